Context: an optimization exercise on an open-source flow, tuned for small area, a short achievable clock period and few clock cycles per item. The choices shown serve that exercise and are no tape-out recipe.
RTL that was checked went through simulation tests only; none was proved equivalent to the original.
Runs are listed by start time; runs that overlapped did not see each other's results, and the first one shown may already differ from the original design.
Some runs may be left out. An edit can pass the tests and still lose a function that they never use.
The RTL of runs 2 to 5 and 9 to 20 was laid out without a check of its function.
Power is estimated from default activity; no workload was simulated.

**flow/run.sh**
```bash
#!/bin/bash
# synth_recipe.tcl (not shown) runs the flow's synth.tcl, then flattens the netlist and writes it again
# the make line also repeats each setting of config.mk as NAME=value (left out here)
make -C /OpenROAD-flow-scripts/flow DESIGN_CONFIG=/design/flow/config.mk WORK_HOME=/design/flow/orfs CLKGATE_MAP_FILE= SYNTH_SCRIPT=/design/flow/synth_recipe.tcl finish
```
**flow/config.mk**
```make
export PLATFORM = sky130hd
export DESIGN_NAME = sscore_enc
export DESIGN_NICKNAME = sscore_enc
export VERILOG_FILES = /design/flow/design.v
export SDC_FILE = /design/flow/constraint.sdc
export NUM_CORES = 4
export LEC_CHECK = 0
export CAP_MARGIN = 20
export CORE_MARGIN = 2
export CORE_UTILIZATION = 40
export SLEW_MARGIN = 20
```
**flow/design.v**
```verilog
module sscore_enc (
    input             clk,
    input             rst,         
    input             start,
    input      [47:0] in_len,
    output            idle,
    input             in_valid,
    output            in_ready,
    input       [7:0] in_data,
    output            out_valid,
    input             out_ready,
    output     [15:0] out_cp
);
    localparam T      = 4;
    localparam MAXLEN = 10'd1023;
    localparam [2:0] S_IDLE = 3'd0,
                     S_HDR  = 3'd1,    
                     S_SCAN = 3'd2,    
                     S_RUN  = 3'd3,    
                     S_PAT0 = 3'd4,    
                     S_PAT1 = 3'd5,    
                     S_FIN  = 3'd6;    
    localparam [1:0] K_ZERO = 2'b01, K_FF = 2'b10, K_PAT = 2'b11;
    reg  [2:0]  state;
    reg  [47:0] len_q;       
    reg  [47:0] rem;         
    reg  [1:0]  hidx;        
    reg  [1:0]  kind;        
    reg  [9:0]  cnt;         
    reg  [7:0]  p0, p1;      
    reg         run_done;    
    reg  [7:0]  w [0:7];
    reg  [3:0]  wc;
    reg         ovalid;
    reg  [11:0] osym;
    assign idle      = (state == S_IDLE);
    assign in_ready  = (state != S_IDLE) && (rem != 48'd0) && (wc != 4'd8);
    assign out_valid = ovalid;
    assign out_cp    = {4'hE, osym};
    wire can_emit = !ovalid || out_ready;
    wire push     = in_valid && in_ready;
    wire zero4 = (wc >= 4) && (w[0] == 8'h00) && (w[1] == 8'h00) &&
                 (w[2] == 8'h00) && (w[3] == 8'h00);
    wire ff4   = (wc >= 4) && (w[0] == 8'hFF) && (w[1] == 8'hFF) &&
                 (w[2] == 8'hFF) && (w[3] == 8'hFF);
    wire pat4  = (wc == 8) && (w[2] == w[0]) && (w[4] == w[0]) && (w[6] == w[0]) &&
                 (w[3] == w[1]) && (w[5] == w[1]) && (w[7] == w[1]);
    wire have  = (wc == 4'd8) || (rem == 48'd0);
    wire [7:0] unit     = (kind == K_ZERO) ? 8'h00 : 8'hFF;
    wire       run_more = (kind == K_PAT) ? ((wc >= 2) && (w[0] == p0) && (w[1] == p1))
                                          : ((wc >= 1) && (w[0] == unit));
    wire       run_end  = (kind == K_PAT) ? (((wc >= 2) && !run_more) || ((rem == 48'd0) && (wc < 2)))
                                          : (((wc >= 1) && !run_more) || ((rem == 48'd0) && (wc == 0)));
    reg  [2:0]  n_state;
    reg  [3:0]  pop;
    reg         emit;
    reg  [11:0] esym;
    always @(*) begin
        n_state = state;
        pop     = 4'd0;
        emit    = 1'b0;
        esym    = 12'd0;
        case (state)
            S_HDR: begin
                if (can_emit) begin
                    emit = 1'b1;
                    case (hidx)
                        2'd0: esym = len_q[47:36];
                        2'd1: esym = len_q[35:24];
                        2'd2: esym = len_q[23:12];
                        default: esym = len_q[11:0];
                    endcase
                    if (hidx == 2'd3) n_state = S_SCAN;
                end
            end
            S_SCAN: begin
                if (wc == 4'd0 && rem == 48'd0) begin
                    n_state = S_FIN;
                end else if (have) begin
                    if (zero4 || ff4) begin
                        pop     = 4'd4;
                        n_state = S_RUN;
                    end else if (pat4) begin
                        pop     = 4'd8;
                        n_state = S_RUN;
                    end else if (can_emit) begin
                        pop  = 4'd1;
                        emit = 1'b1;
                        esym = {4'b0000, w[0]};
                    end
                end
            end
            S_RUN: begin
                if (cnt == MAXLEN) begin
                    if (can_emit) begin
                        emit = 1'b1;
                        esym = {kind, cnt};
                        if (kind == K_PAT) n_state = S_PAT0;
                    end
                end else if (run_more) begin
                    pop = (kind == K_PAT) ? 4'd2 : 4'd1;
                end else if (run_end) begin
                    if (cnt == 10'd0) begin
                        n_state = S_SCAN;
                    end else if (can_emit) begin
                        emit = 1'b1;
                        esym = {kind, cnt};
                        n_state = (kind == K_PAT) ? S_PAT0 : S_SCAN;
                    end
                end
            end
            S_PAT0: begin
                if (can_emit) begin
                    emit    = 1'b1;
                    esym    = {4'b0000, p0};
                    n_state = S_PAT1;
                end
            end
            S_PAT1: begin
                if (can_emit) begin
                    emit    = 1'b1;
                    esym    = {4'b0000, p1};
                    n_state = run_done ? S_SCAN : S_RUN;
                end
            end
            S_FIN: begin
                if (!ovalid) n_state = S_IDLE;
            end
            default: begin
                if (start) n_state = S_HDR;
            end
        endcase
    end
    wire [3:0] wc_keep = wc - pop;
    integer j;
    always @(posedge clk) begin
        if (rst) begin
            state  <= S_IDLE;
            wc     <= 4'd0;
            ovalid <= 1'b0;
        end else begin
            state <= n_state;
            for (j = 0; j < 8; j = j + 1) begin
                if (j + pop < wc)
                    w[j] <= w[j + pop];
                else if (push && (j == wc_keep))
                    w[j] <= in_data;
            end
            wc <= wc_keep + {3'b000, push};
            if (push) rem <= rem - 48'd1;
            if (emit) begin
                ovalid <= 1'b1;
                osym   <= esym;
            end else if (out_ready) begin
                ovalid <= 1'b0;
            end
            case (state)
                S_IDLE: if (start) begin
                    len_q <= in_len;
                    rem   <= in_len;
                    hidx  <= 2'd0;
                    wc    <= 4'd0;
                end
                S_HDR: if (emit) hidx <= hidx + 2'd1;
                S_SCAN: begin
                    if (have && (zero4 || ff4)) begin
                        kind <= zero4 ? K_ZERO : K_FF;
                        cnt  <= T;
                    end else if (have && pat4) begin
                        kind <= K_PAT;
                        cnt  <= T;
                        p0   <= w[0];
                        p1   <= w[1];
                    end
                end
                S_RUN: begin
                    if (cnt == MAXLEN) begin
                        if (emit) begin
                            cnt      <= 10'd0;
                            run_done <= 1'b0;
                        end
                    end else if (run_more) begin
                        cnt <= cnt + 10'd1;
                    end else if (emit) begin
                        run_done <= 1'b1;
                    end
                end
                default: ;
            endcase
        end
    end
endmodule
```
**flow/constraint.sdc**
```tcl
create_clock -name core_clock -period 8.0 [get_ports {clk}]
set_input_delay 1.6000 -clock core_clock [delete_from_list [all_inputs] [get_ports {clk}]]
set_output_delay 1.6000 -clock core_clock [all_outputs]
set_load 0.01 [all_outputs]
```
==> impl_metrics.ini, run 1 <==
[status]
status = finished clean

[power]
powerDensity_nw_per_um2 = 214
ir_drop_mv = 0.170
p_leak_nw = 5.60
power_mw = 3.61

[flow_run]
drv_cap = 0

[timing]
max_freq_mhz = 167
hold_viol = 0
worst_slew_pin_slew_ns = 1.23
rsz0062_at_grt = false
layout_min_cycle_time_ns = 5.99
relSlewSlack = 0.172
finalCritPeriodShare = 0.749
setup_viol = 0
clock_skew_ns = 0.0179
finalMaxSlewViolations = 0
tns_ns = 0

[floorplanning]
die_h_um = 198
io_pins = 80
rows = 70
die-area_um2 = 39100
die_x_um = 198
core_area_um2 = 36800
start_util = 0.408

[min_path]
min_path_type = reg2reg
hold_path.startpoint = state[2]

[logic_synthesis]
syn_inst = 1595
syn_area_um2 = 15000
avgSynthCellArea_um2 = 9.41
yosysWarnings = 2
ys_ff_latch = 211
synthArstFlopShare = 0
netlist.area_leader.share = 0.406
yosysTopAreaCell = edfxtp_1
yosysUniqueCellTypes = 77
synth-edff-count = 203
ys.flop_type = edfxtp_1
synth_area_leaders = edfxtp_1 41%, mux2_2 4.4%, a222oi_1 4.3%, ha_1 4.3%, nand2_1 4.1%
yosysSeqAreaShare = 0.417

[place]
dp.final_hpwl_um = 38000
dp_cells = 2015
numPortBuffers = 75
gp_congestion = 0.965

[setup_path]
startpoint = rem[27]
cpMostUsedCell = ha_1
start_kind = flop
slowest_delay_ns = 0.62
cp_num_buf_inv = 4
arrival_ns = 6.20
critPathMaxFanout = 33
crit_path_top_delay_cell = or4b_4
path_cells = nor4_1 > nand4_1 > or4b_4 > a211oi_2 > nand4bb_2 > nand2_2 > inv_2 > ha_1 > ha_1 > buf_4 > inv_1 > ha_1 > a21oi_1 > o21ai_1 > buf_4 > nor2_1 > a31oi_1 > nor2_1
crit_required_ns = 8.21
worstReg2RegStart = rem[27]
cp-end-kind = flop
cp_top_family = simple AND/OR/NAND/NOR gates
critPathKind = reg2reg

[clock_network]
cts_num_sinks = 211
htreeDepth = 1
clkTransAtPathRegs_ns = 0.06
holdBufCountCts = 0
cts_resized = 0
cts_buffers = 27
clkLatencyLatePin_ns = 0.58
cts.path.max_buffers = 3
cts_setup_buffers = 0
cts-root-buf = clkbuf_16
tritoncts = built

[route]
routed_wl_um = 56600
drt_iter0_drc = 1906
drt.antenna.violating_nets = 0
routedWlPerCell_um = 27.4
vias = 13900
viasPerCell = 6.74
dr.pass1.iters = 11
drc = 0

[layout]
seq_area_um2 = 6260
final_cells = 2065
drive_gt1_frac = 0.0952
area_growth_pct = 12.6
multiInputGateArea_um2 = 8020
fin_nets = 1689
fillers = 3515

[grt]
grt_pass1_vias = 13300
grt_overflow = 0
grt_max_degree = 80
grt_pass1_wl_um = 83500
antenna_found_initial = 1
grt_use_total = 0.285
[metal layers]
| layer | vias up | part of all wire | GRT usage | routed length (um) |
|---|---|---|---|---|
| met3 | 224 | 0.10 | 0.0593 | 5810 |
| met2 | 924 | 0.44 | 0.442 | 24700 |
| li1 | 6090 | - | - | - |
| met5 | - | 0 | 0 | 0 |
| met4 | 0 | 0.057 | 0.144 | 3240 |
| met1 | 6677 | 0.40 | 0.379 | 22800 |
[final timing paths]
kind / end / slack (ns) / depth (start not counted)
hold reg to reg: state[2] / 0.57 / 2
hold / removal: state[2] / 0.57 / 2
setup / recovery: w[7][2] / 2.01 / 18
setup reg to reg: w[7][2] / 2.01 / 18
[cells by family (layout without fill, tap and decap cells)]
family / after synthesis / after routing / share of synthesized area
simple gates: 505 / 505 / 0.168
compound gates: 452 / 452 / 0.207
other cells: 2 / 5 / 0.000500
flops: 211 / 211 / 0.417
mux: 83 / 83 / 0.0602
xor+xnor: 88 / 88 / 0.0513
buf+inv: 202 / 201 / 0.0526
fa+ha+maj: 52 / 52 / 0.0438
[cell type report]
cell class	instances	area share
Timing Repair Buffer	103	0.0568
Clock buffer	35	0.0417
Tap cell	468	0.0346
Clock inverter	14	0.0110
Inverter	49	0.0109
Sequential cell	211	0.370
Multi-Input combinational cell	1184	0.475
Antenna cell	1	0.000148
[cell usage in the layout, fill, tap and decap left out, drive strengths merged, types with 28 or more instances in the layout]
cell type / n
a21oi: 87
a221oi: 31
a222oi: 64
buf: 28
clkbuf: 35
clkdlybuf4s50: 75
edfxtp: 203
ha: 51
inv: 49
mux2: 58
nand2: 166
nand3: 40
nor2: 102
nor3: 43
nor4: 43
o21ai: 115
xnor2: 49
xor2: 39
[power by group]
part / internal [mW] / total [mW] / switching, mW
clock network: 0.752 / 1.26 / 0.505
registers: 1.40 / 1.54 / 0.142
logic: 0.305 / 0.820 / 0.514
[Yosys cell counts (24+ instances only)]
master,instances
a21oi_1,87
a221oi_1,31
a222oi_1,64
a31oi_1,24
clkbuf_1,119
edfxtp_1,203
ha_1,51
inv_1,45
mux2_2,58
mux2i_1,25
nand2_1,165
nand3_1,39
nor2_1,102
nor3_1,42
nor4_1,42
o21ai_0,109
xnor2_1,49
xor2_1,39
[registers in the layout, summed over array words and instances, names as in the netlist, 2 cells and up]
signal and cells:
kind 2, hidx 2, w 64, len_q 48, state 3, wc 4, p0 8, osym 12
rem 48, p1 8, cnt 10
[worst register-to-register path, delay by kind of cell, from the launching register on]
family	cells	cell delay [ns]
and+or+nand+nor	7	2.68
buffers and inverters	4	0.94
adders and majority gates	3	1.07
DFF	1	0.44
AOI/OAI and AO/OA	4	0.49
[metrics by stage]
step	cell area, um^2	utilization	setup slack, ns	hold slack [ns]
after floorplan	15000	-	2.41	0.424
after global placement	16000	0.435	1.93	0.558
after detailed placement	16000	0.435	1.80	0.552
after CTS	16900	0.459	2.10	0.564
after global routing	16900	0.459	1.59	0.594
final	16900	0.460	2.01	0.572
Testbench counts, summed over its fixed seeds: cycles 95,870, bytes 62,998.
==> run 2: changes to the inputs <==
==> flow/design.v (replaced) <==
module sscore_enc (
    input             clk,
    input             rst,         
    input             start,
    input      [47:0] in_len,
    output            idle,
    input             in_valid,
    output            in_ready,
    input       [7:0] in_data,
    output            out_valid,
    input             out_ready,
    output     [15:0] out_cp
);
    localparam [1:0] M_SCAN = 2'b00, M_ZERO = 2'b01, M_FF = 2'b10, M_PAT = 2'b11;
    reg         idle_q;
    reg         hdr;         
    reg  [1:0]  hidx;
    reg  [47:0] R;           
    reg  [3:0]  wc;          
    reg  [7:0]  w [0:8];
    reg         inrdy;
    reg         eoi;         
    reg         ovalid;
    reg  [11:0] osym;
    reg  [1:0]  mode;
    reg  [9:0]  c;           
    reg         ph;          
    reg  [1:0]  pe;          
    reg         ending;      
    reg         lastpair;    
    reg         sflag;       
    reg  [1:0]  se;          
    assign idle      = idle_q;
    assign in_ready  = inrdy;
    assign out_valid = ovalid;
    assign out_cp    = {4'hE, osym};
    wire can  = !ovalid || out_ready;
    wire push = in_valid && inrdy;
    wire [7:0] w0 = w[0], w1 = w[1], w2 = w[2], w3 = w[3];
    wire [7:0] w4 = w[4], w5 = w[5], w6 = w[6], w7 = w[7];
    wire z0 = (w0 == 8'h00), z1 = (w1 == 8'h00), z2 = (w2 == 8'h00), z3 = (w3 == 8'h00);
    wire f0 = (w0 == 8'hFF), f1 = (w1 == 8'hFF), f2 = (w2 == 8'hFF), f3 = (w3 == 8'hFF);
    wire e0 = (w0 == w2), e1 = (w1 == w3), e2 = (w2 == w4);
    wire e3 = (w3 == w5), e4 = (w4 == w6), e5 = (w5 == w7);
    wire ge2 = (wc >= 4'd2), ge4 = (wc >= 4'd4), ge5 = (wc >= 4'd5);
    wire ge6 = (wc >= 4'd6), ge8 = (wc >= 4'd8);
    wire zero4 = ge4 && z0 && z1 && z2 && z3;
    wire ff4   = ge4 && f0 && f1 && f2 && f3;
    wire pat4  = ge8 && e0 && e1 && e2 && e3 && e4 && e5;
    wire m1    = ge4 && e0 && e1;            
    wire m2    = ge6 && e2 && e3;            
    wire m1n   = ge5 && e1 && e2;            
    wire cont  = ge2 && ((mode == M_ZERO) ? z1 : f1);
    wire [9:0] c1 = c + 10'd1;
    wire [9:0] c2 = c + 10'd2;
    wire c1max = (c == 10'd1022);
    wire hi0   = (R[47:4] == 44'd0);
    wire rdone = hi0 && (R[3:0] == 4'd0);
    wire ready = ge8 || (eoi && (wc != 4'd0));
    wire body  = !idle_q && !hdr && !rdone;
    wire sblk  = (mode == M_PAT) && !ph && sflag && (se != 2'd3);
    wire step  = body && can && ready && !sblk;
    reg         emit;
    reg  [11:0] esym;
    always @(*) begin
        emit = 1'b0;
        esym = {4'h0, w0};
        if (!idle_q && hdr) begin
            emit = can;
            case (hidx)
                2'd0: esym = R[47:36];
                2'd1: esym = R[35:24];
                2'd2: esym = R[23:12];
                default: esym = R[11:0];
            endcase
        end else if (body && can && ready && sblk) begin
            emit = 1'b1;
            case (se)
                2'd0: esym = {M_PAT, c1};
                2'd1: esym = {4'h0, w0};
                default: esym = {4'h0, w1};
            endcase
        end else if (step) begin
            case (mode)
                M_SCAN: begin
                    emit = !(zero4 || ff4 || pat4);
                    esym = {4'h0, w0};
                end
                M_PAT: begin
                    if (!ph && !ending && !sflag && !m2) begin
                        emit = 1'b1;
                        esym = {M_PAT, c2};
                    end else begin
                        emit = (pe != 2'd0);
                        esym = {4'h0, w1};
                    end
                end
                default: begin
                    emit = !cont || (c1 == 10'd1023);
                    esym = {mode, c1};
                end
            endcase
        end
    end
    wire [3:0] wpos = wc - {3'b000, step};
    integer j;
    always @(posedge clk) begin
        for (j = 0; j < 9; j = j + 1) begin
            if (push && (wpos == j))
                w[j] <= in_data;
            else if (step && j < 8)
                w[j] <= w[j + 1];
        end
        if (emit) osym <= esym;
        if (idle_q) begin
            R <= in_len;
            hidx <= 2'd0;
        end else begin
            if (step) R <= R - 48'd1;
            if (hdr && can) hidx <= hidx + 2'd1;
        end
        if (step) begin
            case (mode)
                M_SCAN: begin
                    c <= 10'd1;
                end
                M_PAT: begin
                    if (!ph && !ending && !sflag) c <= c1;
                    else if (!ph && sflag && m1) c <= 10'd0;
                end
                default: begin
                    c <= (!cont || (c1 == 10'd1023)) ? 10'd0 : c1;
                end
            endcase
        end
        if (rst) begin
            idle_q <= 1'b1;
            hdr    <= 1'b0;
            wc     <= 4'd0;
            inrdy  <= 1'b0;
            eoi    <= 1'b0;
            ovalid <= 1'b0;
            mode   <= M_SCAN;
            ph     <= 1'b0;
            pe     <= 2'd0;
            ending <= 1'b0;
            lastpair <= 1'b0;
            sflag  <= 1'b0;
            se     <= 2'd0;
        end else begin
            if (emit) ovalid <= 1'b1;
            else if (out_ready) ovalid <= 1'b0;
            if (idle_q) begin
                if (start) begin
                    idle_q <= 1'b0;
                    hdr    <= 1'b1;
                    inrdy  <= (in_len != 48'd0);
                    eoi    <= (in_len == 48'd0);
                end
            end else begin
                wc    <= wc - {3'b000, step} + {3'b000, push};
                eoi   <= hi0 && (R[3:0] == wc + {3'b000, push});
                inrdy <= !(hi0 && (R[3:0] == wc + {3'b000, push})) &&
                         ((wc - {3'b000, step} + {3'b000, push}) != 4'd9);
                if (hdr && can && hidx == 2'd3) hdr <= 1'b0;
                if (!hdr && rdone && can) idle_q <= 1'b1;
                if (body && can && ready && sblk)
                    se <= se + 2'd1;
                if (step) begin
                    case (mode)
                        M_SCAN: begin
                            if (zero4)      mode <= M_ZERO;
                            else if (ff4)   mode <= M_FF;
                            else if (pat4) begin
                                mode <= M_PAT;
                                ph   <= 1'b1;
                            end
                        end
                        M_PAT: begin
                            if (!ph) begin
                                ph <= 1'b1;
                                if (ending) begin
                                    if (pe != 2'd0) pe <= pe - 2'd1;
                                    lastpair <= 1'b1;
                                end else if (sflag) begin
                                    se    <= 2'd0;
                                    sflag <= 1'b0;
                                    if (!m1) lastpair <= 1'b1;
                                end else if (!m2) begin
                                    pe     <= 2'd2;
                                    ending <= 1'b1;
                                end
                            end else begin
                                if (pe != 2'd0) pe <= pe - 2'd1;
                                if (lastpair) begin
                                    mode     <= M_SCAN;
                                    ph       <= 1'b0;
                                    ending   <= 1'b0;
                                    lastpair <= 1'b0;
                                end else begin
                                    ph    <= 1'b0;
                                    sflag <= !ending && (!m1n || c1max);
                                end
                            end
                        end
                        default: begin
                            if (!cont) mode <= M_SCAN;
                        end
                    endcase
                end
            end
        end
    end
endmodule
==> run 2 against run 1 <==
  * Largest cell class unchanged
  * Sequential power decreased by 34%
  * Die area decreased by 31%
  * Hold slack got worse by 0.11 ns
  * Wire length decreased by 48%
  * Setup slack improved by 0.30 ns
  * Utilization increased by 1.1 points
  * Highest routed layer unchanged
==> impl_metrics.ini, run 2 <==
[layout]
multiInputGateArea_um2 = 5330
final_cells = 1417
largest_reg_flops = 72
fin_nets = 1159
drive_gt1_frac = 0.114
fin_area_um2 = 11900
reg_top3 = w (72), R (48), osym (12)
fin_util = 0.470
final_common_cell = edfxtp_1
area_growth_pct = 15.1
top_register = w
fillers = 2449
final_cell_mix = 142 x edfxtp_1, 116 x nand2_1, 75 x clkdlybuf4s50_1, 73 x nor2_1, 70 x mux2_2
seq_area_um2 = 4690
n_antenna_cell = 0

[power]
power_mw = 1.99
p_leak_nw = 3.98
ir_drop_mv = 0.108
powerDensity_nw_per_um2 = 167

[logic_synthesis]
yosys-top-cells-count = 142 x edfxtp_1, 117 x nand2_1, 73 x nor2_1, 71 x o21ai_0, 70 x mux2_2
ys.flop_type = edfxtp_1
yosysMostFrequentCell = edfxtp_1
synthArstFlopShare = 0
synth_area_leaders = edfxtp_1 41%, mux2_2 7.6%, xor2_1 5.6%, xnor2_1 4.3%, nand2_1 4.3%
avgSynthCellArea_um2 = 10.1
netlist.area_leader.share = 0.414
yosysTopAreaCell = edfxtp_1
yosysSeqAreaShare = 0.454
syn_inst = 1018
ys_ff_latch = 163
synth-edff-count = 142
yosysWarnings = 2
yosysUniqueCellTypes = 76
syn_area_um2 = 10300

[route]
drt.antenna.violating_nets = 0
vias = 8309
viasPerCell = 5.86
drt_iter0_drc = 837
drc = 0
routedWlPerCell_um = 20.8
routed_wl_um = 29500
dr.pass1.iters = 6

[timing]
hold_viol = 0
tns_ns = 0
finalCritPeriodShare = 0.711
worst_slew_pin_slew_ns = 1.01
layout_min_cycle_time_ns = 5.69
max_freq_mhz = 176
setup_viol = 0
relSlewSlack = 0.316
rsz0062_at_grt = false
clock_skew_ns = 0.0156
finalMaxSlewViolations = 0

[clock_network]
holdBufCountCts = 0
cts_num_sinks = 163
clkLatencyLatePin_ns = 0.44
cts-root-buf = clkbuf_16
tritoncts = built
clkTransAtPathRegs_ns = 0.07
htreeDepth = 4
cts_resized = 0
cts_buffers = 17
cts_setup_buffers = 0
cts.path.max_buffers = 2

[grt]
antenna_found_initial = 0
grt_pass1_vias = 7961
grt_use_total = 0.222
grt_overflow = 0
grt_max_degree = 102
grt_pass1_wl_um = 45600

[setup_path]
critPathKind = in2reg
cp-end-kind = flop
critPathMaxFanout = 23
arrival_ns = 5.78
start_kind = primary input
crit_required_ns = 8.09

[floorplanning]
start_util = 0.408
die_h_um = 165
core_area_um2 = 25300
die_x_um = 165
die-area_um2 = 27100
io_pins = 80
rows = 58

[min_path]
min_path_type = reg2reg

[place]
gp_congestion = 0.922
dp.final_hpwl_um = 21400
postPlaceCellArea_um2 = 11300
dp_cells = 1385
numPortBuffers = 75

[status]
status = finished clean

[flow_run]
drv_cap = 0
run 2: cell count changes in the layout (fill, tap and decap cells not counted), sizes merged, moves of 23 or more:
cell,previous run,this run
edfxtp,203,142
buf,28,5
o21ai,115,75
xor2,39,66
a222oi,64,12
nand2,166,117
ha,51,24
a221oi,31,7
a21oi,87,33
nor2,102,74
run 2: worst max-delay path: stages:
cell and delay [ns]:
clkdlybuf4s50_1 0.47, nor2b_1 0.07, nor3_1 0.25, o21ai_0 0.20, a41oi_2 0.19, buf_4 0.28
nand2_1 0.43, inv_2 0.39, ha_1 0.24, ha_1 0.34, nor2_1 0.07, a21oi_1 0.52
nor2_1 0.08, nand2_1 0.32, nand2_1 0.31
run 2: routing by layer:
layer / wire (um) / track usage
met4: 467 / 0.0609
met3: 1860 / 0.0439
met5: 0 / 0
met1: 13400 / 0.310
met2: 13700 / 0.352
run 2: final cells by class:
class                   instances  area share
clock buffers                  20      0.0368
multi-input cells             783       0.449
repair buffers                 80      0.0664
inverters                      29     0.00917
flip-flops and latches        163       0.395
well taps                     330      0.0348
clock inverters                12     0.00896
run 2: kinds of logic after synthesis:
family                     Yosys count  share of synthesized area
muxes                               77                     0.0833
DFF                                163                      0.454
AOI/OAI and AO/OA                  194                      0.124
other                                2                   0.000728
buffers and inverters               74                     0.0294
xor gates and xnor gates           117                     0.0994
and+or+nand+nor                    367                      0.180
adders and majority gates           24                     0.0291
run 2: final timing paths:
path	startpoint	to	slack [ns]	depth (start not counted)
worst min register to register	eoi	eoi	0.46	2
worst max-delay path	out_ready	w[3][4]	2.31	15
worst max register to register	R[11]	w[0][2]	2.83	12
worst min-delay path	eoi	eoi	0.46	2
run 2: stage by stage:
stage / setup slack (ns) / hold slack (ns)
floorplan: 3.65 / 0.437
global placement: 2.16 / 0.445
detailed placement: 2.02 / 0.456
CTS: 2.47 / 0.465
global route: 2.03 / 0.486
finish: 2.31 / 0.464
run 2: report_power, final:
part	internal, mW	switching [mW]	total, mW
Combinational	0.0896	0.105	0.195
Sequential	0.963	0.0490	1.01
Clock	0.429	0.351	0.780
==> run 3: changes to the inputs <==
==> flow/design.v (replaced) <==
module sscore_enc (
    input             clk,
    input             rst,         
    input             start,
    input      [47:0] in_len,
    output            idle,
    input             in_valid,
    output            in_ready,
    input       [7:0] in_data,
    output            out_valid,
    input             out_ready,
    output     [15:0] out_cp
);
    localparam [1:0] M_SCAN = 2'b00, M_ZERO = 2'b01, M_FF = 2'b10, M_PAT = 2'b11;
    reg         idle_q;
    reg         hdr;         
    reg  [1:0]  hidx;
    reg  [47:0] R;           
    reg  [3:0]  wc;          
    reg  [7:0]  w [0:8];
    reg         inrdy;
    reg         eoi;         
    reg         ovalid;
    reg  [11:0] osym;
    reg         go;          
    reg         sgo;         
    reg  [1:0]  mode;
    reg  [9:0]  c;           
    reg         ph;          
    reg         ending;      
    reg         lastpair;    
    reg         sblk;        
    reg  [1:0]  se;          
    assign idle      = idle_q;
    assign in_ready  = inrdy;
    assign out_valid = ovalid;
    assign out_cp    = {4'hE, osym};
    wire can   = !ovalid || out_ready;
    wire push  = in_valid && inrdy;
    wire step  = go && can;
    wire sfire = sgo && can;
    wire hfire = hdr && can;
    wire [7:0] w0 = w[0], w1 = w[1], w2 = w[2], w3 = w[3];
    wire [7:0] w4 = w[4], w5 = w[5], w6 = w[6], w7 = w[7];
    wire z0 = (w0 == 8'h00), z1 = (w1 == 8'h00), z2 = (w2 == 8'h00), z3 = (w3 == 8'h00);
    wire f0 = (w0 == 8'hFF), f1 = (w1 == 8'hFF), f2 = (w2 == 8'hFF), f3 = (w3 == 8'hFF);
    wire e0 = (w0 == w2), e1 = (w1 == w3), e2 = (w2 == w4);
    wire e3 = (w3 == w5), e4 = (w4 == w6), e5 = (w5 == w7);
    wire ge2 = (wc >= 4'd2), ge4 = (wc >= 4'd4), ge5 = (wc >= 4'd5);
    wire ge6 = (wc >= 4'd6), ge8 = (wc >= 4'd8);
    wire zero4 = ge4 && z0 && z1 && z2 && z3;
    wire ff4   = ge4 && f0 && f1 && f2 && f3;
    wire pat4  = ge8 && e0 && e1 && e2 && e3 && e4 && e5;
    wire m1    = ge4 && e0 && e1;            
    wire m2    = ge6 && e2 && e3;            
    wire m1n   = ge5 && e1 && e2;            
    wire cont  = ge2 && ((mode == M_ZERO) ? z1 : f1);
    wire [9:0] c1 = c + 10'd1;
    wire [9:0] c2 = c + 10'd2;
    wire c1max = (c == 10'd1022);
    wire zfend = !cont || (c1 == 10'd1023);
    reg         demit;
    reg  [11:0] dsym;
    always @(*) begin
        demit = 1'b0;
        dsym  = {4'h0, w0};
        case (mode)
            M_SCAN: demit = !(zero4 || ff4 || pat4);
            M_PAT: begin
                if (!ph && !ending && (se != 2'd3) && !m2) begin
                    demit = 1'b1;
                    dsym  = {M_PAT, c2};
                end else begin
                    demit = ending && !(ph && lastpair);
                    dsym  = {4'h0, w1};
                end
            end
            default: begin
                demit = zfend;
                dsym  = {mode, c1};
            end
        endcase
    end
    reg  [11:0] hsym, ssym;
    always @(*) begin
        case (hidx)
            2'd0: hsym = R[47:36];
            2'd1: hsym = R[35:24];
            2'd2: hsym = R[23:12];
            default: hsym = R[11:0];
        endcase
        case (se)
            2'd0: ssym = {M_PAT, c1};
            2'd1: ssym = {4'h0, w0};
            default: ssym = {4'h0, w1};
        endcase
    end
    wire        emit = hfire || sfire || (step && demit);
    wire [11:0] esym = hdr ? hsym : (sgo ? ssym : dsym);
    wire fin    = !idle_q && !hdr && eoi && (wc == 4'd0) && can;
    wire hdr_n  = hdr && !(can && hidx == 2'd3);
    wire body_n = !idle_q && !fin && !hdr_n;
    reg sblk_n;
    always @(*) begin
        sblk_n = sblk;
        if (sfire)
            sblk_n = (se != 2'd2);
        else if (step && mode == M_PAT) begin
            if (!ph) sblk_n = 1'b0;
            else if (!lastpair) sblk_n = !ending && (!m1n || c1max);
        end
    end
    wire [3:0] wc_n   = wc - {3'b000, step} + {3'b000, push};
    wire       hi0    = (R[47:4] == 44'd0);
    wire       eoi_n  = hi0 && (R[3:0] == wc + {3'b000, push});
    wire       rdy_n  = (wc_n >= 4'd8) || (eoi_n && (wc_n != 4'd0));
    integer j;
    always @(posedge clk) begin
        for (j = 0; j < 9; j = j + 1) begin
            if (push && (step ? (wc == j + 1) : (wc == j)))
                w[j] <= in_data;
            else if (step && j < 8)
                w[j] <= w[j + 1];
        end
        if (emit) osym <= esym;
        R <= idle_q ? in_len : R - {47'd0, step};
        if (idle_q)      hidx <= 2'd0;
        else if (hfire)  hidx <= hidx + 2'd1;
        if (step) begin
            case (mode)
                M_SCAN: c <= 10'd1;
                M_PAT: begin
                    if (!ph && !ending && (se != 2'd3)) c <= c1;
                    else if (!ph && (se == 2'd3) && m1) c <= 10'd0;
                end
                default: c <= zfend ? 10'd0 : c1;
            endcase
        end
        if (rst) begin
            idle_q <= 1'b1;
            hdr    <= 1'b0;
            wc     <= 4'd0;
            inrdy  <= 1'b0;
            ovalid <= 1'b0;
            go     <= 1'b0;
            sgo    <= 1'b0;
            mode   <= M_SCAN;
            ph     <= 1'b0;
            ending <= 1'b0;
            lastpair <= 1'b0;
            sblk   <= 1'b0;
            se     <= 2'd0;
        end else begin
            if (emit) ovalid <= 1'b1;
            else if (out_ready) ovalid <= 1'b0;
            if (idle_q) begin
                wc <= 4'd0;
                if (start) begin
                    idle_q <= 1'b0;
                    hdr    <= 1'b1;
                    inrdy  <= (in_len != 48'd0);
                    eoi    <= (in_len == 48'd0);
                end
            end else begin
                wc    <= wc_n;
                eoi   <= eoi_n;
                inrdy <= !fin && !eoi_n && (wc_n != 4'd9);
                if (fin) idle_q <= 1'b1;
                hdr   <= hdr_n;
            end
            go   <= body_n && rdy_n && !sblk_n;
            sgo  <= body_n && rdy_n && sblk_n;
            sblk <= sblk_n;
            if (sfire) se <= se + 2'd1;
            if (step) begin
                case (mode)
                    M_SCAN: begin
                        if (zero4)      mode <= M_ZERO;
                        else if (ff4)   mode <= M_FF;
                        else if (pat4) begin
                            mode <= M_PAT;
                            ph   <= 1'b1;
                        end
                    end
                    M_PAT: begin
                        if (!ph) begin
                            ph <= 1'b1;
                            if (ending) begin
                                lastpair <= 1'b1;
                            end else if (se == 2'd3) begin
                                se <= 2'd0;
                                if (!m1) lastpair <= 1'b1;
                            end else if (!m2) begin
                                ending <= 1'b1;
                            end
                        end else begin
                            ph <= 1'b0;
                            if (lastpair) begin
                                mode     <= M_SCAN;
                                ending   <= 1'b0;
                                lastpair <= 1'b0;
                            end
                        end
                    end
                    default: begin
                        if (!cont) mode <= M_SCAN;
                    end
                endcase
            end
        end
    end
endmodule
==> run 3 against run 2 <==
  * Die area down 4.2%
  * Clock-buffer cell count down 3
  * Critical path depth down 3
  * Utilization up 0.51 points
  * Area after synthesis down 4.3%
  * Clock power up 14%
  * Highest routed layer unchanged
  * Critical endpoint is now R[32]
  * Clock skew up 0.0025 ns
==> impl_metrics.ini, run 3 <==
[clock_network]
holdBufCountCts = 0
cts.path.max_buffers = 2
clkTransAtPathRegs_ns = 0.08
cts-root-buf = clkbuf_16
cts_num_sinks = 163
clkLatencyLatePin_ns = 0.45
cts_buffers = 17
cts_setup_buffers = 0
htreeDepth = 4
cts_resized = 0
tritoncts = built

[route]
routedWlPerCell_um = 18.9
routed_wl_um = 26400
viasPerCell = 5.64
drt_iter0_drc = 802
vias = 7857
drc = 0
drt.antenna.violating_nets = 0
dr.pass1.iters = 8

[place]
postPlaceCellArea_um2 = 10900
numPortBuffers = 75
dp_slack_ns = 2.14
dp.final_hpwl_um = 20000
gp_congestion = 0.849
dp_cells = 1362

[timing]
setup_ws_ns = 2.49
clock_skew_ns = 0.0181
relSlewSlack = 0.285
rsz0062_at_grt = false
finalCritPeriodShare = 0.689
tns_ns = 0
layout_min_cycle_time_ns = 5.51
worst_slew_pin_slew_ns = 1.07
max_freq_mhz = 181
whs_ns = 0.518
finalMaxSlewViolations = 0
setup_viol = 0
hold_viol = 0

[layout]
seq_area_um2 = 4220
reg_top3 = w (72), R (48), osym (12)
drive_gt1_frac = 0.120
final_cell_mix = 126 x nand2_1, 95 x edfxtp_1, 79 x xnor2_1, 77 x o21ai_0, 75 x clkdlybuf4s50_1
largest_reg_flops = 72
multiInputGateArea_um2 = 5340
area_growth_pct = 16.8
fillers = 2311
final_cells = 1394
final_common_cell = nand2_1
n_antenna_cell = 0
fin_util = 0.475
top_register = w
fin_area_um2 = 11500
fin_nets = 1149

[logic_synthesis]
yosysSeqAreaShare = 0.427
yosysMostFrequentCell = nand2_1
ys_ff_latch = 163
netlist.area_leader.share = 0.289
avgSynthCellArea_um2 = 9.85
synthArstFlopShare = 0
yosysUniqueCellTypes = 74
yosysTopAreaCell = edfxtp_1
yosys-top-cells-count = 126 x nand2_1, 95 x edfxtp_1, 79 x xnor2_1, 78 x o21ai_0, 68 x dfxtp_1
synth_area_leaders = edfxtp_1 29%, dfxtp_1 14%, mux2_2 7.7%, xnor2_1 7.0%, nand2_1 4.8%
syn_inst = 1001
synth-edff-count = 95
ys.flop_type = edfxtp_1
yosysWarnings = 2
syn_area_um2 = 9860

[min_path]
holdPathStages = 1
hold_path.startpoint = lastpair
min_path_type = reg2reg
hold-path-endpoint = ending

[setup_path]
r2r_setup_slack_ns = 3.84
critPathKind = in2reg
cp-end-kind = flop
arrival_ns = 5.80
start_kind = primary input
slowest_delay_ns = 0.59
rr_endpoint = R[32]
r2r_cells = 11
worstReg2RegStart = ovalid
path_cells = clkdlybuf4s50_1 > nand2b_1 > nand2_1 > inv_1 > ha_1 > ha_1 > nor3b_1 > nand4_1 > nor3_4 > nand3_1 > xor2_1 > o21ai_0
critPathMaxFanout = 15
cpMostUsedCell = ha_1
crit_required_ns = 8.29
crit_path_top_delay_cell = nor3b_1

[floorplanning]
die_x_um = 161
die-area_um2 = 25900
rows = 57
io_pins = 80
core_area_um2 = 24200
start_util = 0.407
die_h_um = 161

[grt]
grt_pass1_vias = 7401
grt_pass1_wl_um = 41900
antenna_found_initial = 0
grt_util_met2 = 0.314
gr-usage-met3 = 0.0378
grt_busiest_layer = met2
grt_overflow = 0
grtUsageMet1 = 0.308
grt_max_degree = 107
grt_use_total = 0.206

[status]
status = finished clean

[power]
powerDensity_nw_per_um2 = 182
power_mw = 2.10
p_leak_nw = 3.98
ir_drop_mv = 0.121

[flow_run]
drv_cap = 0
-- run 3: cell count changes after synthesis, sizes merged, moves of 16 or more --
cell / before / now
xor2: 66 / 37
edfxtp: 142 / 95
nor2: 74 / 44
nand4: 21 / 37
xnor2: 51 / 79
dfxtp: 21 / 68
-- run 3: logic make-up after synthesis --
| group | count (synthesis) | synth area share |
|---|---|---|
| buf+inv | 76 | 0.0331 |
| compound gates | 186 | 0.124 |
| fa+ha+maj | 31 | 0.0401 |
| simple gates | 351 | 0.186 |
| mux | 76 | 0.0856 |
| flops | 163 | 0.427 |
| xor+xnor | 116 | 0.103 |
| other cells | 2 | 0.000762 |
-- run 3: how the worst max path moves through the flow --
stage	start	endpoint	slack, ns	depth (start not counted)
after floorplan	out_ready	R[44]	3.52	13
after global placement	out_ready	R[44]	2.25	12
after detailed placement	out_ready	R[44]	2.14	12
after CTS	out_ready	R[44]	2.58	12
after global routing	out_ready	R[40]	2.12	12
final	out_ready	R[32]	2.49	12
-- run 3: layout make-up --
type	instances	area share
multi-input cells	764	0.463
flip-flops and latches	163	0.366
repair buffers	82	0.0697
clock buffers	17	0.0369
well taps	324	0.0352
clock inverters	15	0.0195
inverters	29	0.00945
-- run 3: where the power goes --
group	switching, mW	internal [mW]
clock	0.445	0.444
sequential	0.0599	0.924
combinational	0.116	0.108
-- run 3: per-layer routing --
layer,share of wire,vias up
met5,0,-
met4,0.0090,0
met3,0.062,19
met2,0.45,262
met1,0.48,3748
li1,-,3828
-- run 3: critical path, delay by kind of cell --
kind	cells	cell delay, ns
buffers and inverters	2	0.95
XOR/XNOR	1	0.15
AND/OR/NAND/NOR	6	2.55
AO/OA/AOI/OAI	1	0.08
adder cells (fa/ha/maj)	2	0.46
==> run 4: changes to the inputs <==
--- a/flow/design.v
+++ b/flow/design.v
@@ -22,6 +22,7 @@
     reg         eoi;         
     reg         ovalid;
     reg  [11:0] osym;
+    reg         al;          
     reg         go;          
     reg         sgo;         
     reg  [1:0]  mode;
@@ -97,7 +98,8 @@
     end
     wire        emit = hfire || sfire || (step && demit);
     wire [11:0] esym = hdr ? hsym : (sgo ? ssym : dsym);
-    wire fin    = !idle_q && !hdr && eoi && (wc == 4'd0) && can;
+    wire hi0    = (R[47:4] == 44'd0);
+    wire fin    = !idle_q && !hdr && hi0 && (R[3:0] == 4'd0) && can;
     wire hdr_n  = hdr && !(can && hidx == 2'd3);
     wire body_n = !idle_q && !fin && !hdr_n;
     reg sblk_n;
@@ -110,18 +112,23 @@
             else if (!lastpair) sblk_n = !ending && (!m1n || c1max);
         end
     end
-    wire [3:0] wc_n   = wc - {3'b000, step} + {3'b000, push};
-    wire       hi0    = (R[47:4] == 44'd0);
-    wire       eoi_n  = hi0 && (R[3:0] == wc + {3'b000, push});
-    wire       rdy_n  = (wc_n >= 4'd8) || (eoi_n && (wc_n != 4'd0));
+    wire       shA    = !al && (push || eoi);
+    wire       sh     = step || shA;
+    wire       al_up  = shA && (wc == 4'd7);
+    wire       al_n   = al || al_up;
+    wire [3:0] wc_n   = al_up ? (eoi ? R[3:0] : 4'd8) :
+                        (wc - {3'b000, step} + {3'b000, push || shA});
+    wire       eoi_n  = eoi || (hi0 && (R[3:0] == wc + {3'b000, push}));
+    wire       rdy_n  = al_n && ((wc_n >= 4'd8) || (eoi_n && (wc_n != 4'd0)));
+    wire       ld7    = push && (!al || (step ? (wc == 4'd8) : (wc == 4'd7)));
+    wire       ld8    = push && al && (step ? (wc == 4'd9) : (wc == 4'd8));
     integer j;
     always @(posedge clk) begin
-        for (j = 0; j < 9; j = j + 1) begin
-            if (push && (step ? (wc == j + 1) : (wc == j)))
-                w[j] <= in_data;
-            else if (step && j < 8)
-                w[j] <= w[j + 1];
-        end
+        for (j = 0; j < 7; j = j + 1)
+            if (sh) w[j] <= w[j + 1];
+        if (ld7)     w[7] <= in_data;
+        else if (sh) w[7] <= w[8];
+        if (ld8)     w[8] <= in_data;
         if (emit) osym <= esym;
         R <= idle_q ? in_len : R - {47'd0, step};
         if (idle_q)      hidx <= 2'd0;
@@ -155,6 +162,7 @@
             else if (out_ready) ovalid <= 1'b0;
             if (idle_q) begin
                 wc <= 4'd0;
+                al <= 1'b0;
                 if (start) begin
                     idle_q <= 1'b0;
                     hdr    <= 1'b1;
@@ -163,6 +171,7 @@
                 end
             end else begin
                 wc    <= wc_n;
+                al    <= al_n;
                 eoi   <= eoi_n;
                 inrdy <= !fin && !eoi_n && (wc_n != 4'd9);
                 if (fin) idle_q <= 1'b1;
--- a/flow/config.mk
+++ b/flow/config.mk
@@ -5,7 +5,9 @@
 export SDC_FILE = /design/flow/constraint.sdc
 export NUM_CORES = 4
 export LEC_CHECK = 0
+export ABC_CLOCK_PERIOD_IN_PS = 2500
 export CAP_MARGIN = 20
 export CORE_MARGIN = 2
 export CORE_UTILIZATION = 40
+export SETUP_SLACK_MARGIN = 5
 export SLEW_MARGIN = 20
==> run 4 against run 3 <==
  * Hold slack got worse by 0.040 ns
  * Flip-flop and latch count grew 1
  * Register-to-register slack better by 0.93 ns
  * Largest cell class unchanged
  * Via count down 3.1%
==> impl_metrics.ini, run 4 <==
[status]
status = finished clean

[route]
viasPerCell = 5.74
routedWlPerCell_um = 19.2
drc = 0
drt.antenna.violating_nets = 0
dr.pass1.iters = 7
routed_wl_um = 25400
vias = 7610
drt_iter0_drc = 756

[timing]
clock_skew_ns = 0.0149
finalMaxSlewViolations = 0
hold_viol = 0
max_freq_mhz = 283
worst_slew_pin_slew_ns = 0.902
rsz0062_at_grt = true
setup_viol = 0
layout_min_cycle_time_ns = 3.53
relSlewSlack = 0.399
finalCritPeriodShare = 0.442
whs_ns = 0.478
tns_ns = 0

[floorplanning]
rows = 55
start_util = 0.406
die_x_um = 155
die_h_um = 155
io_pins = 80
core_area_um2 = 22600
die-area_um2 = 24100

[flow_run]
drv_cap = 0

[logic_synthesis]
ys.flop_type = edfxtp_1
synthArstFlopShare = 0
yosysMostFrequentCell = nand2_1
synth_area_leaders = edfxtp_1 31%, dfxtp_1 15%, xnor2_1 7.6%, nand2_1 4.5%, ha_1 3.8%
yosys-top-cells-count = 109 x nand2_1, 96 x edfxtp_1, 79 x xnor2_1, 68 x dfxtp_1, 65 x o21ai_0
ys_ff_latch = 164
syn_area_um2 = 9160
syn_inst = 942
yosysTopAreaCell = edfxtp_1
avgSynthCellArea_um2 = 9.73
synth-edff-count = 96
yosysSeqAreaShare = 0.463
netlist.area_leader.share = 0.315
yosysUniqueCellTypes = 58
yosysWarnings = 2

[layout]
area_growth_pct = 27.6
n_antenna_cell = 0
final_cells = 1326
fin_nets = 1118
largest_reg_flops = 72
drive_gt1_frac = 0.162
reg_top3 = w (72), R (48), osym (12)
final_common_cell = nand2_1
top_register = w
final_cell_mix = 106 x nand2_1, 96 x edfxtp_1, 76 x xnor2_1, 72 x clkdlybuf4s50_1, 66 x dfxtp_1

[clock_network]
cts.path.max_buffers = 2
clkLatencyLatePin_ns = 0.45
cts_buffers = 17
htreeDepth = 4
cts-root-buf = clkbuf_16
cts_num_sinks = 164
clkTransAtPathRegs_ns = 0.08
tritoncts = built

[setup_path]
rr_endpoint = R[46]
worstReg2RegStart = R[31]
cp-end-kind = flop
critPathMaxFanout = 7
r2r_cells = 6
critPathKind = in2reg
r2r_setup_slack_ns = 4.77
crit_required_ns = 8.29
arrival_ns = 3.82
start_kind = primary input

[grt]
grt_use_total = 0.209
grt_pass1_wl_um = 39300
antenna_found_initial = 0
grt_pass1_vias = 7096
grt_overflow = 0
grt_max_degree = 102

[power]
powerDensity_nw_per_um2 = 186
ir_drop_mv = 0.149
power_mw = 2.18
p_leak_nw = 4.14

[place]
dp_cells = 1259
numPortBuffers = 75
dp.final_hpwl_um = 17900
gp_congestion = 0.857

[min_path]
min_path_type = reg2reg
holdPathStages = 0
hold_path.startpoint = w[7][5]
hold-path-endpoint = w[6][5]
==> run 4: changes by cell type after synthesis, sizes merged, moves of 8 or more <==
cell   before  now
and2       12    4
mux2       67   12
nand2     126  109
nand4      37   29
nor2       44   53
nor4       34   43
o21ai      81   70
or3         3   15
==> run 4: cells by family after synthesis <==
| family | after synthesis | share of synthesized area |
|---|---|---|
| AOI/OAI and AO/OA | 183 | 0.132 |
| xor gates and xnor gates | 115 | 0.110 |
| adders and majority gates | 29 | 0.0404 |
| buffers and inverters | 87 | 0.0392 |
| DFF | 164 | 0.463 |
| muxes | 24 | 0.0279 |
| other | 2 | 0.000820 |
| and+or+nand+nor | 338 | 0.187 |
==> run 4: final cells by class <==
cell class	instances	area (um^2)
Clock buffer	17	425
Clock inverter	15	194
Fill cell	2084	10900
Tap cell	285	357
Multi-Input combinational cell	693	5200
Inverter	36	143
Sequential cell	164	4250
Timing Repair Buffer	116	1130
==> run 4: worst max-delay path by stage <==
| stage | end | cells past startpoint | from | slack (ns) |
|---|---|---|---|---|
| 2_1_floorplan | R[42] | 13 | out_ready | 3.86 |
| 3_3_place_gp | R[42] | 12 | out_ready | 3.12 |
| 3_5_place_dp | R[46] | 12 | out_ready | 3.08 |
| 4_1_cts | R[46] | 12 | out_ready | 4.31 |
| 5_1_grt | R[39] | 13 | out_ready | 4.34 |
| 6_report | R[39] | 13 | out_ready | 4.47 |
==> run 4: worst max-delay path: stages <==
cell      delay (ns)
buf_8           0.08
nand2b_4        0.15
nand2_8         0.07
inv_8           0.07
ha_4            0.13
buf_4           0.11
nor4b_4         0.27
nand4_1         0.13
buf_4           0.19
or4_4           0.55
nor4_2          0.23
xnor2_1         0.15
o21ai_0         0.09
==> run 4: through the flow <==
| stage | instance area, um^2 | setup slack, ns | utilization |
|---|---|---|---|
| 2_1_floorplan | 9410 | 3.86 | - |
| 3_3_place_gp | 10300 | 3.12 | 0.457 |
| 3_5_place_dp | 10300 | 3.08 | 0.457 |
| 4_1_cts | 11300 | 4.31 | 0.501 |
| 5_1_grt | 11700 | 4.34 | 0.518 |
| 6_report | 11700 | 4.47 | 0.518 |
==> run 4: power breakdown <==
part           switching (mW)  internal [mW]
sequential             0.0903          0.961
combinational           0.134          0.133
clock                   0.427          0.431
==> run 4: metal layers <==
| layer | global-route usage | vias to the layer above | routed length, um |
|---|---|---|---|
| met1 | 0.303 | 3674 | 12000 |
| met5 | 0 | - | 0 |
| met2 | 0.323 | 244 | 11700 |
| li1 | - | 3663 | - |
| met4 | 0.0555 | 0 | 311 |
| met3 | 0.0357 | 29 | 1460 |
==> run 4: repair_timing <==
item / in CTS / in global routing
pin swaps: 20 / 18
gates resized for setup: 42 / 50
setup buffers: 23 / 12
endpoints found under the hold margin: 0 / 0
gates cloned: 0 / 0
endpoints found under the setup margin: 153 / 69
hold buffers: 0 / 0
==> run 5: changes to the inputs <==
--- a/flow/config.mk
+++ b/flow/config.mk
@@ -8,6 +8,6 @@
 export ABC_CLOCK_PERIOD_IN_PS = 2500
 export CAP_MARGIN = 20
 export CORE_MARGIN = 2
-export CORE_UTILIZATION = 40
+export CORE_UTILIZATION = 60
 export SETUP_SLACK_MARGIN = 5
 export SLEW_MARGIN = 20
==> run 5 against run 4 <==
  * Still clean on timing, DRC and antenna
  * Non-clock buffer count is 23 higher
  * Wire length up 8.0%
  * Power shrank 0.73%
  * Critical path depth is 1 lower
  * Critical path type unchanged
  * Largest power group unchanged
==> impl_metrics.ini, run 5 <==
[setup_path]
critPathMaxFanout = 4
crit_path_top_delay_cell = or4_4
arrival_ns = 3.91
cp_top_family = simple AND/OR/NAND/NOR gates
slowest_delay_ns = 0.53
cp_num_buf_inv = 2
cp-end-kind = flop
crit_required_ns = 8.27
critPathKind = in2reg
path_cells = buf_6 > nand2b_4 > nand2_8 > inv_8 > ha_4 > ha_4 > nor3b_4 > nand4_1 > or4_4 > or4_4 > xor2_1 > o21ai_1
start_kind = primary input

[clock_network]
clkLatencyLatePin_ns = 0.43
cts_buffers = 17
cts.path.max_buffers = 2
holdBufCountCts = 0
htreeDepth = 4
cts-root-buf = clkbuf_16
clkTransAtPathRegs_ns = 0.07
tritoncts = built
cts_num_sinks = 164

[grt]
grt_use_total = 0.323
grt_pass1_wl_um = 40900
grt_busiest_layer = met2
grt_max_degree = 102
grt_pass1_vias = 7713
grt_overflow = 0
antenna_found_initial = 0
grt_util_met2 = 0.520
grtUsageMet1 = 0.453
gr-usage-met3 = 0.0503

[timing]
tns_ns = 0
setup_viol = 0
hold_viol = 0
finalMaxSlewViolations = 0
relSlewSlack = 0.377
max_freq_mhz = 275
finalCritPeriodShare = 0.455
whs_ns = 0.474
worst_slew_pin_slew_ns = 0.927
clock_skew_ns = 0.0103
rsz0062_at_grt = true
layout_min_cycle_time_ns = 3.64

[status]
status = finished clean

[logic_synthesis]
avgSynthCellArea_um2 = 9.73
synth_comb_area_leader = simple AND/OR/NAND/NOR gates
ys.flop_type = edfxtp_1
syn_area_um2 = 9160
yosysUniqueCellTypes = 58
synth_xor_area_frac = 0.110
yosysSeqAreaShare = 0.463
synth_area_leaders = edfxtp_1 31%, dfxtp_1 15%, xnor2_1 7.6%, nand2_1 4.5%, ha_1 3.8%
synthArstFlopShare = 0
synth_mux_area_frac = 0.0279
syn_inst = 942
synthAdderAreaFrac = 0.0404
yosysWarnings = 2
ys_ff_latch = 164
netlist.area_leader.share = 0.315
yosys.area_share.simple = 0.187
yosys-top-cells-count = 109 x nand2_1, 96 x edfxtp_1, 79 x xnor2_1, 68 x dfxtp_1, 65 x o21ai_0
yosysMostFrequentCell = nand2_1
synth_compound_area_frac = 0.132
synth-edff-count = 96
yosysTopAreaCell = edfxtp_1

[layout]
final_cell_mix = 105 x nand2_1, 96 x edfxtp_1, 75 x xnor2_1, 71 x clkdlybuf4s50_1, 67 x dfxtp_1
area_growth_pct = 29.7
drive_gt1_frac = 0.189
n_antenna_cell = 0
top_register = w
final_common_cell = nand2_1
reg_top3 = w (72), R (48), osym (12)
largest_reg_flops = 72
fin_nets = 1141

[floorplanning]
die_h_um = 128
start_util = 0.609
core_area_um2 = 15000
rows = 45
io_pins = 80
die-area_um2 = 16300
die_x_um = 128

[route]
drt_iter0_drc = 971
dr.pass1.iters = 9
routed_wl_um = 27500
vias = 8205
viasPerCell = 6.55
drc = 0
drt.antenna.violating_nets = 0
routedWlPerCell_um = 21.9

[power]
p_leak_nw = 4.27
powerDensity_nw_per_um2 = 182
ir_drop_mv = 0.144

[flow_run]
drv_cap = 0

[min_path]
min_path_type = reg2reg

[place]
gp_congestion = 0.936
dp.final_hpwl_um = 18100
numPortBuffers = 75
run 5: path summary, 6_finish.rpt:
kind	start	end	slack, ns	cells after the start
hold reg to reg	w[6][7]	w[5][7]	0.47	0
hold / removal	w[6][7]	w[5][7]	0.47	0
setup reg to reg	R[31]	R[46]	4.57	6
setup / recovery	out_ready	R[46]	4.36	12
run 5: layer usage:
layer,up-vias,part of all wire
met3,75,0.083
met2,467,0.48
met4,0,0.026
li1,3700,-
met5,-,0
met1,3963,0.41
run 5: worst register-to-register path, delay by kind of cell (launching register included):
kind / cells / cell delay, ns
and+or+nand+nor: 3 / 2.17
xor gates and xnor gates: 1 / 0.15
AOI/OAI and AO/OA: 1 / 0.09
DFF: 1 / 0.41
buffers and inverters: 1 / 0.45
run 5: repair_timing:
item                                   4_1_cts  5_1_grt
pin swaps                                   33       44
endpoints found under the hold margin        0        0
setup buffers                               28       30
setup endpoints to repair                  154      136
resized for setup                           67       57
run 5: layout make-up:
| type | count | area (um^2) |
|---|---|---|
| clock buffer | 17 | 425 |
| clock inverter | 15 | 165 |
| fill | 871 | 3150 |
| inverter | 36 | 143 |
| multi-input combinational | 693 | 5320 |
| sequential | 164 | 4250 |
| tap | 188 | 235 |
| timing repair buffer | 139 | 1340 |
run 5: power breakdown:
group | leakage [nW] | internal [mW] | switching, mW
sequential | 1.48 | 0.961 | 0.0970
clock | 0.288 | 0.422 | 0.397
combinational | 2.50 | 0.138 | 0.145
total | 4.27 | 1.52 | 0.639
run 5: per-stage QoR:
| step | instance area [um^2] | setup WS [ns] | cells | utilization | total power, mW |
|---|---|---|---|---|---|
| after global placement | 10200 | 3.17 | 1162 | 0.678 | 1.30 |
| after floorplan | 9410 | 3.86 | 944 | - | 1.20 |
| after CTS | 11300 | 4.25 | 1222 | 0.755 | 2.13 |
| final | 11900 | 4.36 | 1252 | 0.790 | 2.16 |
| after detailed placement | 10200 | 3.05 | 1162 | 0.678 | 1.31 |
| after global routing | 11900 | 4.28 | 1252 | 0.790 | 2.22 |
run 5: cells by family (layout without fill, tap and decap cells):
kind of cell / Yosys count / count (layout)
flip-flops: 164 / 164
AND/OR/NAND/NOR: 338 / 338
multiplexers: 24 / 24
XOR/XNOR: 115 / 115
buffers and inverters: 87 / 207
adder cells (fa/ha/maj): 29 / 29
AO/OA/AOI/OAI: 183 / 183
other: 2 / 4
==> run 6: changes to the inputs <==
--- a/flow/design.v
+++ b/flow/design.v
@@ -18,11 +18,11 @@
     reg  [47:0] R;           
     reg  [3:0]  wc;          
     reg  [7:0]  w [0:8];
+    reg         al;          
     reg         inrdy;
     reg         eoi;         
     reg         ovalid;
     reg  [11:0] osym;
-    reg         al;          
     reg         go;          
     reg         sgo;         
     reg  [1:0]  mode;
@@ -39,8 +39,6 @@
     wire can   = !ovalid || out_ready;
     wire push  = in_valid && inrdy;
     wire step  = go && can;
-    wire sfire = sgo && can;
-    wire hfire = hdr && can;
     wire [7:0] w0 = w[0], w1 = w[1], w2 = w[2], w3 = w[3];
     wire [7:0] w4 = w[4], w5 = w[5], w6 = w[6], w7 = w[7];
     wire z0 = (w0 == 8'h00), z1 = (w1 == 8'h00), z2 = (w2 == 8'h00), z3 = (w3 == 8'h00);
@@ -96,32 +94,45 @@
             default: ssym = {4'h0, w1};
         endcase
     end
-    wire        emit = hfire || sfire || (step && demit);
+    wire        emit = can && (hdr || sgo || (go && demit));
     wire [11:0] esym = hdr ? hsym : (sgo ? ssym : dsym);
-    wire hi0    = (R[47:4] == 44'd0);
-    wire fin    = !idle_q && !hdr && hi0 && (R[3:0] == 4'd0) && can;
-    wire hdr_n  = hdr && !(can && hidx == 2'd3);
-    wire body_n = !idle_q && !fin && !hdr_n;
-    reg sblk_n;
-    always @(*) begin
-        sblk_n = sblk;
-        if (sfire)
-            sblk_n = (se != 2'd2);
-        else if (step && mode == M_PAT) begin
-            if (!ph) sblk_n = 1'b0;
-            else if (!lastpair) sblk_n = !ending && (!m1n || c1max);
+    wire sblk_step = (mode != M_PAT) ? sblk :
+                     (!ph ? 1'b0 : (lastpair ? sblk : (!ending && (!m1n || c1max))));
+    wire sblk_c    = sgo ? (se != 2'd2) : (go ? sblk_step : sblk);
+    wire hi0     = (R[47:4] == 44'd0);
+    wire finrdy  = !idle_q && !hdr && hi0 && (R[3:0] == 4'd0);
+    wire body_c1 = !idle_q && !finrdy && (!hdr || (hidx == 2'd3));
+    wire body_c0 = !idle_q && !hdr;
+    wire [2:0] nv [0:3];
+    genvar k;
+    generate
+        for (k = 0; k < 4; k = k + 1) begin : g_nx
+            wire       cc   = (k >= 2);
+            wire       pp   = (k % 2) == 1;
+            wire       st   = go && cc;
+            wire       shA  = !al && (pp || eoi);
+            wire       alup = shA && (wc == 4'd7);
+            wire       aln  = al || alup;
+            wire [3:0] wcn  = alup ? (eoi ? R[3:0] : 4'd8) :
+                              (wc - {3'b000, st} + {3'b000, pp || shA});
+            wire       eoin = eoi || (hi0 && (R[3:0] == wc + {3'b000, pp}));
+            wire       rdyn = aln && ((wcn >= 4'd8) || (eoin && (wcn != 4'd0)));
+            wire       bodn = cc ? body_c1 : body_c0;
+            wire       sbn  = cc ? sblk_c : sblk;
+            wire       finn = cc && finrdy;
+            assign nv[k] = {bodn && rdyn && !sbn, bodn && rdyn && sbn,
+                            !finn && !eoin && (wcn != 4'd9)};
         end
-    end
-    wire       shA    = !al && (push || eoi);
-    wire       sh     = step || shA;
-    wire       al_up  = shA && (wc == 4'd7);
-    wire       al_n   = al || al_up;
-    wire [3:0] wc_n   = al_up ? (eoi ? R[3:0] : 4'd8) :
-                        (wc - {3'b000, step} + {3'b000, push || shA});
-    wire       eoi_n  = eoi || (hi0 && (R[3:0] == wc + {3'b000, push}));
-    wire       rdy_n  = al_n && ((wc_n >= 4'd8) || (eoi_n && (wc_n != 4'd0)));
-    wire       ld7    = push && (!al || (step ? (wc == 4'd8) : (wc == 4'd7)));
-    wire       ld8    = push && al && (step ? (wc == 4'd9) : (wc == 4'd8));
+    endgenerate
+    wire [2:0] nsel = can ? (push ? nv[3] : nv[2]) : (push ? nv[1] : nv[0]);
+    wire       shA   = !al && (push || eoi);
+    wire       sh    = step || shA;
+    wire       al_up = shA && (wc == 4'd7);
+    wire       ld7   = push && (!al || (step ? (wc == 4'd8) : (wc == 4'd7)));
+    wire       ld8   = push && al && (step ? (wc == 4'd9) : (wc == 4'd8));
+    wire [3:0] wc_n  = al_up ? (eoi ? R[3:0] : 4'd8) :
+                       (wc - {3'b000, step} + {3'b000, push || shA});
+    wire       eoi_n = eoi || (hi0 && (R[3:0] == wc + {3'b000, push}));
     integer j;
     always @(posedge clk) begin
         for (j = 0; j < 7; j = j + 1)
@@ -130,9 +141,10 @@
         else if (sh) w[7] <= w[8];
         if (ld8)     w[8] <= in_data;
         if (emit) osym <= esym;
-        R <= idle_q ? in_len : R - {47'd0, step};
-        if (idle_q)      hidx <= 2'd0;
-        else if (hfire)  hidx <= hidx + 2'd1;
+        if (idle_q)    R <= in_len;
+        else if (step) R <= R - 48'd1;
+        if (idle_q)     hidx <= 2'd0;
+        else if (hdr && can) hidx <= hidx + 2'd1;
         if (step) begin
             case (mode)
                 M_SCAN: c <= 10'd1;
@@ -147,6 +159,7 @@
             idle_q <= 1'b1;
             hdr    <= 1'b0;
             wc     <= 4'd0;
+            al     <= 1'b0;
             inrdy  <= 1'b0;
             ovalid <= 1'b0;
             go     <= 1'b0;
@@ -161,26 +174,26 @@
             if (emit) ovalid <= 1'b1;
             else if (out_ready) ovalid <= 1'b0;
             if (idle_q) begin
-                wc <= 4'd0;
-                al <= 1'b0;
+                wc    <= 4'd0;
+                al    <= 1'b0;
+                go    <= 1'b0;
+                sgo   <= 1'b0;
+                inrdy <= start && (in_len != 48'd0);
+                eoi   <= (in_len == 48'd0);
                 if (start) begin
                     idle_q <= 1'b0;
                     hdr    <= 1'b1;
-                    inrdy  <= (in_len != 48'd0);
-                    eoi    <= (in_len == 48'd0);
                 end
             end else begin
                 wc    <= wc_n;
-                al    <= al_n;
+                al    <= al || al_up;
                 eoi   <= eoi_n;
-                inrdy <= !fin && !eoi_n && (wc_n != 4'd9);
-                if (fin) idle_q <= 1'b1;
-                hdr   <= hdr_n;
-            end
-            go   <= body_n && rdy_n && !sblk_n;
-            sgo  <= body_n && rdy_n && sblk_n;
-            sblk <= sblk_n;
-            if (sfire) se <= se + 2'd1;
+                {go, sgo, inrdy} <= nsel;
+                if (can && finrdy) idle_q <= 1'b1;
+                if (can && hidx == 2'd3) hdr <= 1'b0;
+            end
+            if (can) sblk <= sblk_c;
+            if (sgo && can) se <= se + 2'd1;
             if (step) begin
                 case (mode)
                     M_SCAN: begin
--- a/flow/config.mk
+++ b/flow/config.mk
@@ -8,6 +8,6 @@
 export ABC_CLOCK_PERIOD_IN_PS = 2500
 export CAP_MARGIN = 20
 export CORE_MARGIN = 2
-export CORE_UTILIZATION = 60
+export CORE_UTILIZATION = 40
 export SETUP_SLACK_MARGIN = 5
 export SLEW_MARGIN = 20
==> run 6 against run 5 <==
  * Still clean
  * Clock-buffer cell count increased by 1
  * Synthesized cell count increased by 7.4%
  * Hold slack got worse by 0.030 ns
  * First-iteration DRC count decreased by 7.1%
  * Power increased by 3.6%
  * Clock skew increased by 0.0013 ns
==> impl_metrics.ini, run 6 <==
[route]
drt_iter0_drc = 902
viasPerCell = 5.80
drt.antenna.violating_nets = 0
dr.pass1.iters = 7
vias = 8291
drc = 0
routedWlPerCell_um = 19.5
routed_wl_um = 27800

[power]
comb_power_share = 0.139
power.internal_mw = 1.61
power_mw = 2.24
p_seq_frac = 0.510
p_clk_frac = 0.351
p_switching_mw = 0.633
powerDensity_nw_per_um2 = 183
p_leak_nw = 4.35
ir_drop_mv = 0.128
p_sw_frac = 0.283

[layout]
seq_area_um2 = 4730
reg_top3 = w (72), R (48), osym (12)
fillers = 2349
final_cell_mix = 143 x edfxtp_1, 106 x nand2_1, 86 x xor2_1, 70 x o21ai_0, 69 x clkdlybuf4s50_1
largest_reg_flops = 72
area_growth_pct = 19.8
final_cells = 1429
multiInputGateArea_um2 = 5390
final_common_cell = edfxtp_1
fin_util = 0.486
n_antenna_cell = 0
fin_area_um2 = 12200
fin_nets = 1189
top_register = w
drive_gt1_frac = 0.123

[floorplanning]
die-area_um2 = 26800
core_area_um2 = 25100
io_pins = 80
die_x_um = 164
start_util = 0.406
die_h_um = 164
rows = 58

[logic_synthesis]
yosysWarnings = 2
yosys-top-cells-count = 143 x edfxtp_1, 109 x nand2_1, 87 x xor2_1, 73 x o21ai_0, 64 x nor2_1
synth-edff-count = 143
yosysSeqAreaShare = 0.462
avgSynthCellArea_um2 = 10.1
ys.flop_type = edfxtp_1
yosysTopAreaCell = edfxtp_1
netlist.area_leader.share = 0.421
ys_ff_latch = 164
synthArstFlopShare = 0
syn_area_um2 = 10200
yosysMostFrequentCell = edfxtp_1
yosysUniqueCellTypes = 74
synth_area_leaders = edfxtp_1 42%, xor2_1 7.5%, ha_1 5.0%, dfxtp_1 4.1%, nand2_1 4.0%
syn_inst = 1012

[grt]
antenna_found_initial = 0
grt_max_degree = 85
grt_pass1_vias = 7693
grt_pass1_wl_um = 43400
grt_overflow = 0
grt_use_total = 0.210

[place]
dp_slack_ns = 4.13
numPortBuffers = 75
gp_congestion = 0.887
postPlaceCellArea_um2 = 11300
dp_cells = 1373
dp.final_hpwl_um = 20100

[setup_path]
critPathKind = in2reg
crit_path_top_delay_cell = clkdlybuf4s50_1
r2r_setup_slack_ns = 5.10
r2r_cells = 7
crit_required_ns = 8.31
cp-end-kind = flop
rr_endpoint = go
arrival_ns = 3.27
critPathMaxFanout = 2
start_kind = primary input
worstReg2RegStart = R[32]
slowest_delay_ns = 0.46
path_cells = clkdlybuf4s50_1 > nor4_4 > nand4_1 > or3_4 > a22o_1

[timing]
rsz0062_at_grt = false
finalCritPeriodShare = 0.370
whs_ns = 0.445
worst_slew_pin_slew_ns = 0.979
setup_viol = 0
tns_ns = 0
layout_min_cycle_time_ns = 2.96
clock_skew_ns = 0.0116
finalMaxSlewViolations = 0
relSlewSlack = 0.347
hold_viol = 0
max_freq_mhz = 338
setup_ws_ns = 5.04

[clock_network]
cts_num_sinks = 164
clkTransAtPathRegs_ns = 0.06
htreeDepth = 4
cts.path.max_buffers = 2
clkLatencyLatePin_ns = 0.43
tritoncts = built
cts-root-buf = clkbuf_16
cts_buffers = 17

[min_path]
hold-path-endpoint = go
holdPathStages = 1
hold_path.startpoint = sblk
min_path_type = reg2reg

[flow_run]
drv_cap = 0

[status]
status = finished clean
-- run 6: routing by layer --
metal | global-route usage | up-vias | share of wire
met3 | 0.0432 | 41 | 0.072
li1 | - | 3932 | -
met5 | 0 | - | 0
met4 | 0.0534 | 0 | 0.019
met1 | 0.311 | 3994 | 0.46
met2 | 0.312 | 324 | 0.45
-- run 6: worst max-delay path, delay by kind of cell --
family / cells / cell delay [ns]
AND/OR/NAND/NOR: 3 / 1.01
buffers and inverters: 1 / 0.46
AO/OA/AOI/OAI: 1 / 0.21
-- run 6: power by group through the flow --
stage / sequential [mW] / clock (mW) / combinational (mW)
final: 1.14 / 0.786 / 0.311
after CTS: 1.14 / 0.798 / 0.288
after global routing: 1.15 / 0.837 / 0.343
after detailed placement: 1.16 / 0 / 0.281
after global placement: 1.16 / 0 / 0.278
after floorplan: 1.11 / 0 / 0.200
-- run 6: worst max path at each step --
stage,startpoint,depth (start not counted),to,slack [ns]
final,in_len[4],5,inrdy,5.04
after global routing,wc[0],11,inrdy,5.00
after CTS,out_ready,11,wc[3],5.00
after detailed placement,in_len[7],5,inrdy,4.13
after global placement,in_len[7],5,inrdy,4.04
after floorplan,out_ready,10,wc[1],4.88
-- run 6: area by class of cell --
cell class,count,share of cell area
timing repair buffer,103,0.0791
clock buffer,18,0.0351
clock inverter,14,0.0103
multi-input combinational,761,0.441
sequential,164,0.387
inverter,39,0.0131
tap,330,0.0338
-- run 6: what timing repair did --
action	in CTS	in global routing
gates cloned	0	0
hold buffers	0	0
endpoints found under the setup margin	150	35
setup buffers	3	21
pin swaps	2	12
resized for setup	23	29
-- run 6: kinds of logic (layout without fill, tap and decap cells) --
logic type / count (synthesis) / count (layout) / synth area share
AOI/OAI and AO/OA: 219 / 219 / 0.142
DFF: 164 / 164 / 0.462
muxes: 20 / 20 / 0.0212
xor gates and xnor gates: 127 / 127 / 0.109
adders and majority gates: 42 / 42 / 0.0523
other: 2 / 4 / 0.000737
buffers and inverters: 89 / 174 / 0.0356
and+or+nand+nor: 349 / 349 / 0.177
Testbench counts for the RTL of run 6, summed over its fixed seeds: cycles 65,110, bytes 62,998.
==> run 7: changes to the inputs <==
--- a/flow/design.v
+++ b/flow/design.v
@@ -16,6 +16,7 @@
     reg         hdr;         
     reg  [1:0]  hidx;
     reg  [47:0] R;           
+    reg  [4:0]  rb;          
     reg  [3:0]  wc;          
     reg  [7:0]  w [0:8];
     reg         al;          
@@ -66,8 +67,8 @@
         case (mode)
             M_SCAN: demit = !(zero4 || ff4 || pat4);
             M_PAT: begin
-                if (!ph && !ending && (se != 2'd3) && !m2) begin
-                    demit = 1'b1;
+                if (!ph && !ending && (se != 2'd3)) begin
+                    demit = !m2;
                     dsym  = {M_PAT, c2};
                 end else begin
                     demit = ending && !(ph && lastpair);
@@ -130,8 +131,11 @@
     wire       al_up = shA && (wc == 4'd7);
     wire       ld7   = push && (!al || (step ? (wc == 4'd8) : (wc == 4'd7)));
     wire       ld8   = push && al && (step ? (wc == 4'd9) : (wc == 4'd8));
-    wire [3:0] wc_n  = al_up ? (eoi ? R[3:0] : 4'd8) :
-                       (wc - {3'b000, step} + {3'b000, push || shA});
+    wire [3:0] wc_p1 = wc + 4'd1;
+    wire [3:0] wc_m1 = wc - 4'd1;
+    wire [3:0] wc_a1 = (wc == 4'd7) ? (eoi ? R[3:0] : 4'd8) : wc_p1;
+    wire [3:0] wc_n  = al ? (push ? (step ? wc : wc_p1) : (step ? wc_m1 : wc)) :
+                            ((push || eoi) ? wc_a1 : wc);
     wire       eoi_n = eoi || (hi0 && (R[3:0] == wc + {3'b000, push}));
     integer j;
     always @(posedge clk) begin
@@ -141,8 +145,17 @@
         else if (sh) w[7] <= w[8];
         if (ld8)     w[8] <= in_data;
         if (emit) osym <= esym;
-        if (idle_q)    R <= in_len;
-        else if (step) R <= R - 48'd1;
+        if (idle_q) begin
+            R  <= in_len;
+            rb <= 5'd0;
+        end else begin
+            if (step) R[7:0] <= R[7:0] - 8'd1;
+            for (j = 1; j < 6; j = j + 1)
+                if (rb[j - 1]) R[8 * j +: 8] <= R[8 * j +: 8] - 8'd1;
+            rb[0] <= step && (R[7:0] == 8'd0);
+            for (j = 1; j < 5; j = j + 1)
+                rb[j] <= rb[j - 1] && (R[8 * j +: 8] == 8'd0);
+        end
         if (idle_q)     hidx <= 2'd0;
         else if (hdr && can) hidx <= hidx + 2'd1;
         if (step) begin
==> flow/flow/run.sh (new file) <==
#!/bin/bash
# Layout flow: the standard flow (standard synthesis unchanged), with the
# ports buffered by the smallest buffer and setup repair aimed 5.35 ns past the
# clock period.  make's output goes to standard.log; ORFS's own per-step logs
# stay under orfs/logs.
set -euo pipefail
bash standard.sh SETUP_SLACK_MARGIN=5.35 "BUFFER_PORTS_ARGS=-buffer_cell sky130_fd_sc_hd__buf_1" finish > standard.log 2>&1
==> flow/standard.sh (new file) <==
#!/bin/bash
# synth_recipe.tcl (not shown) runs the flow's synth.tcl, then flattens the netlist and writes it again
# the make line also repeats each setting of config.mk as NAME=value (left out here)
make -C /OpenROAD-flow-scripts/flow DESIGN_CONFIG=/design/flow/config.mk WORK_HOME=/design/flow/orfs CLKGATE_MAP_FILE= SYNTH_SCRIPT=/design/flow/synth_recipe.tcl "${@:-finish}"
--- a/flow/config.mk
+++ b/flow/config.mk
@@ -9,5 +9,4 @@
 export CAP_MARGIN = 20
 export CORE_MARGIN = 2
 export CORE_UTILIZATION = 40
-export SETUP_SLACK_MARGIN = 5
 export SLEW_MARGIN = 20
removed: flow/run.sh
==> run 7 against run 6 <==
  * Combinational power is 19% higher
  * Fmax is 7.9% higher
  * Global-route usage is 0.99 points higher
  * Flip-flop and latch count is 5 higher
  * Critical path depth is 2 higher
  * Power is 6.1% higher
  * Clock skew is 0.0062 ns higher
  * Area after synthesis is 0.63% higher
  * Critical path type unchanged
==> impl_metrics.ini, run 7 <==
[place]
numPortBuffers = 75
dp.final_hpwl_um = 20800
dp_cells = 1377
dp_slack_ns = 4.38
gp_congestion = 0.879
postPlaceCellArea_um2 = 10800

[setup_path]
path_cells = buf_6 > nand2b_4 > and2_4 > nand3_4 > a31oi_4 > clkbuf_16 > mux2_2
critPathMaxFanout = 4
cp-end-kind = flop
crit_path_top_delay_cell = mux2_2
start_kind = primary input
arrival_ns = 2.95
crit_required_ns = 8.21
slowest_delay_ns = 0.32
cp_top_family = simple AND/OR/NAND/NOR gates
cp_num_buf_inv = 2
critPathKind = in2reg

[route]
drc = 0
drt_iter0_drc = 818
viasPerCell = 5.71
drt.antenna.violating_nets = 0
routed_wl_um = 29700
vias = 8558
dr.pass1.iters = 7
routedWlPerCell_um = 19.8

[logic_synthesis]
synth_compound_area_frac = 0.134
synthAdderAreaFrac = 0.0488
netlist.area_leader.share = 0.419
ys_ff_latch = 169
synthArstFlopShare = 0
ys.flop_type = edfxtp_1
synth_comb_area_leader = simple AND/OR/NAND/NOR gates
avgSynthCellArea_um2 = 10.1
yosysWarnings = 2
yosysUniqueCellTypes = 78
syn_area_um2 = 10300
synth_area_leaders = edfxtp_1 42%, xor2_1 6.5%, dfxtp_1 5.1%, ha_1 4.9%, nand2_1 4.1%
synth_xor_area_frac = 0.102
syn_inst = 1016
yosysTopAreaCell = edfxtp_1
synth_mux_area_frac = 0.0170
yosys-top-cells-count = 143 x edfxtp_1, 111 x nand2_1, 76 x xor2_1, 65 x o21ai_0, 58 x nor2_1
yosys.area_share.simple = 0.189
synth-edff-count = 143
yosysMostFrequentCell = edfxtp_1
yosysSeqAreaShare = 0.469

[grt]
grt_overflow = 0
grt_pass1_wl_um = 44900
grt_max_degree = 111
grt_use_total = 0.220
grt_pass1_vias = 7880
antenna_found_initial = 0

[power]
power.internal_mw = 1.65
p_seq_frac = 0.474
ir_drop_mv = 0.135
p_sw_frac = 0.308
p_switching_mw = 0.731
comb_power_share = 0.156
powerDensity_nw_per_um2 = 188
power_mw = 2.38
p_leak_nw = 4.60
p_clk_frac = 0.370

[layout]
n_antenna_cell = 0
final_cells = 1500
fillers = 2299
final_cell_mix = 143 x edfxtp_1, 109 x nand2_1, 91 x buf_4, 73 x xor2_1, 72 x buf_1
final_common_cell = edfxtp_1
top_register = w
drive_gt1_frac = 0.195
largest_reg_flops = 72
reg_top3 = w (72), R (48), osym (12)
area_growth_pct = 23.3
fin_area_um2 = 12600
fin_nets = 1258

[clock_network]
clkTransAtPathRegs_ns = 0.08
tritoncts = built
cts_num_sinks = 169
clkLatencyLatePin_ns = 0.45
cts-root-buf = clkbuf_16
cts.path.max_buffers = 2
cts_buffers = 17
htreeDepth = 4

[timing]
hold_viol = 0
relSlewSlack = 0.339
layout_min_cycle_time_ns = 2.74
finalMaxSlewViolations = 0
finalCritPeriodShare = 0.343
clock_skew_ns = 0.0178
setup_ws_ns = 5.26
rsz0062_at_grt = true
worst_slew_pin_slew_ns = 0.992
tns_ns = 0
setup_viol = 0
max_freq_mhz = 365

[flow_run]
drv_cap = 0

[floorplanning]
io_pins = 80
rows = 58
start_util = 0.407
die_x_um = 164
die-area_um2 = 26900
core_area_um2 = 25200
die_h_um = 164

[status]
status = finished clean

[min_path]
min_path_type = reg2reg
==> run 7: cell count changes in the layout (fill, tap and decap cells not counted), sizes merged, moves of 10 or more <==
cell,previous run,this run
buf,29,171
clkdlybuf4s50,69,0
xor2,87,76
a21oi,45,35
nor3,23,33
==> run 7: area by class of cell <==
| cell class | instances | area (um^2) | share of cell area |
|---|---|---|---|
| Multi-Input combinational cell | 754 | 5510 | 0.435 |
| Sequential cell | 169 | 4830 | 0.382 |
| Clock buffer | 17 | 425 | 0.0336 |
| Inverter | 42 | 174 | 0.0138 |
| Tap cell | 330 | 413 | 0.0327 |
| Timing Repair Buffer | 173 | 1090 | 0.0859 |
| Clock inverter | 15 | 214 | 0.0169 |
==> run 7: metal layers <==
layer	vias to the layer above	routed length, um	GRT usage
li1	4048	-	-
met4	0	689	0.0702
met3	45	1760	0.0402
met1	4138	13200	0.301
met5	-	0	0
met2	327	14100	0.352
==> run 7: metrics by stage <==
step           hold slack, ns  utilization
4_1_cts                 0.448        0.477
3_5_place_dp            0.426        0.431
3_3_place_gp            0.451        0.430
5_1_grt                 0.463        0.502
6_report                0.454        0.502
2_1_floorplan           0.410            -
==> run 7: path summary, 6_finish.rpt <==
check             startpoint       to  slack, ns  depth (start not counted)
setup / recovery   out_ready  w[7][0]       5.26                          7
hold / removal         rb[0]    rb[1]       0.45                          2
setup reg to reg     w[3][4]  osym[5]       5.34                          9
hold reg to reg        rb[0]    rb[1]       0.45                          2
==> run 7: cell families after synthesis <==
kind of cell	count (synthesis)
AOI/OAI and AO/OA	209
xor gates and xnor gates	119
adders and majority gates	40
buffers and inverters	95
DFF	169
muxes	16
other	2
and+or+nand+nor	366
==> run 7: repair_timing <==
item | CTS | global route
cloned | 0 | 1
gates resized for setup | 44 | 48
pin swaps | 13 | 28
setup buffers | 36 | 54
hold buffers | 0 | 0
endpoints found under the setup margin | 115 | 36
==> run 7: power groups by stage <==
stage               clock network, mW  registers [mW]  logic [mW]
floorplan                           0            1.12       0.204
global placement                    0            1.16       0.272
detailed placement                  0            1.16       0.273
CTS                             0.892            1.13       0.317
global route                    0.926            1.13       0.403
finish                          0.880            1.13       0.371
==> run 7: tightest hold or removal path: stages, from the launching register on <==
cell     delay (ns)
dfxtp_1        0.32
inv_1          0.05
nor4_1         0.05
Testbench counts for the RTL of run 7, summed over its fixed seeds: cycles 65,110, bytes 62,998.
==> run 8: changes to the inputs <==
==> flow/flow/run.sh (replaced) <==
#!/bin/bash
# Layout flow: the standard flow (standard synthesis unchanged), with the
# ports buffered by the smallest buffer and setup repair aimed 5.2 ns past the
# clock period.  make's output goes to standard.log; ORFS's own per-step logs
# stay under orfs/logs.
set -euo pipefail
bash standard.sh SETUP_SLACK_MARGIN=5.2 "BUFFER_PORTS_ARGS=-buffer_cell sky130_fd_sc_hd__buf_1" finish > standard.log 2>&1
==> run 8 against run 7 <==
  * First-iteration DRC count is 2.6% lower
  * Setup slack worse by 0.051 ns
  * Hold slack better by 0.018 ns
  * Fmax is 1.8% lower
  * Sequential power hardly changed
  * Utilization is 3.2 points lower
  * Critical endpoint is now osym[6]
  * Still clean on timing, DRC and antenna
  * Clock skew is 0.00089 ns higher
==> impl_metrics.ini, run 8 <==
[status]
status = finished clean

[setup_path]
critPathKind = reg2reg
worstReg2RegStart = c[5]
cp-end-kind = flop
start_kind = flop
rr_endpoint = osym[6]
crit_required_ns = 8.15
r2r_setup_slack_ns = 5.21
arrival_ns = 2.95
critPathMaxFanout = 8
r2r_cells = 9

[timing]
clock_skew_ns = 0.0187
setup_viol = 0
finalMaxSlewViolations = 0
max_freq_mhz = 358
setup_ws_ns = 5.21
whs_ns = 0.472
layout_min_cycle_time_ns = 2.79
rsz0062_at_grt = false
hold_viol = 0
tns_ns = 0
worst_slew_pin_slew_ns = 0.831
relSlewSlack = 0.446
finalCritPeriodShare = 0.349

[grt]
antenna_found_initial = 0
grt_pass1_wl_um = 44100
grt_use_total = 0.213
grt_max_degree = 82
grt_overflow = 0
grt_pass1_vias = 7955

[min_path]
min_path_type = reg2reg
hold-path-endpoint = rb[1]
hold_path.startpoint = rb[0]
holdPathStages = 2

[place]
numPortBuffers = 75
postPlaceCellArea_um2 = 10800
gp_congestion = 0.899
dp.final_hpwl_um = 20600
dp_slack_ns = 3.81

[route]
vias = 8257
drt.antenna.violating_nets = 0
viasPerCell = 5.77
routedWlPerCell_um = 19.9
drt_iter0_drc = 797
drc = 0
routed_wl_um = 28400
dr.pass1.iters = 9

[floorplanning]
die-area_um2 = 26900
io_pins = 80
start_util = 0.407
die_x_um = 164
core_area_um2 = 25200
rows = 58
die_h_um = 164

[layout]
fin_nets = 1189
fillers = 2347
reg_top3 = w (72), R (48), osym (12)
area_growth_pct = 15.4
final_cell_mix = 143 x edfxtp_1, 109 x nand2_1, 75 x xor2_1, 74 x buf_1, 64 x o21ai_0
fin_area_um2 = 11800
top_register = w
drive_gt1_frac = 0.119
final_common_cell = edfxtp_1
fin_util = 0.470
n_antenna_cell = 0
largest_reg_flops = 72

[clock_network]
tritoncts = built
htreeDepth = 4
cts_num_sinks = 169
cts-root-buf = clkbuf_16
clkTransAtPathRegs_ns = 0.07
clkLatencyLatePin_ns = 0.44
cts_buffers = 17
holdBufCountCts = 0
cts.path.max_buffers = 2

[logic_synthesis]
syn_inst = 1016
yosysSeqAreaShare = 0.469
yosysUniqueCellTypes = 78
netlist.area_leader.share = 0.419
yosys.area_share.simple = 0.189
synth_compound_area_frac = 0.134
ys_ff_latch = 169
synth-edff-count = 143
yosys-top-cells-count = 143 x edfxtp_1, 111 x nand2_1, 76 x xor2_1, 65 x o21ai_0, 58 x nor2_1
yosysTopAreaCell = edfxtp_1
synthArstFlopShare = 0
avgSynthCellArea_um2 = 10.1
synth_comb_area_leader = simple AND/OR/NAND/NOR gates
synth_area_leaders = edfxtp_1 42%, xor2_1 6.5%, dfxtp_1 5.1%, ha_1 4.9%, nand2_1 4.1%
synthAdderAreaFrac = 0.0488
yosysWarnings = 2
yosysMostFrequentCell = edfxtp_1
ys.flop_type = edfxtp_1
synth_xor_area_frac = 0.102
syn_area_um2 = 10300
synth_mux_area_frac = 0.0170

[power]
powerDensity_nw_per_um2 = 190
p_leak_nw = 4.19
ir_drop_mv = 0.147

[flow_run]
drv_cap = 0
run 8: changes by cell type in the layout (fill, tap and decap cells not counted), sizes merged:
cell      change
clkinvlp      -1
buf          -68
inv           +3
clkinv        -3
run 8: what timing repair did:
item / in CTS / in global routing
pin swaps: 5 / 6
gates resized for setup: 25 / 21
hold endpoints to repair: 0 / 0
endpoints found under the setup margin: 124 / 37
setup buffers: 12 / 12
run 8: critical path: stages (launching register included):
cell and delay, ns:
edfxtp_1 0.52, nand4_1 0.25, or3_4 0.45, a2111oi_4 0.34, a311oi_2 0.21, nor2b_1 0.19, a211oi_2 0.09, buf_4 0.18
nor2_4 0.14, buf_12 0.15
run 8: final cells by class:
class                      instances  area (um^2)  share of cell area
tap                              330          413              0.0349
clock inverter                    14          149              0.0126
timing repair buffer             104          554              0.0468
sequential                       169         4830               0.408
clock buffer                      18          429              0.0362
inverter                          42          163              0.0137
multi-input combinational        754         5310               0.448
run 8: cells by family after synthesis:
family | after synthesis
other cells | 2
xor+xnor | 119
mux | 16
buf+inv | 95
flops | 169
compound gates | 209
fa+ha+maj | 40
simple gates | 366
run 8: routing by layer:
layer	part of all wire	global-route usage
met1	0.44	0.287
met2	0.47	0.353
met3	0.061	0.0331
met4	0.023	0.0678
met5	0	0
run 8: power by group:
group | leakage (nW) | switching [mW] | total (mW) | internal, mW
registers | 1.60 | 0.0968 | 1.14 | 1.04
logic | 2.31 | 0.171 | 0.298 | 0.127
clock network | 0.284 | 0.400 | 0.817 | 0.417
run 8: per-stage QoR:
step / instances / power (mW)
global placement: 1375 / 1.43
global route: 1431 / 2.34
CTS: 1419 / 2.25
floorplan: 1018 / 1.32
detailed placement: 1375 / 1.43
finish: 1431 / 2.26
run 8: worst max path at each step:
| stage | start | endpoint | slack (ns) |
|---|---|---|---|
| after floorplan | in_valid | w[7][0] | 4.59 |
| after global placement | out_ready | w[7][1] | 3.93 |
| after detailed placement | out_ready | w[7][4] | 3.81 |
| after CTS | rst | sgo | 5.19 |
| after global routing | c[5] | osym[1] | 5.15 |
| final | c[5] | osym[6] | 5.21 |
==> run 9: changes to the inputs <==
--- a/flow/design.v
+++ b/flow/design.v
@@ -28,6 +28,7 @@
     reg         sgo;         
     reg  [1:0]  mode;
     reg  [9:0]  c;           
+    reg         cmax;        
     reg         ph;          
     reg         ending;      
     reg         lastpair;    
@@ -57,8 +58,8 @@
     wire cont  = ge2 && ((mode == M_ZERO) ? z1 : f1);
     wire [9:0] c1 = c + 10'd1;
     wire [9:0] c2 = c + 10'd2;
-    wire c1max = (c == 10'd1022);
-    wire zfend = !cont || (c1 == 10'd1023);
+    wire c1max = cmax;
+    wire zfend = !cont || cmax;
     reg         demit;
     reg  [11:0] dsym;
     always @(*) begin
@@ -146,7 +147,7 @@
         if (ld8)     w[8] <= in_data;
         if (emit) osym <= esym;
         if (idle_q) begin
-            R  <= in_len;
+            if (start) R <= in_len;
             rb <= 5'd0;
         end else begin
             if (step) R[7:0] <= R[7:0] - 8'd1;
@@ -160,12 +161,23 @@
         else if (hdr && can) hidx <= hidx + 2'd1;
         if (step) begin
             case (mode)
-                M_SCAN: c <= 10'd1;
+                M_SCAN: begin
+                    c    <= 10'd1;
+                    cmax <= 1'b0;
+                end
                 M_PAT: begin
-                    if (!ph && !ending && (se != 2'd3)) c <= c1;
-                    else if (!ph && (se == 2'd3) && m1) c <= 10'd0;
-                end
-                default: c <= zfend ? 10'd0 : c1;
+                    if (!ph && !ending && (se != 2'd3)) begin
+                        c    <= c1;
+                        cmax <= (c == 10'd1021);
+                    end else if (!ph && (se == 2'd3) && m1) begin
+                        c    <= 10'd0;
+                        cmax <= 1'b0;
+                    end
+                end
+                default: begin
+                    c    <= zfend ? 10'd0 : c1;
+                    cmax <= !zfend && (c == 10'd1021);
+                end
             endcase
         end
         if (rst) begin
==> flow/flow/run.sh (replaced) <==
#!/bin/bash
# Layout flow: the standard flow (standard synthesis unchanged), with the
# ports buffered by the smallest buffer and setup repair aimed 5.25 ns past the
# clock period.  make's output goes to standard.log; ORFS's own per-step logs
# stay under orfs/logs.
set -euo pipefail
bash standard.sh SETUP_SLACK_MARGIN=5.25 "BUFFER_PORTS_ARGS=-buffer_cell sky130_fd_sc_hd__buf_1" finish > standard.log 2>&1
--- a/flow/config.mk
+++ b/flow/config.mk
@@ -5,8 +5,7 @@
 export SDC_FILE = /design/flow/constraint.sdc
 export NUM_CORES = 4
 export LEC_CHECK = 0
-export ABC_CLOCK_PERIOD_IN_PS = 2500
 export CAP_MARGIN = 20
 export CORE_MARGIN = 2
-export CORE_UTILIZATION = 40
+export CORE_UTILIZATION = 50
 export SLEW_MARGIN = 20
==> run 9 against run 8 <==
  * Area after synthesis shrank 0.41%
  * Global-route usage grew 4.6 points
  * Non-clock buffer count grew 12
  * Final cell count shrank 2.8%
  * Design area grew 0.44%
  * Flip-flop and latch count grew 1
  * Clock-buffer cell count shrank 1
  * Register-to-register slack gained 0.04 ns
  * Critical path type is now in2reg
  * Highest routed layer unchanged
==> impl_metrics.ini, run 9 <==
[layout]
final_common_cell = edfxtp_1
top_register = w
drive_gt1_frac = 0.133
final_cell_mix = 144 x edfxtp_1, 116 x nand2_1, 80 x o21ai_0, 73 x buf_1, 70 x xnor2_1
area_growth_pct = 16.4
n_antenna_cell = 0
largest_reg_flops = 72
fin_area_um2 = 11900
reg_top3 = w (72), R (48), osym (12)
final_cells = 1391
fin_nets = 1208

[route]
drt.antenna.violating_nets = 0
dr.pass1.iters = 9
drc = 0
routed_wl_um = 27700
viasPerCell = 5.97
drt_iter0_drc = 844
vias = 8298
routedWlPerCell_um = 19.9

[setup_path]
path_cells = buf_1 > nor4_2 > nand4_1 > or3_1 > a21oi_1 > a311oi_1
critPathKind = in2reg
arrival_ns = 3.06
start_kind = primary input
crit_required_ns = 8.29
crit_path_top_delay_cell = or3_1
cp-end-kind = flop
cp_top_family = simple AND/OR/NAND/NOR gates
critPathMaxFanout = 2
slowest_delay_ns = 0.47
cp_num_buf_inv = 1

[logic_synthesis]
syn_area_um2 = 10200
yosysWarnings = 2
yosysUniqueCellTypes = 78
yosys-top-cells-count = 144 x edfxtp_1, 119 x nand2_1, 85 x o21ai_0, 72 x xnor2_1, 62 x nor2_1
syn_inst = 1027
yosysSeqAreaShare = 0.474
ys.flop_type = edfxtp_1
ys_ff_latch = 170
synth-edff-count = 144
avgSynthCellArea_um2 = 9.95
yosysTopAreaCell = edfxtp_1
yosysMostFrequentCell = edfxtp_1
netlist.area_leader.share = 0.423
synthArstFlopShare = 0
synth_area_leaders = edfxtp_1 42%, xnor2_1 6.2%, dfxtp_1 5.1%, ha_1 4.8%, nand2_1 4.4%

[place]
dp.final_hpwl_um = 19800
gp_congestion = 0.928
postPlaceCellArea_um2 = 10800
dp_cells = 1325
numPortBuffers = 75

[power]
power_mw = 2.23
powerDensity_nw_per_um2 = 187
p_leak_nw = 4.15
ir_drop_mv = 0.145

[clock_network]
htreeDepth = 4
cts_buffers = 17
cts.path.max_buffers = 2
clkLatencyLatePin_ns = 0.44
clkTransAtPathRegs_ns = 0.08
cts-root-buf = clkbuf_16
cts_num_sinks = 170
tritoncts = built
holdBufCountCts = 0

[timing]
layout_min_cycle_time_ns = 2.76
clock_skew_ns = 0.0153
finalMaxSlewViolations = 0
max_freq_mhz = 362
relSlewSlack = 0.540
tns_ns = 0
hold_viol = 0
rsz0062_at_grt = true
finalCritPeriodShare = 0.345
worst_slew_pin_slew_ns = 0.689
setup_viol = 0

[floorplanning]
rows = 52
die-area_um2 = 21600
io_pins = 80
core_area_um2 = 20200
die_h_um = 147
start_util = 0.507
die_x_um = 147

[grt]
grt_max_degree = 58
grt_pass1_vias = 7763
grt_overflow = 0
antenna_found_initial = 0
grt_use_total = 0.260
grt_pass1_wl_um = 43500

[status]
status = finished clean

[flow_run]
drv_cap = 0

[min_path]
min_path_type = reg2reg
run 9: worst paths after layout:
| path | end | slack, ns | cells past startpoint | start |
|---|---|---|---|---|
| setup / recovery | inrdy | 5.24 | 6 | in_len[10] |
| hold / removal | rb[2] | 0.47 | 2 | rb[1] |
| setup reg to reg | go | 5.25 | 7 | R[12] |
| hold reg to reg | rb[2] | 0.47 | 2 | rb[1] |
run 9: area by class of cell:
| cell class | count | area [um^2] |
|---|---|---|
| Fill cell | 1753 | 8270 |
| Multi-Input combinational cell | 756 | 5280 |
| Sequential cell | 170 | 4860 |
| Timing Repair Buffer | 116 | 613 |
| Clock buffer | 17 | 425 |
| Tap cell | 270 | 338 |
| Inverter | 47 | 196 |
| Clock inverter | 15 | 189 |
run 9: logic make-up (layout without fill, tap and decap cells):
kind of cell / count (synthesis) / count (layout) / synth area share
multiplexers: 16 / 16 / 0.0168
flip-flops: 170 / 170 / 0.474
buffers and inverters: 103 / 195 / 0.0396
XOR/XNOR: 116 / 116 / 0.0994
AO/OA/AOI/OAI: 219 / 219 / 0.140
adder cells (fa/ha/maj): 39 / 39 / 0.0478
other: 2 / 4 / 0.000735
AND/OR/NAND/NOR: 362 / 362 / 0.182
run 9: worst reg2reg max path, stage by stage (launching register included):
cell and delay (ns):
edfxtp_1 0.39, or4_4 0.57, nor4b_4 0.37, nand4_2 0.20
or4_4 0.45, and2_4 0.18, o41a_1 0.40, o22ai_1 0.13
run 9: per-layer routing:
layer | global-route usage | vias to the layer above | part of all wire
met5 | 0 | - | 0
met4 | 0.0769 | 0 | 0.021
met3 | 0.0488 | 40 | 0.070
met2 | 0.379 | 316 | 0.43
met1 | 0.394 | 3975 | 0.48
li1 | - | 3967 | -
run 9: what timing repair did:
item | 4_1_cts | 5_1_grt
gates resized for setup | 27 | 21
setup buffers | 26 | 8
pin swaps | 6 | 3
endpoints found under the setup margin | 23 | 25
run 9: per-stage QoR:
step	hold slack, ns	setup slack [ns]	utilization
after global placement	0.448	4.56	0.536
after CTS	0.470	5.23	0.581
after detailed placement	0.445	4.46	0.536
final	0.467	5.24	0.590
after floorplan	0.432	4.61	-
after global routing	0.488	5.14	0.590
run 9: power by group:
group	leakage, nW	switching [mW]	internal, mW
combinational	2.28	0.154	0.116
clock	0.299	0.421	0.427
sequential	1.58	0.0746	1.03
total	4.15	0.649	1.58
==> run 10: changes to the inputs <==
--- a/flow/design.v
+++ b/flow/design.v
@@ -12,13 +12,15 @@
     output     [15:0] out_cp
 );
     localparam [1:0] M_SCAN = 2'b00, M_ZERO = 2'b01, M_FF = 2'b10, M_PAT = 2'b11;
-    reg         idle_q;
+    reg         idle_q;      
+    reg         busy;        
     reg         hdr;         
     reg  [1:0]  hidx;
     reg  [47:0] R;           
     reg  [4:0]  rb;          
     reg  [3:0]  wc;          
     reg  [7:0]  w [0:8];
+    reg  [6:0]  eq;          
     reg         al;          
     reg         inrdy;
     reg         eoi;         
@@ -35,6 +37,7 @@
     reg         sblk;        
     reg  [1:0]  se;          
     assign idle      = idle_q;
+    wire   idl       = !busy;
     assign in_ready  = inrdy;
     assign out_valid = ovalid;
     assign out_cp    = {4'hE, osym};
@@ -45,8 +48,7 @@
     wire [7:0] w4 = w[4], w5 = w[5], w6 = w[6], w7 = w[7];
     wire z0 = (w0 == 8'h00), z1 = (w1 == 8'h00), z2 = (w2 == 8'h00), z3 = (w3 == 8'h00);
     wire f0 = (w0 == 8'hFF), f1 = (w1 == 8'hFF), f2 = (w2 == 8'hFF), f3 = (w3 == 8'hFF);
-    wire e0 = (w0 == w2), e1 = (w1 == w3), e2 = (w2 == w4);
-    wire e3 = (w3 == w5), e4 = (w4 == w6), e5 = (w5 == w7);
+    wire e0 = eq[0], e1 = eq[1], e2 = eq[2], e3 = eq[3], e4 = eq[4], e5 = eq[5];
     wire ge2 = (wc >= 4'd2), ge4 = (wc >= 4'd4), ge5 = (wc >= 4'd5);
     wire ge6 = (wc >= 4'd6), ge8 = (wc >= 4'd8);
     wire zero4 = ge4 && z0 && z1 && z2 && z3;
@@ -102,9 +104,9 @@
                      (!ph ? 1'b0 : (lastpair ? sblk : (!ending && (!m1n || c1max))));
     wire sblk_c    = sgo ? (se != 2'd2) : (go ? sblk_step : sblk);
     wire hi0     = (R[47:4] == 44'd0);
-    wire finrdy  = !idle_q && !hdr && hi0 && (R[3:0] == 4'd0);
-    wire body_c1 = !idle_q && !finrdy && (!hdr || (hidx == 2'd3));
-    wire body_c0 = !idle_q && !hdr;
+    wire finrdy  = busy && !hdr && hi0 && (R[3:0] == 4'd0);
+    wire body_c1 = busy && !finrdy && (!hdr || (hidx == 2'd3));
+    wire body_c0 = busy && !hdr;
     wire [2:0] nv [0:3];
     genvar k;
     generate
@@ -145,8 +147,12 @@
         if (ld7)     w[7] <= in_data;
         else if (sh) w[7] <= w[8];
         if (ld8)     w[8] <= in_data;
+        if (sh) eq[4:0] <= eq[5:1];
+        if (ld7)     eq[5] <= sh ? (w[6] == in_data) : (w[5] == in_data);
+        else if (sh) eq[5] <= eq[6];
+        if (ld8)     eq[6] <= sh ? (w[7] == in_data) : (w[6] == in_data);
         if (emit) osym <= esym;
-        if (idle_q) begin
+        if (idl) begin
             if (start) R <= in_len;
             rb <= 5'd0;
         end else begin
@@ -157,7 +163,7 @@
             for (j = 1; j < 5; j = j + 1)
                 rb[j] <= rb[j - 1] && (R[8 * j +: 8] == 8'd0);
         end
-        if (idle_q)     hidx <= 2'd0;
+        if (idl)        hidx <= 2'd0;
         else if (hdr && can) hidx <= hidx + 2'd1;
         if (step) begin
             case (mode)
@@ -182,6 +188,7 @@
         end
         if (rst) begin
             idle_q <= 1'b1;
+            busy   <= 1'b0;
             hdr    <= 1'b0;
             wc     <= 4'd0;
             al     <= 1'b0;
@@ -198,7 +205,7 @@
         end else begin
             if (emit) ovalid <= 1'b1;
             else if (out_ready) ovalid <= 1'b0;
-            if (idle_q) begin
+            if (idl) begin
                 wc    <= 4'd0;
                 al    <= 1'b0;
                 go    <= 1'b0;
@@ -207,6 +214,7 @@
                 eoi   <= (in_len == 48'd0);
                 if (start) begin
                     idle_q <= 1'b0;
+                    busy   <= 1'b1;
                     hdr    <= 1'b1;
                 end
             end else begin
@@ -214,7 +222,10 @@
                 al    <= al || al_up;
                 eoi   <= eoi_n;
                 {go, sgo, inrdy} <= nsel;
-                if (can && finrdy) idle_q <= 1'b1;
+                if (can && finrdy) begin
+                    idle_q <= 1'b1;
+                    busy   <= 1'b0;
+                end
                 if (can && hidx == 2'd3) hdr <= 1'b0;
             end
             if (can) sblk <= sblk_c;
==> flow/flow/run.sh (replaced) <==
#!/bin/bash
# Layout flow: the standard flow (standard synthesis unchanged), with the
# ports buffered by the smallest buffer and setup repair aimed 5.3 ns past the
# clock period.  make's output goes to standard.log; ORFS's own per-step logs
# stay under orfs/logs.
set -euo pipefail
bash standard.sh SETUP_SLACK_MARGIN=5.3 "BUFFER_PORTS_ARGS=-buffer_cell sky130_fd_sc_hd__buf_1" finish > standard.log 2>&1
==> run 10 against run 9 <==
  * Still clean on timing, DRC and antenna
  * Non-clock buffer count shrank 21
  * Via count shrank 4.1%
  * Register-to-register slack gained 0.13 ns
  * Final cell count shrank 2.7%
  * Synthesized cell count shrank 1.9%
  * Sequential share of layout area grew 1.8 points
  * Power grew 3.3%
  * Setup slack lost 0.063 ns
  * Utilization shrank 0.11 points
  * First-iteration DRC count shrank 7.7%
  * Fmax shrank 2.2%
  * Critical path type unchanged
  * Critical endpoint unchanged
  * Largest power group unchanged
  * Highest routed layer unchanged
==> impl_metrics.ini, run 10 <==
[status]
status = finished clean

[timing]
tns_ns = 0
setup_viol = 0
finalMaxSlewViolations = 0
worst_slew_pin_slew_ns = 0.856
relSlewSlack = 0.428
hold_viol = 0
rsz0062_at_grt = true
finalCritPeriodShare = 0.353
clock_skew_ns = 0.0182
max_freq_mhz = 354
setup_ws_ns = 5.18
whs_ns = 0.420
layout_min_cycle_time_ns = 2.82

[logic_synthesis]
yosysTopAreaCell = edfxtp_1
syn_area_um2 = 10400
synth_mux_area_frac = 0.0253
synthAdderAreaFrac = 0.0470
synth_area_leaders = edfxtp_1 44%, dfxtp_1 5.2%, xnor2_1 5.0%, ha_1 4.7%, nor2_1 4.2%
yosysUniqueCellTypes = 76
synth_compound_area_frac = 0.128
netlist.area_leader.share = 0.437
ys_ff_latch = 178
avgSynthCellArea_um2 = 10.3
yosys-top-cells-count = 151 x edfxtp_1, 116 x nor2_1, 82 x nand2_1, 76 x a21oi_1, 59 x xnor2_1
synth_xor_area_frac = 0.0841
yosysWarnings = 2
yosysMostFrequentCell = edfxtp_1
synth-edff-count = 151
syn_inst = 1007
synth_comb_area_leader = simple AND/OR/NAND/NOR gates
synthArstFlopShare = 0
yosysSeqAreaShare = 0.489
yosys.area_share.simple = 0.188
ys.flop_type = edfxtp_1

[floorplanning]
start_util = 0.511
die_h_um = 148
io_pins = 80
core_area_um2 = 20300
rows = 52
die-area_um2 = 21900
die_x_um = 148

[layout]
area_growth_pct = 15.1
final_cell_mix = 151 x edfxtp_1, 112 x nor2_1, 80 x nand2_1, 75 x a21oi_1, 72 x buf_1
top_register = w
n_antenna_cell = 0
fin_nets = 1171
final_common_cell = edfxtp_1
largest_reg_flops = 72
drive_gt1_frac = 0.124
fin_util = 0.589
fillers = 1776
fin_area_um2 = 12000
reg_top3 = w (72), R (48), osym (12)

[setup_path]
cp_num_buf_inv = 1
r2r_setup_slack_ns = 5.38
crit_path_top_delay_cell = nor4_4
r2r_cells = 11
slowest_delay_ns = 0.39
crit_required_ns = 8.32
rr_endpoint = sgo
critPathMaxFanout = 2
start_kind = primary input
path_cells = buf_6 > nor4_4 > nand4_1 > nor3_4 > nor2_2 > a31oi_1 > o31a_1 > o211ai_1
cp-end-kind = flop
cp_top_family = simple AND/OR/NAND/NOR gates
worstReg2RegStart = go
startpoint = in_len[5]
critPathKind = in2reg
arrival_ns = 3.15

[route]
dr.pass1.iters = 8
routedWlPerCell_um = 19.4
drt.antenna.violating_nets = 0
drc = 0
drt_iter0_drc = 779
vias = 7955
routed_wl_um = 26300
viasPerCell = 5.88

[clock_network]
htreeDepth = 4
clkLatencyLatePin_ns = 0.44
cts-root-buf = clkbuf_16
cts_num_sinks = 178
cts_buffers = 17
cts.path.max_buffers = 2
holdBufCountCts = 0
clkTransAtPathRegs_ns = 0.08
tritoncts = built

[place]
numPortBuffers = 75
dp.final_hpwl_um = 19300
postPlaceCellArea_um2 = 10900
gp_congestion = 0.854
dp_slack_ns = 4.23

[min_path]
hold-path-endpoint = w[3][4]
holdPathStages = 0
min_path_type = reg2reg
hold_path.startpoint = w[4][4]

[grt]
antenna_found_initial = 0
grt_use_total = 0.245
grt_max_degree = 88
grt_overflow = 0
grt_pass1_wl_um = 41600
grt_pass1_vias = 7398

[flow_run]
drv_cap = 0

[power]
ir_drop_mv = 0.161
p_leak_nw = 4.09
powerDensity_nw_per_um2 = 193
## run 10: cell count changes in the layout (fill, tap and decap cells not counted), sizes merged, moves of 6 or more
cell	change
mux2	+9
a21oi	+47
nand2	-35
nor3	+6
nor4	-6
nor2	+54
inv	-7
o21ai	-58
nand2b	+6
edfxtp	+7
xor2	-6
buf	-22
or3	-11
xnor2	-13
## run 10: worst register-to-register path, stage by stage, from the launching register on
cell	delay (ns)
dfxtp_2	0.46
ha_2	0.25
ha_4	0.20
inv_1	0.07
ha_1	0.15
xor3_1	0.23
nor3_1	0.15
o2bb2ai_1	0.09
o31a_1	0.25
o2bb2ai_1	0.12
nand4b_1	0.24
a32o_1	0.31
## run 10: logic make-up (layout without fill, tap and decap cells)
logic type,Yosys count,after routing
simple gates,375,375
xor+xnor,98,98
flops,178,178
mux,24,24
buf+inv,94,169
compound gates,197,197
fa+ha+maj,39,39
other cells,2,4
## run 10: stage by stage
stage | power, mW | instances
floorplan | 1.32 | 1009
global placement | 1.41 | 1307
detailed placement | 1.41 | 1307
CTS | 2.31 | 1346
global route | 2.39 | 1354
finish | 2.30 | 1354
## run 10: repair_timing
| action | in CTS | in global routing |
|---|---|---|
| gates cloned | 1 | 0 |
| setup buffers | 6 | 8 |
| endpoints found under the setup margin | 111 | 48 |
| pin swaps | 2 | 14 |
| gates resized for setup | 19 | 32 |
## run 10: layout make-up
cell class / count / area [um^2] / share of cell area
Clock inverter: 15 / 228 / 0.0191
Multi-Input combinational cell: 737 / 5190 / 0.435
Tap cell: 270 / 338 / 0.0283
Sequential cell: 178 / 5090 / 0.426
Clock buffer: 17 / 425 / 0.0356
Inverter: 42 / 174 / 0.0146
Timing Repair Buffer: 95 / 498 / 0.0417
## run 10: worst max-delay path by stage
stage	to	cells past startpoint
CTS	inrdy	8
finish	inrdy	8
detailed placement	inrdy	8
global placement	inrdy	8
global route	inrdy	8
floorplan	eq[5]	5
## run 10: metal layers
metal	vias to the layer above	share of wire	global-route usage	wire length [um]
met3	22	0.058	0.0408	1510
met1	3820	0.47	0.363	12300
met4	0	0.014	0.0562	376
met5	-	0	0	0
li1	3858	-	-	-
met2	255	0.46	0.380	12200
## run 10: where the power goes
group	switching, mW	internal [mW]
Clock	0.432	0.463
Sequential	0.0651	1.09
Combinational	0.152	0.104
==> run 11: changes to the inputs <==
--- a/flow/design.v
+++ b/flow/design.v
@@ -12,15 +12,13 @@
     output     [15:0] out_cp
 );
     localparam [1:0] M_SCAN = 2'b00, M_ZERO = 2'b01, M_FF = 2'b10, M_PAT = 2'b11;
-    reg         idle_q;      
-    reg         busy;        
+    reg         idle_q;
     reg         hdr;         
     reg  [1:0]  hidx;
     reg  [47:0] R;           
     reg  [4:0]  rb;          
     reg  [3:0]  wc;          
     reg  [7:0]  w [0:8];
-    reg  [6:0]  eq;          
     reg         al;          
     reg         inrdy;
     reg         eoi;         
@@ -29,7 +27,7 @@
     reg         go;          
     reg         sgo;         
     reg  [1:0]  mode;
-    reg  [9:0]  c;           
+    reg  [9:0]  cp;          
     reg         cmax;        
     reg         ph;          
     reg         ending;      
@@ -37,7 +35,6 @@
     reg         sblk;        
     reg  [1:0]  se;          
     assign idle      = idle_q;
-    wire   idl       = !busy;
     assign in_ready  = inrdy;
     assign out_valid = ovalid;
     assign out_cp    = {4'hE, osym};
@@ -46,20 +43,20 @@
     wire step  = go && can;
     wire [7:0] w0 = w[0], w1 = w[1], w2 = w[2], w3 = w[3];
     wire [7:0] w4 = w[4], w5 = w[5], w6 = w[6], w7 = w[7];
-    wire z0 = (w0 == 8'h00), z1 = (w1 == 8'h00), z2 = (w2 == 8'h00), z3 = (w3 == 8'h00);
-    wire f0 = (w0 == 8'hFF), f1 = (w1 == 8'hFF), f2 = (w2 == 8'hFF), f3 = (w3 == 8'hFF);
-    wire e0 = eq[0], e1 = eq[1], e2 = eq[2], e3 = eq[3], e4 = eq[4], e5 = eq[5];
+    wire z0 = (w0 == 8'h00), z1 = (w1 == 8'h00);
+    wire f0 = (w0 == 8'hFF), f1 = (w1 == 8'hFF);
+    wire e0 = (w0 == w2), e1 = (w1 == w3), e2 = (w2 == w4);
+    wire e3 = (w3 == w5), e4 = (w4 == w6), e5 = (w5 == w7);
     wire ge2 = (wc >= 4'd2), ge4 = (wc >= 4'd4), ge5 = (wc >= 4'd5);
     wire ge6 = (wc >= 4'd6), ge8 = (wc >= 4'd8);
-    wire zero4 = ge4 && z0 && z1 && z2 && z3;
-    wire ff4   = ge4 && f0 && f1 && f2 && f3;
+    wire zero4 = ge4 && z0 && z1 && e0 && e1;     
+    wire ff4   = ge4 && f0 && f1 && e0 && e1;
     wire pat4  = ge8 && e0 && e1 && e2 && e3 && e4 && e5;
     wire m1    = ge4 && e0 && e1;            
     wire m2    = ge6 && e2 && e3;            
     wire m1n   = ge5 && e1 && e2;            
     wire cont  = ge2 && ((mode == M_ZERO) ? z1 : f1);
-    wire [9:0] c1 = c + 10'd1;
-    wire [9:0] c2 = c + 10'd2;
+    wire [9:0] cp1 = cp + 10'd1;
     wire c1max = cmax;
     wire zfend = !cont || cmax;
     reg         demit;
@@ -72,7 +69,7 @@
             M_PAT: begin
                 if (!ph && !ending && (se != 2'd3)) begin
                     demit = !m2;
-                    dsym  = {M_PAT, c2};
+                    dsym  = {M_PAT, cp1};
                 end else begin
                     demit = ending && !(ph && lastpair);
                     dsym  = {4'h0, w1};
@@ -80,7 +77,7 @@
             end
             default: begin
                 demit = zfend;
-                dsym  = {mode, c1};
+                dsym  = {mode, cp};
             end
         endcase
     end
@@ -93,7 +90,7 @@
             default: hsym = R[11:0];
         endcase
         case (se)
-            2'd0: ssym = {M_PAT, c1};
+            2'd0: ssym = {M_PAT, cp};
             2'd1: ssym = {4'h0, w0};
             default: ssym = {4'h0, w1};
         endcase
@@ -104,9 +101,9 @@
                      (!ph ? 1'b0 : (lastpair ? sblk : (!ending && (!m1n || c1max))));
     wire sblk_c    = sgo ? (se != 2'd2) : (go ? sblk_step : sblk);
     wire hi0     = (R[47:4] == 44'd0);
-    wire finrdy  = busy && !hdr && hi0 && (R[3:0] == 4'd0);
-    wire body_c1 = busy && !finrdy && (!hdr || (hidx == 2'd3));
-    wire body_c0 = busy && !hdr;
+    wire finrdy  = !idle_q && !hdr && hi0 && (R[3:0] == 4'd0);
+    wire body_c1 = !idle_q && !finrdy && (!hdr || (hidx == 2'd3));
+    wire body_c0 = !idle_q && !hdr;
     wire [2:0] nv [0:3];
     genvar k;
     generate
@@ -147,12 +144,8 @@
         if (ld7)     w[7] <= in_data;
         else if (sh) w[7] <= w[8];
         if (ld8)     w[8] <= in_data;
-        if (sh) eq[4:0] <= eq[5:1];
-        if (ld7)     eq[5] <= sh ? (w[6] == in_data) : (w[5] == in_data);
-        else if (sh) eq[5] <= eq[6];
-        if (ld8)     eq[6] <= sh ? (w[7] == in_data) : (w[6] == in_data);
         if (emit) osym <= esym;
-        if (idl) begin
+        if (idle_q) begin
             if (start) R <= in_len;
             rb <= 5'd0;
         end else begin
@@ -163,32 +156,31 @@
             for (j = 1; j < 5; j = j + 1)
                 rb[j] <= rb[j - 1] && (R[8 * j +: 8] == 8'd0);
         end
-        if (idl)        hidx <= 2'd0;
+        if (idle_q)     hidx <= 2'd0;
         else if (hdr && can) hidx <= hidx + 2'd1;
         if (step) begin
             case (mode)
                 M_SCAN: begin
-                    c    <= 10'd1;
+                    cp   <= 10'd2;
                     cmax <= 1'b0;
                 end
                 M_PAT: begin
                     if (!ph && !ending && (se != 2'd3)) begin
-                        c    <= c1;
-                        cmax <= (c == 10'd1021);
+                        cp   <= cp1;
+                        cmax <= (cp == 10'd1022);
                     end else if (!ph && (se == 2'd3) && m1) begin
-                        c    <= 10'd0;
+                        cp   <= 10'd1;
                         cmax <= 1'b0;
                     end
                 end
                 default: begin
-                    c    <= zfend ? 10'd0 : c1;
-                    cmax <= !zfend && (c == 10'd1021);
+                    cp   <= zfend ? 10'd1 : cp1;
+                    cmax <= !zfend && (cp == 10'd1022);
                 end
             endcase
         end
         if (rst) begin
             idle_q <= 1'b1;
-            busy   <= 1'b0;
             hdr    <= 1'b0;
             wc     <= 4'd0;
             al     <= 1'b0;
@@ -205,7 +197,7 @@
         end else begin
             if (emit) ovalid <= 1'b1;
             else if (out_ready) ovalid <= 1'b0;
-            if (idl) begin
+            if (idle_q) begin
                 wc    <= 4'd0;
                 al    <= 1'b0;
                 go    <= 1'b0;
@@ -214,7 +206,6 @@
                 eoi   <= (in_len == 48'd0);
                 if (start) begin
                     idle_q <= 1'b0;
-                    busy   <= 1'b1;
                     hdr    <= 1'b1;
                 end
             end else begin
@@ -222,10 +213,7 @@
                 al    <= al || al_up;
                 eoi   <= eoi_n;
                 {go, sgo, inrdy} <= nsel;
-                if (can && finrdy) begin
-                    idle_q <= 1'b1;
-                    busy   <= 1'b0;
-                end
+                if (can && finrdy) idle_q <= 1'b1;
                 if (can && hidx == 2'd3) hdr <= 1'b0;
             end
             if (can) sblk <= sblk_c;
==> flow/flow/run.sh (replaced) <==
#!/bin/bash
# Layout flow: the standard flow (standard synthesis unchanged), with the
# ports buffered by the smallest buffer and setup repair aimed 5.2 ns past the
# clock period.  make's output goes to standard.log; ORFS's own per-step logs
# stay under orfs/logs.
set -euo pipefail
bash standard.sh SETUP_SLACK_MARGIN=5.2 "BUFFER_PORTS_ARGS=-buffer_cell sky130_fd_sc_hd__buf_1" finish > standard.log 2>&1
--- a/flow/config.mk
+++ b/flow/config.mk
@@ -7,5 +7,5 @@
 export LEC_CHECK = 0
 export CAP_MARGIN = 20
 export CORE_MARGIN = 2
-export CORE_UTILIZATION = 50
+export CORE_UTILIZATION = 45
 export SLEW_MARGIN = 20
==> run 11 against run 10 <==
  * Clock skew shrank 0.0011 ns
  * Hold slack gained 0.044 ns
  * Non-clock buffer count shrank 7
  * Critical endpoint is now go
  * Sequential power shrank 4%
  * First-iteration DRC count grew 13%
  * Design area shrank 3.1%
  * Die area grew 8.7%
  * Still clean
  * Highest routed layer unchanged
  * Utilization shrank 7.2 points
  * Largest cell class unchanged
==> impl_metrics.ini, run 11 <==
[grt]
antenna_found_initial = 0
grt_max_degree = 74
grt_use_total = 0.230
grt_overflow = 0
grt_pass1_wl_um = 42500
grt_pass1_vias = 7633

[logic_synthesis]
yosysSeqAreaShare = 0.476
ys.flop_type = edfxtp_1
yosysUniqueCellTypes = 80
syn_inst = 1023
netlist.area_leader.share = 0.425
yosysTopAreaCell = edfxtp_1
yosysMostFrequentCell = edfxtp_1
yosysWarnings = 2
syn_area_um2 = 10200
synthArstFlopShare = 0
yosys-top-cells-count = 144 x edfxtp_1, 126 x nand2_1, 84 x xnor2_1, 83 x o21ai_0, 59 x nor2_1
avgSynthCellArea_um2 = 9.95
synth-edff-count = 144
synth_area_leaders = edfxtp_1 42%, xnor2_1 7.2%, dfxtp_1 5.1%, ha_1 4.7%, nand2_1 4.6%
ys_ff_latch = 170

[timing]
relSlewSlack = 0.483
clock_skew_ns = 0.0171
layout_min_cycle_time_ns = 2.77
finalMaxSlewViolations = 0
setup_ws_ns = 5.23
hold_viol = 0
finalCritPeriodShare = 0.346
rsz0062_at_grt = true
tns_ns = 0
setup_viol = 0
worst_slew_pin_slew_ns = 0.775
max_freq_mhz = 361

[setup_path]
endpoint = go
critPathKind = in2reg
critPathMaxFanout = 15
cp-end-kind = flop
startpoint = rst
arrival_ns = 3.14
crit_required_ns = 8.37
r2r_setup_slack_ns = 5.29
rr_endpoint = go
start_kind = primary input
r2r_cells = 9
worstReg2RegStart = eoi

[clock_network]
tritoncts = built
cts_buffers = 17
htreeDepth = 4
clkTransAtPathRegs_ns = 0.08
clkLatencyLatePin_ns = 0.45
cts.path.max_buffers = 2
cts_num_sinks = 170
cts-root-buf = clkbuf_16
holdBufCountCts = 0

[power]
powerDensity_nw_per_um2 = 186
ir_drop_mv = 0.138
p_leak_nw = 3.91
power_mw = 2.16

[place]
gp_congestion = 0.881
postPlaceCellArea_um2 = 10800
dp.final_hpwl_um = 19700
dp_slack_ns = 4.41
numPortBuffers = 75

[route]
drt_iter0_drc = 882
dr.pass1.iters = 6
routed_wl_um = 27300
routedWlPerCell_um = 19.9
vias = 8109
viasPerCell = 5.90
drc = 0
drt.antenna.violating_nets = 0

[layout]
final_common_cell = edfxtp_1
final_cell_mix = 144 x edfxtp_1, 125 x nand2_1, 83 x xnor2_1, 80 x o21ai_0, 73 x buf_1
n_antenna_cell = 0
fin_util = 0.516
fin_area_um2 = 11600
area_growth_pct = 13.8
largest_reg_flops = 72
reg_top3 = w (72), R (48), osym (12)
fin_nets = 1175
top_register = w
drive_gt1_frac = 0.100

[min_path]
holdPathStages = 2
min_path_type = reg2reg

[floorplanning]
die-area_um2 = 23800
start_util = 0.454
die_x_um = 154
rows = 55
core_area_um2 = 22400
io_pins = 80
die_h_um = 154

[flow_run]
drv_cap = 0

[status]
status = finished clean
## run 11: cell types whose count changed in the layout (fill, tap and decap cells not counted), sizes merged, moves of 5 or more
cell / change
xor2: -13
nand4: -6
buf: -7
clkinv: -5
nand2: +43
o21ai: +57
xnor2: +25
a21oi: -36
nor3: -6
nor2: -56
edfxtp: -7
mux2: -7
## run 11: what timing repair did
item                                    CTS  global route
endpoints found under the setup margin   41            41
setup buffers                             3             3
resized for setup                        17            18
pin swaps                                 1             4
## run 11: kinds of logic (layout without fill, tap and decap cells)
| logic type | after synthesis | after routing | share of synthesized area |
|---|---|---|---|
| other | 2 | 4 | 0.000738 |
| multiplexers | 18 | 18 | 0.0191 |
| buffers and inverters | 99 | 163 | 0.0388 |
| adder cells (fa/ha/maj) | 38 | 38 | 0.0467 |
| flip-flops | 170 | 170 | 0.476 |
| XOR/XNOR | 111 | 111 | 0.0984 |
| AO/OA/AOI/OAI | 225 | 225 | 0.144 |
| AND/OR/NAND/NOR | 360 | 360 | 0.177 |
## run 11: worst min-delay path by stage
stage | from | slack [ns] | endpoint
6_report | rb[2] | 0.46 | rb[3]
5_1_grt | rb[3] | 0.48 | rb[4]
3_3_place_gp | rb[3] | 0.45 | rb[4]
2_1_floorplan | rb[0] | 0.44 | rb[1]
3_5_place_dp | rb[3] | 0.45 | rb[4]
4_1_cts | rb[1] | 0.46 | rb[2]
## run 11: power breakdown
part | internal, mW | switching [mW] | leakage (nW)
registers | 1.03 | 0.0681 | 1.60
clock network | 0.412 | 0.397 | 0.270
logic | 0.104 | 0.144 | 2.04
## run 11: final cells by class
class | instances | area (um^2)
fill | 2065 | 10900
clock buffer | 19 | 433
clock inverter | 13 | 130
timing repair buffer | 88 | 422
inverter | 43 | 170
multi-input combinational | 756 | 5220
tap | 285 | 357
sequential | 170 | 4850
## run 11: routing by layer
metal,vias to the layer above,track usage,share of wire
met5,-,0,0
met4,0,0.0732,0.022
met3,44,0.0443,0.061
met2,293,0.350,0.44
met1,3895,0.334,0.47
li1,3877,-,-
## run 11: stage by stage
stage	std cells	hold slack, ns
after floorplan	1025	0.440
after global placement	1335	0.453
after detailed placement	1336	0.453
after CTS	1371	0.463
after global routing	1374	0.483
final	1374	0.464
## run 11: worst max-delay path, cell delays in order
cell and delay, ns:
buf_2 0.20, or4_1 0.57, a311oi_1 0.39, o21a_1 0.16
a211oi_1 0.06, o22ai_1 0.15
==> run 12: changes to the inputs <==
==> flow/flow/run.sh (replaced) <==
#!/bin/bash
# Layout flow: the standard flow (standard synthesis unchanged), with the
# ports buffered by the smallest buffer and setup repair aimed 5.25 ns past the
# clock period.  make's output goes to standard.log; ORFS's own per-step logs
# stay under orfs/logs.
set -euo pipefail
bash standard.sh SETUP_SLACK_MARGIN=5.25 "BUFFER_PORTS_ARGS=-buffer_cell sky130_fd_sc_hd__buf_1" finish > standard.log 2>&1
--- a/flow/config.mk
+++ b/flow/config.mk
@@ -7,5 +7,5 @@
 export LEC_CHECK = 0
 export CAP_MARGIN = 20
 export CORE_MARGIN = 2
-export CORE_UTILIZATION = 45
+export CORE_UTILIZATION = 50
 export SLEW_MARGIN = 20
==> run 12 against run 11 <==
  * Global-route usage grew 2.2 points
  * Critical path type unchanged
  * Critical endpoint is now w[7][6]
  * Design area grew 2.2%
  * Critical path depth grew 2
  * Hold slack gained 0.0068 ns
  * Sequential power is essentially flat
  * Power grew 3.8%
  * Combinational power grew 2%
==> impl_metrics.ini, run 12 <==
[route]
vias = 8124
drc = 0
viasPerCell = 5.93
drt.antenna.violating_nets = 0
drt_iter0_drc = 807
top_layer = met4
wl_met3_um = 1540
routed_wl_um = 26900
routedWlPerCell_um = 19.6
dr.pass1.iters = 7
wl_met1_um = 12500
route.met2.wl_um = 12300

[timing]
layout_min_cycle_time_ns = 2.79
whs_ns = 0.470
worst_slew_pin_slew_ns = 1.12
clock_skew_ns = 0.0122
finalMaxSlewViolations = 0
setup_ws_ns = 5.21
setup_viol = 0
hold_viol = 0
max_freq_mhz = 359
finalCritPeriodShare = 0.349
relSlewSlack = 0.252
rsz0062_at_grt = true
tns_ns = 0

[logic_synthesis]
avgSynthCellArea_um2 = 9.95
syn_area_um2 = 10200
yosysWarnings = 2
syn_inst = 1023
synth_area_leaders = edfxtp_1 42%, xnor2_1 7.2%, dfxtp_1 5.1%, ha_1 4.7%, nand2_1 4.6%
yosysSeqAreaShare = 0.476
synth-edff-count = 144
ys.flop_type = edfxtp_1
yosys-top-cells-count = 144 x edfxtp_1, 126 x nand2_1, 84 x xnor2_1, 83 x o21ai_0, 59 x nor2_1
yosysUniqueCellTypes = 80
synthArstFlopShare = 0
ys_ff_latch = 170
yosysTopAreaCell = edfxtp_1
netlist.area_leader.share = 0.425
yosysMostFrequentCell = edfxtp_1

[layout]
fin_nets = 1187
final_cells = 1371
final_common_cell = edfxtp_1
drive_gt1_frac = 0.121
fin_util = 0.589
top_register = w
area_growth_pct = 16.3
fillers = 1760
n_antenna_cell = 0
largest_reg_flops = 72
fin_area_um2 = 11800
final_cell_mix = 144 x edfxtp_1, 125 x nand2_1, 83 x xnor2_1, 77 x o21ai_0, 72 x buf_1
reg_top3 = w (72), R (48), osym (12)

[grt]
grt_pass1_vias = 7686
grt_use_total = 0.253
grt_overflow = 0
grt_pass1_wl_um = 42400
antenna_found_initial = 0
grt_max_degree = 96

[setup_path]
critPathKind = in2reg
arrival_ns = 2.98
r2r_cells = 7
cp-end-kind = flop
critPathMaxFanout = 9
start_kind = primary input
crit_required_ns = 8.20
r2r_setup_slack_ns = 5.36

[clock_network]
clkLatencyLatePin_ns = 0.44
htreeDepth = 4
cts.path.max_buffers = 2
cts_num_sinks = 170
tritoncts = built
holdBufCountCts = 0
cts-root-buf = clkbuf_16
clkTransAtPathRegs_ns = 0.08
cts_buffers = 17

[min_path]
holdPathStages = 2
min_path_type = reg2reg

[floorplanning]
core_area_um2 = 20100
die_h_um = 147
rows = 52
io_pins = 80
die_x_um = 147
start_util = 0.506
die-area_um2 = 21500

[power]
p_sw_frac = 0.294
p_switching_mw = 0.658
powerDensity_nw_per_um2 = 189
power.internal_mw = 1.58
p_leak_nw = 4.06
p_seq_frac = 0.491
comb_power_share = 0.113
ir_drop_mv = 0.149
power_mw = 2.24
p_clk_frac = 0.396

[place]
dp_cells = 1318
postPlaceCellArea_um2 = 10700
gp_congestion = 0.901
numPortBuffers = 75
dp_slack_ns = 4.22
dp.final_hpwl_um = 19100

[flow_run]
drv_cap = 0

[status]
status = finished clean
run 12: cell counts after synthesis:
Identical to the previous run, type by type.
run 12: final cells by class:
type                       count  area (um^2)  share of cell area
timing repair buffer         100          543              0.0459
clock buffer                  17          425              0.0359
clock inverter                15          220              0.0186
inverter                      43          166              0.0141
multi-input combinational    756         5280               0.446
tap                          270          338              0.0285
sequential                   170         4860               0.411
run 12: final timing paths:
| check | start | endpoint |
|---|---|---|
| max reg2reg | w[2][4] | osym[1] |
| min | rb[3] | rb[4] |
| max | out_ready | w[7][6] |
| min reg2reg | rb[3] | rb[4] |
run 12: per-layer routing:
layer,vias up,global-route usage
met4,0,0.0791
met3,39,0.0350
li1,3902,-
met5,-,0
met1,3880,0.368
met2,303,0.393
run 12: repair_timing:
action,CTS,global route
pin swaps,5,14
setup endpoints to repair,60,40
gates cloned,0,1
gates resized for setup,22,28
setup buffers,4,16
run 12: power by group through the flow:
stage,Combinational [mW],Sequential [mW],Clock [mW]
after floorplan,0.170,1.09,0
after global placement,0.229,1.12,0
final,0.253,1.10,0.886
after CTS,0.240,1.10,0.898
after global routing,0.280,1.11,0.935
after detailed placement,0.230,1.12,0
run 12: kinds of logic (layout without fill, tap and decap cells):
kind of cell	after synthesis	in the layout	share of synthesized area
buf+inv	99	175	0.0388
other cells	2	4	0.000738
fa+ha+maj	38	38	0.0467
flops	170	170	0.476
xor+xnor	111	111	0.0984
simple gates	360	360	0.177
mux	18	18	0.0191
compound gates	225	225	0.144
run 12: worst max-delay path, cell delays in order:
cell	delay, ns
buf_1	0.10
nand2b_4	0.21
nand2_8	0.08
nor4_4	0.25
a21oi_2	0.07
a21oi_4	0.17
buf_12	0.15
mux2_2	0.33
==> run 13: changes to the inputs <==
--- a/flow/design.v
+++ b/flow/design.v
@@ -12,11 +12,13 @@
     output     [15:0] out_cp
 );
     localparam [1:0] M_SCAN = 2'b00, M_ZERO = 2'b01, M_FF = 2'b10, M_PAT = 2'b11;
-    reg         idle_q;
+    reg         idle_q;      
+    reg         busy;        
     reg         hdr;         
     reg  [1:0]  hidx;
     reg  [47:0] R;           
     reg  [4:0]  rb;          
+    reg  [5:1]  gz;          
     reg  [3:0]  wc;          
     reg  [7:0]  w [0:8];
     reg         al;          
@@ -100,10 +102,10 @@
     wire sblk_step = (mode != M_PAT) ? sblk :
                      (!ph ? 1'b0 : (lastpair ? sblk : (!ending && (!m1n || c1max))));
     wire sblk_c    = sgo ? (se != 2'd2) : (go ? sblk_step : sblk);
-    wire hi0     = (R[47:4] == 44'd0);
-    wire finrdy  = !idle_q && !hdr && hi0 && (R[3:0] == 4'd0);
-    wire body_c1 = !idle_q && !finrdy && (!hdr || (hidx == 2'd3));
-    wire body_c0 = !idle_q && !hdr;
+    wire hi0     = (&gz) && (R[7:4] == 4'd0);
+    wire finrdy  = busy && !hdr && hi0 && (R[3:0] == 4'd0);
+    wire body_c1 = busy && !finrdy && (!hdr || (hidx == 2'd3));
+    wire body_c0 = busy && !hdr;
     wire [2:0] nv [0:3];
     genvar k;
     generate
@@ -144,11 +146,15 @@
         if (ld7)     w[7] <= in_data;
         else if (sh) w[7] <= w[8];
         if (ld8)     w[8] <= in_data;
-        if (emit) osym <= esym;
-        if (idle_q) begin
+        if (can) osym <= esym;
+        if (!busy) begin
             if (start) R <= in_len;
+            for (j = 1; j < 6; j = j + 1)
+                gz[j] <= (in_len[8 * j +: 8] == 8'd0);
             rb <= 5'd0;
         end else begin
+            for (j = 1; j < 6; j = j + 1)
+                if (rb[j - 1]) gz[j] <= (R[8 * j +: 8] == 8'd1);
             if (step) R[7:0] <= R[7:0] - 8'd1;
             for (j = 1; j < 6; j = j + 1)
                 if (rb[j - 1]) R[8 * j +: 8] <= R[8 * j +: 8] - 8'd1;
@@ -156,7 +162,7 @@
             for (j = 1; j < 5; j = j + 1)
                 rb[j] <= rb[j - 1] && (R[8 * j +: 8] == 8'd0);
         end
-        if (idle_q)     hidx <= 2'd0;
+        if (!busy)      hidx <= 2'd0;
         else if (hdr && can) hidx <= hidx + 2'd1;
         if (step) begin
             case (mode)
@@ -181,6 +187,7 @@
         end
         if (rst) begin
             idle_q <= 1'b1;
+            busy   <= 1'b0;
             hdr    <= 1'b0;
             wc     <= 4'd0;
             al     <= 1'b0;
@@ -197,7 +204,7 @@
         end else begin
             if (emit) ovalid <= 1'b1;
             else if (out_ready) ovalid <= 1'b0;
-            if (idle_q) begin
+            if (!busy) begin
                 wc    <= 4'd0;
                 al    <= 1'b0;
                 go    <= 1'b0;
@@ -206,6 +213,7 @@
                 eoi   <= (in_len == 48'd0);
                 if (start) begin
                     idle_q <= 1'b0;
+                    busy   <= 1'b1;
                     hdr    <= 1'b1;
                 end
             end else begin
@@ -213,7 +221,10 @@
                 al    <= al || al_up;
                 eoi   <= eoi_n;
                 {go, sgo, inrdy} <= nsel;
-                if (can && finrdy) idle_q <= 1'b1;
+                if (can && finrdy) begin
+                    idle_q <= 1'b1;
+                    busy   <= 1'b0;
+                end
                 if (can && hidx == 2'd3) hdr <= 1'b0;
             end
             if (can) sblk <= sblk_c;
==> flow/flow/run.sh (replaced) <==
#!/bin/bash
# Layout flow: the standard flow (standard synthesis unchanged), with the
# ports buffered by the smallest buffer and setup repair aimed 5.3 ns past the
# clock period.  make's output goes to standard.log; ORFS's own per-step logs
# stay under orfs/logs.
set -euo pipefail
bash standard.sh SETUP_SLACK_MARGIN=5.3 "BUFFER_PORTS_ARGS=-buffer_cell sky130_fd_sc_hd__buf_1" finish > standard.log 2>&1
==> run 13 against run 12 <==
  * Critical path depth shrank 1
  * Utilization up 0.10 points
  * Register-to-register slack better by 0.08 ns
  * Sequential power grew 5%
  * Critical endpoint is now inrdy
==> impl_metrics.ini, run 13 <==
[power]
p_sw_frac = 0.292
comb_power_share = 0.119
p_seq_frac = 0.501
ir_drop_mv = 0.140
p_leak_nw = 4.11
powerDensity_nw_per_um2 = 193
power.internal_mw = 1.63
p_switching_mw = 0.674
p_clk_frac = 0.380

[logic_synthesis]
synth_comb_area_leader = simple AND/OR/NAND/NOR gates
synthAdderAreaFrac = 0.0462
synth-edff-count = 149
syn_area_um2 = 10300
yosys-top-cells-count = 149 x edfxtp_1, 107 x nor2_1, 81 x nand2_1, 75 x a21oi_1, 73 x xnor2_1
yosysSeqAreaShare = 0.487
netlist.area_leader.share = 0.435
ys.flop_type = edfxtp_1
synth_mux_area_frac = 0.0283
synth_area_leaders = edfxtp_1 43%, xnor2_1 6.2%, dfxtp_1 5.3%, ha_1 4.6%, nor2_1 3.9%
ys_ff_latch = 176
synth_compound_area_frac = 0.125
avgSynthCellArea_um2 = 10.1
yosysUniqueCellTypes = 73
syn_inst = 1015
yosysTopAreaCell = edfxtp_1
yosysMostFrequentCell = edfxtp_1
synth_xor_area_frac = 0.0969
synthArstFlopShare = 0
yosysWarnings = 2
yosys.area_share.simple = 0.179

[place]
gp_congestion = 0.931
dp.final_hpwl_um = 19300
numPortBuffers = 75

[layout]
area_growth_pct = 15.9
final_common_cell = edfxtp_1
fin_nets = 1184
multiInputGateArea_um2 = 5180
seq_area_um2 = 5030
reg_top3 = w (72), R (48), osym (12)
fillers = 1755
largest_reg_flops = 72
n_antenna_cell = 0
drive_gt1_frac = 0.119
final_cell_mix = 149 x edfxtp_1, 105 x nor2_1, 79 x nand2_1, 73 x a21oi_1, 73 x xnor2_1
top_register = w

[setup_path]
slowest_delay_ns = 0.59
critPathMaxFanout = 2
start_kind = primary input
cp_num_buf_inv = 1
cp_top_family = simple AND/OR/NAND/NOR gates
path_depth = 7
crit_required_ns = 8.33
crit_path_top_delay_cell = or4_4
path_cells = buf_1 > nor4_2 > nand2_1 > or4_4 > nor3_4 > nor3_1 > a21o_1
r2r_cells = 9
cp-end-kind = flop
critPathKind = in2reg
arrival_ns = 3.07

[floorplanning]
core_area_um2 = 20200
io_pins = 80
die-area_um2 = 21700
start_util = 0.509
die_h_um = 147
rows = 52
die_x_um = 147

[clock_network]
cts-root-buf = clkbuf_16
holdBufCountCts = 0
tritoncts = built
cts.path.max_buffers = 2
cts_num_sinks = 176
clkTransAtPathRegs_ns = 0.08
htreeDepth = 4
cts_buffers = 17
clkLatencyLatePin_ns = 0.44

[grt]
grt_use_total = 0.247
grt_pass1_vias = 7731
antenna_found_initial = 0
grt_overflow = 0
grt_max_degree = 73
grt_pass1_wl_um = 42200

[timing]
max_freq_mhz = 365
finalCritPeriodShare = 0.343
hold_viol = 0
finalMaxSlewViolations = 0
whs_ns = 0.450
rsz0062_at_grt = true
setup_viol = 0
worst_slew_pin_slew_ns = 0.733
layout_min_cycle_time_ns = 2.74
relSlewSlack = 0.511
clock_skew_ns = 0.0102
tns_ns = 0

[route]
drt.antenna.violating_nets = 0
dr.pass1.iters = 10
routed_wl_um = 27000
routedWlPerCell_um = 19.7
drc = 0
viasPerCell = 5.96
drt_iter0_drc = 816
vias = 8147

[min_path]
holdPathStages = 2
min_path_type = reg2reg

[status]
status = finished clean

[flow_run]
drv_cap = 0
-- run 13: changes by cell type after synthesis, moves of 5 or more --
cell | previous run | this run
o21ai_0 | 83 | 37
nand2_1 | 126 | 81
or4_1 | 2 | 10
mux2_2 | 11 | 17
xor2_1 | 25 | 39
a21oi_1 | 39 | 75
edfxtp_1 | 144 | 149
nor2_1 | 59 | 107
xnor2_1 | 84 | 73
nand4_1 | 23 | 12
nor4b_1 | 0 | 7
-- run 13: metal layers --
metal / GRT usage / vias to the layer above / part of all wire
met5: 0 / - / 0
met4: 0.0784 / 0 / 0.025
met3: 0.0500 / 48 / 0.067
met2: 0.384 / 328 / 0.46
met1: 0.351 / 3880 / 0.45
li1: - / 3891 / -
-- run 13: power groups by stage --
stage / Combinational, mW / Clock, mW / Sequential (mW)
6_report: 0.274 / 0.877 / 1.16
5_1_grt: 0.302 / 0.922 / 1.16
4_1_cts: 0.265 / 0.886 / 1.15
3_5_place_dp: 0.250 / 0 / 1.18
3_3_place_gp: 0.248 / 0 / 1.17
2_1_floorplan: 0.183 / 0 / 1.14
-- run 13: repair_timing --
action / in CTS / in global routing
gates cloned: 2 / 1
setup buffers: 6 / 11
endpoints found under the hold margin: 0 / 0
gates resized for setup: 28 / 30
pin swaps: 5 / 14
setup endpoints to repair: 113 / 36
-- run 13: logic make-up (layout without fill, tap and decap cells) --
logic type                 after synthesis  after routing
buffers and inverters                   93            173
AOI/OAI and AO/OA                      201            201
adders and majority gates               38             38
DFF                                    176            176
other                                    2              4
xor gates and xnor gates               113            113
and+or+nand+nor                        365            366
muxes                                   27             27
-- run 13: path summary, 6_finish.rpt --
kind / endpoint / startpoint / slack, ns
setup reg to reg: sgo / wc[1] / 5.44
hold reg to reg: idle_q / idle_q / 0.45
hold / removal: idle_q / idle_q / 0.45
setup / recovery: inrdy / in_len[18] / 5.26
-- run 13: worst reg2reg max path, delay by kind of cell, from the launching register on --
| kind | cells | cell delay, ns |
|---|---|---|
| AOI/OAI and AO/OA | 3 | 0.50 |
| buffers and inverters | 2 | 0.25 |
| and+or+nand+nor | 2 | 0.62 |
| adders and majority gates | 2 | 0.59 |
| DFF | 1 | 0.48 |
-- run 13: per-stage QoR --
| stage | area, um^2 | setup WS (ns) | std cells | power (mW) | util |
|---|---|---|---|---|---|
| final | 11900 | 5.26 | 1368 | 2.31 | 0.590 |
| after global routing | 11900 | 5.14 | 1368 | 2.39 | 0.590 |
| after CTS | 11700 | 5.25 | 1356 | 2.31 | 0.578 |
| after detailed placement | 10800 | 4.14 | 1316 | 1.43 | 0.535 |
| after global placement | 10800 | 4.22 | 1316 | 1.42 | 0.535 |
| after floorplan | 10400 | 4.59 | 1017 | 1.33 | - |
-- run 13: cell type report --
type	instances	area share
Clock buffer	17	0.0357
Clock inverter	15	0.0183
Inverter	42	0.0149
Multi-Input combinational cell	749	0.434
Sequential cell	176	0.422
Tap cell	270	0.0283
Timing Repair Buffer	99	0.0471
==> run 14: changes to the inputs <==
==> flow/flow/run.sh (replaced) <==
#!/bin/bash
# Layout flow: the standard flow (standard synthesis unchanged), with the
# ports buffered by the smallest buffer and setup repair aimed 5.2 ns past the
# clock period.  make's output goes to standard.log; ORFS's own per-step logs
# stay under orfs/logs.
set -euo pipefail
bash standard.sh SETUP_SLACK_MARGIN=5.2 "BUFFER_PORTS_ARGS=-buffer_cell sky130_fd_sc_hd__buf_1" finish > standard.log 2>&1
--- a/flow/config.mk
+++ b/flow/config.mk
@@ -7,5 +7,5 @@
 export LEC_CHECK = 0
 export CAP_MARGIN = 20
 export CORE_MARGIN = 2
-export CORE_UTILIZATION = 50
+export CORE_UTILIZATION = 45
 export SLEW_MARGIN = 20
==> run 14 against run 13 <==
  * Still clean on timing, DRC and antenna
  * Utilization shrank 6.9 points
  * Combinational power shrank 5%
  * Fmax shrank 1.2%
  * Register-to-register slack lost 0.12 ns
==> impl_metrics.ini, run 14 <==
[place]
dp.final_hpwl_um = 18800
gp_congestion = 0.930
numPortBuffers = 75
dp_slack_ns = 4.22

[layout]
drive_gt1_frac = 0.106
area_growth_pct = 14.2
reg_top3 = w (72), R (48), osym (12)
fin_nets = 1175
fillers = 2059
final_common_cell = edfxtp_1
final_cell_mix = 149 x edfxtp_1, 105 x nor2_1, 79 x nand2_1, 73 x a21oi_1, 73 x xnor2_1
largest_reg_flops = 72
multiInputGateArea_um2 = 5110
top_register = w
n_antenna_cell = 0
seq_area_um2 = 5030

[route]
top_layer = met4
drt_iter0_drc = 809
route.met2.wl_um = 11500
drt.antenna.violating_nets = 0
drc = 0
wl_met1_um = 12400
vias = 8066
dr.pass1.iters = 7
wl_met3_um = 1670
routedWlPerCell_um = 18.9
routed_wl_um = 26000
viasPerCell = 5.87

[timing]
setup_viol = 0
finalCritPeriodShare = 0.347
finalMaxSlewViolations = 0
relSlewSlack = 0.411
setup_ws_ns = 5.22
max_freq_mhz = 360
tns_ns = 0
worst_slew_pin_slew_ns = 0.884
clock_skew_ns = 0.0148
layout_min_cycle_time_ns = 2.78
rsz0062_at_grt = true
hold_viol = 0

[clock_network]
cts_buffers = 17
clkLatencyLatePin_ns = 0.44
htreeDepth = 4
tritoncts = built
cts-root-buf = clkbuf_16
cts.path.max_buffers = 2
cts_num_sinks = 176
clkTransAtPathRegs_ns = 0.08

[logic_synthesis]
avgSynthCellArea_um2 = 10.1
syn_area_um2 = 10300
synth_area_leaders = edfxtp_1 43%, xnor2_1 6.2%, dfxtp_1 5.3%, ha_1 4.6%, nor2_1 3.9%
ys_ff_latch = 176
yosysWarnings = 2
ys.flop_type = edfxtp_1
syn_inst = 1015
synth-edff-count = 149
yosysMostFrequentCell = edfxtp_1
synthArstFlopShare = 0
yosysTopAreaCell = edfxtp_1
yosysSeqAreaShare = 0.487
netlist.area_leader.share = 0.435
yosysUniqueCellTypes = 73
yosys-top-cells-count = 149 x edfxtp_1, 107 x nor2_1, 81 x nand2_1, 75 x a21oi_1, 73 x xnor2_1

[grt]
grt_use_total = 0.219
grt_pass1_vias = 7512
grt_pass1_wl_um = 41200
grt_max_degree = 93
antenna_found_initial = 0
grt_overflow = 0

[setup_path]
critPathKind = in2reg
cp-end-kind = flop
crit_required_ns = 8.33
start_kind = primary input
arrival_ns = 3.10
critPathMaxFanout = 2

[power]
powerDensity_nw_per_um2 = 193
p_leak_nw = 4.02
ir_drop_mv = 0.131

[floorplanning]
rows = 55
start_util = 0.456
die-area_um2 = 24100
core_area_um2 = 22600
die_x_um = 155
io_pins = 80
die_h_um = 155

[status]
status = finished clean

[flow_run]
drv_cap = 0

[min_path]
min_path_type = reg2reg
==> run 14: cell counts after synthesis <==
No cell type changed its count.
==> run 14: cells by family (layout without fill, tap and decap cells) <==
group | after synthesis | in the layout | synth area share
and+or+nand+nor | 365 | 365 | 0.179
buffers and inverters | 93 | 165 | 0.0368
xor gates and xnor gates | 113 | 113 | 0.0969
adders and majority gates | 38 | 38 | 0.0462
muxes | 27 | 27 | 0.0283
DFF | 176 | 176 | 0.487
other | 2 | 4 | 0.000730
AOI/OAI and AO/OA | 201 | 201 | 0.125
==> run 14: area by class of cell <==
class | count | share of cell area
Sequential cell | 176 | 0.428
Multi-Input combinational cell | 748 | 0.434
Inverter | 42 | 0.0148
Clock buffer | 17 | 0.0362
Tap cell | 285 | 0.0303
Clock inverter | 15 | 0.0158
Timing Repair Buffer | 91 | 0.0406
==> run 14: per-layer routing <==
layer | GRT usage | vias up
met2 | 0.328 | 292
met1 | 0.329 | 3882
met3 | 0.0365 | 26
li1 | - | 3866
met5 | 0 | -
met4 | 0.0581 | 0
==> run 14: path summary, 6_finish.rpt <==
path              start  endpoint  slack [ns]  cells after the start
max          in_len[34]     inrdy        5.22                      7
min               rb[3]     rb[4]        0.47                      2
max reg2reg       wc[0]        go        5.32                     10
min reg2reg       rb[3]     rb[4]        0.47                      2
==> run 14: critical path, cell delays in order <==
cell and delay, ns:
buf_6 0.09, nor4_2 0.28, nand2_1 0.13, or4_4 0.58, nor3_4 0.17, nor3_2 0.07
a21o_1 0.18
==> run 14: what timing repair did <==
action	4_1_cts	5_1_grt
pin swaps	1	4
cloned	1	0
setup endpoints to repair	104	34
gates resized for setup	23	24
hold buffers	0	0
setup buffers	1	10
==> run 14: power breakdown <==
group	internal [mW]	total (mW)	switching (mW)
Combinational	0.114	0.259	0.145
Clock	0.426	0.852	0.426
Sequential	1.07	1.16	0.0818
Total	1.61	2.27	0.653
==> run 14: stage by stage <==
stage / hold slack (ns) / cell area [um^2] / util / total power [mW] / cells
5_1_grt: 0.489 / 11800 / 0.521 / 2.36 / 1374
3_3_place_gp: 0.451 / 10800 / 0.480 / 1.42 / 1330
4_1_cts: 0.477 / 11600 / 0.513 / 2.27 / 1364
6_report: 0.474 / 11800 / 0.521 / 2.27 / 1374
2_1_floorplan: 0.446 / 10400 / - / 1.33 / 1017
3_5_place_dp: 0.456 / 10800 / 0.480 / 1.42 / 1330
==> run 15: changes to the inputs <==
--- a/flow/design.v
+++ b/flow/design.v
@@ -61,44 +61,28 @@
     wire [9:0] cp1 = cp + 10'd1;
     wire c1max = cmax;
     wire zfend = !cont || cmax;
-    reg         demit;
-    reg  [11:0] dsym;
+    wire pnorm = !ph && !ending && (se != 2'd3);    
+    reg  demit;
     always @(*) begin
-        demit = 1'b0;
-        dsym  = {4'h0, w0};
         case (mode)
-            M_SCAN: demit = !(zero4 || ff4 || pat4);
-            M_PAT: begin
-                if (!ph && !ending && (se != 2'd3)) begin
-                    demit = !m2;
-                    dsym  = {M_PAT, cp1};
-                end else begin
-                    demit = ending && !(ph && lastpair);
-                    dsym  = {4'h0, w1};
-                end
-            end
-            default: begin
-                demit = zfend;
-                dsym  = {mode, cp};
-            end
+            M_SCAN:  demit = !(zero4 || ff4 || pat4);
+            M_PAT:   demit = pnorm ? !m2 : (ending && !(ph && lastpair));
+            default: demit = zfend;
         endcase
     end
-    reg  [11:0] hsym, ssym;
-    always @(*) begin
-        case (hidx)
-            2'd0: hsym = R[47:36];
-            2'd1: hsym = R[35:24];
-            2'd2: hsym = R[23:12];
-            default: hsym = R[11:0];
-        endcase
-        case (se)
-            2'd0: ssym = {M_PAT, cp};
-            2'd1: ssym = {4'h0, w0};
-            default: ssym = {4'h0, w1};
-        endcase
-    end
+    wire s_h0  = hdr && (hidx == 2'd0);
+    wire s_h1  = hdr && (hidx == 2'd1);
+    wire s_h2  = hdr && (hidx == 2'd2);
+    wire s_h3  = hdr && (hidx == 2'd3);
+    wire s_w0  = !hdr && (sgo ? (se == 2'd1) : (mode == M_SCAN));
+    wire s_w1  = !hdr && (sgo ? (se == 2'd2) : ((mode == M_PAT) && !pnorm));
+    wire s_cp  = !hdr && (sgo ? (se == 2'd0) : ((mode == M_ZERO) || (mode == M_FF)));
+    wire s_cp1 = !hdr && !sgo && (mode == M_PAT) && pnorm;
     wire        emit = can && (hdr || sgo || (go && demit));
-    wire [11:0] esym = hdr ? hsym : (sgo ? ssym : dsym);
+    wire [11:0] esym = ({12{s_h0}}  & R[47:36])      | ({12{s_h1}} & R[35:24]) |
+                       ({12{s_h2}}  & R[23:12])      | ({12{s_h3}} & R[11:0])  |
+                       ({12{s_w0}}  & {4'h0, w0})    | ({12{s_w1}} & {4'h0, w1}) |
+                       ({12{s_cp}}  & {mode, cp})    | ({12{s_cp1}} & {M_PAT, cp1});
     wire sblk_step = (mode != M_PAT) ? sblk :
                      (!ph ? 1'b0 : (lastpair ? sblk : (!ending && (!m1n || c1max))));
     wire sblk_c    = sgo ? (se != 2'd2) : (go ? sblk_step : sblk);
==> flow/flow/run.sh (replaced) <==
#!/bin/bash
# Layout flow: the standard flow (standard synthesis unchanged), with the
# ports buffered by the smallest buffer and setup repair aimed 5.3 ns past the
# clock period.  make's output goes to standard.log; ORFS's own per-step logs
# stay under orfs/logs.
set -euo pipefail
bash standard.sh SETUP_SLACK_MARGIN=5.3 "BUFFER_PORTS_ARGS=-buffer_cell sky130_fd_sc_hd__buf_1" finish > standard.log 2>&1
==> run 15 against run 14 <==
  * Largest power group unchanged
  * Final cell count decreased by 3.6%
  * Combinational power increased by about 20%
  * Sequential power about the same
  * Clock skew decreased by 0.0019 ns
  * Critical path depth unchanged
  * Still clean
  * Via count decreased by 2.5%
==> impl_metrics.ini, run 15 <==
[status]
status = finished clean

[layout]
final_common_cell = edfxtp_1
drive_gt1_frac = 0.135
final_cell_mix = 149 x edfxtp_1, 84 x nor2_1, 84 x xnor2_1, 75 x nand2_1, 63 x buf_1
largest_reg_flops = 72
fin_nets = 1130
top_register = w
area_growth_pct = 17.2
reg_top3 = w (72), R (48), osym (12)
n_antenna_cell = 0

[power]
p_switching_mw = 0.695
power.internal_mw = 1.64
ir_drop_mv = 0.151
p_clk_frac = 0.368
p_leak_nw = 4.07
p_sw_frac = 0.297
p_seq_frac = 0.500
powerDensity_nw_per_um2 = 198
comb_power_share = 0.132
power_mw = 2.34

[setup_path]
crit_path_top_delay_cell = or4_4
startpoint = in_len[7]
rr_endpoint = inrdy
worstReg2RegStart = wc[0]
critPathKind = in2reg
crit_required_ns = 8.30
r2r_cells = 11
cp_top_family = simple AND/OR/NAND/NOR gates
r2r_setup_slack_ns = 5.35
start_kind = primary input
critPathMaxFanout = 2
arrival_ns = 3.10
cp-end-kind = flop
path_cells = buf_8 > nor4_4 > nand2_2 > or4_4 > nor3_4 > buf_4 > o32ai_2
slowest_delay_ns = 0.55
cp_num_buf_inv = 2

[clock_network]
cts_num_sinks = 176
tritoncts = built
cts_buffers = 17
holdBufCountCts = 0
clkTransAtPathRegs_ns = 0.08
cts.path.max_buffers = 2
clkLatencyLatePin_ns = 0.44
htreeDepth = 4
cts-root-buf = clkbuf_16

[grt]
grt_max_degree = 85
grt_overflow = 0
grt_pass1_wl_um = 41900
antenna_found_initial = 0
grt_use_total = 0.226
grt_pass1_vias = 7510

[min_path]
holdPathStages = 0
min_path_type = reg2reg
hold_path.startpoint = w[6][7]
hold-path-endpoint = w[5][7]

[timing]
rsz0062_at_grt = true
tns_ns = 0
finalMaxSlewViolations = 0
setup_viol = 0
clock_skew_ns = 0.0128
relSlewSlack = 0.443
finalCritPeriodShare = 0.349
worst_slew_pin_slew_ns = 0.832
max_freq_mhz = 358
whs_ns = 0.472
layout_min_cycle_time_ns = 2.79
hold_viol = 0

[route]
viasPerCell = 5.94
dr.pass1.iters = 6
vias = 7862
routedWlPerCell_um = 20.1
routed_wl_um = 26600
drt_iter0_drc = 758
drc = 0
drt.antenna.violating_nets = 0

[logic_synthesis]
avgSynthCellArea_um2 = 10.5
yosysMostFrequentCell = edfxtp_1
netlist.area_leader.share = 0.444
syn_area_um2 = 10100
yosysUniqueCellTypes = 72
synth-edff-count = 149
yosysSeqAreaShare = 0.498
synth_area_leaders = edfxtp_1 44%, xnor2_1 7.3%, dfxtp_1 5.4%, ha_1 4.7%, nor2_1 3.1%
ys_ff_latch = 176
yosys-top-cells-count = 149 x edfxtp_1, 84 x nor2_1, 84 x xnor2_1, 81 x nand2_1, 57 x a21oi_1
yosysTopAreaCell = edfxtp_1
ys.flop_type = edfxtp_1
yosysWarnings = 2
syn_inst = 959
synthArstFlopShare = 0

[floorplanning]
io_pins = 80
die_h_um = 154
start_util = 0.460
die_x_um = 154
rows = 54
core_area_um2 = 21900
die-area_um2 = 23600

[place]
gp_congestion = 0.901
dp.final_hpwl_um = 19000
numPortBuffers = 75

[flow_run]
drv_cap = 0
==> run 15: cell type report <==
cell class | instances | area (um^2)
clock buffers | 17 | 425
multi-input cells | 697 | 5060
inverters | 41 | 174
clock inverters | 15 | 183
repair buffers | 97 | 558
fillers | 1982 | 10100
repair inverters | 1 | 6.26
flip-flops and latches | 176 | 5030
well taps | 280 | 350
==> run 15: through the flow <==
step / std cells / util / setup WS, ns / instance area [um^2]
finish: 1324 / 0.539 / 5.21 / 11800
floorplan: 961 / - / 4.73 / 10200
detailed placement: 1272 / 0.487 / 4.19 / 10700
global placement: 1272 / 0.487 / 4.23 / 10700
CTS: 1312 / 0.526 / 5.18 / 11500
global route: 1324 / 0.539 / 5.17 / 11800
==> run 15: metal layers <==
metal	routed length, um	vias to the layer above	track usage
li1	-	3716	-
met1	12200	3822	0.328
met2	12300	293	0.354
met3	1680	31	0.0344
met4	365	0	0.0651
met5	0	-	0
==> run 15: power by group through the flow <==
stage / clock network [mW] / registers (mW) / logic, mW
after floorplan: 0 / 1.16 / 0.207
after global routing: 0.906 / 1.18 / 0.340
final: 0.860 / 1.17 / 0.310
after global placement: 0 / 1.19 / 0.279
after detailed placement: 0 / 1.19 / 0.282
after CTS: 0.867 / 1.17 / 0.298
==> run 15: repair_timing <==
item | in CTS | in global routing
setup buffers | 7 | 11
setup endpoints to repair | 110 | 31
pin swaps | 14 | 18
endpoints found under the hold margin | 0 | 0
cloned | 1 | 1
gates resized for setup | 45 | 41
==> run 15: logic make-up after synthesis <==
logic type	count (synthesis)	share of synthesized area
AO/OA/AOI/OAI	182	0.124
XOR/XNOR	111	0.0994
adder cells (fa/ha/maj)	38	0.0472
buffers and inverters	88	0.0352
flip-flops	176	0.498
multiplexers	23	0.0256
other	2	0.000746
AND/OR/NAND/NOR	339	0.170
==> run 15: worst max-delay path by stage <==
stage,end,slack (ns),cells after the start
4_1_cts,eoi,5.18,7
3_3_place_gp,w[7][0],4.23,7
5_1_grt,eoi,5.17,7
2_1_floorplan,w[7][0],4.73,3
3_5_place_dp,w[7][6],4.19,7
6_report,inrdy,5.21,7
==> run 15: worst reg2reg max path, cell delays in order, from the launching register on <==
cell and delay [ns]:
dfxtp_4 0.39, clkinvlp_4 0.14, ha_4 0.30, inv_1 0.06, ha_1 0.20, ha_1 0.20
xor3_1 0.18, a211o_1 0.28, a221oi_2 0.27, o211ai_1 0.13, a32oi_1 0.25, o32ai_2 0.12
==> run 16: changes to the inputs <==
==> flow/flow/run.sh (replaced) <==
#!/bin/bash
# Layout flow: the standard flow (standard synthesis unchanged), with the
# ports buffered by the smallest buffer and setup repair aimed 5.2 ns past the
# clock period.  make's output goes to standard.log; ORFS's own per-step logs
# stay under orfs/logs.
set -euo pipefail
bash standard.sh SETUP_SLACK_MARGIN=5.2 "BUFFER_PORTS_ARGS=-buffer_cell sky130_fd_sc_hd__buf_1" finish > standard.log 2>&1
==> run 16 against run 15 <==
  * Via count down 0.71%
  * Non-clock buffer count down 11
  * Flip-flop and latch count is the same
  * Hold slack better by 0.0062 ns
  * Wire length fell by 2.0%
  * Critical path type unchanged
  * Highest routed layer unchanged
==> impl_metrics.ini, run 16 <==
[route]
routedWlPerCell_um = 19.8
drc = 0
dr.pass1.iters = 5
drt_iter0_drc = 710
routed_wl_um = 26000
viasPerCell = 5.95
drt.antenna.violating_nets = 0
vias = 7806

[logic_synthesis]
yosys-top-cells-count = 149 x edfxtp_1, 84 x nor2_1, 84 x xnor2_1, 81 x nand2_1, 57 x a21oi_1
synth-edff-count = 149
synth_comb_area_leader = simple AND/OR/NAND/NOR gates
synthArstFlopShare = 0
yosysSeqAreaShare = 0.498
avgSynthCellArea_um2 = 10.5
yosysUniqueCellTypes = 72
synth_xor_area_frac = 0.0994
synthAdderAreaFrac = 0.0472
ys_ff_latch = 176
netlist.area_leader.share = 0.444
yosys.area_share.simple = 0.170
yosysWarnings = 2
synth_area_leaders = edfxtp_1 44%, xnor2_1 7.3%, dfxtp_1 5.4%, ha_1 4.7%, nor2_1 3.1%
syn_inst = 959
synth_mux_area_frac = 0.0256
yosysMostFrequentCell = edfxtp_1
syn_area_um2 = 10100
ys.flop_type = edfxtp_1
yosysTopAreaCell = edfxtp_1
synth_compound_area_frac = 0.124

[place]
dp.final_hpwl_um = 18800
gp_congestion = 0.897
numPortBuffers = 75
dp_slack_ns = 4.16

[grt]
grt_max_degree = 92
grt_overflow = 0
antenna_found_initial = 0
grt_use_total = 0.221
grt_pass1_wl_um = 41200
grt_pass1_vias = 7423

[power]
p_leak_nw = 3.99
powerDensity_nw_per_um2 = 200
ir_drop_mv = 0.159

[timing]
worst_slew_pin_slew_ns = 0.916
setup_ws_ns = 5.12
hold_viol = 0
setup_viol = 0
clock_skew_ns = 0.0158
layout_min_cycle_time_ns = 2.88
finalMaxSlewViolations = 0
rsz0062_at_grt = true
max_freq_mhz = 347
tns_ns = 0
finalCritPeriodShare = 0.360
relSlewSlack = 0.387

[setup_path]
cp-end-kind = flop
rr_endpoint = inrdy
r2r_setup_slack_ns = 5.27
worstReg2RegStart = wc[0]
crit_required_ns = 8.29
start_kind = primary input
critPathKind = in2reg
critPathMaxFanout = 2
r2r_cells = 11
arrival_ns = 3.17

[clock_network]
cts-root-buf = clkbuf_16
htreeDepth = 4
clkTransAtPathRegs_ns = 0.08
cts.path.max_buffers = 2
tritoncts = built
cts_num_sinks = 176
clkLatencyLatePin_ns = 0.44
cts_buffers = 17

[floorplanning]
die_x_um = 154
io_pins = 80
die_h_um = 154
start_util = 0.460
core_area_um2 = 21900
die-area_um2 = 23600
rows = 54

[layout]
fillers = 1968
drive_gt1_frac = 0.112
top_register = w
final_common_cell = edfxtp_1
fin_nets = 1119
largest_reg_flops = 72
area_growth_pct = 15.0
fin_util = 0.529
n_antenna_cell = 0
final_cell_mix = 149 x edfxtp_1, 84 x nor2_1, 84 x xnor2_1, 77 x nand2_1, 66 x buf_1
reg_top3 = w (72), R (48), osym (12)

[status]
status = finished clean

[min_path]
hold_path.startpoint = w[6][4]
holdPathStages = 0
hold-path-endpoint = w[5][4]
min_path_type = reg2reg

[flow_run]
drv_cap = 0
## run 16: routing by layer
layer | global-route usage | vias up | part of all wire
li1 | - | 3687 | -
met1 | 0.320 | 3767 | 0.45
met2 | 0.340 | 320 | 0.46
met3 | 0.0437 | 32 | 0.073
met4 | 0.0633 | 0 | 0.019
met5 | 0 | - | 0
## run 16: power by group
group | switching, mW | total, mW | internal, mW | leakage, nW
combinational | 0.175 | 0.302 | 0.127 | 2.04
sequential | 0.0830 | 1.17 | 1.08 | 1.65
clock | 0.418 | 0.845 | 0.427 | 0.298
## run 16: through the flow
step | std cells | hold WS (ns) | power, mW | cell area [um^2]
4_1_cts | 1309 | 0.479 | 2.31 | 11300
6_report | 1313 | 0.478 | 2.31 | 11600
5_1_grt | 1313 | 0.487 | 2.41 | 11600
2_1_floorplan | 961 | 0.444 | 1.36 | 10200
3_5_place_dp | 1272 | 0.457 | 1.47 | 10600
3_3_place_gp | 1272 | 0.449 | 1.47 | 10600
## run 16: cell type report
type / count / area (um^2) / area share
Multi-Input combinational cell: 697 / 4970 / 0.429
Tap cell: 280 / 350 / 0.0303
Inverter: 41 / 175 / 0.0151
Sequential cell: 176 / 5030 / 0.435
Timing Repair Buffer: 86 / 438 / 0.0378
Clock inverter: 15 / 176 / 0.0152
Timing Repair inverter: 1 / 8.76 / 0.000757
Clock buffer: 17 / 425 / 0.0368
## run 16: how the worst max path moves through the flow
stage                from       to  slack, ns  cells after the start
2_1_floorplan    in_valid  w[7][0]       4.73                      3
3_3_place_gp    out_ready  w[7][1]       4.22                      7
3_5_place_dp    out_ready  w[7][5]       4.16                      7
4_1_cts        in_len[14]      eoi       5.17                      7
5_1_grt        in_len[31]      eoi       5.07                      7
6_report       in_len[31]      eoi       5.12                      7
## run 16: what timing repair did
item	4_1_cts	5_1_grt
gates cloned	0	1
setup endpoints to repair	108	41
hold buffers	0	0
pin swaps	3	14
gates resized for setup	18	53
setup buffers	5	3
## run 16: logic make-up (layout without fill, tap and decap cells)
logic type / after synthesis / in the layout
flops: 176 / 176
mux: 23 / 23
compound gates: 182 / 182
other cells: 2 / 4
xor+xnor: 111 / 111
fa+ha+maj: 38 / 38
simple gates: 339 / 339
buf+inv: 88 / 160
## run 16: worst max-delay path: stages
cell	delay [ns]
buf_6	0.10
nor4_4	0.28
nand2_2	0.12
or4_4	0.57
nor3_4	0.30
nor2_1	0.08
a21oi_1	0.12
==> run 17: changes to the inputs <==
==> flow/design.v: back to that of run 11 <==
--- a/flow/config.mk
+++ b/flow/config.mk
@@ -8,4 +8,5 @@
 export CAP_MARGIN = 20
 export CORE_MARGIN = 2
 export CORE_UTILIZATION = 45
+export CTS_BUF_LIST = sky130_fd_sc_hd__clkbuf_8
 export SLEW_MARGIN = 20
==> run 17 against run 16 <==
  * Flip-flop and latch count is 6 lower
  * Fmax up 4.7%
  * Sequential share of layout area fell by 0.81 points
  * Setup slack improved by 0.13 ns
  * Wire length rose by 4.5%
  * Critical path type unchanged
  * Largest power group unchanged
  * Highest routed layer unchanged
==> impl_metrics.ini, run 17 <==
[place]
dp.final_hpwl_um = 19700
dp_slack_ns = 4.41
numPortBuffers = 75
gp_congestion = 0.881
postPlaceCellArea_um2 = 10800

[logic_synthesis]
syn_inst = 1023
ys.flop_type = edfxtp_1
synth_xor_area_frac = 0.0984
yosys-top-cells-count = 144 x edfxtp_1, 126 x nand2_1, 84 x xnor2_1, 83 x o21ai_0, 59 x nor2_1
yosys.area_share.simple = 0.177
synthAdderAreaFrac = 0.0467
yosysMostFrequentCell = edfxtp_1
synth_mux_area_frac = 0.0191
yosysWarnings = 2
avgSynthCellArea_um2 = 9.95
netlist.area_leader.share = 0.425
synth_comb_area_leader = simple AND/OR/NAND/NOR gates
synth-edff-count = 144
yosysSeqAreaShare = 0.476
synthArstFlopShare = 0
yosysUniqueCellTypes = 80
ys_ff_latch = 170
yosysTopAreaCell = edfxtp_1
synth_compound_area_frac = 0.144
syn_area_um2 = 10200
synth_area_leaders = edfxtp_1 42%, xnor2_1 7.2%, dfxtp_1 5.1%, ha_1 4.7%, nand2_1 4.6%

[clock_network]
holdBufCountCts = 0
cts_num_sinks = 170
clkTransAtPathRegs_ns = 0.11
cts-root-buf = clkbuf_8
clkLatencyLatePin_ns = 0.49
cts.path.max_buffers = 2
cts_buffers = 17
tritoncts = built
htreeDepth = 4

[power]
ir_drop_mv = 0.108
p_clk_frac = 0.306
power.internal_mw = 1.36
p_switching_mw = 0.578
p_seq_frac = 0.566
powerDensity_nw_per_um2 = 170
p_leak_nw = 3.84
comb_power_share = 0.128
p_sw_frac = 0.298

[setup_path]
path_cells = buf_2 > or4_1 > nor3_1 > and2_1 > a41o_2 > a211oi_1 > o22ai_1
start_kind = primary input
cp-end-kind = flop
crit_required_ns = 8.41
crit_path_top_delay_cell = or4_1
arrival_ns = 3.16
critPathKind = in2reg
critPathMaxFanout = 15
slowest_delay_ns = 0.56
cp_top_family = simple AND/OR/NAND/NOR gates
cp_num_buf_inv = 1

[layout]
top_register = w
reg_top3 = w (72), R (48), osym (12)
fin_nets = 1176
largest_reg_flops = 72
area_growth_pct = 11.8
seq_area_um2 = 4850
n_antenna_cell = 0
fin_area_um2 = 11400
multiInputGateArea_um2 = 5190
final_common_cell = edfxtp_1
final_cell_mix = 144 x edfxtp_1, 125 x nand2_1, 83 x xnor2_1, 81 x o21ai_0, 73 x buf_1
fillers = 2097
drive_gt1_frac = 0.100

[timing]
relSlewSlack = 0.455
hold_viol = 0
clock_skew_ns = 0.0238
finalMaxSlewViolations = 0
setup_ws_ns = 5.25
tns_ns = 0
max_freq_mhz = 364
worst_slew_pin_slew_ns = 0.816
layout_min_cycle_time_ns = 2.75
rsz0062_at_grt = true
whs_ns = 0.464
setup_viol = 0
finalCritPeriodShare = 0.344

[status]
status = finished clean

[grt]
grt_pass1_vias = 7643
grt_pass1_wl_um = 42500
grt_max_degree = 74
antenna_found_initial = 0
grt_overflow = 0
grt_use_total = 0.229

[floorplanning]
start_util = 0.454
die_h_um = 154
die_x_um = 154
rows = 55
io_pins = 80
die-area_um2 = 23800
core_area_um2 = 22400

[flow_run]
drv_cap = 0

[route]
drc = 0
drt.antenna.violating_nets = 0
drt_iter0_drc = 869
dr.pass1.iters = 7
routed_wl_um = 27200
routedWlPerCell_um = 19.8
vias = 8143
viasPerCell = 5.92

[min_path]
min_path_type = reg2reg
## run 17: worst paths after layout
path               from    end  slack (ns)  depth (start not counted)
setup / recovery    rst     go        5.25                          7
hold / removal    rb[2]  rb[3]        0.46                          2
setup reg to reg    eoi     go        5.28                          9
hold reg to reg   rb[2]  rb[3]        0.46                          2
## run 17: power by group through the flow
stage                     combinational [mW]  clock [mW]  sequential [mW]
final                                  0.248       0.594             1.10
after global routing                   0.275       0.637             1.11
after detailed placement               0.233           0             1.12
after global placement                 0.230           0             1.12
after CTS                              0.242       0.603             1.10
after floorplan                        0.170           0             1.09
## run 17: final cells by class
cell class / count / area share
clock buffer: 17 / 0.0206
clock inverter: 15 / 0.0121
inverter: 43 / 0.0150
multi-input combinational: 756 / 0.457
sequential: 170 / 0.427
tap: 285 / 0.0313
timing repair buffer: 89 / 0.0377
## run 17: routing by layer
layer / global-route usage / up-vias / routed length (um)
met2: 0.348 / 303 / 12100
met4: 0.0825 / 0 / 621
met3: 0.0345 / 41 / 1730
met1: 0.335 / 3920 / 12800
met5: 0 / - / 0
li1: - / 3879 / -
## run 17: cells by family (layout without fill, tap and decap cells)
logic type,count (synthesis),in the layout
multiplexers,18,18
XOR/XNOR,111,111
flip-flops,170,170
other,2,4
AND/OR/NAND/NOR,360,360
AO/OA/AOI/OAI,225,225
buffers and inverters,99,164
adder cells (fa/ha/maj),38,38
## run 17: worst reg2reg max path: stages, from the launching register on
cell and delay [ns]:
edfxtp_1 0.62, nor2b_4 0.34, ha_1 0.22, ha_1 0.25
nor3_1 0.24, o21ai_1 0.08, and2_1 0.17, a41o_2 0.26
a211oi_1 0.29, o22ai_1 0.14
## run 17: repair_timing
| item | in CTS | in global routing |
|---|---|---|
| setup buffers | 3 | 4 |
| pin swaps | 1 | 2 |
| gates resized for setup | 16 | 16 |
| setup endpoints to repair | 40 | 34 |
## run 17: through the flow
step,util,power [mW],std cells
2_1_floorplan,-,1.26,1025
3_3_place_gp,0.480,1.35,1335
3_5_place_dp,0.480,1.35,1336
4_1_cts,0.501,1.94,1371
5_1_grt,0.507,2.02,1375
6_report,0.507,1.94,1375
==> run 18: changes to the inputs <==
==> flow/design.v: back to that of run 15 <==
==> run 18 against run 17 <==
  * Sequential share of layout area rose by 1.5 points
  * Critical endpoint is now eoi
  * Utilization rose by 1.4 points
  * Hold slack improved by 0.020 ns
  * Still clean
==> impl_metrics.ini, run 18 <==
[logic_synthesis]
ys.flop_type = edfxtp_1
synth_area_leaders = edfxtp_1 44%, xnor2_1 7.3%, dfxtp_1 5.4%, ha_1 4.7%, nor2_1 3.1%
avgSynthCellArea_um2 = 10.5
netlist.area_leader.share = 0.444
yosys-top-cells-count = 149 x edfxtp_1, 84 x nor2_1, 84 x xnor2_1, 81 x nand2_1, 57 x a21oi_1
syn_inst = 959
yosysMostFrequentCell = edfxtp_1
yosysUniqueCellTypes = 72
ys_ff_latch = 176
yosysWarnings = 2
syn_area_um2 = 10100
yosysTopAreaCell = edfxtp_1
synthArstFlopShare = 0
yosysSeqAreaShare = 0.498
synth-edff-count = 149

[clock_network]
cts_buffers = 17
htreeDepth = 4
clkTransAtPathRegs_ns = 0.10
cts-root-buf = clkbuf_8
clkLatencyLatePin_ns = 0.48
tritoncts = built
cts_num_sinks = 176
cts.path.max_buffers = 2

[setup_path]
critPathMaxFanout = 2
crit_required_ns = 8.33
cp_top_family = simple AND/OR/NAND/NOR gates
start_kind = primary input
cp_num_buf_inv = 1
critPathKind = in2reg
path_cells = buf_6 > nor4_4 > nand2_2 > or4_4 > nor3_4 > nor2_1 > a21oi_1
arrival_ns = 3.15
crit_path_top_delay_cell = or4_4
slowest_delay_ns = 0.56
cp-end-kind = flop

[route]
routed_wl_um = 25900
viasPerCell = 5.92
routedWlPerCell_um = 19.7
drt_iter0_drc = 686
drc = 0
drt.antenna.violating_nets = 0
vias = 7791
dr.pass1.iters = 5

[grt]
grt_pass1_wl_um = 40900
grt_max_degree = 92
antenna_found_initial = 0
grt_pass1_vias = 7394
grt_use_total = 0.220
grt_overflow = 0

[timing]
worst_slew_pin_slew_ns = 0.915
layout_min_cycle_time_ns = 2.81
finalMaxSlewViolations = 0
clock_skew_ns = 0.0259
relSlewSlack = 0.388
setup_viol = 0
rsz0062_at_grt = true
whs_ns = 0.484
tns_ns = 0
hold_viol = 0
max_freq_mhz = 355
finalCritPeriodShare = 0.352

[floorplanning]
die_h_um = 154
io_pins = 80
rows = 54
start_util = 0.460
die_x_um = 154
die-area_um2 = 23600
core_area_um2 = 21900

[status]
status = finished clean

[layout]
largest_reg_flops = 72
n_antenna_cell = 0
reg_top3 = w (72), R (48), osym (12)
area_growth_pct = 13.3
final_cell_mix = 149 x edfxtp_1, 84 x nor2_1, 84 x xnor2_1, 76 x nand2_1, 65 x buf_1
final_cells = 1315
fin_nets = 1121
fillers = 2006
fin_area_um2 = 11400
drive_gt1_frac = 0.119
top_register = w
final_common_cell = edfxtp_1

[power]
powerDensity_nw_per_um2 = 185
ir_drop_mv = 0.112
p_leak_nw = 3.91
power_mw = 2.11

[place]
dp.final_hpwl_um = 18800
dp_cells = 1272
postPlaceCellArea_um2 = 10600
gp_congestion = 0.897
numPortBuffers = 75

[flow_run]
drv_cap = 0

[min_path]
min_path_type = reg2reg
## run 18: area by class of cell
| class | count | area (um^2) | area share |
|---|---|---|---|
| clock buffers | 17 | 234 | 0.0205 |
| repair buffers | 89 | 454 | 0.0398 |
| multi-input cells | 697 | 4980 | 0.437 |
| well taps | 280 | 350 | 0.0307 |
| clock inverters | 15 | 176 | 0.0155 |
| flip-flops and latches | 176 | 5030 | 0.441 |
| inverters | 41 | 171 | 0.0150 |
## run 18: timing repair
action | CTS | global route
setup buffers | 5 | 6
setup endpoints to repair | 108 | 42
hold buffers | 0 | 0
resized for setup | 16 | 57
pin swaps | 3 | 17
## run 18: final timing paths
check	start	to	slack, ns	depth (start not counted)
setup / recovery	in_len[31]	eoi	5.19	7
hold reg to reg	w[7][3]	w[6][3]	0.48	0
setup reg to reg	wc[0]	go	5.34	11
hold / removal	w[7][3]	w[6][3]	0.48	0
## run 18: kinds of logic after synthesis
logic type / Yosys count / synth area share
other: 2 / 0.000746
AND/OR/NAND/NOR: 339 / 0.170
buffers and inverters: 88 / 0.0352
adder cells (fa/ha/maj): 38 / 0.0472
multiplexers: 23 / 0.0256
XOR/XNOR: 111 / 0.0994
AO/OA/AOI/OAI: 182 / 0.124
flip-flops: 176 / 0.498
## run 18: metrics by stage
step,util,setup slack (ns)
floorplan,-,4.73
finish,0.521,5.19
global route,0.521,5.13
detailed placement,0.486,4.16
CTS,0.509,5.21
global placement,0.486,4.22
## run 18: per-layer routing
| metal | GRT usage | vias to the layer above | share of wire |
|---|---|---|---|
| li1 | - | 3682 | - |
| met1 | 0.320 | 3779 | 0.46 |
| met2 | 0.335 | 293 | 0.45 |
| met3 | 0.0358 | 37 | 0.068 |
| met4 | 0.0751 | 0 | 0.022 |
| met5 | 0 | - | 0 |
## run 18: power by group
group / switching (mW) / internal, mW
sequential: 0.0828 / 1.08
combinational: 0.175 / 0.127
clock: 0.393 / 0.243
total: 0.651 / 1.45
==> run 19: changes to the inputs <==
--- a/flow/design.v
+++ b/flow/design.v
@@ -24,6 +24,7 @@
     reg         al;          
     reg         inrdy;
     reg         eoi;         
+    reg  [3:0]  lft;         
     reg         ovalid;
     reg  [11:0] osym;
     reg         go;          
@@ -90,25 +91,28 @@
     wire finrdy  = busy && !hdr && hi0 && (R[3:0] == 4'd0);
     wire body_c1 = busy && !finrdy && (!hdr || (hidx == 2'd3));
     wire body_c0 = busy && !hdr;
+    wire wc0 = (wc == 4'd0), wc7 = (wc == 4'd7), wc8 = (wc == 4'd8), wc9 = (wc == 4'd9);
+    wire wge2 = (wc >= 4'd2), wge7 = (wc >= 4'd7);
+    wire lz = (lft == 4'd0), l1 = (lft == 4'd1);
     wire [2:0] nv [0:3];
     genvar k;
     generate
         for (k = 0; k < 4; k = k + 1) begin : g_nx
-            wire       cc   = (k >= 2);
-            wire       pp   = (k % 2) == 1;
-            wire       st   = go && cc;
-            wire       shA  = !al && (pp || eoi);
-            wire       alup = shA && (wc == 4'd7);
-            wire       aln  = al || alup;
-            wire [3:0] wcn  = alup ? (eoi ? R[3:0] : 4'd8) :
-                              (wc - {3'b000, st} + {3'b000, pp || shA});
-            wire       eoin = eoi || (hi0 && (R[3:0] == wc + {3'b000, pp}));
-            wire       rdyn = aln && ((wcn >= 4'd8) || (eoin && (wcn != 4'd0)));
-            wire       bodn = cc ? body_c1 : body_c0;
-            wire       sbn  = cc ? sblk_c : sblk;
-            wire       finn = cc && finrdy;
+            wire cc   = (k >= 2);
+            wire pp   = (k % 2) == 1;
+            wire st   = go && cc;
+            wire alup = !al && (pp || eoi) && wc7;
+            wire ge8n = al ? (pp ? (st ? ge8 : wge7) : (st ? wc9 : ge8)) : (alup && !eoi);
+            wire nzn  = al ? (pp ? (st ? !wc0 : 1'b1) : (st ? wge2 : !wc0))
+                           : (alup && (!eoi || (R[3:0] != 4'd0)));
+            wire n9n  = al ? (pp ? (st ? !wc9 : !wc8) : (st ? 1'b1 : !wc9)) : 1'b1;
+            wire eoin = eoi || (hi0 && (pp ? l1 : lz));
+            wire rdyn = (al || alup) && (ge8n || (eoin && nzn));
+            wire bodn = cc ? body_c1 : body_c0;
+            wire sbn  = cc ? sblk_c : sblk;
+            wire finn = cc && finrdy;
             assign nv[k] = {bodn && rdyn && !sbn, bodn && rdyn && sbn,
-                            !finn && !eoin && (wcn != 4'd9)};
+                            !finn && !eoin && n9n};
         end
     endgenerate
     wire [2:0] nsel = can ? (push ? nv[3] : nv[2]) : (push ? nv[1] : nv[0]);
@@ -122,7 +126,21 @@
     wire [3:0] wc_a1 = (wc == 4'd7) ? (eoi ? R[3:0] : 4'd8) : wc_p1;
     wire [3:0] wc_n  = al ? (push ? (step ? wc : wc_p1) : (step ? wc_m1 : wc)) :
                             ((push || eoi) ? wc_a1 : wc);
-    wire       eoi_n = eoi || (hi0 && (R[3:0] == wc + {3'b000, push}));
+    wire       eoi_n = eoi || (hi0 && (push ? l1 : lz));
+    wire [5:1]  rgo = rb;
+    wire [47:8] rtg;
+    genvar g, b;
+    generate
+        for (g = 1; g < 6; g = g + 1) begin : g_rb
+            for (b = 0; b < 8; b = b + 1) begin : g_bit
+                if (b == 0) begin : g_lsb
+                    assign rtg[8 * g] = rgo[g];
+                end else begin : g_up
+                    assign rtg[8 * g + b] = rgo[g] && (R[8 * g +: b] == {b{1'b0}});
+                end
+            end
+        end
+    endgenerate
     integer j;
     always @(posedge clk) begin
         for (j = 0; j < 7; j = j + 1)
@@ -131,6 +149,8 @@
         else if (sh) w[7] <= w[8];
         if (ld8)     w[8] <= in_data;
         if (can) osym <= esym;
+        if (!busy)     lft <= in_len[3:0];
+        else if (push) lft <= lft - 4'd1;
         if (!busy) begin
             if (start) R <= in_len;
             for (j = 1; j < 6; j = j + 1)
@@ -140,8 +160,8 @@
             for (j = 1; j < 6; j = j + 1)
                 if (rb[j - 1]) gz[j] <= (R[8 * j +: 8] == 8'd1);
             if (step) R[7:0] <= R[7:0] - 8'd1;
-            for (j = 1; j < 6; j = j + 1)
-                if (rb[j - 1]) R[8 * j +: 8] <= R[8 * j +: 8] - 8'd1;
+            for (j = 8; j < 48; j = j + 1)
+                if (rtg[j]) R[j] <= !R[j];
             rb[0] <= step && (R[7:0] == 8'd0);
             for (j = 1; j < 5; j = j + 1)
                 rb[j] <= rb[j - 1] && (R[8 * j +: 8] == 8'd0);
--- a/flow/config.mk
+++ b/flow/config.mk
@@ -8,5 +8,4 @@
 export CAP_MARGIN = 20
 export CORE_MARGIN = 2
 export CORE_UTILIZATION = 45
-export CTS_BUF_LIST = sky130_fd_sc_hd__clkbuf_8
 export SLEW_MARGIN = 20
==> run 19 against run 18 <==
  * Still clean
  * Clock skew is 0.016 ns lower
  * Combinational power is 25% lower
  * Final cell count is 6.2% lower
  * Clock power is 24% higher
  * Design area is 5.0% lower
  * Register-to-register slack better by 0.23 ns
  * Via count is 8.4% lower
  * Global-route usage is 0.67 points lower
  * Highest routed layer unchanged
==> impl_metrics.ini, run 19 <==
[timing]
relSlewSlack = 0.433
finalMaxSlewViolations = 0
rsz0062_at_grt = true
finalCritPeriodShare = 0.355
max_freq_mhz = 352
setup_viol = 0
clock_skew_ns = 0.00980
setup_ws_ns = 5.16
worst_slew_pin_slew_ns = 0.850
tns_ns = 0
hold_viol = 0
whs_ns = 0.441
layout_min_cycle_time_ns = 2.84

[logic_synthesis]
syn_inst = 882
synth_area_leaders = edfxtp_1 49%, dfxtp_1 5.7%, nand2_1 5.4%, xnor2_1 5.3%, o21ai_0 3.7%
yosysTopAreaCell = edfxtp_1
yosysMostFrequentCell = edfxtp_1
yosys-top-cells-count = 153 x edfxtp_1, 136 x nand2_1, 69 x o21ai_0, 57 x xnor2_1, 43 x nor2_1
avgSynthCellArea_um2 = 10.7
syn_area_um2 = 9410
ys_ff_latch = 180
yosysSeqAreaShare = 0.546
yosysWarnings = 2
yosysUniqueCellTypes = 78
netlist.area_leader.share = 0.488
synth-edff-count = 153
synthArstFlopShare = 0
ys.flop_type = edfxtp_1

[flow_run]
drv_cap = 0

[power]
ir_drop_mv = 0.179
powerDensity_nw_per_um2 = 201
p_leak_nw = 3.70

[layout]
final_cell_mix = 153 x edfxtp_1, 131 x nand2_1, 71 x buf_1, 67 x o21ai_0, 57 x xnor2_1
top_register = w
largest_reg_flops = 72
reg_top3 = w (72), R (48), osym (12)
final_cells = 1233
n_antenna_cell = 0
drive_gt1_frac = 0.105
final_common_cell = edfxtp_1
fin_nets = 1032
fillers = 1819
area_growth_pct = 15.1

[grt]
grt_use_total = 0.213
grt_max_degree = 85
grt_overflow = 0
grt_pass1_vias = 6764
grt_pass1_wl_um = 36600
antenna_found_initial = 0

[floorplanning]
die_h_um = 149
start_util = 0.462
die-area_um2 = 22100
io_pins = 80
rows = 52
die_x_um = 149
core_area_um2 = 20400

[place]
dp_slack_ns = 4.22
numPortBuffers = 75
dp_cells = 1187
gp_congestion = 0.859
dp.final_hpwl_um = 16400

[clock_network]
cts.path.max_buffers = 2
clkLatencyLatePin_ns = 0.43
holdBufCountCts = 0
htreeDepth = 4
cts-root-buf = clkbuf_16
clkTransAtPathRegs_ns = 0.07
tritoncts = built
cts_num_sinks = 180
cts_buffers = 17

[setup_path]
worstReg2RegStart = wc[3]
slowest_delay_ns = 0.29
arrival_ns = 3.03
path_cells = buf_6 > and2b_4 > inv_8 > and2_4 > o21ai_4 > o21ai_2 > a21oi_4 > buf_6 > buf_12 > mux2_4
startpoint = out_ready
cp-end-kind = flop
cpMostUsedCell = buf_6
cp_num_buf_inv = 4
crit_path_top_delay_cell = mux2_4
critPathMaxFanout = 5
start_kind = primary input
cp_top_family = simple AND/OR/NAND/NOR gates
crit_required_ns = 8.19
critPathKind = in2reg

[status]
status = finished clean

[route]
routedWlPerCell_um = 18.7
drt_iter0_drc = 642
dr.pass1.iters = 6
vias = 7135
viasPerCell = 5.79
drt.antenna.violating_nets = 0
drc = 0
routed_wl_um = 23100

[min_path]
min_path_type = reg2reg
hold_path.startpoint = idle_q
## run 19: worst paths after layout
kind,end,slack (ns),cells past startpoint
hold / removal,idle_q,0.44,2
hold reg to reg,idle_q,0.44,2
setup reg to reg,cp[5],5.57,5
setup / recovery,w[7][7],5.16,10
## run 19: worst min-delay path, cell delays in order (launching register included)
cell and delay, ns:
dfxtp_1 0.31, nand2_1 0.05, nand2_1 0.04
## run 19: through the flow
step / utilization / total power [mW] / area [um^2]
after global routing: 0.532 / 2.26 / 10800
after floorplan: - / 1.31 / 9530
final: 0.532 / 2.18 / 10800
after global placement: 0.489 / 1.39 / 9970
after CTS: 0.526 / 2.19 / 10700
after detailed placement: 0.489 / 1.39 / 9970
## run 19: layout make-up
| cell class | instances | area, um^2 | area share |
|---|---|---|---|
| sequential | 180 | 5130 | 0.474 |
| clock buffer | 18 | 429 | 0.0396 |
| multi-input combinational | 639 | 4220 | 0.390 |
| timing repair inverter | 1 | 6.26 | 0.000578 |
| inverter | 19 | 78.8 | 0.00728 |
| clock inverter | 14 | 116 | 0.0107 |
| timing repair buffer | 92 | 504 | 0.0466 |
| tap | 270 | 338 | 0.0312 |
## run 19: logic make-up after synthesis
logic type / count (synthesis) / share of synthesized area
compound gates: 200 / 0.139
xor+xnor: 67 / 0.0624
fa+ha+maj: 21 / 0.0279
buf+inv: 65 / 0.0298
flops: 180 / 0.546
mux: 17 / 0.0194
other cells: 2 / 0.000798
simple gates: 330 / 0.175
## run 19: per-layer routing
metal  GRT usage  vias to the layer above  part of all wire
met5           0                        -                 0
met4      0.0648                        0             0.016
met3      0.0347                       20             0.047
met2       0.322                      210              0.45
met1       0.317                     3460              0.49
li1            -                     3445                 -
## run 19: where the power goes
part	switching [mW]	leakage [nW]	internal (mW)
sequential	0.0680	1.69	1.09
clock	0.380	0.270	0.408
combinational	0.130	1.74	0.0961
## run 19: what timing repair did
action,in CTS,in global routing
pin swaps,2,9
gates resized for setup,12,26
setup endpoints to repair,96,31
setup buffers,9,2
cloned,3,0
==> run 20: changes to the inputs <==
--- a/flow/config.mk
+++ b/flow/config.mk
@@ -8,4 +8,5 @@
 export CAP_MARGIN = 20
 export CORE_MARGIN = 2
 export CORE_UTILIZATION = 45
+export CTS_BUF_LIST = sky130_fd_sc_hd__clkbuf_8
 export SLEW_MARGIN = 20
==> run 20 against run 19 <==
  * Fmax grew 2.3%
  * Setup slack gained 0.064 ns
  * Utilization shrank 1.4 points
  * Sequential share of layout area grew 1.3 points
  * Largest cell class unchanged
  * Clock skew grew 0.0041 ns
  * Still clean on timing, DRC and antenna
  * Non-clock buffer count shrank 5
  * Largest power group unchanged
  * Area after synthesis is the same
==> impl_metrics.ini, run 20 <==
[clock_network]
cts-root-buf = clkbuf_8
clkTransAtPathRegs_ns = 0.09
cts_num_sinks = 180
cts.path.max_buffers = 2
clkLatencyLatePin_ns = 0.46
tritoncts = built
htreeDepth = 4
cts_buffers = 17
holdBufCountCts = 0

[logic_synthesis]
syn_area_um2 = 9410
yosysSeqAreaShare = 0.546
synthAdderAreaFrac = 0.0279
synth_compound_area_frac = 0.139
yosysMostFrequentCell = edfxtp_1
yosysTopAreaCell = edfxtp_1
syn_inst = 882
synth_comb_area_leader = simple AND/OR/NAND/NOR gates
yosysUniqueCellTypes = 78
avgSynthCellArea_um2 = 10.7
synth_mux_area_frac = 0.0194
synthArstFlopShare = 0
ys.flop_type = edfxtp_1
synth_xor_area_frac = 0.0624
synth_area_leaders = edfxtp_1 49%, dfxtp_1 5.7%, nand2_1 5.4%, xnor2_1 5.3%, o21ai_0 3.7%
ys_ff_latch = 180
yosysWarnings = 2
yosys-top-cells-count = 153 x edfxtp_1, 136 x nand2_1, 69 x o21ai_0, 57 x xnor2_1, 43 x nor2_1
netlist.area_leader.share = 0.488
yosys.area_share.simple = 0.175
synth-edff-count = 153

[timing]
hold_viol = 0
finalMaxSlewViolations = 0
layout_min_cycle_time_ns = 2.78
rsz0062_at_grt = false
max_freq_mhz = 360
relSlewSlack = 0.444
finalCritPeriodShare = 0.347
tns_ns = 0
setup_viol = 0
clock_skew_ns = 0.0139
worst_slew_pin_slew_ns = 0.833

[layout]
drive_gt1_frac = 0.0992
largest_reg_flops = 72
area_growth_pct = 12.1
fillers = 1861
n_antenna_cell = 0
reg_top3 = w (72), R (48), osym (12)
fin_nets = 1027
final_cell_mix = 153 x edfxtp_1, 131 x nand2_1, 71 x buf_1, 68 x o21ai_0, 57 x xnor2_1
top_register = w
final_common_cell = edfxtp_1
final_cells = 1228

[floorplanning]
die-area_um2 = 22100
rows = 52
start_util = 0.462
core_area_um2 = 20400
die_x_um = 149
die_h_um = 149
io_pins = 80

[route]
viasPerCell = 5.77
routedWlPerCell_um = 18.4
dr.pass1.iters = 6
drc = 0
vias = 7084
drt.antenna.violating_nets = 0
routed_wl_um = 22600
drt_iter0_drc = 618

[power]
power_mw = 1.96
ir_drop_mv = 0.118
p_leak_nw = 3.57
powerDensity_nw_per_um2 = 186

[setup_path]
critPathKind = in2reg
cp-end-kind = flop
rr_endpoint = cp[4]
crit_required_ns = 8.33
r2r_cells = 5
worstReg2RegStart = wc[3]
start_kind = primary input
arrival_ns = 3.11
r2r_setup_slack_ns = 5.58
critPathMaxFanout = 6

[min_path]
min_path_type = reg2reg
hold_path.startpoint = idle_q
hold-path-endpoint = idle_q
holdPathStages = 2

[grt]
grt_pass1_wl_um = 35800
grt_use_total = 0.209
grt_pass1_vias = 6671
antenna_found_initial = 0
grt_overflow = 0
grt_max_degree = 85

[flow_run]
drv_cap = 0

[place]
dp_cells = 1187
numPortBuffers = 75
gp_congestion = 0.859
dp.final_hpwl_um = 16400

[status]
status = finished clean
-- run 20: timing repair --
item	in CTS	in global routing
cloned	1	1
pin swaps	2	9
endpoints found under the setup margin	95	30
gates resized for setup	8	21
setup buffers	3	4
endpoints found under the hold margin	0	0
-- run 20: worst max path at each step --
| stage | start | end | slack, ns | cells past startpoint |
|---|---|---|---|---|
| final | out_ready | inrdy | 5.22 | 9 |
| after global routing | in_len[9] | inrdy | 5.20 | 7 |
| after CTS | out_ready | w[7][7] | 5.19 | 9 |
| after detailed placement | out_ready | w[7][6] | 4.22 | 7 |
| after global placement | out_ready | w[7][6] | 4.25 | 7 |
| after floorplan | in_valid | w[7][0] | 4.71 | 3 |
-- run 20: layout make-up --
cell class	count	area (um^2)	share of cell area
Inverter	19	78.8	0.00748
Timing Repair Buffer	87	425	0.0403
Tap cell	270	338	0.0320
Timing Repair inverter	1	6.26	0.000593
Clock buffer	17	234	0.0222
Multi-Input combinational cell	639	4210	0.399
Sequential cell	180	5130	0.487
Clock inverter	15	120	0.0114
-- run 20: routing by layer --
metal / GRT usage / vias to the layer above / wire length (um)
met3: 0.0356 / 27 / 1070
met4: 0.0600 / 0 / 406
li1: - / 3435 / -
met2: 0.315 / 211 / 10100
met1: 0.311 / 3411 / 11000
met5: 0 / - / 0
-- run 20: where the power goes --
group	leakage, nW	internal (mW)	switching [mW]
Combinational	1.69	0.0910	0.128
Sequential	1.69	1.09	0.0676
Clock	0.187	0.224	0.354
Total	3.57	1.41	0.550
-- run 20: worst max-delay path: stages --
cell	delay [ns]
buf_6	0.10
and2b_4	0.27
inv_8	0.04
and2_4	0.16
buf_4	0.14
mux2_1	0.31
o311ai_1	0.27
o22a_1	0.17
nor2_1	0.04
-- run 20: per-stage QoR --
step / util / hold WS, ns / worst slack, ns / area, um^2
2_1_floorplan: - / 0.442 / 4.71 / 9530
3_3_place_gp: 0.489 / 0.430 / 4.25 / 9970
3_5_place_dp: 0.489 / 0.436 / 4.22 / 9970
4_1_cts: 0.510 / 0.450 / 5.19 / 10400
5_1_grt: 0.518 / 0.485 / 5.20 / 10500
6_report: 0.518 / 0.445 / 5.22 / 10500
-- run 20: logic make-up after synthesis --
| logic type | Yosys count |
|---|---|
| simple gates | 330 |
| compound gates | 200 |
| flops | 180 |
| xor+xnor | 67 |
| buf+inv | 65 |
| fa+ha+maj | 21 |
| mux | 17 |
| other cells | 2 |
==> run 21: changes to the inputs <==
--- a/flow/design.v
+++ b/flow/design.v
@@ -18,7 +18,6 @@
     reg  [1:0]  hidx;
     reg  [47:0] R;           
     reg  [4:0]  rb;          
-    reg  [5:1]  gz;          
     reg  [3:0]  wc;          
     reg  [7:0]  w [0:8];
     reg         al;          
@@ -87,7 +86,7 @@
     wire sblk_step = (mode != M_PAT) ? sblk :
                      (!ph ? 1'b0 : (lastpair ? sblk : (!ending && (!m1n || c1max))));
     wire sblk_c    = sgo ? (se != 2'd2) : (go ? sblk_step : sblk);
-    wire hi0     = (&gz) && (R[7:4] == 4'd0);
+    wire hi0     = (R[47:4] == 44'd0);
     wire finrdy  = busy && !hdr && hi0 && (R[3:0] == 4'd0);
     wire body_c1 = busy && !finrdy && (!hdr || (hidx == 2'd3));
     wire body_c0 = busy && !hdr;
@@ -153,12 +152,8 @@
         else if (push) lft <= lft - 4'd1;
         if (!busy) begin
             if (start) R <= in_len;
-            for (j = 1; j < 6; j = j + 1)
-                gz[j] <= (in_len[8 * j +: 8] == 8'd0);
             rb <= 5'd0;
         end else begin
-            for (j = 1; j < 6; j = j + 1)
-                if (rb[j - 1]) gz[j] <= (R[8 * j +: 8] == 8'd1);
             if (step) R[7:0] <= R[7:0] - 8'd1;
             for (j = 8; j < 48; j = j + 1)
                 if (rtg[j]) R[j] <= !R[j];
==> flow/flow/run.sh (replaced) <==
#!/bin/bash
# Layout flow: the standard flow (standard synthesis unchanged), with the
# ports buffered by the smallest buffer and setup repair aimed 5.4 ns past the
# clock period.  make's output goes to standard.log; ORFS's own per-step logs
# stay under orfs/logs.
set -euo pipefail
bash standard.sh SETUP_SLACK_MARGIN=5.4 "BUFFER_PORTS_ARGS=-buffer_cell sky130_fd_sc_hd__buf_1" finish > standard.log 2>&1
--- a/flow/config.mk
+++ b/flow/config.mk
@@ -8,5 +8,4 @@
 export CAP_MARGIN = 20
 export CORE_MARGIN = 2
 export CORE_UTILIZATION = 45
-export CTS_BUF_LIST = sky130_fd_sc_hd__clkbuf_8
 export SLEW_MARGIN = 20
==> run 21 against run 20 <==
  * Sequential power about the same
  * Critical endpoint is now in_ready
  * Power up 15%
  * Still clean on timing, DRC and antenna
  * Non-clock buffer count up 22
  * Critical path depth down 8
==> impl_metrics.ini, run 21 <==
[route]
routedWlPerCell_um = 19.5
drt.antenna.violating_nets = 0
viasPerCell = 5.83
vias = 7221
drc = 0
routed_wl_um = 24100
drt_iter0_drc = 666
dr.pass1.iters = 5

[timing]
clock_skew_ns = 0.0116
layout_min_cycle_time_ns = 2.64
finalCritPeriodShare = 0.330
setup_viol = 0
worst_slew_pin_slew_ns = 0.860
finalMaxSlewViolations = 0
tns_ns = 0
relSlewSlack = 0.427
max_freq_mhz = 379
setup_ws_ns = 5.36
rsz0062_at_grt = true
hold_viol = 0

[grt]
grt_pass1_vias = 6777
grt_overflow = 0
grt_pass1_wl_um = 37700
grt_use_total = 0.225
grt_max_degree = 91
antenna_found_initial = 0

[flow_run]
drv_cap = 0

[setup_path]
critPathMaxFanout = 3
cp_num_buf_inv = 1
slowest_delay_ns = 0.42
cp_top_family = flip-flops
worstReg2RegStart = R[43]
rr_endpoint = sgo
crit_path_top_delay_cell = dfxtp_1
crit_required_ns = 6.40
arrival_ns = 1.04
start_kind = flop
r2r_setup_slack_ns = 5.41
r2r_cells = 6
critPathKind = reg2out
path_cells = buf_1
cp-end-kind = output port

[power]
power.internal_mw = 1.63
p_clk_frac = 0.374
p_sw_frac = 0.276
p_leak_nw = 3.74
p_seq_frac = 0.511
ir_drop_mv = 0.148
p_switching_mw = 0.624
comb_power_share = 0.115
powerDensity_nw_per_um2 = 207

[logic_synthesis]
syn_area_um2 = 9170
ys_ff_latch = 175
synth-edff-count = 148
yosysUniqueCellTypes = 66
yosysMostFrequentCell = edfxtp_1
netlist.area_leader.share = 0.485
synthArstFlopShare = 0
avgSynthCellArea_um2 = 10.6
syn_inst = 866
synth_mux_area_frac = 0.0168
synth_compound_area_frac = 0.150
yosys-top-cells-count = 148 x edfxtp_1, 114 x nand2_1, 64 x xnor2_1, 55 x o21ai_1, 53 x nor2_1
synth_area_leaders = edfxtp_1 48%, xnor2_1 6.1%, dfxtp_1 5.9%, nand2_1 4.7%, o21ai_1 3.0%
synth_comb_area_leader = simple AND/OR/NAND/NOR gates
yosysSeqAreaShare = 0.544
yosysTopAreaCell = edfxtp_1
yosys.area_share.simple = 0.167
ys.flop_type = edfxtp_1
synth_xor_area_frac = 0.0631
synthAdderAreaFrac = 0.0287
yosysWarnings = 2

[layout]
final_common_cell = edfxtp_1
drive_gt1_frac = 0.138
n_antenna_cell = 0
largest_reg_flops = 72
area_growth_pct = 19.2
fin_util = 0.544
top_register = w
reg_top3 = w (72), R (48), osym (12)
final_cell_mix = 148 x edfxtp_1, 111 x nand2_1, 68 x buf_1, 64 x xnor2_1, 55 x o21ai_1
fin_nets = 1038

[clock_network]
cts.path.max_buffers = 2
clkLatencyLatePin_ns = 0.44
cts_buffers = 17
htreeDepth = 4
clkTransAtPathRegs_ns = 0.07
tritoncts = built
cts-root-buf = clkbuf_16
cts_num_sinks = 175

[floorplanning]
io_pins = 80
die_h_um = 147
start_util = 0.456
core_area_um2 = 20100
die-area_um2 = 21500
die_x_um = 147
rows = 52

[place]
dp_slack_ns = 4.23
dp.final_hpwl_um = 16800
numPortBuffers = 75
gp_congestion = 0.892

[min_path]
hold_path.startpoint = w[6][2]
holdPathStages = 0
min_path_type = reg2reg
hold-path-endpoint = w[5][2]

[status]
status = finished clean
[run 21: cell count changes in the layout (fill, tap and decap cells not counted), sizes merged, moves of 7 or more]
cell	delta
buf	+21
inv	+7
a21oi	+8
nand2	-22
nor2	+10
o31ai	+8
a311oi	+7
xnor2	+7
xor2	-8
[run 21: kinds of logic (layout without fill, tap and decap cells)]
kind of cell / Yosys count / after routing
buf+inv: 69 / 170
simple gates: 305 / 305
flops: 175 / 175
xor+xnor: 66 / 66
compound gates: 214 / 214
other cells: 2 / 4
mux: 14 / 14
fa+ha+maj: 21 / 21
[run 21: metrics by stage]
step,power (mW),std cells,hold slack (ns),instance area (um^2)
after floorplan,1.31,868,0.448,9320
after global placement,1.40,1176,0.452,9760
after detailed placement,1.40,1176,0.461,9760
after CTS,2.26,1225,0.475,10700
after global routing,2.34,1239,0.483,10900
final,2.26,1239,0.473,10900
[run 21: what timing repair did]
action,CTS,global route
hold endpoints to repair,0,0
setup buffers,15,13
pin swaps,11,17
hold buffers,0,0
cloned,2,1
resized for setup,38,29
setup endpoints to repair,110,43
[run 21: layer usage]
| layer | track usage | vias up | share of wire |
|---|---|---|---|
| li1 | - | 3457 | - |
| met1 | 0.325 | 3499 | 0.46 |
| met2 | 0.348 | 228 | 0.45 |
| met3 | 0.0472 | 37 | 0.066 |
| met4 | 0.0602 | 0 | 0.019 |
| met5 | 0 | - | 0 |
[run 21: worst max-delay path by stage]
stage / end / startpoint / slack, ns / cells after the start
floorplan: w[7][0] / in_valid / 4.48 / 5
global placement: w[7][0] / out_ready / 4.25 / 7
detailed placement: w[7][7] / out_ready / 4.23 / 7
CTS: w[7][3] / in_valid / 5.34 / 6
global route: inrdy / in_len[18] / 5.30 / 6
finish: in_ready / inrdy / 5.36 / 1
[run 21: cell type report]
cell class	count	area [um^2]
Sequential cell	175	4990
Inverter	28	115
Tap cell	270	338
Timing Repair Buffer	109	639
Fill cell	1810	9170
Clock inverter	15	168
Clock buffer	17	425
Multi-Input combinational cell	624	4250
Timing Repair inverter	1	6.26
[run 21: power by group through the flow]
stage | sequential (mW) | clock [mW] | combinational (mW)
global route | 1.16 | 0.887 | 0.287
global placement | 1.17 | 0 | 0.226
finish | 1.15 | 0.844 | 0.259
detailed placement | 1.18 | 0 | 0.229
CTS | 1.15 | 0.855 | 0.247
floorplan | 1.15 | 0 | 0.168
Testbench counts for the RTL of run 21, summed over its fixed seeds: cycles 65,110, bytes 62,998.
==> run 22: changes to the inputs <==
--- a/flow/config.mk
+++ b/flow/config.mk
@@ -8,4 +8,5 @@
 export CAP_MARGIN = 20
 export CORE_MARGIN = 2
 export CORE_UTILIZATION = 45
+export CTS_BUF_LIST = sky130_fd_sc_hd__clkbuf_8
 export SLEW_MARGIN = 20
==> run 22 against run 21 <==
  * Combinational power grew 2%
  * Die area is the same
  * Critical path type unchanged
  * Largest cell class unchanged
  * Sequential power is essentially flat
  * Clock skew grew 0.0035 ns
  * Highest routed layer unchanged
  * Non-clock buffer count shrank 1
  * Design area shrank 1.3%
  * Utilization shrank 0.72 points
  * Clock power shrank 25%
  * Clock-buffer cell count is the same
==> impl_metrics.ini, run 22 <==
[logic_synthesis]
synth_area_leaders = edfxtp_1 48%, xnor2_1 6.1%, dfxtp_1 5.9%, nand2_1 4.7%, o21ai_1 3.0%
yosysTopAreaCell = edfxtp_1
synth-edff-count = 148
yosys-top-cells-count = 148 x edfxtp_1, 114 x nand2_1, 64 x xnor2_1, 55 x o21ai_1, 53 x nor2_1
synthAdderAreaFrac = 0.0287
synth_mux_area_frac = 0.0168
syn_area_um2 = 9170
syn_inst = 866
synth_comb_area_leader = simple AND/OR/NAND/NOR gates
ys.flop_type = edfxtp_1
yosysSeqAreaShare = 0.544
netlist.area_leader.share = 0.485
yosysMostFrequentCell = edfxtp_1
ys_ff_latch = 175
yosys.area_share.simple = 0.167
synth_compound_area_frac = 0.150
synthArstFlopShare = 0
yosysUniqueCellTypes = 66
avgSynthCellArea_um2 = 10.6
synth_xor_area_frac = 0.0631
yosysWarnings = 2

[layout]
fin_nets = 1037
final_cells = 1238
final_cell_mix = 148 x edfxtp_1, 111 x nand2_1, 64 x xnor2_1, 56 x buf_1, 55 x o21ai_1
final_common_cell = edfxtp_1
fillers = 1818
n_antenna_cell = 0
largest_reg_flops = 72
reg_top3 = w (72), R (48), osym (12)
area_growth_pct = 17.7
drive_gt1_frac = 0.151
top_register = w

[timing]
max_freq_mhz = 381
tns_ns = 0
worst_slew_pin_slew_ns = 0.869
finalMaxSlewViolations = 0
hold_viol = 0
rsz0062_at_grt = true
clock_skew_ns = 0.0151
layout_min_cycle_time_ns = 2.62
finalCritPeriodShare = 0.328
setup_viol = 0
relSlewSlack = 0.420

[clock_network]
cts.path.max_buffers = 2
cts_buffers = 17
cts-root-buf = clkbuf_8
cts_num_sinks = 175
clkTransAtPathRegs_ns = 0.11
htreeDepth = 4
clkLatencyLatePin_ns = 0.48
tritoncts = built

[floorplanning]
die_x_um = 147
die-area_um2 = 21500
rows = 52
core_area_um2 = 20100
die_h_um = 147
start_util = 0.456
io_pins = 80

[setup_path]
crit_required_ns = 6.40
slowest_delay_ns = 0.40
critPathMaxFanout = 1
critPathKind = reg2out
r2r_cells = 6
path_cells = clkbuf_2
rr_endpoint = sgo
r2r_setup_slack_ns = 5.41
cp-end-kind = output port
arrival_ns = 1.02
cp_top_family = flip-flops
cp_num_buf_inv = 1
crit_path_top_delay_cell = edfxtp_1
worstReg2RegStart = R[43]
start_kind = flop

[route]
viasPerCell = 5.81
vias = 7198
routed_wl_um = 24000
drt.antenna.violating_nets = 0
dr.pass1.iters = 5
drt_iter0_drc = 662
drc = 0
routedWlPerCell_um = 19.4

[grt]
grt_pass1_wl_um = 37500
grt_max_degree = 91
antenna_found_initial = 0
grt_overflow = 0
grt_use_total = 0.223
grt_pass1_vias = 6709

[place]
gp_congestion = 0.892
dp_cells = 1176
dp.final_hpwl_um = 16800
numPortBuffers = 75

[power]
p_leak_nw = 3.69
powerDensity_nw_per_um2 = 190
ir_drop_mv = 0.102

[status]
status = finished clean

[min_path]
hold-path-endpoint = w[5][2]
hold_path.startpoint = w[6][2]
min_path_type = reg2reg
holdPathStages = 0

[flow_run]
drv_cap = 0
==> run 22: layout make-up <==
| cell class | instances | area (um^2) | area share |
|---|---|---|---|
| Sequential cell | 175 | 4990 | 0.463 |
| Multi-Input combinational cell | 624 | 4270 | 0.396 |
| Clock buffer | 17 | 234 | 0.0217 |
| Clock inverter | 15 | 168 | 0.0155 |
| Tap cell | 270 | 338 | 0.0313 |
| Timing Repair Buffer | 108 | 666 | 0.0617 |
| Timing Repair inverter | 1 | 6.26 | 0.000580 |
| Inverter | 28 | 113 | 0.0104 |
==> run 22: routing by layer <==
layer	track usage	vias to the layer above	share of wire
li1	-	3453	-
met1	0.325	3487	0.47
met2	0.345	231	0.46
met3	0.0419	27	0.060
met4	0.0607	0	0.016
met5	0	-	0
==> run 22: timing repair <==
action | 4_1_cts | 5_1_grt
gates cloned | 2 | 1
gates resized for setup | 33 | 59
hold buffers | 0 | 0
setup buffers | 14 | 13
setup endpoints to repair | 114 | 60
pin swaps | 6 | 21
==> run 22: power by group <==
part | switching [mW] | leakage, nW | internal (mW)
Combinational | 0.147 | 1.84 | 0.117
Sequential | 0.0786 | 1.65 | 1.08
Clock | 0.371 | 0.198 | 0.262
==> run 22: kinds of logic (layout without fill, tap and decap cells) <==
kind of cell             count (synthesis)  in the layout
multiplexers                            14             14
AND/OR/NAND/NOR                        305            305
buffers and inverters                   69            169
AO/OA/AOI/OAI                          214            214
adder cells (fa/ha/maj)                 21             21
flip-flops                             175            175
other                                    2              4
XOR/XNOR                                66             66
==> run 22: per-stage QoR <==
step | hold slack [ns] | util | setup WS, ns | area [um^2] | power, mW
after floorplan | 0.448 | - | 4.48 | 9320 | 1.31
after global placement | 0.452 | 0.486 | 4.25 | 9760 | 1.40
after detailed placement | 0.461 | 0.486 | 4.23 | 9760 | 1.40
after CTS | 0.480 | 0.520 | 5.34 | 10500 | 2.04
after global routing | 0.486 | 0.537 | 5.33 | 10800 | 2.13
final | 0.479 | 0.537 | 5.38 | 10800 | 2.05
==> run 22: worst max path at each step <==
stage,start,to,cells after the start
after detailed placement,out_ready,w[7][7],7
final,osym[1],out_cp[1],1
after CTS,osym[1],out_cp[1],1
after global routing,osym[1],out_cp[1],1
after global placement,out_ready,w[7][0],7
after floorplan,in_valid,w[7][0],5
==> run 23: changes to the inputs <==
--- a/flow/config.mk
+++ b/flow/config.mk
@@ -7,6 +7,6 @@
 export LEC_CHECK = 0
 export CAP_MARGIN = 20
 export CORE_MARGIN = 2
-export CORE_UTILIZATION = 45
+export CORE_UTILIZATION = 50
 export CTS_BUF_LIST = sky130_fd_sc_hd__clkbuf_8
 export SLEW_MARGIN = 20
==> run 23 against run 22 <==
  * Still clean on timing, DRC and antenna
  * Sequential share of layout area grew 0.45 points
  * Clock power grew 1%
  * Fmax fell by 0.30%
  * Wire length grew 0.49%
  * Sequential power about the same
  * Area after synthesis stayed put
  * Design area shrank 1.0%
  * Setup slack got worse by 0.0078 ns
  * Combinational power fell by 2%
  * Power increased by 0.17%
  * Largest power group unchanged
==> impl_metrics.ini, run 23 <==
[timing]
rsz0062_at_grt = true
hold_viol = 0
layout_min_cycle_time_ns = 2.63
clock_skew_ns = 0.0146
tns_ns = 0
finalMaxSlewViolations = 0
worst_slew_pin_slew_ns = 0.896
setup_viol = 0
relSlewSlack = 0.402
finalCritPeriodShare = 0.329
max_freq_mhz = 380

[power]
p_clk_frac = 0.312
p_leak_nw = 3.67
powerDensity_nw_per_um2 = 192
p_switching_mw = 0.558
p_seq_frac = 0.561
ir_drop_mv = 0.0972
p_sw_frac = 0.272
power.internal_mw = 1.50
comb_power_share = 0.126

[floorplanning]
die_h_um = 139
core_area_um2 = 18000
die_x_um = 139
io_pins = 80
rows = 49
start_util = 0.510
die-area_um2 = 19400

[logic_synthesis]
syn_inst = 866
ys_ff_latch = 175
yosysMostFrequentCell = edfxtp_1
syn_area_um2 = 9170
yosysWarnings = 2
synthArstFlopShare = 0
avgSynthCellArea_um2 = 10.6
synth_area_leaders = edfxtp_1 48%, xnor2_1 6.1%, dfxtp_1 5.9%, nand2_1 4.7%, o21ai_1 3.0%
yosysSeqAreaShare = 0.544
yosysUniqueCellTypes = 66
yosys-top-cells-count = 148 x edfxtp_1, 114 x nand2_1, 64 x xnor2_1, 55 x o21ai_1, 53 x nor2_1
netlist.area_leader.share = 0.485
yosysTopAreaCell = edfxtp_1
ys.flop_type = edfxtp_1
synth-edff-count = 148

[setup_path]
startpoint = in_valid
critPathMaxFanout = 14
r2r_cells = 6
slowest_delay_ns = 0.57
crit_required_ns = 8.37
crit_path_top_delay_cell = or4b_1
cp-end-kind = flop
worstReg2RegStart = R[42]
rr_endpoint = sgo
path_cells = buf_1 > nand2_2 > a41oi_1 > o211ai_1 > a21oi_1 > or4b_1 > o32ai_1
r2r_setup_slack_ns = 5.40
critPathKind = in2reg
arrival_ns = 3.00
start_kind = primary input

[status]
status = finished clean

[route]
viasPerCell = 6.13
drc = 0
dr.pass1.iters = 9
drt.antenna.violating_nets = 0
vias = 7335
routedWlPerCell_um = 20.2
routed_wl_um = 24100
drt_iter0_drc = 815

[layout]
largest_reg_flops = 72
reg_top3 = w (72), R (48), osym (12)
n_antenna_cell = 0
drive_gt1_frac = 0.137
area_growth_pct = 16.5
fin_nets = 1037
final_cell_mix = 148 x edfxtp_1, 111 x nand2_1, 64 x xnor2_1, 58 x buf_1, 55 x o21ai_1
final_common_cell = edfxtp_1
fin_util = 0.594
top_register = w

[min_path]
hold-path-endpoint = w[5][0]
holdPathStages = 0
hold_path.startpoint = w[6][0]
min_path_type = reg2reg

[clock_network]
cts_num_sinks = 175
cts.path.max_buffers = 2
htreeDepth = 4
clkTransAtPathRegs_ns = 0.09
clkLatencyLatePin_ns = 0.48
cts-root-buf = clkbuf_8
cts_buffers = 17
tritoncts = built

[grt]
grt_pass1_vias = 7026
grt_overflow = 0
grt_pass1_wl_um = 37800
grt_use_total = 0.246
antenna_found_initial = 1
grt_max_degree = 90

[place]
dp.final_hpwl_um = 17300
numPortBuffers = 75
gp_congestion = 0.929

[flow_run]
drv_cap = 0
[run 23: power by group through the flow]
stage	clock network (mW)	registers [mW]	logic (mW)
finish	0.642	1.15	0.260
CTS	0.648	1.15	0.246
global route	0.685	1.16	0.285
floorplan	0	1.15	0.168
detailed placement	0	1.17	0.229
global placement	0	1.17	0.223
[run 23: critical path: cells and delay by family]
family,cells,cell delay (ns)
simple gates,2,0.86
compound gates,4,0.45
buf+inv,1,0.09
[run 23: routing by layer]
metal | wire (um) | global-route usage | vias up
met3 | 1690 | 0.0551 | 38
met1 | 10900 | 0.351 | 3579
met2 | 11000 | 0.369 | 275
met4 | 560 | 0.0936 | 0
met5 | 0 | 0 | -
li1 | - | - | 3443
[run 23: logic make-up (layout without fill, tap and decap cells)]
group | Yosys count | after routing | synth area share
other | 2 | 4 | 0.000819
flip-flops | 175 | 175 | 0.544
multiplexers | 14 | 14 | 0.0168
AND/OR/NAND/NOR | 305 | 305 | 0.167
XOR/XNOR | 66 | 66 | 0.0631
adder cells (fa/ha/maj) | 21 | 21 | 0.0287
buffers and inverters | 69 | 169 | 0.0300
AO/OA/AOI/OAI | 214 | 214 | 0.150
[run 23: metrics by stage]
step | instance area [um^2] | instances | hold slack (ns) | power (mW) | setup WS (ns)
2_1_floorplan | 9320 | 868 | 0.448 | 1.31 | 4.48
3_3_place_gp | 9720 | 1136 | 0.455 | 1.39 | 4.35
3_5_place_dp | 9720 | 1136 | 0.458 | 1.40 | 4.25
4_1_cts | 10400 | 1186 | 0.482 | 2.05 | 5.38
5_1_grt | 10700 | 1197 | 0.491 | 2.13 | 5.30
6_report | 10700 | 1197 | 0.478 | 2.05 | 5.37
[run 23: timing repair]
action                                  CTS  global route
pin swaps                                 5            14
endpoints found under the setup margin  110            63
hold buffers                              0             0
cloned                                    2             0
gates resized for setup                  32            49
setup buffers                            16            11
[run 23: final cells by class]
class / count / area (um^2)
clock buffer: 17 / 234
clock inverter: 15 / 169
fill: 1538 / 7280
inverter: 28 / 113
multi-input combinational: 624 / 4250
sequential: 175 / 4990
tap: 229 / 287
timing repair buffer: 108 / 626
timing repair inverter: 1 / 6.26
[run 23: worst max path at each step]
stage	to	depth (start not counted)	slack (ns)
2_1_floorplan	w[7][0]	5	4.48
3_3_place_gp	w[7][0]	7	4.35
3_5_place_dp	w[7][0]	7	4.25
4_1_cts	w[7][7]	9	5.38
5_1_grt	sgo	7	5.30
6_report	sgo	7	5.37
==> run 24: changes to the inputs <==
==> flow/flow/run.sh (replaced) <==
#!/bin/bash
# Layout flow: the standard flow (standard synthesis unchanged), with the
# ports buffered by the smallest buffer and setup repair aimed 5.5 ns past the
# clock period.  make's output goes to standard.log; ORFS's own per-step logs
# stay under orfs/logs.
set -euo pipefail
bash standard.sh SETUP_SLACK_MARGIN=5.5 "BUFFER_PORTS_ARGS=-buffer_cell sky130_fd_sc_hd__buf_1" finish > standard.log 2>&1
--- a/flow/config.mk
+++ b/flow/config.mk
@@ -7,6 +7,6 @@
 export LEC_CHECK = 0
 export CAP_MARGIN = 20
 export CORE_MARGIN = 2
-export CORE_UTILIZATION = 50
+export CORE_UTILIZATION = 45
 export CTS_BUF_LIST = sky130_fd_sc_hd__clkbuf_8
 export SLEW_MARGIN = 20
==> run 24 against run 23 <==
  * Clock-buffer cell count unchanged
  * Sequential share of layout area down 0.73 points
  * Critical path depth fell by 1
  * Critical endpoint is now inrdy
==> impl_metrics.ini, run 24 <==
[logic_synthesis]
ys_ff_latch = 175
synth_area_leaders = edfxtp_1 48%, xnor2_1 6.1%, dfxtp_1 5.9%, nand2_1 4.7%, o21ai_1 3.0%
ys.flop_type = edfxtp_1
yosysUniqueCellTypes = 66
yosysSeqAreaShare = 0.544
avgSynthCellArea_um2 = 10.6
yosysTopAreaCell = edfxtp_1
syn_inst = 866
yosys-top-cells-count = 148 x edfxtp_1, 114 x nand2_1, 64 x xnor2_1, 55 x o21ai_1, 53 x nor2_1
synth-edff-count = 148
yosysMostFrequentCell = edfxtp_1
synthArstFlopShare = 0
yosysWarnings = 2
syn_area_um2 = 9170
netlist.area_leader.share = 0.485

[grt]
grt_pass1_vias = 6834
grt_max_degree = 86
grt_pass1_wl_um = 37300
grt_use_total = 0.221
grt_overflow = 0
antenna_found_initial = 0

[place]
dp.final_hpwl_um = 16600
gp_congestion = 0.919
dp_cells = 1177
numPortBuffers = 75

[layout]
largest_reg_flops = 72
drive_gt1_frac = 0.164
final_common_cell = edfxtp_1
reg_top3 = w (72), R (48), osym (12)
fin_nets = 1048
n_antenna_cell = 0
top_register = w
fillers = 1819
final_cell_mix = 148 x edfxtp_1, 110 x nand2_1, 64 x xnor2_1, 57 x buf_1, 55 x o21ai_1
area_growth_pct = 18.4
final_cells = 1249

[timing]
finalMaxSlewViolations = 0
clock_skew_ns = 0.0167
hold_viol = 0
relSlewSlack = 0.401
layout_min_cycle_time_ns = 2.65
max_freq_mhz = 377
finalCritPeriodShare = 0.332
rsz0062_at_grt = true
worst_slew_pin_slew_ns = 0.897
tns_ns = 0
setup_viol = 0

[setup_path]
critPathMaxFanout = 2
worstReg2RegStart = R[43]
rr_endpoint = sgo
crit_required_ns = 8.34
r2r_setup_slack_ns = 5.45
cp-end-kind = flop
start_kind = primary input
r2r_cells = 6
arrival_ns = 3.00
critPathKind = in2reg

[min_path]
holdPathStages = 0
hold_path.startpoint = w[6][6]
min_path_type = reg2reg
hold-path-endpoint = w[5][6]

[power]
powerDensity_nw_per_um2 = 182
p_leak_nw = 3.73
ir_drop_mv = 0.0934
power_mw = 1.98

[route]
vias = 7232
drt.antenna.violating_nets = 0
viasPerCell = 5.79
routed_wl_um = 23800
drt_iter0_drc = 632
routedWlPerCell_um = 19.0
dr.pass1.iters = 7
drc = 0

[floorplanning]
start_util = 0.456
core_area_um2 = 20100
die-area_um2 = 21500
die_h_um = 147
rows = 52
io_pins = 80
die_x_um = 147

[clock_network]
htreeDepth = 4
cts-root-buf = clkbuf_8
tritoncts = built
cts.path.max_buffers = 2
clkTransAtPathRegs_ns = 0.09
clkLatencyLatePin_ns = 0.48
cts_num_sinks = 175
cts_buffers = 17

[status]
status = finished clean

[flow_run]
drv_cap = 0
run 24: cell counts after synthesis:
No cell type changed its count.
run 24: cells by family (layout without fill, tap and decap cells):
kind of cell,Yosys count,after routing,share of synthesized area
xor+xnor,66,66,0.0631
flops,175,175,0.544
simple gates,305,305,0.167
compound gates,214,214,0.150
buf+inv,69,180,0.0300
mux,14,14,0.0168
other cells,2,4,0.000819
fa+ha+maj,21,21,0.0287
run 24: through the flow:
stage	cell area [um^2]	hold WS [ns]	utilization	worst slack [ns]
after global placement	9830	0.450	0.489	4.32
final	10900	0.476	0.540	5.35
after floorplan	9390	0.448	-	4.48
after global routing	10900	0.484	0.540	5.35
after CTS	10600	0.479	0.529	5.37
after detailed placement	9830	0.456	0.489	4.39
run 24: cell type report:
cell class	instances	area (um^2)	share of cell area
timing repair inverter	1	6.26	0.000576
clock buffer	17	234	0.0216
sequential	175	4990	0.460
clock inverter	15	98.8	0.00910
multi-input combinational	624	4300	0.396
inverter	28	115	0.0106
timing repair buffer	119	769	0.0709
tap	270	338	0.0311
run 24: critical path: stages:
cell     delay (ns)
buf_8          0.10
nor4_4         0.41
nand4_1        0.22
o31ai_4        0.41
or3b_4         0.20
o41ai_2        0.05
run 24: where the power goes:
part	leakage, nW	internal (mW)	switching, mW
registers	1.65	1.07	0.0763
clock network	0.170	0.213	0.336
logic	1.91	0.124	0.152
total	3.73	1.41	0.564
run 24: how the worst max path moves through the flow:
stage / start / to / cells past startpoint
after floorplan: in_valid / w[7][0] / 5
after global placement: in_len[4] / inrdy / 6
after detailed placement: in_len[4] / inrdy / 6
after CTS: osym[0] / out_cp[0] / 1
after global routing: osym[1] / out_cp[1] / 1
final: in_len[11] / inrdy / 6
run 24: metal layers:
metal  vias to the layer above  part of all wire  wire (um)  global-route usage
li1                       3473                 -          -                   -
met1                      3474              0.47      11300               0.326
met2                       246              0.44      10500               0.329
met3                        39             0.057       1350              0.0438
met4                         0             0.025        588              0.0738
met5                         -                 0          0                   0
run 24: what timing repair did:
action,4_1_cts,5_1_grt
hold buffers,0,0
endpoints found under the setup margin,125,63
cloned,2,1
gates resized for setup,53,39
pin swaps,15,19
setup buffers,26,11
==> run 25: changes to the inputs <==
==> flow/flow/run.sh (replaced) <==
#!/bin/bash
# Layout flow: the standard flow (standard synthesis unchanged), with the
# ports buffered by the smallest buffer and setup repair aimed 5.4 ns past the
# clock period.  make's output goes to standard.log; ORFS's own per-step logs
# stay under orfs/logs.
set -euo pipefail
bash standard.sh SETUP_SLACK_MARGIN=5.4 "BUFFER_PORTS_ARGS=-buffer_cell sky130_fd_sc_hd__buf_1" finish > standard.log 2>&1
--- a/flow/config.mk
+++ b/flow/config.mk
@@ -7,6 +7,6 @@
 export LEC_CHECK = 0
 export CAP_MARGIN = 20
 export CORE_MARGIN = 2
-export CORE_UTILIZATION = 45
+export CORE_UTILIZATION = 40
 export CTS_BUF_LIST = sky130_fd_sc_hd__clkbuf_8
 export SLEW_MARGIN = 20
==> run 25 against run 24 <==
  * Wire length up 1.5%
  * Die area up 12%
  * Non-clock buffer count fell by 10
  * Via count shrank 0.14%
  * First-iteration DRC count up 7.3%
  * Area after synthesis is the same
  * Combinational power fell by 3%
  * Flip-flop and latch count unchanged
  * Hold slack improved by 0.0019 ns
  * Synthesized cell count unchanged
  * Critical endpoint is now sgo
  * Sequential power about the same
  * Final cell count rose by 0.48%
==> impl_metrics.ini, run 25 <==
[status]
status = finished clean

[floorplanning]
die_h_um = 155
io_pins = 80
rows = 55
start_util = 0.406
core_area_um2 = 22600
die-area_um2 = 24100
die_x_um = 155

[logic_synthesis]
avgSynthCellArea_um2 = 10.6
syn_inst = 866
ys_ff_latch = 175
yosys-top-cells-count = 148 x edfxtp_1, 114 x nand2_1, 64 x xnor2_1, 55 x o21ai_1, 53 x nor2_1
yosysTopAreaCell = edfxtp_1
synth-edff-count = 148
yosysSeqAreaShare = 0.544
ys.flop_type = edfxtp_1
yosysWarnings = 2
syn_area_um2 = 9170
synthArstFlopShare = 0
yosysUniqueCellTypes = 66
yosysMostFrequentCell = edfxtp_1
synth_area_leaders = edfxtp_1 48%, xnor2_1 6.1%, dfxtp_1 5.9%, nand2_1 4.7%, o21ai_1 3.0%
netlist.area_leader.share = 0.485

[setup_path]
crit_path_top_delay_cell = or4_1
slowest_delay_ns = 0.55
crit_required_ns = 8.36
path_cells = or4_1 > or3_4 > nor4_4 > buf_4 > a311oi_2 > or4b_1 > o32ai_1
critPathKind = reg2reg
cp-end-kind = flop
start_kind = flop
critPathMaxFanout = 5
cp_num_buf_inv = 1
cp_top_family = simple AND/OR/NAND/NOR gates
arrival_ns = 2.98

[layout]
final_cell_mix = 148 x edfxtp_1, 111 x nand2_1, 64 x xnor2_1, 55 x o21ai_1, 53 x buf_1
top_register = w
fin_nets = 1038
area_growth_pct = 17.9
largest_reg_flops = 72
drive_gt1_frac = 0.148
fin_util = 0.479
final_common_cell = edfxtp_1
fillers = 2112
reg_top3 = w (72), R (48), osym (12)

[clock_network]
clkLatencyLatePin_ns = 0.47
clkTransAtPathRegs_ns = 0.10
cts_num_sinks = 175
cts_buffers = 17
htreeDepth = 4
cts.path.max_buffers = 2
tritoncts = built
cts-root-buf = clkbuf_8

[grt]
grt_overflow = 0
grt_pass1_wl_um = 37500
antenna_found_initial = 0
grt_use_total = 0.200
grt_pass1_vias = 6859
grt_max_degree = 90

[power]
ir_drop_mv = 0.0830
powerDensity_nw_per_um2 = 190
power_mw = 2.06
p_leak_nw = 3.71

[route]
routedWlPerCell_um = 19.2
drt.antenna.violating_nets = 0
routed_wl_um = 24100
drt_iter0_drc = 678
dr.pass1.iters = 8
vias = 7222
drc = 0
viasPerCell = 5.75

[place]
numPortBuffers = 75
gp_congestion = 0.875
dp.final_hpwl_um = 16900

[timing]
rsz0062_at_grt = true
worst_slew_pin_slew_ns = 0.914
finalCritPeriodShare = 0.328
setup_viol = 0
finalMaxSlewViolations = 0
layout_min_cycle_time_ns = 2.62
hold_viol = 0
tns_ns = 0
relSlewSlack = 0.390
max_freq_mhz = 381
clock_skew_ns = 0.0177

[flow_run]
drv_cap = 0

[min_path]
min_path_type = reg2reg
==> run 25: cell counts after synthesis <==
No cell type changed its count.
==> run 25: kinds of logic after synthesis <==
family,count (synthesis),share of synthesized area
and+or+nand+nor,305,0.167
AOI/OAI and AO/OA,214,0.150
DFF,175,0.544
buffers and inverters,69,0.0300
xor gates and xnor gates,66,0.0631
adders and majority gates,21,0.0287
muxes,14,0.0168
other,2,0.000819
==> run 25: final timing paths <==
| path | startpoint | to | slack [ns] | depth (start not counted) |
|---|---|---|---|---|
| setup reg to reg | R[4] | sgo | 5.38 | 7 |
| hold reg to reg | w[6][0] | w[5][0] | 0.48 | 0 |
| setup / recovery | R[4] | sgo | 5.38 | 7 |
| hold / removal | w[6][0] | w[5][0] | 0.48 | 0 |
==> run 25: metrics by stage <==
stage	cells	hold slack [ns]	area, um^2	setup slack, ns
6_report	1255	0.478	10800	5.38
5_1_grt	1254	0.495	10800	5.29
4_1_cts	1242	0.485	10500	5.37
3_5_place_dp	1191	0.458	9780	4.20
3_3_place_gp	1191	0.452	9780	4.26
2_1_floorplan	868	0.448	9320	4.48
==> run 25: repair_timing <==
item | CTS | global route
endpoints found under the setup margin | 116 | 50
hold buffers | 0 | 0
pin swaps | 10 | 10
cloned | 2 | 2
setup buffers | 17 | 10
resized for setup | 40 | 44
==> run 25: layout make-up <==
class / count / area [um^2] / area share
sequential: 175 / 4990 / 0.462
multi-input combinational: 624 / 4220 / 0.391
timing repair buffer: 109 / 708 / 0.0655
tap: 285 / 357 / 0.0330
clock buffer: 17 / 234 / 0.0216
clock inverter: 15 / 174 / 0.0161
inverter: 28 / 113 / 0.0104
timing repair inverter: 1 / 6.26 / 0.000579
antenna: 1 / 2.50 / 0.000232
==> run 25: worst register-to-register path: stages (launching register included) <==
cell and delay [ns]:
edfxtp_1 0.42, or4_1 0.55, or3_4 0.36, nor4_4 0.24, buf_4 0.18, a311oi_2 0.09
or4b_1 0.53, o32ai_1 0.14
==> run 25: where the power goes <==
| group | internal (mW) | switching [mW] |
|---|---|---|
| logic | 0.122 | 0.146 |
| registers | 1.07 | 0.0781 |
| clock network | 0.262 | 0.374 |
| total | 1.46 | 0.598 |
==> run 25: per-layer routing <==
layer	wire length (um)	up-vias	global-route usage
li1	-	3449	-
met1	11000	3497	0.281
met2	11400	248	0.321
met3	1300	28	0.0359
met4	390	0	0.0498
met5	0	-	0

re-timing with driven ports:
In the flow no input, the clock included, has a driving cell. The finished layouts below were timed again as built, in two steps.
Step 1 (the two cells are an assumption about what drives the block):
set clk [get_ports {clk}]
set_driving_cell -lib_cell sky130_fd_sc_hd__clkbuf_16 $clk
set_driving_cell -lib_cell sky130_fd_sc_hd__buf_2 [delete_from_list [all_inputs] $clk]
Step 2 moves the port delays by t, midway between the first and last clock arrival at a register: inputs arrive t later, outputs are due t later. That takes back most of the time a late clock gives input paths.
Three values: ideal ports, drivers, drivers and shift; two values: the first two.
run	t, ns	setup slack, ns	worst setup path at the end	latest minus earliest clock arrival (ns)	cell pins on the clock port's net
run 1	0.622	2.012 / 2.012 / 1.718	input to register	0.018 / 0.018	1
run 2	0.479	2.313 / 2.335 / 1.856	input to register	0.016 / 0.016	1
run 3	0.483	2.486 / 2.504 / 2.021	input to register	0.018 / 0.018	1
run 4	0.491	4.466 / 4.463 / 3.972	input to register	0.015 / 0.015	1
run 5	0.474	4.359 / 4.351 / 3.877	input to register	0.010 / 0.011	1
run 6	0.465	5.041 / 5.011 / 4.597	input to register	0.012 / 0.013	1
run 7	0.489	5.258 / 5.268 / 4.779	input to register	0.018 / 0.018	1
run 8	0.484	5.207 / 5.201 / 4.792	input to register	0.021 / 0.021	1
run 9	0.482	5.238 / 5.244 / 4.779	input to register	0.016 / 0.016	1
run 10	0.481	5.175 / 5.183 / 4.702	input to register	0.018 / 0.019	1
run 11	0.490	5.232 / 5.209 / 4.770	input to register	0.017 / 0.018	1
run 12	0.486	5.212 / 5.235 / 4.749	input to register	0.012 / 0.012	1
run 13	0.480	5.257 / 5.269 / 4.789	input to register	0.011 / 0.011	1
run 14	0.478	5.224 / 5.201 / 4.760	input to register	0.017 / 0.017	1
run 15	0.476	5.206 / 5.211 / 4.735	input to register	0.013 / 0.012	1
run 16	0.477	5.120 / 5.136 / 4.658	input to register	0.016 / 0.017	1
run 17	0.522	5.250 / 5.246 / 4.754	input to register	0.024 / 0.024	1
run 18	0.514	5.185 / 5.197 / 4.684	input to register	0.026 / 0.027	1
run 19	0.474	5.159 / 5.178 / 4.704	input to register	0.013 / 0.013	1
run 20	0.499	5.222 / 5.220 / 4.737	input to register	0.015 / 0.015	1
run 21	0.482	5.362 / 5.316 / 4.898	input to register	0.012 / 0.012	1
run 22	0.518	5.378 / 5.337 / 4.893	input to register	0.016 / 0.016	1
run 23	0.508	5.371 / 5.383 / 4.878	input to register	0.017 / 0.017	1
run 24	0.512	5.345 / 5.340 / 4.828	input to register	0.017 / 0.017	1
run 25	0.504	5.376 / 5.365 / 4.899	input to register	0.018 / 0.018	1
After both steps setup and hold are still met in every run listed. For run 24, which loses most, drivers alone change the setup slack by -0.005 ns; drivers and shift together by -0.517 ns.
